Source: an optimization exercise on an open RTL-to-GDS flow (aim: a short achievable clock period and few clock cycles). Production flows keep margins and buffers that such runs may drop.
Only simulation tests tie the RTL to the original design; equivalence was not proved.
Runs are listed by start time; runs that overlapped did not see each other's results, and the first one shown may already differ from the original design.
Some runs may be left out. An edit can pass the tests and still lose a function that they never use.

### flow/design.v
module pq_dec (
    input  wire        clk,
    input  wire        rst,
    input  wire        cmd_valid,
    output wire        cmd_ready,
    input  wire [63:0] cmd_word,
    input  wire [63:0] cmd_arg0,
    input  wire [31:0] cmd_inlen,
    input  wire [31:0] cmd_cap,
    input  wire        in_valid,
    output wire        in_ready,
    input  wire [7:0]  in_data,
    output wire        out_valid,
    input  wire        out_ready,
    output wire [63:0] out_data,
    output wire        done,
    output reg  [2:0]  done_status,
    output reg  [31:0] done_pos,
    output reg  [31:0] done_count
);
    localparam [7:0] OPC_VARINT = 8'h01;
    localparam [7:0] OPC_BITUNP = 8'h02;
    localparam [7:0] OPC_RLE    = 8'h03;
    localparam [7:0] OPC_HYBRID = 8'h04;
    localparam [2:0] ST_OK        = 3'd0;
    localparam [2:0] ST_TRUNCATED = 3'd1;
    localparam [2:0] ST_MALFORMED = 3'd2;
    localparam [2:0] ST_INVALID   = 3'd3;
    localparam [2:0] ST_BAD_ARG   = 3'd4;
    localparam [2:0] ST_CAPACITY  = 3'd5;
    localparam [3:0] S_IDLE   = 4'd0;
    localparam [3:0] S_SETUP  = 4'd1;
    localparam [3:0] S_PFX    = 4'd2;
    localparam [3:0] S_PFXCHK = 4'd3;
    localparam [3:0] S_HDR    = 4'd4;
    localparam [3:0] S_VAR    = 4'd5;
    localparam [3:0] S_VEMIT  = 4'd6;
    localparam [3:0] S_RUN    = 4'd7;
    localparam [3:0] S_RVAL   = 4'd8;
    localparam [3:0] S_REMIT  = 4'd9;
    localparam [3:0] S_BP     = 4'd10;
    localparam [3:0] S_DONE   = 4'd11;
    reg [3:0]  state;
    reg [63:0] cmd;
    reg [63:0] arg0;
    reg [31:0] lim;
    reg [31:0] cap;
    wire [7:0] opc  = cmd[7:0];
    wire [7:0] bw8  = cmd[15:8];
    wire       lenx = cmd[16];
    wire [6:0] bw   = bw8[6:0];
    reg [31:0] p;           
    reg [31:0] n;           
    reg [31:0] rend;        
    reg [63:0] acc;         
    reg [3:0]  k;           
    reg [63:0] hdr;         
    reg [31:0] cnt;         
    reg [2:0]  nb_left;     
    reg [70:0] bbuf;        
    reg [6:0]  bcnt;        
    wire is_hybrid = (opc == OPC_HYBRID);
    wire [31:0] rlim = is_hybrid ? rend : lim;
    reg        arg_fault;
    reg [2:0]  arg_code;
    always @(*) begin
        arg_fault = 1'b1;
        arg_code  = ST_OK;
        if (opc < OPC_VARINT || opc > OPC_HYBRID)
            arg_code = ST_INVALID;
        else if (cmd[63:17] != 47'd0)
            arg_code = ST_BAD_ARG;
        else if (lenx && opc != OPC_HYBRID)
            arg_code = ST_BAD_ARG;
        else if (opc == OPC_BITUNP && bw8 > 8'd64)
            arg_code = ST_BAD_ARG;
        else if ((opc == OPC_RLE || opc == OPC_HYBRID) && bw8 > 8'd32)
            arg_code = ST_BAD_ARG;
        else if (opc == OPC_VARINT && bw8 != 8'd0)
            arg_code = ST_BAD_ARG;
        else if (opc == OPC_RLE && arg0[0])
            arg_code = ST_BAD_ARG;
        else
            arg_fault = 1'b0;
    end
    wire        run_is_rle = (opc == OPC_RLE) || (is_hybrid && !hdr[0]);
    wire [62:0] run_half   = hdr[63:1];
    wire [65:0] run_elems  = run_is_rle ? {3'd0, run_half} : {run_half, 3'b000};
    wire        need_fail  = ({34'd0, n} + run_elems) > {34'd0, cap};
    wire [5:0]  bw_round   = bw[5:0] + 6'd7;
    wire [2:0]  rle_nb     = bw_round[5:3];
    wire [35:0] bp_bytes   = run_half[28:0] * bw;
    wire [35:0] run_bytes  = run_is_rle ? {33'd0, rle_nb} : bp_bytes;
    wire        body_short = ({4'd0, p} + run_bytes) > {4'd0, rlim};
    wire [31:0] pfx_len   = acc[31:0];
    wire        pfx_neg   = pfx_len[31];
    wire        pfx_short = ({1'b0, p} + {1'b0, pfx_len}) > {1'b0, lim};
    wire [3:0]  k_next  = k + 4'd1;
    wire        var_bad = (k_next == 4'd10) && (in_data >= 8'h02);
    wire [63:0] var_add = {57'd0, in_data[6:0]} << (7 * k);
    wire [63:0] bp_mask = (bw == 7'd64) ? 64'hFFFF_FFFF_FFFF_FFFF
                                        : ((64'd1 << bw) - 64'd1);
    assign cmd_ready = (state == S_IDLE);
    assign done      = (state == S_DONE);
    assign in_ready = (state == S_PFX) ||
                      (state == S_VAR   && p != rlim) ||
                      (state == S_RVAL  && nb_left != 3'd0) ||
                      (state == S_BP    && cnt != 32'd0 && bcnt < bw);
    assign out_valid = (state == S_VEMIT) ||
                       (state == S_REMIT && cnt != 32'd0) ||
                       (state == S_BP    && cnt != 32'd0 && bcnt >= bw);
    assign out_data = (state == S_VEMIT) ? acc :
                      (state == S_REMIT) ? {32'd0, acc[31:0]} :
                                           (bbuf[63:0] & bp_mask);
    task finish_ok;
        begin
            done_status <= ST_OK;
            done_pos    <= p;
            done_count  <= n;
            state       <= S_DONE;
        end
    endtask
    task finish_fault(input [2:0] code, input [31:0] pos);
        begin
            done_status <= code;
            done_pos    <= pos;
            done_count  <= 32'd0;
            state       <= S_DONE;
        end
    endtask
    always @(posedge clk) begin
        if (rst) begin
            state       <= S_IDLE;
            done_status <= ST_OK;
            done_pos    <= 32'd0;
            done_count  <= 32'd0;
        end else begin
            case (state)
            S_IDLE: begin
                if (cmd_valid) begin
                    cmd   <= cmd_word;
                    arg0  <= cmd_arg0;
                    lim   <= cmd_inlen;
                    cap   <= cmd_cap;
                    p     <= 32'd0;
                    n     <= 32'd0;
                    state <= S_SETUP;
                end
            end
            S_SETUP: begin
                acc <= 64'd0;
                k   <= 4'd0;
                if (arg_fault) begin
                    finish_fault(arg_code, 32'd0);
                end else begin
                    case (opc)
                    OPC_VARINT: begin
                        if (arg0 > {32'd0, cap})
                            finish_fault(ST_CAPACITY, 32'd0);
                        else if (arg0 == 64'd0)
                            finish_ok;
                        else begin
                            cnt   <= arg0[31:0];
                            state <= S_VAR;
                        end
                    end
                    OPC_BITUNP, OPC_RLE: begin
                        hdr   <= arg0;
                        state <= S_RUN;
                    end
                    default: begin  
                        if (lenx) begin
                            if (arg0 > {32'd0, lim})
                                finish_fault(ST_TRUNCATED, 32'd0);
                            else begin
                                rend  <= arg0[31:0];
                                state <= S_HDR;
                            end
                        end else begin
                            if (lim < 32'd4)
                                finish_fault(ST_TRUNCATED, 32'd0);
                            else
                                state <= S_PFX;
                        end
                    end
                    endcase
                end
            end
            S_PFX: begin
                if (in_valid) begin
                    acc <= acc | var_add_pfx(in_data, k[1:0]);
                    k   <= k_next;
                    p   <= p + 32'd1;
                    if (k == 4'd3)
                        state <= S_PFXCHK;
                end
            end
            S_PFXCHK: begin
                if (pfx_neg)
                    finish_fault(ST_MALFORMED, p);
                else if (pfx_short)
                    finish_fault(ST_TRUNCATED, p);
                else begin
                    rend  <= p + pfx_len;
                    state <= S_HDR;
                end
            end
            S_HDR: begin
                acc <= 64'd0;
                k   <= 4'd0;
                if (p == rend)
                    finish_ok;
                else
                    state <= S_VAR;
            end
            S_VAR: begin
                if (p == rlim) begin
                    finish_fault(ST_TRUNCATED, p);
                end else if (in_valid) begin
                    p <= p + 32'd1;
                    k <= k_next;
                    if (var_bad) begin
                        finish_fault(ST_MALFORMED, p + 32'd1);
                    end else begin
                        acc <= acc | var_add;
                        if (!in_data[7]) begin
                            if (opc == OPC_VARINT) begin
                                state <= S_VEMIT;
                            end else begin
                                hdr   <= acc | var_add;
                                state <= S_RUN;
                            end
                        end
                    end
                end
            end
            S_VEMIT: begin
                if (out_ready) begin
                    n   <= n + 32'd1;
                    cnt <= cnt - 32'd1;
                    acc <= 64'd0;
                    k   <= 4'd0;
                    if (cnt == 32'd1)
                        finish_ok_next;
                    else
                        state <= S_VAR;
                end
            end
            S_RUN: begin
                if (need_fail)
                    finish_fault(ST_CAPACITY, p);
                else if (body_short)
                    finish_fault(ST_TRUNCATED, p);
                else begin
                    cnt <= run_elems[31:0];
                    if (run_is_rle) begin
                        acc     <= 64'd0;
                        k       <= 4'd0;
                        nb_left <= rle_nb;
                        state   <= S_RVAL;
                    end else begin
                        bbuf  <= 71'd0;
                        bcnt  <= 7'd0;
                        state <= S_BP;
                    end
                end
            end
            S_RVAL: begin
                if (nb_left == 3'd0) begin
                    state <= S_REMIT;
                end else if (in_valid) begin
                    acc     <= acc | var_add_pfx(in_data, k[1:0]);
                    k       <= k_next;
                    p       <= p + 32'd1;
                    nb_left <= nb_left - 3'd1;
                end
            end
            S_REMIT: begin
                if (cnt == 32'd0) begin
                    run_end;
                end else if (out_ready) begin
                    n   <= n + 32'd1;
                    cnt <= cnt - 32'd1;
                end
            end
            S_BP: begin
                if (cnt == 32'd0) begin
                    run_end;
                end else if (bcnt < bw) begin
                    if (in_valid) begin
                        bbuf <= bbuf | ({63'd0, in_data} << bcnt);
                        bcnt <= bcnt + 7'd8;
                        p    <= p + 32'd1;
                    end
                end else if (out_ready) begin
                    bbuf <= bbuf >> bw;
                    bcnt <= bcnt - bw;
                    n    <= n + 32'd1;
                    cnt  <= cnt - 32'd1;
                end
            end
            S_DONE: begin
                state <= S_IDLE;
            end
            default: state <= S_IDLE;
            endcase
        end
    end
    function [63:0] var_add_pfx(input [7:0] b, input [1:0] idx);
        var_add_pfx = {56'd0, b} << (8 * idx);
    endfunction
    task run_end;
        begin
            if (is_hybrid)
                state <= S_HDR;
            else
                finish_ok;
        end
    endtask
    task finish_ok_next;
        begin
            done_status <= ST_OK;
            done_pos    <= p;
            done_count  <= n + 32'd1;
            state       <= S_DONE;
        end
    endtask
endmodule
### flow/run.sh
#!/bin/bash
# synth_recipe.tcl (not shown) runs the flow's synth.tcl, then flattens the netlist and writes it again
# the make line also repeats each setting of config.mk as NAME=value (left out here)
make -C /OpenROAD-flow-scripts/flow DESIGN_CONFIG=/design/flow/config.mk WORK_HOME=/design/flow/orfs CLKGATE_MAP_FILE= SYNTH_SCRIPT=/design/flow/synth_recipe.tcl finish
### flow/config.mk
export PLATFORM = sky130hd
export DESIGN_NAME = pq_dec
export DESIGN_NICKNAME = pq_dec
export VERILOG_FILES = /design/flow/design.v
export SDC_FILE = /design/flow/constraint.sdc
export NUM_CORES = 4
export LEC_CHECK = 0
export CAP_MARGIN = 20
export CORE_MARGIN = 2
export CORE_UTILIZATION = 40
export PLACE_DENSITY = 0.6
export SLEW_MARGIN = 20
### flow/constraint.sdc
create_clock -name core_clock -period 12.0 [get_ports {clk}]
set_input_delay 2.4000 -clock core_clock [delete_from_list [all_inputs] [get_ports {clk}]]
set_output_delay 2.4000 -clock core_clock [all_outputs]
set_load 0.01 [all_outputs]
==> results of run 1 <==
-- registers in the layout (all words and copies together), names as in the netlist, named ones only --
| register | count |
|---|---|
| nb_left | 3 |
| hdr | 64 |
| cnt | 32 |
| done_pos | 32 |
| lim | 32 |
| bbuf | 71 |
| arg0 | 64 |
| done_status | 3 |
| p | 32 |
| bcnt | 7 |
| rend | 32 |
| cap | 32 |
| n | 32 |
| k | 4 |
| acc | 32 |
| state | 4 |
| cmd | 64 |
| done_count | 32 |
-- per-stage QoR --
step	hold WS, ps	setup WS [ps]
2_1_floorplan	489	309
3_3_place_gp	480	989
3_5_place_dp	489	768
4_1_cts	500	748
5_1_grt	514	88.9
6_report	495	734
-- cells in the final DEF (no fill, tap or decap), drive strengths merged, types with 31 or more instances in the layout --
master         instances
clkdlybuf4s50        337
nor2                 660
nand2b                53
mux4                  55
a32o                  31
nor4                  83
ha                   327
nand4                 84
o211ai                32
a21o                 127
dfxtp                 71
xnor2                177
a31oi                 95
nand2                771
mux2i                142
buf                  148
xor2                 117
o21a                  32
inv                  293
and2                 157
nand3                121
o22ai                 85
mux2                  49
clkbuf                94
nor3                 133
fa                   138
edfxtp               533
a211oi                72
a21oi                355
and3                  71
nor2b                 48
a311oi                52
o21ai                358
-- worst max-delay path, delay by kind of cell (launching register included) --
family / cells / cell delay [ps]
compound gates: 22 / 4710
fa+ha+maj: 7 / 2990
simple gates: 5 / 1200
buf+inv: 7 / 1150
flops: 1 / 510
xor+xnor: 2 / 330
-- layout make-up --
type,instances,area [µm²]
clock inverter,47,658
fill,12591,70300
tap,1755,2200
timing repair buffer,485,4530
sequential,604,17400
inverter,292,1100
antenna,3,7.51
multi-input combinational,4785,33300
clock buffer,94,2120
-- routing by layer --
layer	wire length, µm	global-route usage [%]
met5	187	0.677
met2	97700	48.4
met3	26700	8.73
met4	14600	18.0
met1	92100	44.1
-- worst max path at each step --
| stage | start | slack, ps | endpoint | cells after the start |
|---|---|---|---|---|
| 6_report | cmd[10]$_DFFE_PP_ | 730 | bbuf[28]$_SDFFCE_PN0P_ | 43 |
| 5_1_grt | cmd[10]$_DFFE_PP_ | 90 | bbuf[18]$_SDFFCE_PN0P_ | 43 |
| 3_3_place_gp | cmd[10]$_DFFE_PP_ | 990 | flop | 43 |
| 3_5_place_dp | cmd[10]$_DFFE_PP_ | 770 | flop | 43 |
| 4_1_cts | cmd[10]$_DFFE_PP_ | 750 | flop | 43 |
| 2_1_floorplan | cmd[9]$_DFFE_PP_ | 310 | acc[0]$_DFFE_PP_ | 46 |
-- cells by family after synthesis --
kind of cell / Yosys count
adders and majority gates: 465
and+or+nand+nor: 2291
DFF: 604
muxes: 246
buffers and inverters: 672
AOI/OAI and AO/OA: 1489
xor gates and xnor gates: 294
==> flow_summary.json, run 1 <==
{
  "ys_top_cells_by_area": "edfxtp_1, ha_1, nand2_1, fa_1, nor2_1",
  "gp_congestion": 1.03,
  "num_rows": 133,
  "ff2ff_path_depth": 43,
  "finalSetupViolCount": 0,
  "r2r_end": "bbuf[28]$_SDFFCE_PN0P_",
  "antenna_found_initial": 18,
  "synth_compound_area_share_pct": 18.6,
  "die_y_um": 368,
  "drt-initial-drc-count": 7014,
  "finalCritPeriodShare_pct": 93.9,
  "arrival_ps": 11660,
  "area_growth_syn_to_layout_pct": 15.5,
  "cts_setup_buffers": 0,
  "muxShareOfSynthArea_pct": 6.05,
  "ctsLongestPathBuffers": 3,
  "die_area_um2": 136000,
  "synth_nets": 6731,
  "core_um2": 132000,
  "grt_start_max_net_pins": 103,
  "cts_repair_resize_count": 0,
  "yosys_warnings": 1,
  "cts_sinks": 604,
  "setup.worst_path.end_class": "flop",
  "netlist.area_leader.share_pct": 30.1,
  "hp-class": "flop to flop",
  "grt_overflow": 0,
  "cpPeakStageDelay_ps": 580,
  "status": "finished clean",
  "hold_end": "done_count[9]$_SDFFE_PP0P_",
  "maxCapViolCount": 0,
  "syn_area_um2": 53100,
  "vias": 50544,
  "drt_pass1_iterations": 8,
  "initial_core_util_pct": 40.3,
  "hpwl_um": 173000,
  "holdPathStages": 2,
  "clk_pin_slew_ps": 60,
  "critPathLaunchType": "flop",
  "postRouteAntennaNets": 0,
  "tns_ps": 0,
  "final_cells": 8065,
  "tightestPinTransition_ps": 1250,
  "synth_cell_types": 87,
  "final_core_util_pct": 46.6,
  "r2r_slack_ps": 730,
  "max_slew_margin_pct": 14.5,
  "num-nets-final": 6915,
  "yosys-top-cells-count": "nand2_1, nor2_1, edfxtp_1, a21oi_1, o21ai_0",
  "synth_comb_area_leader": "simple AND/OR/NAND/NOR gates",
  "ys_ff_latch": 604,
  "cts-root-buf": "clkbuf_16",
  "hold_buffers": 0,
  "wl_per_cell_um": 28.7,
  "htree_levels": 3,
  "grt_pass1_vias": 47638,
  "hold_viol": 0,
  "postLayoutCellArea_um2": 61300,
  "io_buffer_count": 339,
  "grtUsageTotal_pct": 33.0,
  "fp.dieW_um": 368,
  "ys_seq_area_share_pct": 32.8,
  "synth.most_common_cell": "nand2_1",
  "syn_avg_cell_area_um2": 8.76,
  "synthAdderAreaFrac_pct": 12.9,
  "place_area_um2": 58500,
  "synth_xor_area_share_pct": 4.85,
  "numCtsBuffers": 77,
  "min_period_ps": 11270,
  "vias_per_cell": 6.27,
  "slowest_stage": "nor2_4",
  "synth_cells": 6061,
  "grt_pass1_wl_um": 330000,
  "drive_gt1_share_pct": 7.52,
  "rsz0062_at_grt": "false",
  "async_flop_share_pct": 0,
  "skew_ps": 42.4,
  "synth_edf_count": 533,
  "required_ps": 12400,
  "cpMostUsedCell": "a21oi_1",
  "min_from": "done_count[9]$_SDFFE_PP0P_",
  "dp.cells": 7920,
  "io_pins": 340,
  "drc": 0,
  "crit_type": "flop to flop",
  "regToRegStartpoint": "cmd[10]$_DFFE_PP_",
  "max_clock_freq_ghz": 0.0888,
  "synth_flop_cell": "edfxtp_1",
  "synth_area_leader_cell": "edfxtp_1",
  "routed_wl_um": 231000,
  "critPathMaxFanout": 34,
  "clk_latency_ps": 720,
  "yosys.area_share.simple_pct": 19.9,
  "slew_violations": 0,
  "cts_tree": "built"
}
Testbench counts, summed over its fixed seeds: cycles 684,009.
Power of run 1 is not shown: the default activity estimate is doubtful for this run.
==> run 2, diff against run 1 <==
==> flow/design.v (replaced) <==
module pq_dec (
    input  wire        clk,
    input  wire        rst,
    input  wire        cmd_valid,
    output wire        cmd_ready,
    input  wire [63:0] cmd_word,
    input  wire [63:0] cmd_arg0,
    input  wire [31:0] cmd_inlen,
    input  wire [31:0] cmd_cap,
    input  wire        in_valid,
    output wire        in_ready,
    input  wire [7:0]  in_data,
    output wire        out_valid,
    input  wire        out_ready,
    output wire [63:0] out_data,
    output wire        done,
    output reg  [2:0]  done_status,
    output reg  [31:0] done_pos,
    output reg  [31:0] done_count
);
    localparam [7:0] OPC_VARINT = 8'h01;
    localparam [7:0] OPC_BITUNP = 8'h02;
    localparam [7:0] OPC_RLE    = 8'h03;
    localparam [7:0] OPC_HYBRID = 8'h04;
    localparam [2:0] ST_OK        = 3'd0;
    localparam [2:0] ST_TRUNCATED = 3'd1;
    localparam [2:0] ST_MALFORMED = 3'd2;
    localparam [2:0] ST_INVALID   = 3'd3;
    localparam [2:0] ST_BAD_ARG   = 3'd4;
    localparam [2:0] ST_CAPACITY  = 3'd5;
    localparam [3:0] PS_IDLE  = 4'd0;
    localparam [3:0] PS_SETUP = 4'd1;
    localparam [3:0] PS_BPM   = 4'd2;    
    localparam [3:0] PS_BPC   = 4'd3;    
    localparam [3:0] PS_PFX   = 4'd4;    
    localparam [3:0] PS_HDR   = 4'd5;    
    localparam [3:0] PS_RUN   = 4'd6;    
    localparam [3:0] PS_RUN2  = 4'd7;    
    localparam [3:0] PS_RBODY = 4'd8;    
    localparam [3:0] PS_BBODY = 4'd9;    
    localparam [3:0] PS_END   = 4'd10;   
    localparam [3:0] PS_FAULT = 4'd11;   
    localparam [3:0] PS_DONE  = 4'd12;
    localparam integer BBW = 128;        
    reg [3:0]  ps;
    reg        cmd_rdy;
    reg        done_r;
    assign cmd_ready = cmd_rdy;
    assign done      = done_r;
    wire cmd_fire = cmd_valid & cmd_rdy;
    reg [63:0] cw;
    reg [63:0] ca;
    reg [31:0] cl;
    reg [31:0] cc;
    always @(posedge clk) begin
        if (cmd_rdy) begin
            cw <= cmd_word;
            ca <= cmd_arg0;
            cl <= cmd_inlen;
            cc <= cmd_cap;
        end
    end
    wire [7:0] opc  = cw[7:0];
    wire [7:0] bw8  = cw[15:8];
    wire       lenx = cw[16];
    wire [6:0] bw   = bw8[6:0];
    wire       o_var = (opc == OPC_VARINT);
    wire       o_bp  = (opc == OPC_BITUNP);
    wire       o_rle = (opc == OPC_RLE);
    wire       o_hyb = (opc == OPC_HYBRID);
    wire [5:0] bw_round = bw[5:0] + 6'd7;
    wire [2:0] nb = bw_round[5:3];           
    reg [7:0] fm0, fm1, fm2, fm3;
    reg [2:0] fcnt;
    reg       in_rdy;
    assign in_ready = in_rdy;
    wire      fire = in_valid & in_rdy;
    wire      f_ne = (fcnt != 3'd0);
    wire [7:0] f_hd = fm0;
    reg        pop;                       
    wire [2:0] fcnt_pop = fcnt - {2'd0, pop};
    wire [2:0] fcnt_nx  = fcnt_pop + {2'd0, fire};
    always @(posedge clk) begin
        if (rst || cmd_fire) begin
            fcnt <= 3'd0;
        end else begin
            fcnt <= fcnt_nx;
            fm0 <= (fire && fcnt_pop == 3'd0) ? in_data : (pop ? fm1 : fm0);
            fm1 <= (fire && fcnt_pop == 3'd1) ? in_data : (pop ? fm2 : fm1);
            fm2 <= (fire && fcnt_pop == 3'd2) ? in_data : (pop ? fm3 : fm2);
            fm3 <= (fire && fcnt_pop == 3'd3) ? in_data : fm3;
        end
    end
    reg [31:0] tb_left;      
    reg [31:0] tv_left;      
    reg        tk_var;
    reg        tk_pfx;       
    reg [23:0] psh;          
    reg        bload;        
    reg [31:0] bload_val;
    wire tb_nz  = |tb_left;
    wire tb_gt1 = |tb_left[31:1];
    wire tv_nz  = |tv_left;
    wire tv_gt1 = |tv_left[31:1];
    wire pfx_last = tk_pfx & fire & ~tb_gt1;
    wire in_term  = fire & ~in_data[7];
    reg  bud_ok;
    always @(*) begin
        if (bload)
            bud_ok = (bw != 7'd0) & ~gc_z;
        else if (pfx_last)
            bud_ok = ~in_data[7] & ((|in_data) | (|psh));
        else
            bud_ok = fire ? tb_gt1 : tb_nz;
    end
    wire var_ok  = ~tk_var | (in_term ? tv_gt1 : tv_nz);
    wire [2:0] fcnt_in = fcnt + {2'd0, fire};
    wire fifo_ok = (fcnt_in != 3'd4);
    wire ps_take = (ps != PS_IDLE) && (ps != PS_END) && (ps != PS_FAULT) && (ps != PS_DONE);
    wire [7:0] icmd_opc = cmd_word[7:0];
    wire [5:0] inb_round = cmd_word[13:8] + 6'd7;
    always @(posedge clk) begin
        if (rst) begin
            in_rdy <= 1'b0;
            tk_var <= 1'b0;
            tk_pfx <= 1'b0;
        end else if (cmd_rdy) begin
            tk_var  <= 1'b0;
            tk_pfx  <= 1'b0;
            tv_left <= cmd_arg0[31:0];
            in_rdy  <= 1'b0;
            tb_left <= 32'd0;
            case (icmd_opc)
            OPC_HYBRID: begin
                if (!cmd_word[16]) begin
                    tb_left <= 32'd4;
                    tk_pfx  <= 1'b1;
                    in_rdy  <= cmd_valid;
                end else begin
                    tb_left <= cmd_arg0[31:0];
                    in_rdy  <= cmd_valid & (|cmd_arg0[31:0]);
                end
            end
            OPC_VARINT: begin
                tb_left <= cmd_inlen;
                tk_var  <= 1'b1;
                in_rdy  <= cmd_valid & (|cmd_inlen) & (|cmd_arg0[31:0]);
            end
            OPC_RLE: begin
                tb_left <= {29'd0, inb_round[5:3]};
                in_rdy  <= cmd_valid & (|cmd_word[13:8]);
            end
            default: ;
            endcase
        end else begin
            if (fire)
                psh <= {in_data, psh[23:8]};
            if (bload)
                tb_left <= bload_val;
            else if (pfx_last)
                tb_left <= in_data[7] ? 32'd0 : {in_data, psh};
            else if (fire)
                tb_left <= tb_left - 32'd1;
            if (pfx_last)
                tk_pfx <= 1'b0;
            if (in_term)
                tv_left <= tv_left - 32'd1;
            in_rdy <= bud_ok & var_ok & fifo_ok & ps_take;
        end
    end
    reg        qv0, qv1, qb0, qb1, ql0, ql1;
    reg [31:0] qc0, qc1;
    reg [63:0] qd0, qd1;
    reg        qwp, qrp;
    wire        h_v    = qrp ? qv1 : qv0;
    wire        h_bp   = qrp ? qb1 : qb0;
    wire        h_last = qrp ? ql1 : ql0;
    wire [31:0] h_cnt  = qrp ? qc1 : qc0;
    wire [63:0] h_val  = qrp ? qd1 : qd0;
    reg [BBW-1:0] bb;
    reg [7:0]     bcnt;
    reg [63:0]    bmask;
    reg        ov, sv;
    reg [63:0] od, sd;
    assign out_valid = ov;
    assign out_data  = od;
    reg  [8:0] bdef;                      
    wire have   = ~bdef[8];
    wire emit   = h_v & ~sv & (~h_bp | have);
    wire fin    = emit & h_last;
    wire can_push = qwp ? ~qv1 : ~qv0;
    wire bspace = (bcnt <= BBW - 8);
    reg        push;
    reg        push_bp;
    reg [31:0] push_cnt;
    reg [63:0] push_val;
    reg        app;                       
    reg        push_last;
    wire [63:0] e_data = h_bp ? (bb[63:0] & bmask) : h_val;
    wire [31:0] h_dec  = h_cnt - 32'd1;
    wire        h_is2  = (h_cnt == 32'd2);
    always @(posedge clk) begin
        if (rst) begin
            qv0 <= 1'b0;
            qv1 <= 1'b0;
            qwp <= 1'b0;
            qrp <= 1'b0;
        end else begin
            if (push) begin
                qwp <= ~qwp;
                if (qwp) begin
                    qv1 <= 1'b1; qb1 <= push_bp; qc1 <= push_cnt; ql1 <= push_last; qd1 <= push_val;
                end else begin
                    qv0 <= 1'b1; qb0 <= push_bp; qc0 <= push_cnt; ql0 <= push_last; qd0 <= push_val;
                end
            end
            if (emit) begin
                if (fin)
                    qrp <= ~qrp;
                if (qrp) begin
                    qc1 <= h_dec; ql1 <= h_is2;
                    if (fin) qv1 <= 1'b0;
                end else begin
                    qc0 <= h_dec; ql0 <= h_is2;
                    if (fin) qv0 <= 1'b0;
                end
            end
        end
    end
    wire          consume = emit & h_bp;
    wire [BBW-1:0] bb_sh  = consume ? (bb >> bw) : bb;
    wire [7:0]     bc_sh  = consume ? bdef[7:0] : bcnt;
    wire [8:0]     bd_sh  = consume ? (bdef - {2'b00, bw}) : bdef;
    always @(posedge clk) begin
        if (rst) begin
            bb   <= {BBW{1'b0}};
            bcnt <= 8'd0;
            bdef <= 9'd0;
        end else if (ps == PS_SETUP) begin
            bdef <= {1'b0, bcnt} - {2'b00, bw};
        end else if (app) begin
            bb   <= bb_sh | ({{(BBW-8){1'b0}}, f_hd} << bc_sh);
            bcnt <= bc_sh + 8'd8;
            bdef <= bd_sh + 9'd8;
        end else begin
            bb   <= bb_sh;
            bcnt <= bc_sh;
            bdef <= bd_sh;
        end
    end
    wire o_take = ov & out_ready;
    always @(posedge clk) begin
        if (rst) begin
            ov <= 1'b0;
            sv <= 1'b0;
        end else if (!ov || o_take) begin
            if (sv) begin
                od <= sd;
                ov <= 1'b1;
                sv <= 1'b0;
            end else if (emit) begin
                od <= e_data;
                ov <= 1'b1;
            end else begin
                ov <= 1'b0;
            end
        end else if (emit) begin
            sd <= e_data;
            sv <= 1'b1;
        end
    end
    wire drained = ~qv0 & ~qv1 & ~sv & (~ov | out_ready);
    reg [31:0] p;            
    reg [31:0] prem;         
    reg [31:0] clm4;         
    reg [63:0] acc;
    reg [3:0]  k;
    reg [63:0] hdr;
    reg [31:0] vleft;        
    reg [31:0] room;         
    reg [31:0] ntot;         
    reg [31:0] rcnt;         
    reg [2:0]  nbl;          
    reg [31:0] gcnt;         
    reg [31:0] bleft;        
    reg [2:0]  fcode;
    reg [31:0] fpos;
    integer mi;
    reg  prem_nz, prem_is1;           
    reg  vl_is1, bl_is1;              
    reg  rc_z, rc_1, gc_z;            
    reg  [31:0] prem_nx;
    wire [31:0] p_inc = p + 32'd1;
    reg        arg_fault;
    reg [2:0]  arg_code;
    always @(*) begin
        arg_fault = 1'b1;
        arg_code  = ST_OK;
        if (opc < OPC_VARINT || opc > OPC_HYBRID)
            arg_code = ST_INVALID;
        else if (cw[63:17] != 47'd0)
            arg_code = ST_BAD_ARG;
        else if (lenx && opc != OPC_HYBRID)
            arg_code = ST_BAD_ARG;
        else if (o_bp && bw8 > 8'd64)
            arg_code = ST_BAD_ARG;
        else if ((o_rle || o_hyb) && bw8 > 8'd32)
            arg_code = ST_BAD_ARG;
        else if (o_var && bw8 != 8'd0)
            arg_code = ST_BAD_ARG;
        else if (o_rle && ca[0])
            arg_code = ST_BAD_ARG;
        else
            arg_fault = 1'b0;
    end
    wire [3:0]  k_next  = k + 4'd1;
    wire        var_bad = (k == 4'd9) && (f_hd >= 8'h02);
    wire [63:0] var_add = {57'd0, f_hd[6:0]} << (7 * k);
    wire [63:0] var_v   = acc | var_add;
    wire [31:0] body_v  = acc[31:0] | ({24'd0, f_hd} << {k[1:0], 3'b000});
    wire        h_rle   = ~hdr[0];
    wire [62:0] h_half  = hdr[63:1];
    wire        need_r  = (|h_half[62:32]) || (h_half[31:0] > room);
    wire [31:0] h_g8    = {h_half[28:0], 3'b000};
    wire        need_b  = (|h_half[62:29]) || (h_g8 > room);
    wire [28:0] m_ng = (ps == PS_HDR) ? var_v[29:1] : ca[29:1];
    wire [35:0] pp0 = bw[0] ? {7'd0, m_ng}       : 36'd0;
    wire [35:0] pp1 = bw[1] ? {6'd0, m_ng, 1'd0} : 36'd0;
    wire [35:0] pp2 = bw[2] ? {5'd0, m_ng, 2'd0} : 36'd0;
    wire [35:0] pp3 = bw[3] ? {4'd0, m_ng, 3'd0} : 36'd0;
    wire [35:0] pp4 = bw[4] ? {3'd0, m_ng, 4'd0} : 36'd0;
    wire [35:0] pp5 = bw[5] ? {2'd0, m_ng, 5'd0} : 36'd0;
    wire [35:0] pp6 = bw[6] ? {1'd0, m_ng, 6'd0} : 36'd0;
    wire [35:0] s1 = pp0 ^ pp1 ^ pp2;
    wire [35:0] c1 = {((pp0 & pp1) | (pp0 & pp2) | (pp1 & pp2)), 1'b0};
    wire [35:0] s2 = pp3 ^ pp4 ^ pp5;
    wire [35:0] c2 = {((pp3 & pp4) | (pp3 & pp5) | (pp4 & pp5)), 1'b0};
    wire [35:0] s3 = s1 ^ c1 ^ s2;
    wire [35:0] c3 = {((s1 & c1) | (s1 & s2) | (c1 & s2)), 1'b0};
    wire [35:0] s4 = s3 ^ c3 ^ c2;
    wire [35:0] c4 = {((s3 & c3) | (s3 & c2) | (c3 & c2)), 1'b0};
    wire [35:0] s5 = s4 ^ c4 ^ pp6;
    wire [35:0] c5 = {((s4 & c4) | (s4 & pp6) | (c4 & pp6)), 1'b0};
    reg  [35:0] ms, mc;
    wire [35:0] prod = ms + mc;
    wire [31:0] m_lim = prem;            
    wire [38:0] gx_a  = {3'b000, ms};
    wire [38:0] gx_b  = {3'b000, mc};
    wire [38:0] gx_c  = {7'b0111111, ~m_lim};
    wire [38:0] gx_s  = gx_a ^ gx_b ^ gx_c;
    wire [38:0] gx_k  = {((gx_a[37:0] & gx_b[37:0]) | (gx_a[37:0] & gx_c[37:0]) | (gx_b[37:0] & gx_c[37:0])), 1'b0};
    wire [38:0] gx_t  = gx_s + gx_k;
    wire        prod_gt = gx_t[38];
    wire [31:0] pfx_L   = {f_hd, acc[23:0]};
    reg  rchk;
    wire r_trunc = ({29'd0, nb} > prem);
    wire rfail   = rchk & (need_r | r_trunc);
    always @(*) begin
        prem_nx = pop ? prem - 32'd1 : prem;
        if (ps == PS_SETUP)
            prem_nx = (o_hyb && lenx) ? ca[31:0] : cl;
        else if (ps == PS_PFX && f_ne && k == 4'd3)
            prem_nx = pfx_L;
    end
    always @(*) begin
        pop       = 1'b0;
        app       = 1'b0;
        push      = 1'b0;
        push_bp   = 1'b0;
        push_cnt  = rcnt;
        push_last = rc_1;
        push_val  = {32'd0, body_v};
        bload     = 1'b0;
        bload_val = prod[31:0];
        case (ps)
        PS_BPC: begin
            bload = 1'b1;                
            if (!prod_gt) begin
                push     = ~gc_z & can_push;
                push_bp  = 1'b1;
                push_cnt = gcnt;
                push_last = 1'b0;
            end
        end
        PS_PFX: pop = f_ne;
        PS_HDR: begin
            if (prem_nz && f_ne && (!o_var || can_push)) begin
                pop = 1'b1;
                if (o_var && !var_bad && !f_hd[7]) begin
                    push     = 1'b1;
                    push_cnt = 32'd1;
                    push_last = 1'b1;
                    push_val = var_v;
                end
            end
        end
        PS_RUN2: begin
            if (!prod_gt && !need_b) begin
                push     = ~gc_z & can_push;
                push_bp  = 1'b1;
                push_cnt = gcnt;
                push_last = 1'b0;
            end
        end
        PS_RBODY: begin
            if (nbl != 3'd0) begin
                if (f_ne && (nbl != 3'd1 || can_push || rc_z)) begin
                    pop  = 1'b1;
                    push = (nbl == 3'd1) && !rc_z && !rfail;
                end
            end else begin
                push     = !rc_z & can_push & !rfail;
                push_val = 64'd0;
            end
        end
        PS_BBODY: begin
            pop = f_ne & bspace;
            app = f_ne & bspace;
        end
        default: ;
        endcase
    end
    task go_fault(input [2:0] code, input [31:0] pos);
        begin
            fcode <= code;
            fpos  <= pos;
            ps    <= PS_FAULT;
        end
    endtask
    task run_end(input last);
        begin
            if (!o_hyb || last)
                ps <= PS_END;
            else
                ps <= PS_HDR;
        end
    endtask
    always @(posedge clk) begin
        if (rst) begin
            ps          <= PS_IDLE;
            cmd_rdy     <= 1'b1;
            done_r      <= 1'b0;
            done_status <= ST_OK;
            done_pos    <= 32'd0;
            done_count  <= 32'd0;
        end else begin
            done_r <= 1'b0;
            if (pop)
                p <= p_inc;
            prem     <= prem_nx;
            prem_nz  <= |prem_nx;
            prem_is1 <= (prem_nx == 32'd1);
            case (ps)
            PS_IDLE: begin
                if (cmd_fire) begin
                    cmd_rdy <= 1'b0;
                    ps      <= PS_SETUP;
                end
            end
            PS_SETUP: begin
                p     <= 32'd0;
                rchk  <= 1'b0;
                clm4  <= cl - 32'd4;
                acc   <= 64'd0;
                k     <= 4'd0;
                room  <= cc;
                ntot  <= 32'd0;
                for (mi = 0; mi < 64; mi = mi + 1)
                    bmask[mi] <= (bw > mi);
                if (arg_fault) begin
                    go_fault(arg_code, 32'd0);
                end else begin
                    case (opc)
                    OPC_VARINT: begin
                        vleft  <= ca[31:0];
                        vl_is1 <= (ca[31:0] == 32'd1);
                        ntot  <= ca[31:0];
                        if (ca > {32'd0, cc})
                            go_fault(ST_CAPACITY, 32'd0);
                        else if (ca == 64'd0)
                            ps <= PS_END;
                        else
                            ps <= PS_HDR;
                    end
                    OPC_BITUNP: begin
                        gcnt <= {ca[29:1], 3'b000};
                        gc_z <= (ca[29:1] == 29'd0);
                        ntot <= {ca[29:1], 3'b000};
                        if ((|ca[63:30]) || ({ca[29:1], 3'b000} > cc))
                            go_fault(ST_CAPACITY, 32'd0);
                        else
                            ps <= PS_BPM;
                    end
                    OPC_RLE: begin
                        rcnt <= ca[32:1];
                        rc_z <= (ca[32:1] == 32'd0);
                        rc_1 <= (ca[32:1] == 32'd1);
                        ntot <= ca[32:1];
                        nbl  <= nb;
                        if ((|ca[63:33]) || (ca[32:1] > cc))
                            go_fault(ST_CAPACITY, 32'd0);
                        else if ({29'd0, nb} > cl)
                            go_fault(ST_TRUNCATED, 32'd0);
                        else
                            ps <= PS_RBODY;
                    end
                    default: begin  
                        if (lenx) begin
                            if (ca > {32'd0, cl})
                                go_fault(ST_TRUNCATED, 32'd0);
                            else if (ca == 64'd0)
                                ps <= PS_END;
                            else
                                ps <= PS_HDR;
                        end else begin
                            if (cl < 32'd4)
                                go_fault(ST_TRUNCATED, 32'd0);
                            else
                                ps <= PS_PFX;
                        end
                    end
                    endcase
                end
            end
            PS_BPM: begin
                ms <= s5;
                mc <= c5;
                ps <= PS_BPC;
            end
            PS_BPC: begin
                if (prod_gt)
                    go_fault(ST_TRUNCATED, 32'd0);
                else if (gc_z)
                    ps <= PS_END;
                else if (can_push) begin
                    bleft  <= prod[31:0];
                    bl_is1 <= (prod[31:0] == 32'd1);
                    if (bw == 7'd0)
                        ps <= PS_END;
                    else
                        ps <= PS_BBODY;
                end
            end
            PS_PFX: begin
                if (f_ne) begin
                    acc[8*k[1:0] +: 8] <= f_hd;
                    k <= k_next;
                    if (k == 4'd3) begin
                        acc <= 64'd0;
                        k   <= 4'd0;
                        if (f_hd[7])
                            go_fault(ST_MALFORMED, 32'd4);
                        else if (pfx_L > clm4)
                            go_fault(ST_TRUNCATED, 32'd4);
                        else begin
                            if (pfx_L == 32'd0)
                                ps <= PS_END;
                            else
                                ps <= PS_HDR;
                        end
                    end
                end
            end
            PS_HDR: begin
                if (!prem_nz) begin
                    go_fault(ST_TRUNCATED, p);
                end else if (pop) begin
                    k <= k_next;
                    if (var_bad) begin
                        go_fault(ST_MALFORMED, p_inc);
                    end else if (f_hd[7]) begin
                        acc <= var_v;
                    end else begin
                        acc <= 64'd0;
                        k   <= 4'd0;
                        if (o_var) begin
                            vleft  <= vleft - 32'd1;
                            vl_is1 <= (vleft == 32'd2);
                            if (vl_is1)
                                ps <= PS_END;
                        end else begin
                            hdr  <= var_v;
                            rcnt <= var_v[32:1];
                            rc_z <= (var_v[32:1] == 32'd0);
                            rc_1 <= (var_v[32:1] == 32'd1);
                            gcnt <= {var_v[29:1], 3'b000};
                            gc_z <= (var_v[29:1] == 29'd0);
                            nbl  <= nb;
                            ms   <= s5;
                            mc   <= c5;
                            if (var_v[0]) begin
                                ps <= PS_RUN2;
                            end else begin
                                rchk <= 1'b1;
                                ps   <= PS_RBODY;
                            end
                        end
                    end
                end
            end
            PS_RUN2: begin
                if (!need_b && (gc_z || can_push)) begin
                    room <= room - h_g8;
                    ntot <= ntot + h_g8;
                end
                if (need_b)
                    go_fault(ST_CAPACITY, p);
                else if (prod_gt)
                    go_fault(ST_TRUNCATED, p);
                else if (gc_z)
                    run_end(!prem_nz);
                else if (can_push) begin
                    bleft  <= prod[31:0];
                    bl_is1 <= (prod[31:0] == 32'd1);
                    if (bw == 7'd0)
                        run_end(!prem_nz);
                    else
                        ps <= PS_BBODY;
                end
            end
            PS_RBODY: begin
                if (rchk) begin
                    rchk <= 1'b0;
                    room <= room - h_half[31:0];
                    ntot <= ntot + h_half[31:0];
                end
                if (rfail) begin
                    if (need_r)
                        go_fault(ST_CAPACITY, p);
                    else
                        go_fault(ST_TRUNCATED, p);
                end else if (nbl != 3'd0) begin
                    if (pop) begin
                        acc[31:0] <= body_v;
                        k   <= k_next;
                        nbl <= nbl - 3'd1;
                        if (nbl == 3'd1) begin
                            acc <= 64'd0;
                            k   <= 4'd0;
                            run_end(prem_is1);
                        end
                    end
                end else if (rc_z || can_push) begin
                    run_end(!prem_nz);
                end
            end
            PS_BBODY: begin
                if (pop) begin
                    bleft  <= bleft - 32'd1;
                    bl_is1 <= (bleft == 32'd2);
                    if (bl_is1)
                        run_end(prem_is1);
                end
            end
            PS_END: begin
                if (drained) begin
                    done_r      <= 1'b1;
                    done_status <= ST_OK;
                    done_pos    <= p;
                    done_count  <= ntot;
                    ps          <= PS_DONE;
                end
            end
            PS_FAULT: begin
                if (drained) begin
                    done_r      <= 1'b1;
                    done_status <= fcode;
                    done_pos    <= fpos;
                    done_count  <= 32'd0;
                    ps          <= PS_DONE;
                end
            end
            PS_DONE: begin
                cmd_rdy <= 1'b1;
                ps      <= PS_IDLE;
            end
            default: begin
                cmd_rdy <= 1'b1;
                ps      <= PS_IDLE;
            end
            endcase
        end
    end
endmodule
==> flow/flow/run.sh (new file) <==
#!/bin/bash
# Standard layout (standard.sh, standard synthesis unchanged), with the
# resizer's timing repair aimed below the SDC period: SETUP_SLACK_MARGIN asks
# repair_timing for that much extra setup slack (the SDC itself is unchanged).
set -euo pipefail
cd "$(dirname "$0")/.."
bash standard.sh SETUP_SLACK_MARGIN=7.8 TNS_END_PERCENT=0 finish > layout.log 2>&1
==> flow/standard.sh (new file) <==
#!/bin/bash
# synth_recipe.tcl (not shown) runs the flow's synth.tcl, then flattens the netlist and writes it again
# the make line also repeats each setting of config.mk as NAME=value (left out here)
make -C /OpenROAD-flow-scripts/flow DESIGN_CONFIG=/design/flow/config.mk WORK_HOME=/design/flow/orfs CLKGATE_MAP_FILE= SYNTH_SCRIPT=/design/flow/synth_recipe.tcl "${@:-finish}"
--- a/flow/config.mk
+++ b/flow/config.mk
@@ -5,6 +5,7 @@
 export SDC_FILE = /design/flow/constraint.sdc
 export NUM_CORES = 4
 export LEC_CHECK = 0
+export ABC_CLOCK_PERIOD_IN_PS = 3500
 export CAP_MARGIN = 20
 export CORE_MARGIN = 2
 export CORE_UTILIZATION = 40
removed: flow/run.sh
==> run 2 against run 1 <==
Clock skew increased by 47 ps; non-clock buffer count is 223 higher; hold slack got worse by 19 ps; final cell count grew 64%; worst setup slack better by 6800 ps; die area up 77%; critical path type is now input pin to flop; via count grew 65%; still clean; fmax increased to 2.5 times the previous value; first-iteration DRC count up 71%; register-to-register slack better by 6800 ps; sequential share of layout area is 9.0 points higher.
==> flow_summary.json, run 2 <==
{
  "syn_area_um2": 94400,
  "rsz0062_at_grt": "true",
  "finalSetupViolCount": 0,
  "ys_top_cells_by_area": "edfxtp_1, ha_1, dfxtp_1, nand2_1, a21oi_1",
  "synth_cells": 9584,
  "status": "finished clean",
  "largest_reg_flops": 128,
  "fp.dieW_um": 490,
  "gp_congestion": 1.03,
  "setup.worst_path.end_class": "flop",
  "clk_pin_slew_ps": 60,
  "tns_ps": 0,
  "final_cells": 13234,
  "synth_area_leader_cell": "edfxtp_1",
  "finalCritPeriodShare_pct": 37.5,
  "skew_ps": 89.2,
  "cpPeakStageDelay_ps": 710,
  "critPathLaunchType": "input pin",
  "cts-root-buf": "clkbuf_16",
  "io_buffer_count": 339,
  "hold_viol": 0,
  "synth.most_common_cell": "edfxtp_1",
  "maxCapViolCount": 0,
  "core_um2": 235000,
  "synth_edf_count": 1228,
  "regMostFlops": "bb",
  "path_cells": "clkdlybuf4s50_1, or3_1, nand3_1, xor2_1, nor3b_1, a221oi_1, o22ai_1",
  "met1_usage_pct": 42.3,
  "busiest_layer": "met2",
  "wl_per_cell_um": 30.0,
  "numCtsBuffers": 169,
  "die_area_um2": 240000,
  "num_rows": 178,
  "required_ps": 12600,
  "final_common_cell": "edfxtp_1",
  "area_growth_syn_to_layout_pct": 17.5,
  "cts_tree": "built",
  "grt_pass1_wl_um": 564000,
  "grtUsageTotal_pct": 32.2,
  "ys_seq_area_share_pct": 44.0,
  "htree_levels": 4,
  "io_pins": 340,
  "synth_flop_cell": "edfxtp_1",
  "hp-class": "flop to flop",
  "critPathMaxFanout": 4,
  "grtUsageMet3_pct": 9.30,
  "synth_nets": 10363,
  "synth_cell_types": 93,
  "drt-initial-drc-count": 12029,
  "async_flop_share_pct": 0,
  "tightestPinTransition_ps": 1260,
  "dp.cells": 12742,
  "final_cell_mix": "edfxtp_1, nand2_1, nor2_1",
  "netlist.area_leader.share_pct": 39.1,
  "grt_overflow": 0,
  "yosys-top-cells-count": "edfxtp_1, nand2_1, nor2_1, a21oi_1, o21ai_0",
  "grt_pass1_vias": 79773,
  "r2r_slack_ps": 7500,
  "hold_buffers": 0,
  "drt_pass1_iterations": 7,
  "vias_per_cell": 6.32,
  "slew_violations": 0,
  "antenna_found_initial": 20,
  "use_met2_pct": 47.0,
  "clk_latency_ps": 910,
  "vias": 83615,
  "grt_start_max_net_pins": 135,
  "slowest_stage": "xor2_1",
  "crit_buf_inv": 1,
  "max_clock_freq_ghz": 0.222,
  "critPathTopFamily": "simple AND/OR/NAND/NOR gates",
  "hpwl_um": 283000,
  "ctsLongestPathBuffers": 3,
  "max_slew_margin_pct": 15.3,
  "crit_type": "input pin to flop",
  "drc": 0,
  "num-nets-final": 10708,
  "arrival_ps": 5100,
  "die_y_um": 490,
  "min_period_ps": 4510,
  "yosys_warnings": 1,
  "routed_wl_um": 396000,
  "fillers": 21669,
  "drive_gt1_share_pct": 11.4,
  "postRouteAntennaNets": 0,
  "cts_sinks": 1458,
  "ys_ff_latch": 1458,
  "initial_core_util_pct": 40.2,
  "syn_avg_cell_area_um2": 9.85
}
## run 2: cell types whose count changed after synthesis, moves of 78 or more
cell,previous run,this run
and2_1,155,233
edfxtp_1,533,1228
a21oi_1,355,718
dfxtp_1,71,230
inv_1,287,537
nand2_1,771,961
mux2i_1,142,356
nor2_1,660,903
nor3_1,133,233
o21ai_0,352,563
clkbuf_1,300,443
nand3_1,121,202
## run 2: per-layer routing
metal	up-vias	routed length, µm
li1	36056	-
met1	40986	155000
met3	1153	46200
met2	5408	168000
met4	12	27200
met5	-	284
## run 2: metrics by stage
step                instance area [µm²]  util, %  hold WS (ps)  setup slack [ps]
floorplan                         94500        -           442              6580
global placement                 102000     43.3           460              5680
detailed placement               102000     43.3           464              5600
CTS                              110000     46.9           481              7570
global route                     111000     47.2           497              7470
finish                           111000     47.2           476              7490
## run 2: layout make-up
class,count,area [µm²],share of cell area (%)
diodes,15,37.5,0.0339
clock inverters,104,1510,1.36
inverters,548,2100,1.89
clock buffers,207,4530,4.08
repair buffers,708,7040,6.35
well taps,3150,3940,3.56
repair inverters,2,17.5,0.0158
multi-input cells,7042,50200,45.3
flip-flops and latches,1458,41500,37.4
## run 2: worst register-to-register path, stage by stage (launching register included)
cell and delay [ps]:
edfxtp_1 410, buf_12 200, nor3_1 660, buf_4 260
inv_1 140, nor2_2 330, inv_1 200, o21ai_0 220
nand3_1 100, a21oi_1 170, o21ai_0 130, or4_1 520
buf_4 300, a311oi_1 530, a221o_1 190
## run 2: final timing paths
check / startpoint / endpoint / cells past startpoint
hold / removal: done_count[12]$_SDFFE_PP0P_ / done_count[12]$_SDFFE_PP0P_ / 1
setup / recovery: cmd_word[10] / tb_left[2]$_DFFE_PP_ / 7
hold reg to reg: done_count[12]$_SDFFE_PP0P_ / done_count[12]$_SDFFE_PP0P_ / 1
setup reg to reg: cw[13]$_DFFE_PP_ / ntot[10]$_DFFE_PP_ / 14
## run 2: timing repair
action,in CTS,in global routing
endpoints found under the setup margin,1033,1045
pin swaps,29,24
gates cloned,24,0
gates resized for setup,210,63
setup buffers,110,31
## run 2: cells by family after synthesis
| kind of cell | synth area share, % |
|---|---|
| xor gates and xnor gates | 3.24 |
| and+or+nand+nor | 15.5 |
| adders and majority gates | 8.97 |
| DFF | 44.0 |
| buffers and inverters | 4.39 |
| muxes | 7.99 |
| AOI/OAI and AO/OA | 16.0 |
Testbench counts for the RTL of run 2, summed over its fixed seeds: cycles 525,586.
Power of run 2 is not shown: the default activity estimate is doubtful for this run.
==> run 3, diff against run 2 <==
--- a/flow/design.v
+++ b/flow/design.v
@@ -169,12 +169,14 @@
         end
     end
     reg        qv0, qv1, qb0, qb1, ql0, ql1;
+    reg        qh0, qh1;                 
     reg [31:0] qc0, qc1;
     reg [63:0] qd0, qd1;
     reg        qwp, qrp;
     wire        h_v    = qrp ? qv1 : qv0;
     wire        h_bp   = qrp ? qb1 : qb0;
     wire        h_last = qrp ? ql1 : ql0;
+    wire        h_hold = qrp ? qh1 : qh0;
     wire [31:0] h_cnt  = qrp ? qc1 : qc0;
     wire [63:0] h_val  = qrp ? qd1 : qd0;
     reg [BBW-1:0] bb;
@@ -186,7 +188,11 @@
     assign out_data  = od;
     reg  [8:0] bdef;                      
     wire have   = ~bdef[8];
-    wire emit   = h_v & ~sv & (~h_bp | have);
+    reg        df_v;
+    reg [2:0]  df_code;
+    reg [31:0] df_pos;
+    reg        inv_pend, inv_slot;
+    wire emit   = h_v & ~h_hold & ~df_v & ~sv & (~h_bp | have);
     wire fin    = emit & h_last;
     wire can_push = qwp ? ~qv1 : ~qv0;
     wire bspace = (bcnt <= BBW - 8);
@@ -196,6 +202,8 @@
     reg [63:0] push_val;
     reg        app;                       
     reg        push_last;
+    reg        push_hold;
+    wire       push_ok = push & ~df_v;
     wire [63:0] e_data = h_bp ? (bb[63:0] & bmask) : h_val;
     wire [31:0] h_dec  = h_cnt - 32'd1;
     wire        h_is2  = (h_cnt == 32'd2);
@@ -205,8 +213,17 @@
             qv1 <= 1'b0;
             qwp <= 1'b0;
             qrp <= 1'b0;
+            qh0 <= 1'b0;
+            qh1 <= 1'b0;
         end else begin
-            if (push) begin
+            qh0 <= push_ok & ~qwp & push_hold;
+            qh1 <= push_ok &  qwp & push_hold;
+            if (df_v && inv_pend) begin
+                qwp <= inv_slot;
+                if (inv_slot) qv1 <= 1'b0;
+                else          qv0 <= 1'b0;
+            end
+            if (push_ok) begin
                 qwp <= ~qwp;
                 if (qwp) begin
                     qv1 <= 1'b1; qb1 <= push_bp; qc1 <= push_cnt; ql1 <= push_last; qd1 <= push_val;
@@ -237,7 +254,9 @@
             bcnt <= 8'd0;
             bdef <= 9'd0;
         end else if (ps == PS_SETUP) begin
-            bdef <= {1'b0, bcnt} - {2'b00, bw};
+            bb   <= {BBW{1'b0}};
+            bcnt <= 8'd0;
+            bdef <= 9'd0 - {2'b00, bw};
         end else if (app) begin
             bb   <= bb_sh | ({{(BBW-8){1'b0}}, f_hd} << bc_sh);
             bcnt <= bc_sh + 8'd8;
@@ -323,7 +342,7 @@
     wire        need_r  = (|h_half[62:32]) || (h_half[31:0] > room);
     wire [31:0] h_g8    = {h_half[28:0], 3'b000};
     wire        need_b  = (|h_half[62:29]) || (h_g8 > room);
-    wire [28:0] m_ng = (ps == PS_HDR) ? var_v[29:1] : ca[29:1];
+    wire [28:0] m_ng = (ps == PS_RUN2) ? h_half[28:0] : ca[29:1];
     wire [35:0] pp0 = bw[0] ? {7'd0, m_ng}       : 36'd0;
     wire [35:0] pp1 = bw[1] ? {6'd0, m_ng, 1'd0} : 36'd0;
     wire [35:0] pp2 = bw[2] ? {5'd0, m_ng, 2'd0} : 36'd0;
@@ -354,7 +373,12 @@
     wire [31:0] pfx_L   = {f_hd, acc[23:0]};
     reg  rchk;
     wire r_trunc = ({29'd0, nb} > prem);
-    wire rfail   = rchk & (need_r | r_trunc);
+    wire rfail   = need_r | r_trunc;
+    reg  [28:0] gl;
+    reg  [6:0]  gbl;
+    reg         gl_is1, gb_is1;
+    reg         bp_chk, nb_r, bp_pushed, bp_slot;
+    reg  [31:0] bpos;
     always @(*) begin
         prem_nx = pop ? prem - 32'd1 : prem;
         if (ps == PS_SETUP)
@@ -369,18 +393,18 @@
         push_bp   = 1'b0;
         push_cnt  = rcnt;
         push_last = rc_1;
+        push_hold = 1'b0;
         push_val  = {32'd0, body_v};
         bload     = 1'b0;
         bload_val = prod[31:0];
         case (ps)
         PS_BPC: begin
-            bload = 1'b1;                
-            if (!prod_gt) begin
-                push     = ~gc_z & can_push;
-                push_bp  = 1'b1;
-                push_cnt = gcnt;
-                push_last = 1'b0;
-            end
+            bload     = 1'b1;            
+            push      = ~gc_z & can_push;
+            push_bp   = 1'b1;
+            push_cnt  = gcnt;
+            push_last = 1'b0;
+            push_hold = 1'b1;
         end
         PS_PFX: pop = f_ne;
         PS_HDR: begin
@@ -395,21 +419,20 @@
             end
         end
         PS_RUN2: begin
-            if (!prod_gt && !need_b) begin
-                push     = ~gc_z & can_push;
-                push_bp  = 1'b1;
-                push_cnt = gcnt;
-                push_last = 1'b0;
-            end
+            push      = ~gc_z & can_push;
+            push_bp   = 1'b1;
+            push_cnt  = gcnt;
+            push_last = 1'b0;
+            push_hold = 1'b1;
         end
         PS_RBODY: begin
             if (nbl != 3'd0) begin
                 if (f_ne && (nbl != 3'd1 || can_push || rc_z)) begin
                     pop  = 1'b1;
-                    push = (nbl == 3'd1) && !rc_z && !rfail;
+                    push = (nbl == 3'd1) && !rc_z;
                 end
             end else begin
-                push     = !rc_z & can_push & !rfail;
+                push     = !rc_z & can_push;
                 push_val = 64'd0;
             end
         end
@@ -443,8 +466,20 @@
             done_status <= ST_OK;
             done_pos    <= 32'd0;
             done_count  <= 32'd0;
+            df_v        <= 1'b0;
+            bp_chk      <= 1'b0;
+            rchk        <= 1'b0;
         end else begin
             done_r <= 1'b0;
+            df_v   <= 1'b0;
+            if (bp_chk) begin
+                bp_chk   <= 1'b0;
+                df_v     <= nb_r | prod_gt;
+                df_code  <= nb_r ? ST_CAPACITY : ST_TRUNCATED;
+                df_pos   <= bpos;
+                inv_pend <= bp_pushed;
+                inv_slot <= bp_slot;
+            end
             if (pop)
                 p <= p_inc;
             prem     <= prem_nx;
@@ -523,19 +558,22 @@
                 end
             end
             PS_BPM: begin
-                ms <= s5;
-                mc <= c5;
-                ps <= PS_BPC;
+                ms     <= s5;
+                mc     <= c5;
+                gl     <= ca[29:1];
+                gl_is1 <= (ca[29:1] == 29'd1);
+                gbl    <= bw;
+                gb_is1 <= (bw == 7'd1);
+                ps     <= PS_BPC;
             end
             PS_BPC: begin
-                if (prod_gt)
-                    go_fault(ST_TRUNCATED, 32'd0);
-                else if (gc_z)
-                    ps <= PS_END;
-                else if (can_push) begin
-                    bleft  <= prod[31:0];
-                    bl_is1 <= (prod[31:0] == 32'd1);
-                    if (bw == 7'd0)
+                if (gc_z || can_push) begin
+                    df_v     <= prod_gt;
+                    df_code  <= ST_TRUNCATED;
+                    df_pos   <= 32'd0;
+                    inv_pend <= push;
+                    inv_slot <= qwp;
+                    if (gc_z || bw == 7'd0)
                         ps <= PS_END;
                     else
                         ps <= PS_BBODY;
@@ -586,8 +624,6 @@
                             gcnt <= {var_v[29:1], 3'b000};
                             gc_z <= (var_v[29:1] == 29'd0);
                             nbl  <= nb;
-                            ms   <= s5;
-                            mc   <= c5;
                             if (var_v[0]) begin
                                 ps <= PS_RUN2;
                             end else begin
@@ -599,20 +635,21 @@
                 end
             end
             PS_RUN2: begin
-                if (!need_b && (gc_z || can_push)) begin
-                    room <= room - h_g8;
-                    ntot <= ntot + h_g8;
-                end
-                if (need_b)
-                    go_fault(ST_CAPACITY, p);
-                else if (prod_gt)
-                    go_fault(ST_TRUNCATED, p);
-                else if (gc_z)
-                    run_end(!prem_nz);
-                else if (can_push) begin
-                    bleft  <= prod[31:0];
-                    bl_is1 <= (prod[31:0] == 32'd1);
-                    if (bw == 7'd0)
+                if (gc_z || can_push) begin
+                    room      <= room - h_g8;
+                    ntot      <= ntot + h_g8;
+                    ms        <= s5;
+                    mc        <= c5;
+                    nb_r      <= need_b;
+                    bpos      <= p;
+                    bp_chk    <= 1'b1;
+                    bp_pushed <= push;
+                    bp_slot   <= qwp;
+                    gl        <= h_half[28:0];
+                    gl_is1    <= (h_half[28:0] == 29'd1);
+                    gbl       <= bw;
+                    gb_is1    <= (bw == 7'd1);
+                    if (gc_z || bw == 7'd0)
                         run_end(!prem_nz);
                     else
                         ps <= PS_BBODY;
@@ -620,16 +657,16 @@
             end
             PS_RBODY: begin
                 if (rchk) begin
-                    rchk <= 1'b0;
-                    room <= room - h_half[31:0];
-                    ntot <= ntot + h_half[31:0];
-                end
-                if (rfail) begin
-                    if (need_r)
-                        go_fault(ST_CAPACITY, p);
-                    else
-                        go_fault(ST_TRUNCATED, p);
-                end else if (nbl != 3'd0) begin
+                    rchk     <= 1'b0;
+                    room     <= room - h_half[31:0];
+                    ntot     <= ntot + h_half[31:0];
+                    df_v     <= rfail;
+                    df_code  <= need_r ? ST_CAPACITY : ST_TRUNCATED;
+                    df_pos   <= p;
+                    inv_pend <= push;
+                    inv_slot <= qwp;
+                end
+                if (nbl != 3'd0) begin
                     if (pop) begin
                         acc[31:0] <= body_v;
                         k   <= k_next;
@@ -646,10 +683,17 @@
             end
             PS_BBODY: begin
                 if (pop) begin
-                    bleft  <= bleft - 32'd1;
-                    bl_is1 <= (bleft == 32'd2);
-                    if (bl_is1)
-                        run_end(prem_is1);
+                    if (gb_is1) begin
+                        gbl    <= bw;
+                        gb_is1 <= (bw == 7'd1);
+                        gl     <= gl - 29'd1;
+                        gl_is1 <= (gl == 29'd2);
+                        if (gl_is1)
+                            run_end(prem_is1);
+                    end else begin
+                        gbl    <= gbl - 7'd1;
+                        gb_is1 <= (gbl == 7'd2);
+                    end
                 end
             end
             PS_END: begin
@@ -679,6 +723,11 @@
                 ps      <= PS_IDLE;
             end
             endcase
+            if (df_v) begin
+                fcode <= df_code;
+                fpos  <= df_pos;
+                ps    <= PS_FAULT;
+            end
         end
     end
 endmodule
==> run 3 against run 2 <==
Routed wire length decreased by 3.3%; hold slack got worse by 4.5 ps; still clean; core utilization decreased by 0.76 points; synthesized cell count increased by 0.87%.
==> flow_summary.json, run 3 <==
{
  "status": "finished clean",
  "core_um2": 241000,
  "required_ps": 12700,
  "synth_flop_cell": "edfxtp_1",
  "rsz0062_at_grt": "true",
  "synth_cell_types": 98,
  "initial_core_util_pct": 40.2,
  "numCtsBuffers": 178,
  "hold_viol": 0,
  "antenna_found_initial": 27,
  "dp_slack_ps": 5590,
  "routed_wl_um": 384000,
  "grt_overflow": 0,
  "critPathCapture": "ps[2]$_SDFFE_PP0P_",
  "postRouteAntennaNets": 0,
  "cts_tree": "built",
  "final_cell_mix": "edfxtp_1, nand2_1, nor2_1",
  "cts_sinks": 1539,
  "postLayoutCellArea_um2": 112000,
  "finalSetupViolCount": 0,
  "tightestPinTransition_ps": 1120,
  "ys_ff_latch": 1539,
  "final_common_cell": "edfxtp_1",
  "regToRegStartpoint": "ca[5]$_DFFE_PP_",
  "area_growth_syn_to_layout_pct": 15.4,
  "grtUsageTotal_pct": 30.3,
  "yosys-top-cells-count": "edfxtp_1, nand2_1, nor2_1, a21oi_1, inv_1",
  "place_area_um2": 104000,
  "synth_area_leader_cell": "edfxtp_1",
  "syn_area_um2": 96700,
  "gp_congestion": 1.03,
  "io_pins": 340,
  "critPathLaunchType": "flop",
  "die_y_um": 496,
  "crit_path_start": "ca[5]$_DFFE_PP_",
  "finalCritPeriodShare_pct": 38.0,
  "ff2ff_path_depth": 11,
  "arrival_ps": 5260,
  "slew_violations": 0,
  "synth_cells": 9667,
  "largest_reg_flops": 128,
  "synth.most_common_cell": "edfxtp_1",
  "max_clock_freq_ghz": 0.219,
  "fp.dieW_um": 496,
  "vias_per_cell": 6.24,
  "grt_start_max_net_pins": 138,
  "async_flop_share_pct": 0,
  "htree_levels": 4,
  "fillers": 22432,
  "clk_pin_slew_ps": 60,
  "num_rows": 180,
  "grt_pass1_wl_um": 550000,
  "maxCapViolCount": 0,
  "hp-class": "flop to flop",
  "skew_ps": 83.9,
  "layout_setup_ws_ps": 7440,
  "synth_edf_count": 1304,
  "ys_top_cells_by_area": "edfxtp_1, ha_1, dfxtp_1, mux2i_1, nand2_1",
  "max_slew_margin_pct": 24.9,
  "syn_avg_cell_area_um2": 10.0,
  "vias": 82840,
  "regMostFlops": "bb",
  "r2r_end": "ps[2]$_SDFFE_PP0P_",
  "ctsLongestPathBuffers": 3,
  "drc": 0,
  "crit_type": "flop to flop",
  "r2r_slack_ps": 7440,
  "io_buffer_count": 339,
  "wl_per_cell_um": 28.9,
  "drt_pass1_iterations": 7,
  "hpwl_um": 274000,
  "drive_gt1_share_pct": 10.3,
  "whs_ps": 471,
  "cts-root-buf": "clkbuf_16",
  "grt_pass1_vias": 79634,
  "yosys_warnings": 1,
  "netlist.area_leader.share_pct": 40.5,
  "setup.worst_path.end_class": "flop",
  "min_period_ps": 4560,
  "die_area_um2": 246000,
  "num-nets-final": 10703,
  "synth_nets": 10444,
  "tns_ps": 0,
  "clk_latency_ps": 890,
  "ys_seq_area_share_pct": 45.3,
  "drt-initial-drc-count": 11432,
  "critPathMaxFanout": 11
}
[run 3: kinds of logic (layout without fill, tap and decap cells)]
group / Yosys count / after routing / synth area share [%]
and+or+nand+nor: 3081 / 3082 / 14.5
AOI/OAI and AO/OA: 2257 / 2258 / 14.5
other: 0 / 11 / 0
muxes: 691 / 691 / 9.04
DFF: 1539 / 1539 / 45.3
buffers and inverters: 1142 / 1548 / 4.46
xor gates and xnor gates: 384 / 384 / 3.48
adders and majority gates: 573 / 573 / 8.73
[run 3: worst max-delay path, stage by stage, from the launching register on]
cell       delay (ps)
edfxtp_1          970
ha_1              390
a21o_1            190
a21o_1            170
a21oi_1           150
a21oi_1            90
o21a_1            230
o21ai_0           840
nand3_1           270
o22ai_1           440
a31oi_1           140
a2111oi_0         490
[run 3: area by class of cell]
class | count | area, µm² | share of cell area [%]
diodes | 11 | 27.5 | 0.0246
clock buffers | 232 | 4840 | 4.33
clock inverters | 97 | 1110 | 0.992
inverters | 583 | 2220 | 1.99
multi-input cells | 6988 | 49600 | 44.4
flip-flops and latches | 1539 | 43900 | 39.3
well taps | 3185 | 3990 | 3.57
repair buffers | 635 | 6020 | 5.39
repair inverters | 1 | 5.00 | 0.00448
[run 3: worst min path at each step]
stage / cells past startpoint / endpoint / start / slack [ps]
2_1_floorplan: 0 / bp_slot$_DFFE_PP_ / qwp$_SDFFE_PP0P_ / 410
3_3_place_gp: 2 / done_status[0]$_SDFFE_PP0P_ / done_status[0]$_SDFFE_PP0P_ / 440
3_5_place_dp: 2 / done_status[0]$_SDFFE_PP0P_ / done_status[0]$_SDFFE_PP0P_ / 460
4_1_cts: 0 / bpos[21]$_DFFE_PP_ / p[21]$_SDFFCE_PP0P_ / 470
5_1_grt: 1 / done_count[19]$_SDFFE_PP0P_ / done_count[19]$_SDFFE_PP0P_ / 500
6_report: 2 / done_status[0]$_SDFFE_PP0P_ / done_status[0]$_SDFFE_PP0P_ / 470
[run 3: per-layer routing]
layer	share of wire (%)	up-vias	GRT usage [%]
met5	0.041	-	0
met4	6.9	24	17.6
met3	12	1193	8.06
met2	43	5144	45.8
met1	38	40485	39.1
li1	-	35994	-
[run 3: per-stage QoR]
| stage | cells | utilization, % |
|---|---|---|
| floorplan | 9667 | - |
| global placement | 12838 | 43.2 |
| detailed placement | 12839 | 43.2 |
| CTS | 13218 | 46.1 |
| global route | 13264 | 46.4 |
| finish | 13271 | 46.4 |
[run 3: repair_timing]
item,CTS,global route
endpoints found under the setup margin,974,918
setup buffers,44,38
resized for setup,116,57
hold buffers,0,0
gates cloned,6,3
pin swaps,3,7
hold endpoints to repair,0,0
Testbench counts for the RTL of run 3, summed over its fixed seeds: cycles 525,591.
Power of run 3 is not shown: the default activity estimate is doubtful for this run.
==> run 4, diff against run 3 <==
--- a/flow/design.v
+++ b/flow/design.v
@@ -41,13 +41,19 @@
     localparam [3:0] PS_END   = 4'd10;   
     localparam [3:0] PS_FAULT = 4'd11;   
     localparam [3:0] PS_DONE  = 4'd12;
+    localparam [3:0] PS_BPA   = 4'd13;   
     localparam integer BBW = 128;        
     reg [3:0]  ps;
+    reg [15:0] st;                       
     reg        cmd_rdy;
     reg        done_r;
     assign cmd_ready = cmd_rdy;
     assign done      = done_r;
     wire cmd_fire = cmd_valid & cmd_rdy;
+    reg  rst_r;
+    always @(posedge clk)
+        rst_r <= rst;
+    wire rst_a = rst | rst_r;
     reg [63:0] cw;
     reg [63:0] ca;
     reg [31:0] cl;
@@ -64,12 +70,18 @@
     wire [7:0] bw8  = cw[15:8];
     wire       lenx = cw[16];
     wire [6:0] bw   = bw8[6:0];
-    wire       o_var = (opc == OPC_VARINT);
-    wire       o_bp  = (opc == OPC_BITUNP);
-    wire       o_rle = (opc == OPC_RLE);
-    wire       o_hyb = (opc == OPC_HYBRID);
-    wire [5:0] bw_round = bw[5:0] + 6'd7;
-    wire [2:0] nb = bw_round[5:3];           
+    reg        o_var, o_bp, o_rle, o_hyb;
+    reg  [2:0] nb;                           
+    wire [5:0] in_bw_round = cmd_word[13:8] + 6'd7;
+    always @(posedge clk) begin
+        if (cmd_rdy) begin
+            o_var <= (cmd_word[7:0] == OPC_VARINT);
+            o_bp  <= (cmd_word[7:0] == OPC_BITUNP);
+            o_rle <= (cmd_word[7:0] == OPC_RLE);
+            o_hyb <= (cmd_word[7:0] == OPC_HYBRID);
+            nb    <= in_bw_round[5:3];
+        end
+    end
     reg [7:0] fm0, fm1, fm2, fm3;
     reg [2:0] fcnt;
     reg       in_rdy;
@@ -81,14 +93,14 @@
     wire [2:0] fcnt_pop = fcnt - {2'd0, pop};
     wire [2:0] fcnt_nx  = fcnt_pop + {2'd0, fire};
     always @(posedge clk) begin
-        if (rst || cmd_fire) begin
+        if (rst_r || cmd_fire) begin
             fcnt <= 3'd0;
         end else begin
-            fcnt <= fcnt_nx;
-            fm0 <= (fire && fcnt_pop == 3'd0) ? in_data : (pop ? fm1 : fm0);
-            fm1 <= (fire && fcnt_pop == 3'd1) ? in_data : (pop ? fm2 : fm1);
-            fm2 <= (fire && fcnt_pop == 3'd2) ? in_data : (pop ? fm3 : fm2);
-            fm3 <= (fire && fcnt_pop == 3'd3) ? in_data : fm3;
+            fcnt <= pop ? (fire ? fcnt : fcnt - 3'd1) : (fire ? fcnt + 3'd1 : fcnt);
+            fm0 <= pop ? ((fire && fcnt == 3'd1) ? in_data : fm1) : ((fire && fcnt == 3'd0) ? in_data : fm0);
+            fm1 <= pop ? ((fire && fcnt == 3'd2) ? in_data : fm2) : ((fire && fcnt == 3'd1) ? in_data : fm1);
+            fm2 <= pop ? ((fire && fcnt == 3'd3) ? in_data : fm3) : ((fire && fcnt == 3'd2) ? in_data : fm2);
+            fm3 <= pop ? ((fire && fcnt == 3'd4) ? in_data : fm3) : ((fire && fcnt == 3'd3) ? in_data : fm3);
         end
     end
     reg [31:0] tb_left;      
@@ -116,11 +128,11 @@
     wire var_ok  = ~tk_var | (in_term ? tv_gt1 : tv_nz);
     wire [2:0] fcnt_in = fcnt + {2'd0, fire};
     wire fifo_ok = (fcnt_in != 3'd4);
-    wire ps_take = (ps != PS_IDLE) && (ps != PS_END) && (ps != PS_FAULT) && (ps != PS_DONE);
+    wire ps_take = ~(st[PS_IDLE] | st[PS_END] | st[PS_FAULT] | st[PS_DONE]);
     wire [7:0] icmd_opc = cmd_word[7:0];
     wire [5:0] inb_round = cmd_word[13:8] + 6'd7;
     always @(posedge clk) begin
-        if (rst) begin
+        if (rst_a) begin
             in_rdy <= 1'b0;
             tk_var <= 1'b0;
             tk_pfx <= 1'b0;
@@ -205,10 +217,8 @@
     reg        push_hold;
     wire       push_ok = push & ~df_v;
     wire [63:0] e_data = h_bp ? (bb[63:0] & bmask) : h_val;
-    wire [31:0] h_dec  = h_cnt - 32'd1;
-    wire        h_is2  = (h_cnt == 32'd2);
     always @(posedge clk) begin
-        if (rst) begin
+        if (rst_r) begin
             qv0 <= 1'b0;
             qv1 <= 1'b0;
             qwp <= 1'b0;
@@ -235,30 +245,36 @@
                 if (fin)
                     qrp <= ~qrp;
                 if (qrp) begin
-                    qc1 <= h_dec; ql1 <= h_is2;
+                    qc1 <= qc1 - 32'd1; ql1 <= (qc1 == 32'd2);
                     if (fin) qv1 <= 1'b0;
                 end else begin
-                    qc0 <= h_dec; ql0 <= h_is2;
+                    qc0 <= qc0 - 32'd1; ql0 <= (qc0 == 32'd2);
                     if (fin) qv0 <= 1'b0;
                 end
             end
         end
     end
     wire          consume = emit & h_bp;
-    wire [BBW-1:0] bb_sh  = consume ? (bb >> bw) : bb;
+    reg  [6:0]     bws_n;
+    always @(posedge clk)
+        if (cmd_rdy)
+            bws_n <= ~cmd_word[14:8];
+    wire [6:0]     bws    = ~bws_n;
+    wire [BBW-1:0] bb_sh  = consume ? (bb >> bws) : bb;
     wire [7:0]     bc_sh  = consume ? bdef[7:0] : bcnt;
     wire [8:0]     bd_sh  = consume ? (bdef - {2'b00, bw}) : bdef;
     always @(posedge clk) begin
-        if (rst) begin
+        if (rst_r) begin
             bb   <= {BBW{1'b0}};
             bcnt <= 8'd0;
             bdef <= 9'd0;
-        end else if (ps == PS_SETUP) begin
+        end else if (st[PS_SETUP]) begin
             bb   <= {BBW{1'b0}};
             bcnt <= 8'd0;
             bdef <= 9'd0 - {2'b00, bw};
         end else if (app) begin
-            bb   <= bb_sh | ({{(BBW-8){1'b0}}, f_hd} << bc_sh);
+            bb   <= consume ? ((bb >> bws) | ({{(BBW-8){1'b0}}, f_hd} << bdef[7:0]))
+                            : (bb | ({{(BBW-8){1'b0}}, f_hd} << bcnt));
             bcnt <= bc_sh + 8'd8;
             bdef <= bd_sh + 9'd8;
         end else begin
@@ -269,7 +285,7 @@
     end
     wire o_take = ov & out_ready;
     always @(posedge clk) begin
-        if (rst) begin
+        if (rst_a) begin
             ov <= 1'b0;
             sv <= 1'b0;
         end else if (!ov || o_take) begin
@@ -297,6 +313,8 @@
     reg [63:0] hdr;
     reg [31:0] vleft;        
     reg [31:0] room;         
+    reg        upd_pend;     
+    reg [31:0] upd_val;
     reg [31:0] ntot;         
     reg [31:0] rcnt;         
     reg [2:0]  nbl;          
@@ -309,6 +327,8 @@
     reg  vl_is1, bl_is1;              
     reg  rc_z, rc_1, gc_z;            
     reg  [31:0] prem_nx;
+    reg         prem_ld;
+    wire        prem_is2 = (prem == 32'd2);
     wire [31:0] p_inc = p + 32'd1;
     reg        arg_fault;
     reg [2:0]  arg_code;
@@ -332,6 +352,31 @@
         else
             arg_fault = 1'b0;
     end
+    reg        su_fail;
+    reg [2:0]  su_code;
+    always @(*) begin
+        su_fail = 1'b1;
+        su_code = arg_code;
+        if (!arg_fault) begin
+            su_code = ST_CAPACITY;
+            case (opc)
+            OPC_VARINT: su_fail = (ca > {32'd0, cc});
+            OPC_BITUNP: su_fail = (|ca[63:30]) || ({ca[29:1], 3'b000} > cc);
+            OPC_RLE: begin
+                if ((|ca[63:33]) || (ca[32:1] > cc))
+                    su_fail = 1'b1;
+                else begin
+                    su_code = ST_TRUNCATED;
+                    su_fail = ({29'd0, nb} > cl);
+                end
+            end
+            default: begin
+                su_code = ST_TRUNCATED;
+                su_fail = lenx ? (ca > {32'd0, cl}) : (cl < 32'd4);
+            end
+            endcase
+        end
+    end
     wire [3:0]  k_next  = k + 4'd1;
     wire        var_bad = (k == 4'd9) && (f_hd >= 8'h02);
     wire [63:0] var_add = {57'd0, f_hd[6:0]} << (7 * k);
@@ -342,7 +387,8 @@
     wire        need_r  = (|h_half[62:32]) || (h_half[31:0] > room);
     wire [31:0] h_g8    = {h_half[28:0], 3'b000};
     wire        need_b  = (|h_half[62:29]) || (h_g8 > room);
-    wire [28:0] m_ng = (ps == PS_RUN2) ? h_half[28:0] : ca[29:1];
+    reg  [28:0] ngr;                     
+    wire [28:0] m_ng = ngr;
     wire [35:0] pp0 = bw[0] ? {7'd0, m_ng}       : 36'd0;
     wire [35:0] pp1 = bw[1] ? {6'd0, m_ng, 1'd0} : 36'd0;
     wire [35:0] pp2 = bw[2] ? {5'd0, m_ng, 2'd0} : 36'd0;
@@ -360,7 +406,7 @@
     wire [35:0] c4 = {((s3 & c3) | (s3 & c2) | (c3 & c2)), 1'b0};
     wire [35:0] s5 = s4 ^ c4 ^ pp6;
     wire [35:0] c5 = {((s4 & c4) | (s4 & pp6) | (c4 & pp6)), 1'b0};
-    reg  [35:0] ms, mc;
+    reg  [35:0] ms, mc, prod_r;
     wire [35:0] prod = ms + mc;
     wire [31:0] m_lim = prem;            
     wire [38:0] gx_a  = {3'b000, ms};
@@ -379,12 +425,10 @@
     reg         gl_is1, gb_is1;
     reg         bp_chk, nb_r, bp_pushed, bp_slot;
     reg  [31:0] bpos;
+    wire [31:0] prem_lv = st[PS_SETUP] ? ((o_hyb && lenx) ? ca[31:0] : cl) : pfx_L;
     always @(*) begin
-        prem_nx = pop ? prem - 32'd1 : prem;
-        if (ps == PS_SETUP)
-            prem_nx = (o_hyb && lenx) ? ca[31:0] : cl;
-        else if (ps == PS_PFX && f_ne && k == 4'd3)
-            prem_nx = pfx_L;
+        prem_ld = st[PS_SETUP] | (st[PS_PFX] & f_ne & (k == 4'd3));
+        prem_nx = prem_ld ? prem_lv : (pop ? prem - 32'd1 : prem);
     end
     always @(*) begin
         pop       = 1'b0;
@@ -396,9 +440,9 @@
         push_hold = 1'b0;
         push_val  = {32'd0, body_v};
         bload     = 1'b0;
-        bload_val = prod[31:0];
-        case (ps)
-        PS_BPC: begin
+        bload_val = prod_r[31:0];
+        case (1'b1)
+        st[PS_BPC]: begin
             bload     = 1'b1;            
             push      = ~gc_z & can_push;
             push_bp   = 1'b1;
@@ -406,8 +450,8 @@
             push_last = 1'b0;
             push_hold = 1'b1;
         end
-        PS_PFX: pop = f_ne;
-        PS_HDR: begin
+        st[PS_PFX]: pop = f_ne;
+        st[PS_HDR]: begin
             if (prem_nz && f_ne && (!o_var || can_push)) begin
                 pop = 1'b1;
                 if (o_var && !var_bad && !f_hd[7]) begin
@@ -418,14 +462,14 @@
                 end
             end
         end
-        PS_RUN2: begin
+        st[PS_RUN2]: begin
             push      = ~gc_z & can_push;
             push_bp   = 1'b1;
             push_cnt  = gcnt;
             push_last = 1'b0;
             push_hold = 1'b1;
         end
-        PS_RBODY: begin
+        st[PS_RBODY]: begin
             if (nbl != 3'd0) begin
                 if (f_ne && (nbl != 3'd1 || can_push || rc_z)) begin
                     pop  = 1'b1;
@@ -436,42 +480,55 @@
                 push_val = 64'd0;
             end
         end
-        PS_BBODY: begin
+        st[PS_BBODY]: begin
             pop = f_ne & bspace;
             app = f_ne & bspace;
         end
         default: ;
         endcase
     end
+    task goto(input [3:0] nx);
+        begin
+            ps <= nx;
+            st <= 16'd1 << nx;
+        end
+    endtask
     task go_fault(input [2:0] code, input [31:0] pos);
         begin
             fcode <= code;
             fpos  <= pos;
-            ps    <= PS_FAULT;
+            goto(PS_FAULT);
         end
     endtask
     task run_end(input last);
         begin
             if (!o_hyb || last)
-                ps <= PS_END;
+                goto(PS_END);
             else
-                ps <= PS_HDR;
+                goto(PS_HDR);
         end
     endtask
     always @(posedge clk) begin
-        if (rst) begin
-            ps          <= PS_IDLE;
+        if (rst_r) begin
+            goto(PS_IDLE);
+            st          <= 16'd1 << PS_IDLE;
             cmd_rdy     <= 1'b1;
             done_r      <= 1'b0;
             done_status <= ST_OK;
             done_pos    <= 32'd0;
             done_count  <= 32'd0;
             df_v        <= 1'b0;
+            upd_pend    <= 1'b0;
             bp_chk      <= 1'b0;
             rchk        <= 1'b0;
         end else begin
             done_r <= 1'b0;
             df_v   <= 1'b0;
+            upd_pend <= 1'b0;
+            if (upd_pend) begin
+                room <= room - upd_val;
+                ntot <= ntot + upd_val;
+            end
             if (bp_chk) begin
                 bp_chk   <= 1'b0;
                 df_v     <= nb_r | prod_gt;
@@ -483,16 +540,21 @@
             if (pop)
                 p <= p_inc;
             prem     <= prem_nx;
-            prem_nz  <= |prem_nx;
-            prem_is1 <= (prem_nx == 32'd1);
-            case (ps)
-            PS_IDLE: begin
+            if (prem_ld) begin
+                prem_nz  <= |prem_lv;
+                prem_is1 <= (prem_lv == 32'd1);
+            end else if (pop) begin
+                prem_nz  <= ~prem_is1;
+                prem_is1 <= prem_is2;
+            end
+            case (1'b1)
+            st[PS_IDLE]: begin
                 if (cmd_fire) begin
                     cmd_rdy <= 1'b0;
-                    ps      <= PS_SETUP;
+                    goto(PS_SETUP);
                 end
             end
-            PS_SETUP: begin
+            st[PS_SETUP]: begin
                 p     <= 32'd0;
                 rchk  <= 1'b0;
                 clm4  <= cl - 32'd4;
@@ -502,71 +564,60 @@
                 ntot  <= 32'd0;
                 for (mi = 0; mi < 64; mi = mi + 1)
                     bmask[mi] <= (bw > mi);
-                if (arg_fault) begin
-                    go_fault(arg_code, 32'd0);
-                end else begin
-                    case (opc)
-                    OPC_VARINT: begin
-                        vleft  <= ca[31:0];
-                        vl_is1 <= (ca[31:0] == 32'd1);
-                        ntot  <= ca[31:0];
-                        if (ca > {32'd0, cc})
-                            go_fault(ST_CAPACITY, 32'd0);
-                        else if (ca == 64'd0)
-                            ps <= PS_END;
-                        else
-                            ps <= PS_HDR;
-                    end
-                    OPC_BITUNP: begin
-                        gcnt <= {ca[29:1], 3'b000};
-                        gc_z <= (ca[29:1] == 29'd0);
-                        ntot <= {ca[29:1], 3'b000};
-                        if ((|ca[63:30]) || ({ca[29:1], 3'b000} > cc))
-                            go_fault(ST_CAPACITY, 32'd0);
-                        else
-                            ps <= PS_BPM;
-                    end
-                    OPC_RLE: begin
-                        rcnt <= ca[32:1];
-                        rc_z <= (ca[32:1] == 32'd0);
-                        rc_1 <= (ca[32:1] == 32'd1);
-                        ntot <= ca[32:1];
-                        nbl  <= nb;
-                        if ((|ca[63:33]) || (ca[32:1] > cc))
-                            go_fault(ST_CAPACITY, 32'd0);
-                        else if ({29'd0, nb} > cl)
-                            go_fault(ST_TRUNCATED, 32'd0);
-                        else
-                            ps <= PS_RBODY;
-                    end
-                    default: begin  
-                        if (lenx) begin
-                            if (ca > {32'd0, cl})
-                                go_fault(ST_TRUNCATED, 32'd0);
-                            else if (ca == 64'd0)
-                                ps <= PS_END;
-                            else
-                                ps <= PS_HDR;
-                        end else begin
-                            if (cl < 32'd4)
-                                go_fault(ST_TRUNCATED, 32'd0);
-                            else
-                                ps <= PS_PFX;
-                        end
-                    end
-                    endcase
+                df_v     <= su_fail;
+                df_code  <= su_code;
+                df_pos   <= 32'd0;
+                inv_pend <= 1'b0;
+                ngr      <= ca[29:1];
+                case (opc)
+                OPC_VARINT: begin
+                    vleft  <= ca[31:0];
+                    vl_is1 <= (ca[31:0] == 32'd1);
+                    ntot   <= ca[31:0];
+                    if (ca == 64'd0)
+                        goto(PS_END);
+                    else
+                        goto(PS_HDR);
                 end
+                OPC_BITUNP: begin
+                    gcnt <= {ca[29:1], 3'b000};
+                    gc_z <= (ca[29:1] == 29'd0);
+                    ntot <= {ca[29:1], 3'b000};
+                    goto(PS_BPM);
+                end
+                OPC_RLE: begin
+                    rcnt <= ca[32:1];
+                    rc_z <= (ca[32:1] == 32'd0);
+                    rc_1 <= (ca[32:1] == 32'd1);
+                    ntot <= ca[32:1];
+                    nbl  <= nb;
+                    goto(PS_RBODY);
+                end
+                OPC_HYBRID: begin
+                    if (!lenx)
+                        goto(PS_PFX);
+                    else if (ca == 64'd0)
+                        goto(PS_END);
+                    else
+                        goto(PS_HDR);
+                end
+                default: goto(PS_END);
+                endcase
             end
-            PS_BPM: begin
+            st[PS_BPM]: begin
                 ms     <= s5;
                 mc     <= c5;
                 gl     <= ca[29:1];
                 gl_is1 <= (ca[29:1] == 29'd1);
                 gbl    <= bw;
                 gb_is1 <= (bw == 7'd1);
-                ps     <= PS_BPC;
+                goto(PS_BPA);
+            end
+            st[PS_BPA]: begin
+                prod_r <= prod;
+                goto(PS_BPC);
             end
-            PS_BPC: begin
+            st[PS_BPC]: begin
                 if (gc_z || can_push) begin
                     df_v     <= prod_gt;
                     df_code  <= ST_TRUNCATED;
@@ -574,12 +625,12 @@
                     inv_pend <= push;
                     inv_slot <= qwp;
                     if (gc_z || bw == 7'd0)
-                        ps <= PS_END;
+                        goto(PS_END);
                     else
-                        ps <= PS_BBODY;
+                        goto(PS_BBODY);
                 end
             end
-            PS_PFX: begin
+            st[PS_PFX]: begin
                 if (f_ne) begin
                     acc[8*k[1:0] +: 8] <= f_hd;
                     k <= k_next;
@@ -592,14 +643,14 @@
                             go_fault(ST_TRUNCATED, 32'd4);
                         else begin
                             if (pfx_L == 32'd0)
-                                ps <= PS_END;
+                                goto(PS_END);
                             else
-                                ps <= PS_HDR;
+                                goto(PS_HDR);
                         end
                     end
                 end
             end
-            PS_HDR: begin
+            st[PS_HDR]: begin
                 if (!prem_nz) begin
                     go_fault(ST_TRUNCATED, p);
                 end else if (pop) begin
@@ -615,29 +666,30 @@
                             vleft  <= vleft - 32'd1;
                             vl_is1 <= (vleft == 32'd2);
                             if (vl_is1)
-                                ps <= PS_END;
+                                goto(PS_END);
                         end else begin
                             hdr  <= var_v;
                             rcnt <= var_v[32:1];
                             rc_z <= (var_v[32:1] == 32'd0);
                             rc_1 <= (var_v[32:1] == 32'd1);
                             gcnt <= {var_v[29:1], 3'b000};
+                            ngr  <= var_v[29:1];
                             gc_z <= (var_v[29:1] == 29'd0);
                             nbl  <= nb;
                             if (var_v[0]) begin
-                                ps <= PS_RUN2;
+                                goto(PS_RUN2);
                             end else begin
                                 rchk <= 1'b1;
-                                ps   <= PS_RBODY;
+                                goto(PS_RBODY);
                             end
                         end
                     end
                 end
             end
-            PS_RUN2: begin
+            st[PS_RUN2]: begin
                 if (gc_z || can_push) begin
-                    room      <= room - h_g8;
-                    ntot      <= ntot + h_g8;
+                    upd_pend  <= 1'b1;
+                    upd_val   <= h_g8;
                     ms        <= s5;
                     mc        <= c5;
                     nb_r      <= need_b;
@@ -652,14 +704,14 @@
                     if (gc_z || bw == 7'd0)
                         run_end(!prem_nz);
                     else
-                        ps <= PS_BBODY;
+                        goto(PS_BBODY);
                 end
             end
-            PS_RBODY: begin
+            st[PS_RBODY]: begin
                 if (rchk) begin
                     rchk     <= 1'b0;
-                    room     <= room - h_half[31:0];
-                    ntot     <= ntot + h_half[31:0];
+                    upd_pend <= 1'b1;
+                    upd_val  <= h_half[31:0];
                     df_v     <= rfail;
                     df_code  <= need_r ? ST_CAPACITY : ST_TRUNCATED;
                     df_pos   <= p;
@@ -681,7 +733,7 @@
                     run_end(!prem_nz);
                 end
             end
-            PS_BBODY: begin
+            st[PS_BBODY]: begin
                 if (pop) begin
                     if (gb_is1) begin
                         gbl    <= bw;
@@ -696,38 +748,42 @@
                     end
                 end
             end
-            PS_END: begin
-                if (drained) begin
+            st[PS_END]: begin
+                if (drained && !df_v && !upd_pend) begin
                     done_r      <= 1'b1;
                     done_status <= ST_OK;
                     done_pos    <= p;
                     done_count  <= ntot;
-                    ps          <= PS_DONE;
+                    goto(PS_DONE);
                 end
             end
-            PS_FAULT: begin
-                if (drained) begin
+            st[PS_FAULT]: begin
+                if (drained && !df_v) begin
                     done_r      <= 1'b1;
                     done_status <= fcode;
                     done_pos    <= fpos;
                     done_count  <= 32'd0;
-                    ps          <= PS_DONE;
+                    goto(PS_DONE);
                 end
             end
-            PS_DONE: begin
+            st[PS_DONE]: begin
                 cmd_rdy <= 1'b1;
-                ps      <= PS_IDLE;
+                goto(PS_IDLE);
             end
             default: begin
                 cmd_rdy <= 1'b1;
-                ps      <= PS_IDLE;
+                goto(PS_IDLE);
             end
             endcase
             if (df_v) begin
                 fcode <= df_code;
                 fpos  <= df_pos;
-                ps    <= PS_FAULT;
+                goto(PS_FAULT);
             end
         end
+        if (rst) begin
+            cmd_rdy <= 1'b0;
+            done_r  <= 1'b0;
+        end
     end
 endmodule
==> flow/flow/run.sh (replaced) <==
#!/bin/bash
# Standard layout (standard.sh, standard synthesis unchanged), with:
#  - the resizer's timing repair aimed below the SDC period: SETUP_SLACK_MARGIN
#    asks repair_timing for that much extra setup slack (the SDC is unchanged);
#    through CTS it works on every violating endpoint, after global routing
#    only on the worst ones, to bound the run time;
#  - port buffers made with a plain buffer cell rather than the one
#    buffer_ports picks by default (a delay buffer on sky130hd).
set -euo pipefail
cd "$(dirname "$0")/.."
PB="BUFFER_PORTS_ARGS=-buffer_cell sky130_fd_sc_hd__buf_4"
bash standard.sh SETUP_SLACK_MARGIN=7.9 TNS_END_PERCENT=100 "$PB" cts > layout_cts.log 2>&1
bash standard.sh SETUP_SLACK_MARGIN=7.9 TNS_END_PERCENT=5 "$PB" finish > layout.log 2>&1
==> run 4 against run 3 <==
Still clean on timing, DRC and antenna; fmax grew 7.1%; routed wire length is 4.8% higher; critical path depth down 2; sequential cell count grew 118; via count grew 3.7%.
==> flow_summary.json, run 4 <==
{
  "yosys-top-cells-count": "edfxtp_1, nand2_1, nor2_1, a21oi_1, o21ai_0",
  "finalSetupViolCount": 0,
  "critPathLaunchType": "flop",
  "num_rows": 186,
  "grt_pass1_vias": 81609,
  "regMostFlops": "bb",
  "hp-class": "flop to flop",
  "num-nets-final": 11038,
  "syn_avg_cell_area_um2": 10.2,
  "drt-initial-drc-count": 11452,
  "min_from": "done_count[29]$_SDFFE_PP0P_",
  "synth_area_leader_cell": "edfxtp_1",
  "hpwl_um": 294000,
  "r2r_end": "bb[65]$_SDFFE_PP0P_",
  "setup.worst_path.end_class": "flop",
  "tns_ps": 0,
  "clk_latency_ps": 900,
  "fp.dieW_um": 511,
  "drt_pass1_iterations": 6,
  "synth.most_common_cell": "edfxtp_1",
  "rsz0062_at_grt": "true",
  "final_common_cell": "edfxtp_1",
  "fillers": 24008,
  "regToRegStartpoint": "bws_n[3]$_DFFE_PP_",
  "hold_viol": 0,
  "tightestPinTransition_ps": 1340,
  "ff2ff_path_depth": 9,
  "cts_sinks": 1657,
  "drive_gt1_share_pct": 12.5,
  "ctsLongestPathBuffers": 3,
  "final_cell_mix": "edfxtp_1, nand2_1, nor2_1",
  "ys_ff_latch": 1657,
  "maxCapViolCount": 0,
  "largest_reg_flops": 128,
  "ys_seq_area_share_pct": 46.0,
  "max_clock_freq_ghz": 0.235,
  "io_buffer_count": 339,
  "ys_top_cells_by_area": "edfxtp_1, ha_1, dfxtp_1, mux2i_1, nand2_1",
  "clk_pin_slew_ps": 60,
  "vias_per_cell": 6.22,
  "cpPeakStageDelay_ps": 830,
  "syn_area_um2": 103000,
  "hold_buffers": 0,
  "routed_wl_um": 402000,
  "drc": 0,
  "status": "finished clean",
  "required_ps": 12820,
  "antenna_found_initial": 35,
  "skew_ps": 70.3,
  "die_area_um2": 261000,
  "synth_cells": 10114,
  "slowest_stage": "o21ai_0",
  "cts_tree": "built",
  "async_flop_share_pct": 0,
  "synth_nets": 10897,
  "grt_start_max_net_pins": 193,
  "yosys_warnings": 1,
  "htree_levels": 4,
  "synth_cell_types": 107,
  "io_pins": 340,
  "finalCritPeriodShare_pct": 35.5,
  "core_um2": 256000,
  "crit_path_start": "bws_n[3]$_DFFE_PP_",
  "critPathCapture": "bb[65]$_SDFFE_PP0P_",
  "critPathMaxFanout": 71,
  "initial_core_util_pct": 40.1,
  "final_core_util_pct": 45.3,
  "slew_violations": 0,
  "netlist.area_leader.share_pct": 41.2,
  "area_growth_syn_to_layout_pct": 12.9,
  "crit_type": "flop to flop",
  "grt_overflow": 0,
  "min_period_ps": 4260,
  "cts-root-buf": "clkbuf_16",
  "wl_per_cell_um": 29.1,
  "arrival_ps": 5080,
  "vias": 85875,
  "grtUsageTotal_pct": 29.9,
  "synth_flop_cell": "edfxtp_1",
  "grt_pass1_wl_um": 579000,
  "synth_edf_count": 1411,
  "gp_congestion": 1.01,
  "postRouteAntennaNets": 0,
  "r2r_slack_ps": 7740,
  "path_cells": "buf_4, clkinv_2, buf_4, nand2_1, nand2_1, o21ai_0, o21ai_0, or2_2, a21oi_1",
  "numCtsBuffers": 191,
  "max_slew_margin_pct": 10.4,
  "die_y_um": 511
}
-- run 4: changes by cell type in the layout (fill, tap and decap cells not counted), sizes merged, moves of 30 or more --
cell,delta
a211oi,+41
edfxtp,+107
nand2,-49
xor2,-46
a21oi,-41
nand3,+49
buf,+259
nor3,+141
o31ai,-34
o21ai,+30
nand2b,+32
and2,+195
nor2,-114
clkdlybuf4s50,-338
-- run 4: per-stage QoR --
step	std cells	hold WS, ps	setup slack, ps	instance area (µm²)
2_1_floorplan	10114	403	6930	103000
3_3_place_gp	13440	440	6890	109000
3_5_place_dp	13440	448	6830	109000
4_1_cts	13801	455	7890	116000
5_1_grt	13808	477	7710	116000
6_report	13816	453	7740	116000
-- run 4: kinds of logic after synthesis --
logic type	share of synthesized area (%)
AOI/OAI and AO/OA	14.5
xor gates and xnor gates	2.68
adders and majority gates	8.27
buffers and inverters	4.37
DFF	46.0
muxes	8.84
and+or+nand+nor	15.3
-- run 4: per-layer routing --
layer / vias to the layer above / global-route usage, % / share of wire (%)
met4: 12 / 14.1 / 5.2
met5: - / 0 / 0.022
li1: 37568 / - / -
met1: 42364 / 40.9 / 41
met2: 4999 / 44.9 / 44
met3: 932 / 6.64 / 10
-- run 4: cell type report --
type                            count  area (µm²)  area share (%)
Multi-Input combinational cell   7294       51400            44.3
Sequential cell                  1657       47300            40.8
Clock buffer                      244        5180            4.47
Timing Repair Buffer              552        4310            3.72
Tap cell                         3384        4230            3.65
Inverter                          559        2120            1.82
Clock inverter                    114        1430            1.23
Antenna cell                       12        30.0          0.0259
-- run 4: worst max-delay path: cells and delay by family (launching register included) --
| family | cells | cell delay, ps |
|---|---|---|
| buffers and inverters | 3 | 1840 |
| AND/OR/NAND/NOR | 3 | 630 |
| AO/OA/AOI/OAI | 3 | 1280 |
| flip-flops | 1 | 320 |
-- run 4: worst min path at each step --
stage	to	depth (start not counted)	slack, ps
after CTS	done_count[24]$_SDFFE_PP0P_	2	460
after detailed placement	done_count[24]$_SDFFE_PP0P_	2	450
after global placement	done_count[1]$_SDFFE_PP0P_	2	440
final	done_count[29]$_SDFFE_PP0P_	2	450
after floorplan	bp_slot$_DFFE_PP_	0	400
after global routing	done_count[11]$_SDFFE_PP0P_	2	480
-- run 4: timing repair --
action | in CTS | in global routing
endpoints found under the setup margin | 488 | 342
hold endpoints to repair | 0 | 0
gates resized for setup | 32 | 8
pin swaps | 1 | 1
cloned | 2 | 0
setup buffers | 1 | 1
Testbench counts for the RTL of run 4, summed over its fixed seeds: cycles 525,929.
Power of run 4 is not shown: the default activity estimate is doubtful for this run.
==> run 5, diff against run 4 <==
--- a/flow/design.v
+++ b/flow/design.v
@@ -82,25 +82,36 @@
             nb    <= in_bw_round[5:3];
         end
     end
-    reg [7:0] fm0, fm1, fm2, fm3;
-    reg [2:0] fcnt;
+    localparam integer FD = 32;          
+    reg [8*FD-1:0] fm;
+    reg [6:0] fcnt;
     reg       in_rdy;
     assign in_ready = in_rdy;
     wire      fire = in_valid & in_rdy;
-    wire      f_ne = (fcnt != 3'd0);
-    wire [7:0] f_hd = fm0;
+    wire      f_ne = (fcnt != 7'd0);
+    wire      f_2  = (fcnt[6:1] != 6'd0);
+    wire [7:0] f_hd = fm[7:0];
+    wire [7:0] f_h1 = fm[15:8];
     reg        pop;                       
-    wire [2:0] fcnt_pop = fcnt - {2'd0, pop};
-    wire [2:0] fcnt_nx  = fcnt_pop + {2'd0, fire};
+    reg        pop2;                      
+    integer fi;
     always @(posedge clk) begin
         if (rst_r || cmd_fire) begin
-            fcnt <= 3'd0;
+            fcnt <= 7'd0;
         end else begin
-            fcnt <= pop ? (fire ? fcnt : fcnt - 3'd1) : (fire ? fcnt + 3'd1 : fcnt);
-            fm0 <= pop ? ((fire && fcnt == 3'd1) ? in_data : fm1) : ((fire && fcnt == 3'd0) ? in_data : fm0);
-            fm1 <= pop ? ((fire && fcnt == 3'd2) ? in_data : fm2) : ((fire && fcnt == 3'd1) ? in_data : fm1);
-            fm2 <= pop ? ((fire && fcnt == 3'd3) ? in_data : fm3) : ((fire && fcnt == 3'd2) ? in_data : fm2);
-            fm3 <= pop ? ((fire && fcnt == 3'd4) ? in_data : fm3) : ((fire && fcnt == 3'd3) ? in_data : fm3);
+            fcnt <= pop2 ? (fire ? fcnt - 7'd1 : fcnt - 7'd2)
+                  : pop  ? (fire ? fcnt : fcnt - 7'd1)
+                         : (fire ? fcnt + 7'd1 : fcnt);
+            for (fi = 0; fi < FD; fi = fi + 1) begin
+                if (pop2)
+                    fm[8*fi +: 8] <= (fire && fcnt == fi + 2) ? in_data
+                                   : (fi + 2 < FD) ? fm[8*((fi+2)%FD) +: 8] : fm[8*fi +: 8];
+                else if (pop)
+                    fm[8*fi +: 8] <= (fire && fcnt == fi + 1) ? in_data
+                                   : (fi + 1 < FD) ? fm[8*((fi+1)%FD) +: 8] : fm[8*fi +: 8];
+                else
+                    fm[8*fi +: 8] <= (fire && fcnt == fi) ? in_data : fm[8*fi +: 8];
+            end
         end
     end
     reg [31:0] tb_left;      
@@ -126,8 +137,8 @@
             bud_ok = fire ? tb_gt1 : tb_nz;
     end
     wire var_ok  = ~tk_var | (in_term ? tv_gt1 : tv_nz);
-    wire [2:0] fcnt_in = fcnt + {2'd0, fire};
-    wire fifo_ok = (fcnt_in != 3'd4);
+    wire [6:0] fcnt_in = fcnt + {6'd0, fire};
+    wire fifo_ok = (fcnt_in != FD);
     wire ps_take = ~(st[PS_IDLE] | st[PS_END] | st[PS_FAULT] | st[PS_DONE]);
     wire [7:0] icmd_opc = cmd_word[7:0];
     wire [5:0] inb_round = cmd_word[13:8] + 6'd7;
@@ -207,12 +218,14 @@
     wire emit   = h_v & ~h_hold & ~df_v & ~sv & (~h_bp | have);
     wire fin    = emit & h_last;
     wire can_push = qwp ? ~qv1 : ~qv0;
-    wire bspace = (bcnt <= BBW - 8);
+    wire bspace  = (bcnt <= BBW - 8);
+    wire bspace2 = (bcnt <= BBW - 16);
     reg        push;
     reg        push_bp;
     reg [31:0] push_cnt;
     reg [63:0] push_val;
     reg        app;                       
+    wire [BBW-1:0] app_w = {{(BBW-16){1'b0}}, pop2 ? f_h1 : 8'd0, f_hd};
     reg        push_last;
     reg        push_hold;
     wire       push_ok = push & ~df_v;
@@ -273,10 +286,10 @@
             bcnt <= 8'd0;
             bdef <= 9'd0 - {2'b00, bw};
         end else if (app) begin
-            bb   <= consume ? ((bb >> bws) | ({{(BBW-8){1'b0}}, f_hd} << bdef[7:0]))
-                            : (bb | ({{(BBW-8){1'b0}}, f_hd} << bcnt));
-            bcnt <= bc_sh + 8'd8;
-            bdef <= bd_sh + 9'd8;
+            bb   <= consume ? ((bb >> bws) | (app_w << bdef[7:0]))
+                            : (bb | (app_w << bcnt));
+            bcnt <= bc_sh + (pop2 ? 8'd16 : 8'd8);
+            bdef <= bd_sh + (pop2 ? 9'd16 : 9'd8);
         end else begin
             bb   <= bb_sh;
             bcnt <= bc_sh;
@@ -310,6 +323,7 @@
     reg [31:0] clm4;         
     reg [63:0] acc;
     reg [3:0]  k;
+    reg [9:0]  kp;           
     reg [63:0] hdr;
     reg [31:0] vleft;        
     reg [31:0] room;         
@@ -329,6 +343,7 @@
     reg  [31:0] prem_nx;
     reg         prem_ld;
     wire        prem_is2 = (prem == 32'd2);
+    wire        prem_is3 = (prem == 32'd3);
     wire [31:0] p_inc = p + 32'd1;
     reg        arg_fault;
     reg [2:0]  arg_code;
@@ -378,10 +393,16 @@
         end
     end
     wire [3:0]  k_next  = k + 4'd1;
-    wire        var_bad = (k == 4'd9) && (f_hd >= 8'h02);
-    wire [63:0] var_add = {57'd0, f_hd[6:0]} << (7 * k);
+    wire        var_bad = kp[9] && (f_hd >= 8'h02);
+    wire [63:0] var_add = {f_hd[0] & kp[9],
+                           f_hd[6:0] & {7{kp[8]}}, f_hd[6:0] & {7{kp[7]}},
+                           f_hd[6:0] & {7{kp[6]}}, f_hd[6:0] & {7{kp[5]}},
+                           f_hd[6:0] & {7{kp[4]}}, f_hd[6:0] & {7{kp[3]}},
+                           f_hd[6:0] & {7{kp[2]}}, f_hd[6:0] & {7{kp[1]}},
+                           f_hd[6:0] & {7{kp[0]}}};
     wire [63:0] var_v   = acc | var_add;
-    wire [31:0] body_v  = acc[31:0] | ({24'd0, f_hd} << {k[1:0], 3'b000});
+    wire [31:0] body_v  = acc[31:0] | {f_hd & {8{kp[3]}}, f_hd & {8{kp[2]}},
+                                       f_hd & {8{kp[1]}}, f_hd & {8{kp[0]}}};
     wire        h_rle   = ~hdr[0];
     wire [62:0] h_half  = hdr[63:1];
     wire        need_r  = (|h_half[62:32]) || (h_half[31:0] > room);
@@ -422,17 +443,18 @@
     wire rfail   = need_r | r_trunc;
     reg  [28:0] gl;
     reg  [6:0]  gbl;
-    reg         gl_is1, gb_is1;
+    reg         gl_is1, gb_is1, gb_is2;
     reg         bp_chk, nb_r, bp_pushed, bp_slot;
     reg  [31:0] bpos;
     wire [31:0] prem_lv = st[PS_SETUP] ? ((o_hyb && lenx) ? ca[31:0] : cl) : pfx_L;
     always @(*) begin
-        prem_ld = st[PS_SETUP] | (st[PS_PFX] & f_ne & (k == 4'd3));
-        prem_nx = prem_ld ? prem_lv : (pop ? prem - 32'd1 : prem);
+        prem_ld = st[PS_SETUP] | (st[PS_PFX] & f_ne & kp[3]);
+        prem_nx = prem_ld ? prem_lv : (pop2 ? prem - 32'd2 : pop ? prem - 32'd1 : prem);
     end
     always @(*) begin
         pop       = 1'b0;
         app       = 1'b0;
+        pop2      = 1'b0;
         push      = 1'b0;
         push_bp   = 1'b0;
         push_cnt  = rcnt;
@@ -481,8 +503,9 @@
             end
         end
         st[PS_BBODY]: begin
-            pop = f_ne & bspace;
-            app = f_ne & bspace;
+            pop2 = f_2 & bspace2 & ~gb_is1;
+            pop  = (f_ne & bspace) | pop2;
+            app  = pop;
         end
         default: ;
         endcase
@@ -537,12 +560,17 @@
                 inv_pend <= bp_pushed;
                 inv_slot <= bp_slot;
             end
-            if (pop)
+            if (pop2)
+                p <= p + 32'd2;
+            else if (pop)
                 p <= p_inc;
             prem     <= prem_nx;
             if (prem_ld) begin
                 prem_nz  <= |prem_lv;
                 prem_is1 <= (prem_lv == 32'd1);
+            end else if (pop2) begin
+                prem_nz  <= ~prem_is2;
+                prem_is1 <= prem_is3;
             end else if (pop) begin
                 prem_nz  <= ~prem_is1;
                 prem_is1 <= prem_is2;
@@ -560,6 +588,7 @@
                 clm4  <= cl - 32'd4;
                 acc   <= 64'd0;
                 k     <= 4'd0;
+                kp     <= 10'd1;
                 room  <= cc;
                 ntot  <= 32'd0;
                 for (mi = 0; mi < 64; mi = mi + 1)
@@ -611,6 +640,7 @@
                 gl_is1 <= (ca[29:1] == 29'd1);
                 gbl    <= bw;
                 gb_is1 <= (bw == 7'd1);
+                    gb_is2 <= (bw == 7'd2);
                 goto(PS_BPA);
             end
             st[PS_BPA]: begin
@@ -632,11 +662,13 @@
             end
             st[PS_PFX]: begin
                 if (f_ne) begin
-                    acc[8*k[1:0] +: 8] <= f_hd;
-                    k <= k_next;
-                    if (k == 4'd3) begin
+                    acc[31:0] <= body_v;
+                    k  <= k_next;
+                    kp <= {kp[8:0], 1'b0};
+                    if (kp[3]) begin
                         acc <= 64'd0;
                         k   <= 4'd0;
+                        kp   <= 10'd1;
                         if (f_hd[7])
                             go_fault(ST_MALFORMED, 32'd4);
                         else if (pfx_L > clm4)
@@ -655,6 +687,7 @@
                     go_fault(ST_TRUNCATED, p);
                 end else if (pop) begin
                     k <= k_next;
+                    kp <= {kp[8:0], 1'b0};
                     if (var_bad) begin
                         go_fault(ST_MALFORMED, p_inc);
                     end else if (f_hd[7]) begin
@@ -662,6 +695,7 @@
                     end else begin
                         acc <= 64'd0;
                         k   <= 4'd0;
+                        kp   <= 10'd1;
                         if (o_var) begin
                             vleft  <= vleft - 32'd1;
                             vl_is1 <= (vleft == 32'd2);
@@ -701,6 +735,7 @@
                     gl_is1    <= (h_half[28:0] == 29'd1);
                     gbl       <= bw;
                     gb_is1    <= (bw == 7'd1);
+                    gb_is2    <= (bw == 7'd2);
                     if (gc_z || bw == 7'd0)
                         run_end(!prem_nz);
                     else
@@ -722,10 +757,12 @@
                     if (pop) begin
                         acc[31:0] <= body_v;
                         k   <= k_next;
+                        kp   <= {kp[8:0], 1'b0};
                         nbl <= nbl - 3'd1;
                         if (nbl == 3'd1) begin
                             acc <= 64'd0;
                             k   <= 4'd0;
+                            kp   <= 10'd1;
                             run_end(prem_is1);
                         end
                     end
@@ -734,18 +771,22 @@
                 end
             end
             st[PS_BBODY]: begin
-                if (pop) begin
-                    if (gb_is1) begin
-                        gbl    <= bw;
-                        gb_is1 <= (bw == 7'd1);
-                        gl     <= gl - 29'd1;
-                        gl_is1 <= (gl == 29'd2);
-                        if (gl_is1)
-                            run_end(prem_is1);
-                    end else begin
-                        gbl    <= gbl - 7'd1;
-                        gb_is1 <= (gbl == 7'd2);
-                    end
+                if (pop2 ? gb_is2 : (pop & gb_is1)) begin
+                    gbl    <= bw;
+                    gb_is1 <= (bw == 7'd1);
+                    gb_is2 <= (bw == 7'd2);
+                    gl     <= gl - 29'd1;
+                    gl_is1 <= (gl == 29'd2);
+                    if (gl_is1)
+                        run_end(pop2 ? prem_is2 : prem_is1);
+                end else if (pop2) begin
+                    gbl    <= gbl - 7'd2;
+                    gb_is1 <= (gbl == 7'd3);
+                    gb_is2 <= (gbl == 7'd4);
+                end else if (pop) begin
+                    gbl    <= gbl - 7'd1;
+                    gb_is1 <= gb_is2;
+                    gb_is2 <= (gbl == 7'd3);
                 end
             end
             st[PS_END]: begin
--- a/flow/flow/run.sh
+++ b/flow/flow/run.sh
@@ -9,5 +9,5 @@
 set -euo pipefail
 cd "$(dirname "$0")/.."
 PB="BUFFER_PORTS_ARGS=-buffer_cell sky130_fd_sc_hd__buf_4"
-bash standard.sh SETUP_SLACK_MARGIN=7.9 TNS_END_PERCENT=100 "$PB" cts > layout_cts.log 2>&1
-bash standard.sh SETUP_SLACK_MARGIN=7.9 TNS_END_PERCENT=5 "$PB" finish > layout.log 2>&1
+bash standard.sh SETUP_SLACK_MARGIN=8.0 TNS_END_PERCENT=100 "$PB" cts > layout_cts.log 2>&1
+bash standard.sh SETUP_SLACK_MARGIN=8.0 TNS_END_PERCENT=5 "$PB" finish > layout.log 2>&1
==> run 5 against run 4 <==
Non-clock buffer count up 73; hold slack about the same; core utilization up 0.24 points; register-to-register slack better by 40 ps; final cell count up 14%; global-route usage up 0.45 points; sequential share of layout area up 0.19 points; critical path depth up 1; clock skew up 31 ps; highest routed layer unchanged.
==> flow_summary.json, run 5 <==
{
  "area_growth_syn_to_layout_pct": 13.3,
  "die_y_um": 545,
  "critPathMaxFanout": 23,
  "grt_pass1_wl_um": 666000,
  "fillers": 27299,
  "yosys_warnings": 1,
  "gp_congestion": 1.01,
  "postRouteAntennaNets": 0,
  "vias_per_cell": 6.27,
  "io_buffer_count": 339,
  "drt-initial-drc-count": 14090,
  "cts_sinks": 1892,
  "initial_core_util_pct": 40.2,
  "async_flop_share_pct": 0,
  "vias": 98851,
  "critPathLaunchType": "flop",
  "ctsLongestPathBuffers": 4,
  "grt_start_max_net_pins": 204,
  "ys_ff_latch": 1892,
  "fp.dieW_um": 545,
  "wl_per_cell_um": 29.4,
  "synth.most_common_cell": "edfxtp_1",
  "skew_ps": 101,
  "htree_levels": 4,
  "cts_tree": "built",
  "required_ps": 12780,
  "hp-class": "flop to flop",
  "setup.worst_path.end_class": "flop",
  "slew_violations": 0,
  "syn_avg_cell_area_um2": 10.1,
  "cts-root-buf": "clkbuf_16",
  "min_period_ps": 4220,
  "grtUsageTotal_pct": 30.3,
  "core_um2": 291000,
  "io_pins": 340,
  "synth_nets": 12372,
  "cpMostUsedCell": "o21ai_0",
  "grt_pass1_vias": 93615,
  "maxCapViolCount": 0,
  "num-nets-final": 12463,
  "max_clock_freq_ghz": 0.237,
  "finalCritPeriodShare_pct": 35.2,
  "largest_reg_flops": 256,
  "path_cells": "buf_4, mux2_2, o21ai_0, nor2_1, a21oi_1, a21oi_2, nand2_1, o21ai_0, a22oi_1, o22ai_1",
  "tns_ps": 0,
  "yosys-top-cells-count": "edfxtp_1, nand2_1, o21ai_0, nor2_1, a21oi_1",
  "syn_area_um2": 117000,
  "drc": 0,
  "regArea_um2": 54400,
  "ys_seq_area_share_pct": 46.4,
  "clk_pin_slew_ps": 60,
  "multi_input_area_um2": 58800,
  "drive_gt1_share_pct": 12.3,
  "max_slew_margin_pct": 16.8,
  "antenna_found_initial": 36,
  "slowest_stage": "a22oi_1",
  "cpPeakStageDelay_ps": 700,
  "clk_latency_ps": 960,
  "hold_viol": 0,
  "synth_flop_cell": "edfxtp_1",
  "regMostFlops": "fm",
  "synth_cells": 11580,
  "drt_pass1_iterations": 7,
  "crit_buf_inv": 1,
  "final_common_cell": "edfxtp_1",
  "largestRegisters": "fm: 256 flops, bb: 128 flops",
  "status": "finished clean",
  "num_rows": 198,
  "synth_cell_types": 107,
  "hpwl_um": 330000,
  "finalSetupViolCount": 0,
  "crit_type": "flop to flop",
  "netlist.area_leader.share_pct": 42.1,
  "synth_area_leader_cell": "edfxtp_1",
  "grt_overflow": 0,
  "tightestPinTransition_ps": 1250,
  "rsz0062_at_grt": "true",
  "routed_wl_um": 464000,
  "critPathTopFamily": "compound AO/OA/AOI/OAI gates",
  "whs_ps": 453,
  "ys_top_cells_by_area": "edfxtp_1, mux2i_1, ha_1, dfxtp_1, o21ai_0",
  "numCtsBuffers": 218,
  "final_cell_mix": "edfxtp_1, nand2_1, o21ai_0",
  "synth_edf_count": 1642,
  "die_area_um2": 297000,
  "arrival_ps": 5000
}
## run 5: changes by cell type after synthesis, moves of 32 or more
cell	previous run	this run
nand2_1	978	1159
clkbuf_1	466	602
nor2_1	893	856
o22a_1	4	206
mux2i_1	434	705
a21oi_1	644	800
edfxtp_1	1411	1642
o22ai_1	121	182
nor3_1	310	182
or3_1	62	96
a21o_1	147	115
nand3_1	248	285
o21ai_0	588	905
## run 5: worst paths after layout
kind	start	end	slack, ps	depth (start not counted)
worst max-delay path	fm[3]$_DFFE_PP_	bb[61]$_SDFFE_PP0P_	7780	10
worst min-delay path	done_count[12]$_SDFFE_PP0P_	done_count[12]$_SDFFE_PP0P_	450	2
worst max register to register	fm[3]$_DFFE_PP_	bb[61]$_SDFFE_PP0P_	7780	10
worst min register to register	done_count[12]$_SDFFE_PP0P_	done_count[12]$_SDFFE_PP0P_	450	2
## run 5: kinds of logic after synthesis
group	after synthesis	share of synthesized area [%]
AOI/OAI and AO/OA	3075	16.4
muxes	946	9.37
xor gates and xnor gates	314	2.35
DFF	1892	46.4
adders and majority gates	587	7.36
and+or+nand+nor	3428	13.8
buffers and inverters	1338	4.36
## run 5: worst register-to-register path: cells and delay by family, from the launching register on
family | cells | cell delay [ps]
and+or+nand+nor | 2 | 240
DFF | 1 | 580
buffers and inverters | 1 | 410
AOI/OAI and AO/OA | 6 | 2510
muxes | 1 | 380
## run 5: repair_timing
| item | CTS | global route |
|---|---|---|
| gates cloned | 14 | 1 |
| gates resized for setup | 144 | 50 |
| setup buffers | 27 | 7 |
| endpoints found under the setup margin | 1142 | 696 |
| hold buffers | 0 | 0 |
| pin swaps | 12 | 7 |
## run 5: stage by stage
step,cell area (µm²),utilization [%],cells,setup slack (ps)
after global placement,124000,42.6,15296,6410
final,133000,45.6,15765,7780
after floorplan,117000,-,11580,5440
after global routing,133000,45.6,15757,7830
after CTS,132000,45.4,15743,7970
after detailed placement,124000,42.6,15297,6110
## run 5: area by class of cell
cell class                      instances  share of cell area (%)
Multi-Input combinational cell       8360                    44.3
Sequential cell                      1892                    41.0
Clock buffer                          261                    4.30
Timing Repair Buffer                  625                    3.91
Tap cell                             3900                    3.68
Inverter                              573                    1.64
Clock inverter                        144                    1.13
Antenna cell                            9                  0.0170
Timing Repair inverter                  1                 0.00377
## run 5: per-layer routing
metal | vias to the layer above | part of all wire (%) | GRT usage [%]
li1 | 43224 | - | -
met1 | 48775 | 42 | 42.9
met2 | 5761 | 42 | 44.3
met3 | 1077 | 11 | 6.90
met4 | 14 | 5.0 | 13.0
met5 | - | 0.020 | 0
Testbench counts for the RTL of run 5, summed over its fixed seeds: cycles 515,724.
Power of run 5 is not shown: the default activity estimate is doubtful for this run.
==> run 6, diff against run 5 <==
--- a/flow/design.v
+++ b/flow/design.v
@@ -268,32 +268,74 @@
         end
     end
     wire          consume = emit & h_bp;
-    reg  [6:0]     bws_n;
-    always @(posedge clk)
+    localparam integer NL = 4;
+    localparam integer LW = BBW / NL;
+    reg  [6:0]     bws0, bws1, bws2, bws3;
+    always @(posedge clk) begin
         if (cmd_rdy)
-            bws_n <= ~cmd_word[14:8];
-    wire [6:0]     bws    = ~bws_n;
-    wire [BBW-1:0] bb_sh  = consume ? (bb >> bws) : bb;
+            bws0 <= cmd_word[14:8];
+        if (cmd_fire)
+            bws1 <= cmd_word[14:8];
+        if (st[PS_SETUP]) begin
+            bws2 <= cw[14:8];
+            bws3 <= bws0;
+        end
+    end
+    reg  [7:0]     bcnt1, bcnt2, bcnt3;
+    reg  [8:0]     bdef1, bdef2, bdef3;
     wire [7:0]     bc_sh  = consume ? bdef[7:0] : bcnt;
     wire [8:0]     bd_sh  = consume ? (bdef - {2'b00, bw}) : bdef;
+    wire [7:0]     bc_sh1 = consume ? bdef1[7:0] : bcnt1;
+    wire [8:0]     bd_sh1 = consume ? (bdef1 - {2'b00, bw}) : bdef1;
+    wire [7:0]     bc_sh2 = consume ? bdef2[7:0] : bcnt2;
+    wire [8:0]     bd_sh2 = consume ? (bdef2 - {2'b00, bw}) : bdef2;
+    wire [7:0]     bc_sh3 = consume ? bdef3[7:0] : bcnt3;
+    wire [8:0]     bd_sh3 = consume ? (bdef3 - {2'b00, bw}) : bdef3;
+    wire [7:0]     b_add  = app ? (pop2 ? 8'd16 : 8'd8) : 8'd0;
+    function [LW-1:0] bb_lane(input integer q, input [BBW-1:0] b, input [6:0] sh,
+                              input [7:0] pc, input [7:0] pd, input cons, input ap,
+                              input [BBW-1:0] aw);
+        reg [BBW-1:0] sb, ab;
+        begin
+            sb = cons ? (b >> sh) : b;
+            ab = ap ? (aw << (cons ? pd : pc)) : {BBW{1'b0}};
+            bb_lane = ((sb | ab) >> (q * LW));
+        end
+    endfunction
     always @(posedge clk) begin
         if (rst_r) begin
-            bb   <= {BBW{1'b0}};
-            bcnt <= 8'd0;
-            bdef <= 9'd0;
+            bb    <= {BBW{1'b0}};
+            bcnt  <= 8'd0;
+            bdef  <= 9'd0;
+            bcnt1 <= 8'd0;
+            bdef1 <= 9'd0;
+            bcnt2 <= 8'd0;
+            bdef2 <= 9'd0;
+            bcnt3 <= 8'd0;
+            bdef3 <= 9'd0;
         end else if (st[PS_SETUP]) begin
-            bb   <= {BBW{1'b0}};
-            bcnt <= 8'd0;
-            bdef <= 9'd0 - {2'b00, bw};
-        end else if (app) begin
-            bb   <= consume ? ((bb >> bws) | (app_w << bdef[7:0]))
-                            : (bb | (app_w << bcnt));
-            bcnt <= bc_sh + (pop2 ? 8'd16 : 8'd8);
-            bdef <= bd_sh + (pop2 ? 9'd16 : 9'd8);
+            bb    <= {BBW{1'b0}};
+            bcnt  <= 8'd0;
+            bdef  <= 9'd0 - {2'b00, bw};
+            bcnt1 <= 8'd0;
+            bdef1 <= 9'd0 - {2'b00, bw};
+            bcnt2 <= 8'd0;
+            bdef2 <= 9'd0 - {2'b00, bw};
+            bcnt3 <= 8'd0;
+            bdef3 <= 9'd0 - {2'b00, bw};
         end else begin
-            bb   <= bb_sh;
-            bcnt <= bc_sh;
-            bdef <= bd_sh;
+            bb[0*LW +: LW] <= bb_lane(0, bb, bws0, bcnt,  bdef[7:0],  consume, app, app_w);
+            bb[1*LW +: LW] <= bb_lane(1, bb, bws1, bcnt1, bdef1[7:0], consume, app, app_w);
+            bb[2*LW +: LW] <= bb_lane(2, bb, bws2, bcnt2, bdef2[7:0], consume, app, app_w);
+            bb[3*LW +: LW] <= bb_lane(3, bb, bws3, bcnt3, bdef3[7:0], consume, app, app_w);
+            bcnt  <= bc_sh  + b_add;
+            bdef  <= bd_sh  + {1'b0, b_add};
+            bcnt1 <= bc_sh1 + b_add;
+            bdef1 <= bd_sh1 + {1'b0, b_add};
+            bcnt2 <= bc_sh2 + b_add;
+            bdef2 <= bd_sh2 + {1'b0, b_add};
+            bcnt3 <= bc_sh3 + b_add;
+            bdef3 <= bd_sh3 + {1'b0, b_add};
         end
     end
     wire o_take = ov & out_ready;
--- a/flow/flow/run.sh
+++ b/flow/flow/run.sh
@@ -9,5 +9,5 @@
 set -euo pipefail
 cd "$(dirname "$0")/.."
 PB="BUFFER_PORTS_ARGS=-buffer_cell sky130_fd_sc_hd__buf_4"
-bash standard.sh SETUP_SLACK_MARGIN=8.0 TNS_END_PERCENT=100 "$PB" cts > layout_cts.log 2>&1
-bash standard.sh SETUP_SLACK_MARGIN=8.0 TNS_END_PERCENT=5 "$PB" finish > layout.log 2>&1
+bash standard.sh SETUP_SLACK_MARGIN=7.9 TNS_END_PERCENT=100 "$PB" cts > layout_cts.log 2>&1
+bash standard.sh SETUP_SLACK_MARGIN=7.9 TNS_END_PERCENT=5 "$PB" finish > layout.log 2>&1
==> run 6 against run 5 <==
Critical endpoint is now bb[34]$_SDFF_PN0_; critical path type unchanged; synthesized area is 10% higher; via count is 8.0% higher; first-iteration DRC count decreased by 0.67%; synthesized cell count rose by 11%; sequential share of layout area down 2.7 points; worst setup slack better by 27 ps; fmax increased by 0.64%.
==> flow_summary.json, run 6 <==
{
  "ys_ff_latch": 1947,
  "ys_seq_area_share_pct": 42.9,
  "crit_type": "flop to flop",
  "finalSetupViolCount": 0,
  "grt_pass1_wl_um": 702000,
  "synth_cells": 12799,
  "antenna_found_initial": 21,
  "setup.worst_path.end_class": "flop",
  "whs_ps": 454,
  "tightestPinTransition_ps": 1410,
  "core_um2": 321000,
  "finalCritPeriodShare_pct": 34.9,
  "final_common_cell": "edfxtp_1",
  "critPathTopFamily": "multiplexers",
  "max_slew_margin_pct": 5.06,
  "path_cells": "buf_6, mux4_2, mux4_2, mux4_2, a221oi_1, o32a_1, o22ai_1",
  "hp-class": "flop to flop",
  "postRouteAntennaNets": 0,
  "cts_sinks": 1947,
  "drc": 0,
  "crit_buf_inv": 1,
  "cts_tree": "built",
  "vias": 106714,
  "final_cell_mix": "edfxtp_1, nand2_1, nor2_1",
  "regMostFlops": "fm",
  "synth_edf_count": 1649,
  "cpPeakStageDelay_ps": 750,
  "drt_pass1_iterations": 7,
  "initial_core_util_pct": 40.2,
  "grtUsageTotal_pct": 28.8,
  "syn_avg_cell_area_um2": 10.1,
  "drive_gt1_share_pct": 13.8,
  "slowest_stage": "edfxtp_1",
  "critPathLaunchType": "flop",
  "hold_viol": 0,
  "yosys_warnings": 1,
  "ys_top_cells_by_area": "edfxtp_1, mux2i_1, mux4_2, dfxtp_1, ha_1",
  "slew_violations": 0,
  "synth_cell_types": 99,
  "wl_per_cell_um": 28.1,
  "status": "finished clean",
  "rsz0062_at_grt": "true",
  "synth.most_common_cell": "edfxtp_1",
  "routed_wl_um": 485000,
  "skew_ps": 127,
  "fp.dieW_um": 572,
  "critPathMaxFanout": 76,
  "synth_nets": 13633,
  "arrival_ps": 4950,
  "drt-initial-drc-count": 13995,
  "netlist.area_leader.share_pct": 38.3,
  "ctsLongestPathBuffers": 4,
  "cpMostUsedCell": "mux4_2",
  "clk_latency_ps": 970,
  "vias_per_cell": 6.19,
  "die_area_um2": 328000,
  "required_ps": 12760,
  "io_buffer_count": 339,
  "syn_area_um2": 129000,
  "final_core_util_pct": 45.1,
  "async_flop_share_pct": 0,
  "max_clock_freq_ghz": 0.238,
  "synth_flop_cell": "edfxtp_1",
  "cts-root-buf": "clkbuf_16",
  "grt_start_max_net_pins": 139,
  "grt_overflow": 0,
  "numCtsBuffers": 225,
  "grt_pass1_vias": 100040,
  "htree_levels": 4,
  "io_pins": 340,
  "min_period_ps": 4190,
  "num-nets-final": 13581,
  "gp_congestion": 0.993,
  "area_growth_syn_to_layout_pct": 12.2,
  "largest_reg_flops": 256,
  "num_rows": 208,
  "maxCapViolCount": 0,
  "synth_area_leader_cell": "edfxtp_1",
  "hpwl_um": 342000,
  "tns_ps": 0,
  "hold_buffers": 0,
  "clk_pin_slew_ps": 60,
  "die_y_um": 572,
  "yosys-top-cells-count": "edfxtp_1, nand2_1, nor2_1, o21ai_0, a21oi_1",
  "largestRegisters": "fm: 256 flops, bb: 128 flops"
}
-- run 6: cell types whose count changed in the layout (fill, tap and decap cells not counted), moves of 47 or more --
cell | before | now
nor2_1 | 828 | 996
mux2i_1 | 698 | 902
nand2_1 | 1136 | 1052
mux2_2 | 133 | 301
a21o_1 | 115 | 162
o21ai_0 | 886 | 970
a21oi_1 | 786 | 896
dfxtp_1 | 229 | 282
mux4_2 | 106 | 267
-- run 6: path summary, 6_finish.rpt --
kind | from | end | slack [ps] | depth (start not counted)
max | bws1[1]$_DFFE_PP_ | bb[34]$_SDFF_PN0_ | 7810 | 7
min reg2reg | done_count[26]$_SDFFE_PP0P_ | done_count[26]$_SDFFE_PP0P_ | 450 | 2
min | done_count[26]$_SDFFE_PP0P_ | done_count[26]$_SDFFE_PP0P_ | 450 | 2
max reg2reg | bws1[1]$_DFFE_PP_ | bb[34]$_SDFF_PN0_ | 7810 | 7
-- run 6: kinds of logic after synthesis --
logic type                 after synthesis  share of synthesized area [%]
and+or+nand+nor                       3582                           13.0
AOI/OAI and AO/OA                     3285                           15.8
DFF                                   1947                           42.9
buffers and inverters                 1527                           4.49
muxes                                 1480                           14.3
adders and majority gates              629                           7.13
xor gates and xnor gates               349                           2.36
-- run 6: stage by stage --
step | area, µm² | cells | setup WS, ps
global placement | 136000 | 16781 | 6060
floorplan | 130000 | 12799 | 4560
finish | 145000 | 17248 | 7810
CTS | 145000 | 17228 | 7910
detailed placement | 136000 | 16781 | 6020
global route | 145000 | 17243 | 7680
-- run 6: final cells by class --
| class | count | area, µm² |
|---|---|---|
| antenna | 7 | 17.5 |
| clock buffer | 287 | 6110 |
| clock inverter | 129 | 1410 |
| fill | 30149 | 176000 |
| inverter | 606 | 2340 |
| multi-input combinational | 9331 | 69000 |
| sequential | 1947 | 55500 |
| tap | 4305 | 5390 |
| timing repair buffer | 633 | 5270 |
| timing repair inverter | 3 | 26.3 |
-- run 6: metal layers --
layer,up-vias,GRT usage [%],wire length [µm]
li1,47577,-,-
met5,-,0,64
met2,5709,42.9,208000
met4,10,14.2,28000
met3,1015,6.18,50400
met1,52403,39.6,199000
-- run 6: worst min-delay path: cells and delay by family, from the launching register on --
kind / cells / cell delay, ps
compound gates: 1 / 50
flops: 1 / 310
simple gates: 1 / 50
-- run 6: timing repair --
| action | 4_1_cts | 5_1_grt |
|---|---|---|
| gates resized for setup | 108 | 18 |
| pin swaps | 5 | 8 |
| setup buffers | 20 | 11 |
| cloned | 11 | 1 |
| endpoints found under the setup margin | 1014 | 865 |
Testbench counts for the RTL of run 6, summed over its fixed seeds: cycles 515,724.
Power of run 6 is not shown: the default activity estimate is doubtful for this run.
==> run 7, diff against run 6 <==
--- a/flow/design.v
+++ b/flow/design.v
@@ -82,36 +82,25 @@
             nb    <= in_bw_round[5:3];
         end
     end
-    localparam integer FD = 32;          
-    reg [8*FD-1:0] fm;
-    reg [6:0] fcnt;
+    reg [7:0] fm0, fm1, fm2, fm3;
+    reg [2:0] fcnt;
     reg       in_rdy;
     assign in_ready = in_rdy;
     wire      fire = in_valid & in_rdy;
-    wire      f_ne = (fcnt != 7'd0);
-    wire      f_2  = (fcnt[6:1] != 6'd0);
-    wire [7:0] f_hd = fm[7:0];
-    wire [7:0] f_h1 = fm[15:8];
+    wire      f_ne = (fcnt != 3'd0);
+    wire [7:0] f_hd = fm0;
     reg        pop;                       
-    reg        pop2;                      
-    integer fi;
+    wire [2:0] fcnt_pop = fcnt - {2'd0, pop};
+    wire [2:0] fcnt_nx  = fcnt_pop + {2'd0, fire};
     always @(posedge clk) begin
         if (rst_r || cmd_fire) begin
-            fcnt <= 7'd0;
+            fcnt <= 3'd0;
         end else begin
-            fcnt <= pop2 ? (fire ? fcnt - 7'd1 : fcnt - 7'd2)
-                  : pop  ? (fire ? fcnt : fcnt - 7'd1)
-                         : (fire ? fcnt + 7'd1 : fcnt);
-            for (fi = 0; fi < FD; fi = fi + 1) begin
-                if (pop2)
-                    fm[8*fi +: 8] <= (fire && fcnt == fi + 2) ? in_data
-                                   : (fi + 2 < FD) ? fm[8*((fi+2)%FD) +: 8] : fm[8*fi +: 8];
-                else if (pop)
-                    fm[8*fi +: 8] <= (fire && fcnt == fi + 1) ? in_data
-                                   : (fi + 1 < FD) ? fm[8*((fi+1)%FD) +: 8] : fm[8*fi +: 8];
-                else
-                    fm[8*fi +: 8] <= (fire && fcnt == fi) ? in_data : fm[8*fi +: 8];
-            end
+            fcnt <= pop ? (fire ? fcnt : fcnt - 3'd1) : (fire ? fcnt + 3'd1 : fcnt);
+            fm0 <= pop ? ((fire && fcnt == 3'd1) ? in_data : fm1) : ((fire && fcnt == 3'd0) ? in_data : fm0);
+            fm1 <= pop ? ((fire && fcnt == 3'd2) ? in_data : fm2) : ((fire && fcnt == 3'd1) ? in_data : fm1);
+            fm2 <= pop ? ((fire && fcnt == 3'd3) ? in_data : fm3) : ((fire && fcnt == 3'd2) ? in_data : fm2);
+            fm3 <= pop ? ((fire && fcnt == 3'd4) ? in_data : fm3) : ((fire && fcnt == 3'd3) ? in_data : fm3);
         end
     end
     reg [31:0] tb_left;      
@@ -137,8 +126,8 @@
             bud_ok = fire ? tb_gt1 : tb_nz;
     end
     wire var_ok  = ~tk_var | (in_term ? tv_gt1 : tv_nz);
-    wire [6:0] fcnt_in = fcnt + {6'd0, fire};
-    wire fifo_ok = (fcnt_in != FD);
+    wire [2:0] fcnt_in = fcnt + {2'd0, fire};
+    wire fifo_ok = (fcnt_in != 3'd4);
     wire ps_take = ~(st[PS_IDLE] | st[PS_END] | st[PS_FAULT] | st[PS_DONE]);
     wire [7:0] icmd_opc = cmd_word[7:0];
     wire [5:0] inb_round = cmd_word[13:8] + 6'd7;
@@ -218,14 +207,12 @@
     wire emit   = h_v & ~h_hold & ~df_v & ~sv & (~h_bp | have);
     wire fin    = emit & h_last;
     wire can_push = qwp ? ~qv1 : ~qv0;
-    wire bspace  = (bcnt <= BBW - 8);
-    wire bspace2 = (bcnt <= BBW - 16);
+    wire bspace = (bcnt <= BBW - 8);
     reg        push;
     reg        push_bp;
     reg [31:0] push_cnt;
     reg [63:0] push_val;
     reg        app;                       
-    wire [BBW-1:0] app_w = {{(BBW-16){1'b0}}, pop2 ? f_h1 : 8'd0, f_hd};
     reg        push_last;
     reg        push_hold;
     wire       push_ok = push & ~df_v;
@@ -268,74 +255,32 @@
         end
     end
     wire          consume = emit & h_bp;
-    localparam integer NL = 4;
-    localparam integer LW = BBW / NL;
-    reg  [6:0]     bws0, bws1, bws2, bws3;
-    always @(posedge clk) begin
+    reg  [6:0]     bws_n;
+    always @(posedge clk)
         if (cmd_rdy)
-            bws0 <= cmd_word[14:8];
-        if (cmd_fire)
-            bws1 <= cmd_word[14:8];
-        if (st[PS_SETUP]) begin
-            bws2 <= cw[14:8];
-            bws3 <= bws0;
-        end
-    end
-    reg  [7:0]     bcnt1, bcnt2, bcnt3;
-    reg  [8:0]     bdef1, bdef2, bdef3;
+            bws_n <= ~cmd_word[14:8];
+    wire [6:0]     bws    = ~bws_n;
+    wire [BBW-1:0] bb_sh  = consume ? (bb >> bws) : bb;
     wire [7:0]     bc_sh  = consume ? bdef[7:0] : bcnt;
     wire [8:0]     bd_sh  = consume ? (bdef - {2'b00, bw}) : bdef;
-    wire [7:0]     bc_sh1 = consume ? bdef1[7:0] : bcnt1;
-    wire [8:0]     bd_sh1 = consume ? (bdef1 - {2'b00, bw}) : bdef1;
-    wire [7:0]     bc_sh2 = consume ? bdef2[7:0] : bcnt2;
-    wire [8:0]     bd_sh2 = consume ? (bdef2 - {2'b00, bw}) : bdef2;
-    wire [7:0]     bc_sh3 = consume ? bdef3[7:0] : bcnt3;
-    wire [8:0]     bd_sh3 = consume ? (bdef3 - {2'b00, bw}) : bdef3;
-    wire [7:0]     b_add  = app ? (pop2 ? 8'd16 : 8'd8) : 8'd0;
-    function [LW-1:0] bb_lane(input integer q, input [BBW-1:0] b, input [6:0] sh,
-                              input [7:0] pc, input [7:0] pd, input cons, input ap,
-                              input [BBW-1:0] aw);
-        reg [BBW-1:0] sb, ab;
-        begin
-            sb = cons ? (b >> sh) : b;
-            ab = ap ? (aw << (cons ? pd : pc)) : {BBW{1'b0}};
-            bb_lane = ((sb | ab) >> (q * LW));
-        end
-    endfunction
     always @(posedge clk) begin
         if (rst_r) begin
-            bb    <= {BBW{1'b0}};
-            bcnt  <= 8'd0;
-            bdef  <= 9'd0;
-            bcnt1 <= 8'd0;
-            bdef1 <= 9'd0;
-            bcnt2 <= 8'd0;
-            bdef2 <= 9'd0;
-            bcnt3 <= 8'd0;
-            bdef3 <= 9'd0;
+            bb   <= {BBW{1'b0}};
+            bcnt <= 8'd0;
+            bdef <= 9'd0;
         end else if (st[PS_SETUP]) begin
-            bb    <= {BBW{1'b0}};
-            bcnt  <= 8'd0;
-            bdef  <= 9'd0 - {2'b00, bw};
-            bcnt1 <= 8'd0;
-            bdef1 <= 9'd0 - {2'b00, bw};
-            bcnt2 <= 8'd0;
-            bdef2 <= 9'd0 - {2'b00, bw};
-            bcnt3 <= 8'd0;
-            bdef3 <= 9'd0 - {2'b00, bw};
+            bb   <= {BBW{1'b0}};
+            bcnt <= 8'd0;
+            bdef <= 9'd0 - {2'b00, bw};
+        end else if (app) begin
+            bb   <= consume ? ((bb >> bws) | ({{(BBW-8){1'b0}}, f_hd} << bdef[7:0]))
+                            : (bb | ({{(BBW-8){1'b0}}, f_hd} << bcnt));
+            bcnt <= bc_sh + 8'd8;
+            bdef <= bd_sh + 9'd8;
         end else begin
-            bb[0*LW +: LW] <= bb_lane(0, bb, bws0, bcnt,  bdef[7:0],  consume, app, app_w);
-            bb[1*LW +: LW] <= bb_lane(1, bb, bws1, bcnt1, bdef1[7:0], consume, app, app_w);
-            bb[2*LW +: LW] <= bb_lane(2, bb, bws2, bcnt2, bdef2[7:0], consume, app, app_w);
-            bb[3*LW +: LW] <= bb_lane(3, bb, bws3, bcnt3, bdef3[7:0], consume, app, app_w);
-            bcnt  <= bc_sh  + b_add;
-            bdef  <= bd_sh  + {1'b0, b_add};
-            bcnt1 <= bc_sh1 + b_add;
-            bdef1 <= bd_sh1 + {1'b0, b_add};
-            bcnt2 <= bc_sh2 + b_add;
-            bdef2 <= bd_sh2 + {1'b0, b_add};
-            bcnt3 <= bc_sh3 + b_add;
-            bdef3 <= bd_sh3 + {1'b0, b_add};
+            bb   <= bb_sh;
+            bcnt <= bc_sh;
+            bdef <= bd_sh;
         end
     end
     wire o_take = ov & out_ready;
@@ -385,7 +330,6 @@
     reg  [31:0] prem_nx;
     reg         prem_ld;
     wire        prem_is2 = (prem == 32'd2);
-    wire        prem_is3 = (prem == 32'd3);
     wire [31:0] p_inc = p + 32'd1;
     reg        arg_fault;
     reg [2:0]  arg_code;
@@ -485,18 +429,17 @@
     wire rfail   = need_r | r_trunc;
     reg  [28:0] gl;
     reg  [6:0]  gbl;
-    reg         gl_is1, gb_is1, gb_is2;
+    reg         gl_is1, gb_is1;
     reg         bp_chk, nb_r, bp_pushed, bp_slot;
     reg  [31:0] bpos;
     wire [31:0] prem_lv = st[PS_SETUP] ? ((o_hyb && lenx) ? ca[31:0] : cl) : pfx_L;
     always @(*) begin
         prem_ld = st[PS_SETUP] | (st[PS_PFX] & f_ne & kp[3]);
-        prem_nx = prem_ld ? prem_lv : (pop2 ? prem - 32'd2 : pop ? prem - 32'd1 : prem);
+        prem_nx = prem_ld ? prem_lv : (pop ? prem - 32'd1 : prem);
     end
     always @(*) begin
         pop       = 1'b0;
         app       = 1'b0;
-        pop2      = 1'b0;
         push      = 1'b0;
         push_bp   = 1'b0;
         push_cnt  = rcnt;
@@ -545,9 +488,8 @@
             end
         end
         st[PS_BBODY]: begin
-            pop2 = f_2 & bspace2 & ~gb_is1;
-            pop  = (f_ne & bspace) | pop2;
-            app  = pop;
+            pop = f_ne & bspace;
+            app = f_ne & bspace;
         end
         default: ;
         endcase
@@ -602,17 +544,12 @@
                 inv_pend <= bp_pushed;
                 inv_slot <= bp_slot;
             end
-            if (pop2)
-                p <= p + 32'd2;
-            else if (pop)
+            if (pop)
                 p <= p_inc;
             prem     <= prem_nx;
             if (prem_ld) begin
                 prem_nz  <= |prem_lv;
                 prem_is1 <= (prem_lv == 32'd1);
-            end else if (pop2) begin
-                prem_nz  <= ~prem_is2;
-                prem_is1 <= prem_is3;
             end else if (pop) begin
                 prem_nz  <= ~prem_is1;
                 prem_is1 <= prem_is2;
@@ -682,7 +619,6 @@
                 gl_is1 <= (ca[29:1] == 29'd1);
                 gbl    <= bw;
                 gb_is1 <= (bw == 7'd1);
-                    gb_is2 <= (bw == 7'd2);
                 goto(PS_BPA);
             end
             st[PS_BPA]: begin
@@ -777,7 +713,6 @@
                     gl_is1    <= (h_half[28:0] == 29'd1);
                     gbl       <= bw;
                     gb_is1    <= (bw == 7'd1);
-                    gb_is2    <= (bw == 7'd2);
                     if (gc_z || bw == 7'd0)
                         run_end(!prem_nz);
                     else
@@ -813,22 +748,18 @@
                 end
             end
             st[PS_BBODY]: begin
-                if (pop2 ? gb_is2 : (pop & gb_is1)) begin
-                    gbl    <= bw;
-                    gb_is1 <= (bw == 7'd1);
-                    gb_is2 <= (bw == 7'd2);
-                    gl     <= gl - 29'd1;
-                    gl_is1 <= (gl == 29'd2);
-                    if (gl_is1)
-                        run_end(pop2 ? prem_is2 : prem_is1);
-                end else if (pop2) begin
-                    gbl    <= gbl - 7'd2;
-                    gb_is1 <= (gbl == 7'd3);
-                    gb_is2 <= (gbl == 7'd4);
-                end else if (pop) begin
-                    gbl    <= gbl - 7'd1;
-                    gb_is1 <= gb_is2;
-                    gb_is2 <= (gbl == 7'd3);
+                if (pop) begin
+                    if (gb_is1) begin
+                        gbl    <= bw;
+                        gb_is1 <= (bw == 7'd1);
+                        gl     <= gl - 29'd1;
+                        gl_is1 <= (gl == 29'd2);
+                        if (gl_is1)
+                            run_end(prem_is1);
+                    end else begin
+                        gbl    <= gbl - 7'd1;
+                        gb_is1 <= (gbl == 7'd2);
+                    end
                 end
             end
             st[PS_END]: begin
--- a/flow/flow/run.sh
+++ b/flow/flow/run.sh
@@ -9,5 +9,5 @@
 set -euo pipefail
 cd "$(dirname "$0")/.."
 PB="BUFFER_PORTS_ARGS=-buffer_cell sky130_fd_sc_hd__buf_4"
-bash standard.sh SETUP_SLACK_MARGIN=7.9 TNS_END_PERCENT=100 "$PB" cts > layout_cts.log 2>&1
-bash standard.sh SETUP_SLACK_MARGIN=7.9 TNS_END_PERCENT=5 "$PB" finish > layout.log 2>&1
+bash standard.sh SETUP_SLACK_MARGIN=8.1 TNS_END_PERCENT=100 "$PB" cts > layout_cts.log 2>&1
+bash standard.sh SETUP_SLACK_MARGIN=8.1 TNS_END_PERCENT=5 "$PB" finish > layout.log 2>&1
--- a/flow/config.mk
+++ b/flow/config.mk
@@ -6,8 +6,8 @@
 export NUM_CORES = 4
 export LEC_CHECK = 0
 export ABC_CLOCK_PERIOD_IN_PS = 3500
-export CAP_MARGIN = 20
+export CAP_MARGIN = 35
 export CORE_MARGIN = 2
 export CORE_UTILIZATION = 40
 export PLACE_DENSITY = 0.6
-export SLEW_MARGIN = 20
+export SLEW_MARGIN = 35
==> run 7 against run 6 <==
Still clean; first-iteration DRC count down 14%; clock skew fell by 62 ps; core utilization grew 0.73 points; non-clock buffer count is 35 lower; die area shrank 21%; routed wire length is 10% lower; sequential share of layout area increased by 2.6 points; synthesized area is 21% lower; synthesized cell count down 22%; highest routed layer unchanged; via count fell by 19%.
==> flow_summary.json, run 7 <==
{
  "antenna_found_initial": 39,
  "grt_pass1_vias": 81551,
  "cts-root-buf": "clkbuf_16",
  "max_slew_margin_pct": 29.8,
  "regMostFlops": "bb",
  "hold_viol": 0,
  "drc": 0,
  "synth.most_common_cell": "edfxtp_1",
  "required_ps": 9600,
  "synth_nets": 10784,
  "io_pins": 340,
  "grt_start_max_net_pins": 148,
  "skew_ps": 64.4,
  "synth_flop_cell": "edfxtp_1",
  "num_rows": 185,
  "crit_path_start": "od[17]$_DFFE_PP_",
  "wl_per_cell_um": 31.6,
  "final_cell_mix": "edfxtp_1, nand2_1, nor2_1",
  "die_area_um2": 258000,
  "r2r_end": "vleft[5]$_DFFE_PP_",
  "synth_edf_count": 1417,
  "drive_gt1_share_pct": 13.5,
  "fp.dieW_um": 508,
  "finalCritPeriodShare_pct": 34.1,
  "tightestPinTransition_ps": 1050,
  "critPathMaxFanout": 1,
  "synth_area_leader_cell": "edfxtp_1",
  "gp_congestion": 1.04,
  "cts_tree": "built",
  "path_cells": "buf_6",
  "ff2ff_path_depth": 6,
  "postRouteAntennaNets": 0,
  "crit_type": "flop to primary output",
  "htree_levels": 4,
  "routed_wl_um": 435000,
  "cpPeakStageDelay_ps": 590,
  "drt_pass1_iterations": 7,
  "yosys-top-cells-count": "edfxtp_1, nand2_1, nor2_1, a21oi_1, o21ai_0",
  "ys_ff_latch": 1663,
  "status": "finished clean",
  "syn_area_um2": 102000,
  "vias": 86455,
  "tns_ps": 0,
  "max_clock_freq_ghz": 0.244,
  "vias_per_cell": 6.28,
  "dp.cells": 13345,
  "dp_slack_ps": 7180,
  "layout_setup_ws_ps": 7910,
  "final_cells": 13768,
  "largest_reg_flops": 128,
  "numCtsBuffers": 189,
  "critPathTopFamily": "flip-flops",
  "final_common_cell": "edfxtp_1",
  "critPathCapture": "out_data[17]",
  "area_growth_syn_to_layout_pct": 14.3,
  "maxCapViolCount": 0,
  "cts_sinks": 1663,
  "r2r_slack_ps": 7990,
  "hold_buffers": 0,
  "setup.worst_path.end_class": "primary output",
  "slowest_stage": "edfxtp_1",
  "initial_core_util_pct": 40.1,
  "critPathLaunchType": "flop",
  "drt-initial-drc-count": 11998,
  "ctsLongestPathBuffers": 3,
  "hpwl_um": 320000,
  "hp-class": "flop to flop",
  "async_flop_share_pct": 0,
  "rsz0062_at_grt": "true",
  "grtUsageTotal_pct": 32.8,
  "syn_avg_cell_area_um2": 10.2,
  "io_buffer_count": 339,
  "yosys_warnings": 1,
  "grt_overflow": 0,
  "min_period_ps": 4090,
  "synth_cells": 10005,
  "core_um2": 253000,
  "slew_violations": 0,
  "finalSetupViolCount": 0,
  "regToRegStartpoint": "st[1]$_SDFFE_PP0P_",
  "ys_top_cells_by_area": "edfxtp_1, ha_1, dfxtp_1, mux2i_1, nand2_1",
  "synth_cell_types": 97,
  "netlist.area_leader.share_pct": 41.8,
  "arrival_ps": 1690,
  "ys_seq_area_share_pct": 46.7,
  "num-nets-final": 10979,
  "clk_pin_slew_ps": 60,
  "die_y_um": 508,
  "crit_buf_inv": 1,
  "cp.depth": 1,
  "grt_pass1_wl_um": 611000,
  "clk_latency_ps": 900
}
[run 7: cell types whose count changed in the layout (fill, tap and decap cells not counted), moves of 57 or more]
cell	previous run	this run
a21oi_1	896	671
dfxtp_1	282	225
edfxtp_1	1649	1417
mux2_2	301	148
mux2i_1	902	412
mux4_2	267	120
nand2_1	1052	939
nor2_1	996	852
nor3_1	217	299
o21ai_0	970	568
o22a_1	211	7
[run 7: cell families (layout without fill, tap and decap cells)]
logic type | after synthesis | in the layout | share of synthesized area (%)
and+or+nand+nor | 3236 | 3238 | 15.0
buffers and inverters | 1170 | 1526 | 4.35
xor gates and xnor gates | 310 | 310 | 2.67
other | 0 | 39 | 0
DFF | 1663 | 1663 | 46.7
muxes | 688 | 688 | 8.43
adders and majority gates | 574 | 574 | 8.30
AOI/OAI and AO/OA | 2364 | 2364 | 14.6
[run 7: metal layers]
| layer | vias up | share of wire, % | GRT usage (%) |
|---|---|---|---|
| met5 | - | 0.040 | 0.426 |
| li1 | 37302 | - | - |
| met3 | 1063 | 11 | 8.08 |
| met1 | 42725 | 41 | 44.7 |
| met2 | 5355 | 42 | 47.3 |
| met4 | 10 | 6.7 | 18.7 |
[run 7: layout make-up]
type | count | area (µm²)
diodes | 39 | 97.6
inverters | 574 | 2160
clock buffers | 244 | 5050
clock inverters | 110 | 1440
multi-input cells | 7174 | 50700
repair buffers | 598 | 5030
flip-flops and latches | 1663 | 47500
fillers | 23688 | 137000
well taps | 3366 | 4210
[run 7: worst min path at each step]
stage	from	slack, ps	end	cells past startpoint
3_5_place_dp	done_count[19]$_SDFFE_PP0P_	450	done_count[19]$_SDFFE_PP0P_	2
4_1_cts	done_count[17]$_SDFFE_PP0P_	460	done_count[17]$_SDFFE_PP0P_	2
3_3_place_gp	done_count[12]$_SDFFE_PP0P_	440	done_count[12]$_SDFFE_PP0P_	2
5_1_grt	done_count[27]$_SDFFE_PP0P_	480	done_count[27]$_SDFFE_PP0P_	2
6_report	done_count[15]$_SDFFE_PP0P_	450	done_count[15]$_SDFFE_PP0P_	2
2_1_floorplan	qwp$_SDFFE_PP0P_	410	bp_slot$_DFFE_PP_	0
[run 7: what timing repair did]
item,in CTS,in global routing
setup buffers,20,2
gates cloned,5,0
pin swaps,12,2
endpoints found under the hold margin,0,0
endpoints found under the setup margin,736,488
gates resized for setup,88,11
[run 7: metrics by stage]
stage                     hold slack, ps  util (%)  area, µm²
after global placement               443      42.8     108000
after floorplan                      406         -     102000
after CTS                            457      45.8     116000
final                                454      45.9     116000
after global routing                 475      45.8     116000
after detailed placement             446      42.9     109000
Testbench counts for the RTL of run 7, summed over its fixed seeds: cycles 525,929.
Power of run 7 is not shown: the default activity estimate is doubtful for this run.

static timing again, ports no longer ideal:
The flow's constraints put no driver on any port. The routed layouts listed below were extracted and timed again, unchanged, in two steps. Step 1: set_driving_cell puts a clkbuf_16 on clk and a buf_2 on each other input, an assumption about the parent block. Step 2 also shifts input and output timing later by t, the mid clock arrival at the registers, as if the neighbouring blocks saw the same clock. Three values: no drivers, after step 1, after step 2; two values: the first two.
run | t, ns | slack for setup (ns) | worst setup path after step 2 | clock arrival spread, ns | worst slew at a driven data input, ns
run 1 | 0.782 | 0.734 / 0.734 / 0.734 | register to register | 0.042 / 0.043 | 0.08
run 2 | 0.953 | 7.494 / 7.496 / 6.602 | input to register | 0.091 / 0.091 | 0.10
run 3 | 0.943 | 7.441 / 7.441 / 6.603 | input to register | 0.087 / 0.086 | 0.16
run 4 | 0.960 | 7.741 / 7.741 / 7.015 | input to register | 0.071 / 0.072 | 0.19
run 5 | 1.018 | 7.780 / 7.780 / 6.926 | input to register | 0.106 / 0.105 | 0.16
run 6 | 1.020 | 7.806 / 7.806 / 6.871 | input to register | 0.128 / 0.129 | 0.10
run 7 | 0.966 | 7.909 / 7.810 / 7.420 | input to register | 0.071 / 0.070 | 0.15
After both steps setup and hold are still met in every run listed. The setup slack of run 6, which loses most, moves by 0.000 ns with the drivers and by -0.935 ns with both steps.
